From an optimization exercise on the open Yosys and OpenROAD flow, aimed at small area; shortcuts taken in it are not production practice.
The RTL was checked by simulation tests, not by an equivalence proof against the original design.
Runs are listed by start time; runs that overlapped did not see each other's results, and the first one shown may already differ from the original design.
Some runs may be left out. An edit can pass the tests and still lose a function that they never use.
The clock cells of runs 6 to 18 come from the design's own scripts or RTL, not from TritonCTS.
No driver is modelled on the clock port, so clock power and skew are understated where the tree is cut down; a real chip needs a root buffer or a tree.
Power and IR drop assume default switching activity.

## run.sh

```bash
#!/bin/bash
# synth_recipe.tcl (not shown) runs the flow's synth.tcl, then flattens the netlist and writes it again
# the make line also repeats each setting of config.mk as NAME=value (left out here)
make -C /OpenROAD-flow-scripts/flow DESIGN_CONFIG=/design/flow/config.mk WORK_HOME=/design/flow/orfs CLKGATE_MAP_FILE= SYNTH_SCRIPT=/design/flow/synth_recipe.tcl finish
```

## config.mk

```make
export PLATFORM = sky130hd
export DESIGN_NAME = ws_core
export DESIGN_NICKNAME = ws_core
export VERILOG_FILES = /design/flow/design.v
export SDC_FILE = /design/flow/constraint.sdc
export NUM_CORES = 4
export LEC_CHECK = 0
export CAP_MARGIN = 20
export CORE_MARGIN = 2
export CORE_UTILIZATION = 40
export SLEW_MARGIN = 20
```

## constraint.sdc

```tcl
create_clock -name core_clock -period 10.0 [get_ports {clk}]
set_input_delay 2.0000 -clock core_clock [delete_from_list [all_inputs] [get_ports {clk}]]
set_output_delay 2.0000 -clock core_clock [all_outputs]
set_load 0.01 [all_outputs]
```

## design.v

```verilog
module ws_core #(
    parameter [6:0] I2C_ADDR          = 7'h50,
    parameter [7:0] CMD_RESET_STATE   = 8'h01,
    parameter [7:0] CMD_READ_SENSORS  = 8'h02,
    parameter [7:0] CMD_GET_DATA      = 8'h03,
    parameter [7:0] CMD_DATA_READY    = 8'h04,
    parameter [7:0] CMD_RESET_RAIN    = 8'h05,
    parameter integer WINDOW          = 10000    
) (
    input  wire       clk,
    input  wire       rst,           
    input  wire [2:0] pins,
    input  wire       adc_eoc,       
    input  wire [7:0] adc_drl,       
    input  wire [7:0] adc_drh,       
    output reg        adc_ch,        
    output reg        adc_en,
    output wire       adc_start,
    input  wire       bus_valid,
    input  wire [2:0] bus_op,
    input  wire [7:0] bus_data,      
    output reg  [7:0] bus_rdata,
    output reg        bus_rvalid,
    output wire       host_ready
);
    localparam TW = $clog2(WINDOW);
    localparam [2:0] OP_START = 3'd0;
    localparam [2:0] OP_WRITE = 3'd1;
    localparam [2:0] OP_READ  = 3'd2;
    localparam [2:0] OP_NACK  = 3'd3;
    localparam [2:0] OP_STOP  = 3'd4;
    localparam [2:0] OP_BERR  = 3'd5;
    localparam [1:0] PH_IDLE  = 2'd0;
    localparam [1:0] PH_SRX   = 2'd1;
    localparam [1:0] PH_STX   = 2'd2;
    localparam [1:0] PH_NACKD = 2'd3;
    localparam [1:0] ADC_IDLE = 2'd0;
    localparam [1:0] ADC_UV   = 2'd1;
    localparam [1:0] ADC_DIR  = 2'd2;
    localparam RX_CAP = 2;
    reg  [2:0]    sync1, sync2;      
    reg  [2:0]    port;              
    reg  [2:0]    snap;              
    reg           port_pending;
    reg           data_ready;
    reg           host_ready_q;
    reg           timer_running;
    reg  [TW-1:0] timer;
    reg  [1:0]    adc_state;
    reg  [1:0]    start_seq;         
    reg  [15:0]   rain_count;
    reg  [15:0]   wind_count;
    reg  [15:0]   uv_raw;
    reg  [15:0]   dir_raw;
    reg  [7:0]    reset_code;
    reg  [7:0]    rx [0:RX_CAP-1];
    reg  [1:0]    rx_cursor;
    reg  [7:0]    tx [0:7];
    reg  [3:0]    tx_cursor;
    reg  [3:0]    amount;
    reg           tx_eot;
    reg           cmd_pending;
    reg  [1:0]    bus_phase;
    reg  [2:0]    n_snap;
    reg           n_port_pending;
    reg           n_data_ready;
    reg           n_host_ready;
    reg           n_timer_running;
    reg  [TW-1:0] n_timer;
    reg  [1:0]    n_adc_state;
    reg  [1:0]    n_start_seq;
    reg           n_adc_ch;
    reg           n_adc_en;
    reg  [15:0]   n_rain_count;
    reg  [15:0]   n_wind_count;
    reg  [15:0]   n_uv_raw;
    reg  [15:0]   n_dir_raw;
    reg  [7:0]    n_reset_code;
    reg  [7:0]    n_rx [0:RX_CAP-1];
    reg  [1:0]    n_rx_cursor;
    reg  [7:0]    n_tx [0:7];
    reg  [3:0]    n_tx_cursor;
    reg  [3:0]    n_amount;
    reg           n_tx_eot;
    reg           n_cmd_pending;
    reg  [1:0]    n_bus_phase;
    reg  [7:0]    n_bus_rdata;
    reg           n_bus_rvalid;
    reg  [2:0]    changed;
    reg           expire_due;
    reg           reloaded;
    reg  [9:0]    adc_value;
    integer       i;
    always @* begin
        n_snap          = snap;
        n_port_pending  = port_pending;
        n_data_ready    = data_ready;
        n_host_ready    = host_ready_q;
        n_timer_running = timer_running;
        n_adc_state     = adc_state;
        n_start_seq     = (start_seq != 2'd0) ? start_seq - 2'd1 : 2'd0;
        n_adc_ch        = adc_ch;
        n_adc_en        = adc_en;
        n_rain_count    = rain_count;
        n_wind_count    = wind_count;
        n_uv_raw        = uv_raw;
        n_dir_raw       = dir_raw;
        n_reset_code    = reset_code;
        for (i = 0; i < RX_CAP; i = i + 1)
            n_rx[i] = rx[i];
        n_rx_cursor     = rx_cursor;
        for (i = 0; i < 8; i = i + 1)
            n_tx[i] = tx[i];
        n_tx_cursor     = tx_cursor;
        n_amount        = amount;
        n_tx_eot        = tx_eot;
        n_cmd_pending   = cmd_pending;
        n_bus_phase     = bus_phase;
        n_bus_rdata     = bus_rdata;
        n_bus_rvalid    = 1'b0;
        changed         = 3'b000;
        reloaded        = 1'b0;
        adc_value       = {adc_drh[1:0], adc_drl};
        expire_due = timer_running && (timer == {TW{1'b0}});
        if (timer_running && !expire_due)
            n_timer = timer - 1'b1;
        else
            n_timer = timer;
        if (cmd_pending) begin
            if (rx[0] == CMD_RESET_STATE) begin
                n_tx[0]      = n_reset_code;
                n_reset_code = 8'h00;
                n_amount     = 4'd1;
            end else if (rx[0] == CMD_READ_SENSORS) begin
                n_adc_state     = ADC_UV;
                n_adc_ch        = 1'b0;
                n_adc_en        = 1'b1;
                n_start_seq     = 2'd3;
                n_wind_count    = 16'd0;
                n_data_ready    = 1'b0;
                n_timer         = WINDOW - 1;
                n_timer_running = 1'b1;
                reloaded        = 1'b1;
                n_host_ready    = 1'b0;
                n_amount        = 4'd0;
            end else if (rx[0] == CMD_GET_DATA) begin
                if (n_data_ready) begin
                    n_tx[0] = n_rain_count[15:8];
                    n_tx[1] = n_rain_count[7:0];
                    n_tx[2] = n_wind_count[15:8];
                    n_tx[3] = n_wind_count[7:0];
                    n_tx[4] = n_dir_raw[15:8];
                    n_tx[5] = n_dir_raw[7:0];
                    n_tx[6] = n_uv_raw[15:8];
                    n_tx[7] = n_uv_raw[7:0];
                end else begin
                    for (i = 0; i < 8; i = i + 1)
                        n_tx[i] = 8'hAA;
                end
                n_amount = 4'd8;
            end else if (rx[0] == CMD_DATA_READY) begin
                n_tx[0]  = {7'd0, n_data_ready};
                n_amount = 4'd1;
            end else if (rx[0] == CMD_RESET_RAIN) begin
                n_rain_count = 16'd0;
                n_amount     = 4'd0;
            end else begin
                n_amount = 4'd0;
            end
            n_tx_cursor   = 4'd0;
            n_cmd_pending = 1'b0;
        end
        if (port_pending) begin
            n_port_pending = 1'b0;
            changed = port ^ n_snap;
            if (changed[0] && !port[0]) begin
                n_adc_state     = ADC_UV;
                n_adc_ch        = 1'b0;
                n_adc_en        = 1'b1;
                n_start_seq     = 2'd3;
                n_wind_count    = 16'd0;
                n_data_ready    = 1'b0;
                n_timer         = WINDOW - 1;
                n_timer_running = 1'b1;
                reloaded        = 1'b1;
                n_host_ready    = 1'b0;
            end
            if (changed[1] && port[1])
                n_rain_count = n_rain_count + 16'd1;
            if (changed[2] && port[2] && n_timer_running)
                n_wind_count = n_wind_count + 16'd1;
            n_snap = port;
        end
        if (adc_eoc && n_adc_state != ADC_IDLE) begin
            n_adc_en = 1'b0;
            if (n_adc_state == ADC_UV) begin
                n_uv_raw    = {6'd0, adc_value};
                n_adc_state = ADC_DIR;
                n_adc_ch    = 1'b1;
                n_adc_en    = 1'b1;
                n_start_seq = 2'd3;
            end else begin
                n_dir_raw   = {6'd0, adc_value};
                n_adc_state = ADC_IDLE;
            end
        end
        if (expire_due && !reloaded) begin
            n_data_ready    = 1'b1;
            n_host_ready    = 1'b1;
            n_timer_running = 1'b0;
        end
        if (bus_valid) begin
            case (bus_op)
                OP_START: begin
                    if (bus_data[7:1] == I2C_ADDR) begin
                        n_bus_phase   = bus_data[0] ? PH_STX : PH_SRX;
                        n_rx_cursor   = 2'd0;
                        n_tx_cursor   = 4'd0;
                        n_cmd_pending = 1'b0;
                    end else begin
                        n_bus_phase = PH_IDLE;
                    end
                end
                OP_WRITE: begin
                    if (n_bus_phase == PH_SRX) begin
                        if (n_rx_cursor < RX_CAP) begin
                            n_rx[n_rx_cursor] = bus_data;
                            n_rx_cursor       = n_rx_cursor + 2'd1;
                        end
                    end
                end
                OP_READ: begin
                    if (n_bus_phase == PH_STX) begin
                        n_bus_rvalid = 1'b1;
                        if (n_tx_cursor < n_amount) begin
                            n_bus_rdata = n_tx[n_tx_cursor[2:0]];
                            n_tx_cursor = n_tx_cursor + 4'd1;
                        end else begin
                            n_bus_rdata = 8'hFF;
                            n_tx_eot    = 1'b1;
                        end
                    end
                end
                OP_NACK: begin
                    if (n_bus_phase == PH_STX) begin
                        n_bus_phase = PH_NACKD;
                        n_tx_eot    = 1'b0;
                        n_tx_cursor = 4'd0;
                    end
                end
                OP_STOP: begin
                    if (n_bus_phase == PH_SRX) begin
                        n_cmd_pending = 1'b1;
                        n_rx_cursor   = 2'd0;
                    end
                    n_bus_phase = PH_IDLE;
                end
                OP_BERR: begin
                    n_bus_phase = PH_IDLE;
                end
                default: ;
            endcase
        end
        if (sync2 != port)
            n_port_pending = 1'b1;
    end
    always @(posedge clk) begin
        sync1 <= pins;
        sync2 <= sync1;
        port  <= sync2;
    end
    always @(posedge clk) begin
        if (rst) begin
            snap          <= sync2;
            port_pending  <= 1'b0;
            data_ready    <= 1'b0;
            host_ready_q  <= 1'b0;
            timer_running <= 1'b0;
            timer         <= {TW{1'b0}};
            adc_state     <= ADC_IDLE;
            start_seq     <= 2'd0;
            adc_ch        <= 1'b0;
            adc_en        <= 1'b0;
            rain_count    <= 16'd0;
            wind_count    <= 16'd0;
            uv_raw        <= 16'd0;
            dir_raw       <= 16'd0;
            reset_code    <= 8'h01;
            for (i = 0; i < RX_CAP; i = i + 1)
                rx[i] <= 8'h00;
            rx_cursor     <= 2'd0;
            for (i = 0; i < 8; i = i + 1)
                tx[i] <= 8'h00;
            tx_cursor     <= 4'd0;
            amount        <= 4'd0;
            tx_eot        <= 1'b0;
            cmd_pending   <= 1'b0;
            bus_phase     <= PH_IDLE;
            bus_rdata     <= 8'h00;
            bus_rvalid    <= 1'b0;
        end else begin
            snap          <= n_snap;
            port_pending  <= n_port_pending;
            data_ready    <= n_data_ready;
            host_ready_q  <= n_host_ready;
            timer_running <= n_timer_running;
            timer         <= n_timer;
            adc_state     <= n_adc_state;
            start_seq     <= n_start_seq;
            adc_ch        <= n_adc_ch;
            adc_en        <= n_adc_en;
            rain_count    <= n_rain_count;
            wind_count    <= n_wind_count;
            uv_raw        <= n_uv_raw;
            dir_raw       <= n_dir_raw;
            reset_code    <= n_reset_code;
            for (i = 0; i < RX_CAP; i = i + 1)
                rx[i] <= n_rx[i];
            rx_cursor     <= n_rx_cursor;
            for (i = 0; i < 8; i = i + 1)
                tx[i] <= n_tx[i];
            tx_cursor     <= n_tx_cursor;
            amount        <= n_amount;
            tx_eot        <= n_tx_eot;
            cmd_pending   <= n_cmd_pending;
            bus_phase     <= n_bus_phase;
            bus_rdata     <= n_bus_rdata;
            bus_rvalid    <= n_bus_rvalid;
        end
    end
    assign adc_start  = (start_seq == 2'd3) || (start_seq == 2'd1);
    assign host_ready = host_ready_q;
endmodule
```

==> results of run 1 <==
-- cells by family (layout without fill, tap and decap cells) --
logic type | after synthesis | count (layout) | synth area share (%)
buffers and inverters | 84 | 104 | 4.21
AO/OA/AOI/OAI | 203 | 203 | 16.7
flip-flops | 183 | 183 | 45.1
XOR/XNOR | 38 | 38 | 4.06
AND/OR/NAND/NOR | 397 | 397 | 24.4
multiplexers | 29 | 29 | 3.62
adder cells (fa/ha/maj) | 13 | 13 | 1.99
-- placed cells by master, fill, tap and decap left out, types with 6 or more instances in the layout --
cell type | netlist | layout
a211o_1 | 7 | 7
a21oi_1 | 59 | 58
a222oi_1 | 9 | 9
a22oi_1 | 28 | 28
a31oi_1 | 12 | 12
and2_1 | 14 | 14
and3_1 | 6 | 6
buf_4 | 1 | 7
clkbuf_16 | 0 | 17
clkdlybuf4s50_1 | 0 | 39
dfxtp_1 | 180 | 180
ha_1 | 13 | 13
inv_1 | 26 | 26
mux2i_1 | 24 | 24
nand2_1 | 75 | 75
nand2b_1 | 19 | 19
nand3_1 | 22 | 22
nand4_1 | 10 | 10
nor2_1 | 148 | 148
nor2b_1 | 17 | 17
nor3_1 | 25 | 25
nor4_1 | 6 | 6
o21a_1 | 7 | 7
o21ai_0 | 24 | 24
o22ai_1 | 10 | 10
or3_1 | 15 | 15
xnor2_1 | 25 | 25
xor2_1 | 13 | 13
-- registers in the layout, indices dropped and copies added, names as in the netlist, 4 cells and up --
register / flops
tx_cursor: 4
uv_raw: 10
rain_count: 16
amount: 4
dir_raw: 10
bus_rdata: 8
wind_count: 16
rx: 8
timer: 14
tx: 64
-- cells in the mapped netlist, drive strengths merged (4+ instances only) --
cell / instances
inv: 26
and3b: 4
a21oi: 60
and3: 6
nor4: 8
xnor2: 25
or3: 16
clkbuf: 38
mux2: 5
a211o: 7
a2111oi: 4
o21ai: 26
nor2b: 17
and2: 14
nand2b: 19
a222oi: 9
o211ai: 5
a22oi: 28
ha: 13
a21o: 4
o22ai: 10
nand3: 23
a221oi: 5
nor2: 149
a22o: 5
nand2: 75
o31ai: 4
a31oi: 12
o21a: 7
dfxtp: 180
nand4: 10
buf: 20
mux2i: 24
nor3: 29
a32oi: 4
xor2: 13
or2: 4
-- where the power goes --
part / internal, uW / switching, uW
clock: 371 / 294
combinational: 35.1 / 45.9
sequential: 744 / 12.2
-- layout make-up --
type | instances | area, um2 | share of cell area [%]
multi-input combinational | 680 | 4160 | 44.7
inverter | 26 | 97.6 | 1.05
timing repair buffer | 46 | 443 | 4.76
sequential | 183 | 3690 | 39.7
clock buffer | 18 | 429 | 4.61
tap | 270 | 338 | 3.63
clock inverter | 14 | 149 | 1.60
-- through the flow --
step / area, um2 / hold slack (ns)
6_report: 9310 / 0.329
3_3_place_gp: 8730 / 0.313
4_1_cts: 9310 / 0.330
5_1_grt: 9310 / 0.349
3_5_place_dp: 8730 / 0.312
2_1_floorplan: 8190 / 0.310
-- metal layers --
metal  vias to the layer above  global-route usage, %
met4                         0                   5.19
met2                       123                   30.5
li1                       3371                      -
met1                      3164                   25.5
met5                         -                      0
met3                        15                   4.19
-- path summary, 6_finish.rpt --
path | startpoint | to | slack, ns | depth (start not counted)
hold / removal | sync1[0] | sync2[0] | 0.33 | 0
setup reg to reg | rx[0][1] | bus_rdata[2] | 6.26 | 10
setup / recovery | bus_op[1] | bus_rdata[2] | 5.70 | 7
hold reg to reg | sync1[0] | sync2[0] | 0.33 | 0
-- critical path, cell delays in order --
cell	delay, ns
clkdlybuf4s50_1	0.60
and4bb_2	0.30
and2_1	0.40
nand3_1	0.23
nor3_1	0.76
a22o_1	0.26
nor3_2	0.04
==> results.yml, run 1 <==
outcome:
  status: "timing/DRC/antenna clean"
sta:
  worstMarginPinSlew_ns: 1.01
  maxSlewViolCount: 0
  setup_ws_ns: 5.70
  setup_tns_ns: 0
  grt_setup_unrepaired: "false"
  finalHoldViolCount: 0
  period_share_pct: 43.0
  fmaxAchievable_mhz: 233
  relSlewSlack_pct: 32.9
  post-route-min-period_ns: 4.30
  clock_skew_ns: 0.00731
  setup-violations-final: 0
routing:
  drtAntennaViolNets: 0
  top_layer_used: "met4"
  vias: 6673
  wl_met2_mm: 9.38
  via_per_inst: 5.39
  dr.pass1.iters: 5
  finalWirelength_mm: 20.0
  route.detailed.drc: 0
  drt-met1-wl_mm: 9.57
  drtIter0Drc: 586
  routedWlPerCell_um: 16.2
  dr_wl_met3_um: 900
logic_synthesis:
  yosysTopAreaCellShare_pct: 44.0
  yosysSeqAreaShare_pct: 45.1
  syn_area_um2: 8190
  ys_async_sr_fraction_pct: 0
  synthesis.nets: 994
  ys_types: 70
  synth-seq-cells: 183
  syn_avg_cell_area_um2: 8.65
  syn_inst: 947
  synth.area.top_cells: "dfxtp_1, nor2_1, a21oi_1, nand2_1, mux2i_1"
  synth_edf_count: 3
  synth_ff_type: "dfxtp_1"
  synth.yosys.warnings: 5
  synth_area_leader_cell: "dfxtp_1"
placed_design:
  dp_cells: 1205
  io_buffers: 40
  pre_cts_slack_ns: 5.26
  place.gp.congestion: 0.800
  hpwl_mm: 13.6
power_and_ir_drop:
  totalPowerFinal_uw: 1500
  vdd_drop_max_mv: 0.120
  cellPowerDensity_nw_per_um2: 161
  leakagePower_uw: 0.00320
worst_setup_path:
  crit_type: "in2reg"
  arrival_ns: 4.59
  required_ns: 10.30
  critPathMaxFanout: 10
  crit_path_start_kind: "input port"
  crit_path_end_kind: "flop"
die:
  ios: 47
  core-area_um2: 20200
  die_h_um: 147
  start_util_pct: 40.6
  die_w_um: 147
  dieArea_um2: 21600
  rows: 52
cts:
  post_cts_buffers: 0
  cts_sinks: 183
  ctsResizeCount: 0
  clock_latency_ns: 0.43
  ctsHoldBuffers: 0
  cts-root-buf: "clkbuf_16"
  clkTransAtPathRegs_ns: 0.07
  cts_buffers: 17
  clk_path_buf_depth: 2
  tritoncts: "built"
  htreeDepth: 4
grt:
  antenna_found_initial: 0
  grt_pass1_wl_mm: 32.7
  grt_max_degree: 92
  grt_overflow: 0
  grt_pass1_vias: 6223
  grt.total_usage_pct: 18.9
job:
  cap_violations: 0
final_layout:
  fillerInstances: 2001
  syn_to_final_growth_pct: 13.6
  finalNonFillerCells: 1237
  layout-drive-gt1-share_pct: 6.83
  antenna_cells: 0
  utilization_pct: 46.2
  fin_nets: 1001
worst_hold_path:
  worst_hold_path_type: "reg2reg"
==> run 2, diff against run 1 <==
==> design.v (replaced) <==
module ws_core (
    input  wire       clk,
    input  wire       rst,
    input  wire [2:0] pins,
    input  wire       adc_eoc,
    input  wire [7:0] adc_drl,
    input  wire [7:0] adc_drh,
    output reg        adc_ch,
    output reg        adc_en,
    output wire       adc_start,
    input  wire       bus_valid,
    input  wire [2:0] bus_op,
    input  wire [7:0] bus_data,
    output reg  [7:0] bus_rdata,
    output reg        bus_rvalid,
    output wire       host_ready
);
    localparam [13:0] T_LOAD = 14'h0001;    
    localparam [13:0] T_END  = 14'h1fd0;    
    reg  [2:0]  sync1, sync2, port;
    reg         ev_rtc, ev_rain, ev_wind;   
    reg  [13:0] timer;
    reg         running;
    reg         ready;
    reg         seq_a, seq_b;               
    reg  [15:0] rain, wind;
    reg  [9:0]  uv, dir;
    reg         rcode;
    reg  [2:0]  cmd;                        
    reg         pend;
    reg  [1:0]  phase;                      
    reg  [7:0]  tx0;
    reg         aa;
    reg  [7:0]  t_rl;
    reg  [15:0] t_w;
    reg  [9:0]  t_d, t_u;
    reg  [3:0]  cur;
    reg         a1, a8;
    reg         ff;
    wire ex      = pend;
    wire c1      = ex && cmd == 3'd1;
    wire c2      = ex && cmd == 3'd2;
    wire c3      = ex && cmd == 3'd3;
    wire c4      = ex && cmd == 3'd4;
    wire c5      = ex && cmd == 3'd5;
    wire cs      = c2 || ev_rtc;                    
    wire run_m   = cs || running;
    wire expire  = running && timer == T_END;
    wire en_m    = cs || adc_en;
    wire ch_m    = !cs && adc_ch;
    wire done    = adc_eoc && en_m;
    wire [9:0] adc_value = {adc_drh[1:0], adc_drl};
    wire srx     = phase[0];
    wire stx     = phase == 2'b10;
    wire b_start = bus_valid && bus_op == 3'd0;
    wire b_write = bus_valid && bus_op == 3'd1;
    wire b_read  = bus_valid && bus_op == 3'd2;
    wire b_nack  = bus_valid && bus_op == 3'd3;
    wire b_stop  = bus_valid && bus_op == 3'd4;
    wire b_berr  = bus_valid && bus_op == 3'd5;
    wire match   = bus_data[7:1] == 7'h50;
    wire deliver = (a8 && !cur[3]) || (a1 && !cur[0]);
    wire [15:0] rain_m = c5 ? 16'd0 : rain;
    wire [15:0] wind_m = cs ? 16'd0 : wind;
    always @(posedge clk) begin
        sync1 <= pins;
        sync2 <= sync1;
        port  <= sync2;
    end
    always @(posedge clk) begin
        timer <= cs ? T_LOAD : {timer[12:0], timer[13] ^ timer[0]};
    end
    always @(posedge clk) begin
        if (rst) begin
            ev_rtc  <= 1'b0;
            ev_rain <= 1'b0;
            ev_wind <= 1'b0;
        end else begin
            ev_rtc  <= port[0] && !sync2[0];
            ev_rain <= !port[1] && sync2[1];
            ev_wind <= !port[2] && sync2[2];
        end
    end
    always @(posedge clk) begin
        if (rst) begin
            running <= 1'b0;
            ready   <= 1'b0;
        end else begin
            running <= cs || (running && !expire);
            ready   <= !cs && (ready || expire);
        end
    end
    always @(posedge clk) begin
        if (rst) begin
            adc_en <= 1'b0;
            adc_ch <= 1'b0;
            seq_a  <= 1'b0;
            seq_b  <= 1'b0;
        end else begin
            adc_en <= en_m && !(done && ch_m);
            adc_ch <= ch_m || done;
            if (cs || (done && !ch_m)) begin
                seq_a <= 1'b1;
                seq_b <= 1'b1;
            end else begin
                seq_a <= !seq_a && seq_b;
                seq_b <= seq_a && seq_b;
            end
        end
    end
    always @(posedge clk) begin
        if (rst) begin
            rain <= 16'd0;
            wind <= 16'd0;
            uv   <= 10'd0;
            dir  <= 10'd0;
        end else begin
            rain <= rain_m + {15'd0, ev_rain};
            wind <= wind_m + {15'd0, ev_wind && run_m};
            if (done && !ch_m) uv  <= adc_value;
            if (done && ch_m)  dir <= adc_value;
        end
    end
    always @(posedge clk) begin
        if (rst) begin
            rcode <= 1'b1;
            cmd   <= 3'd0;
            pend  <= 1'b0;
            phase <= 2'b00;
            a1    <= 1'b0;
            a8    <= 1'b0;
            bus_rvalid <= 1'b0;
        end else begin
            if (c1) rcode <= 1'b0;
            if (b_write && phase == 2'b01)
                cmd <= (bus_data[7:3] == 5'd0) ? bus_data[2:0] : 3'd0;
            pend <= b_stop && srx;
            if (b_start)
                phase <= match ? (bus_data[0] ? 2'b10 : 2'b01) : 2'b00;
            else if (b_write && phase == 2'b01)
                phase <= 2'b11;
            else if (b_stop || b_berr || (b_nack && stx))
                phase <= 2'b00;
            if (ex) begin
                a1 <= c1 || c4;
                a8 <= c3;
            end
            bus_rvalid <= b_read && stx;
        end
    end
    always @(posedge clk) begin
        if (c1)
            tx0 <= {7'd0, rcode};
        else if (c4)
            tx0 <= {7'd0, ready};
        else if (c3)
            tx0 <= ready ? rain[15:8] : 8'hAA;
        if (c3) begin
            aa <= !ready;
            if (ready) begin
                t_rl <= rain[7:0];
                t_w  <= wind;
                t_d  <= dir;
                t_u  <= uv;
            end
        end
        if (ex || (b_start && match) || (b_nack && stx))
            cur <= 4'd0;
        else if (b_read && stx && deliver)
            cur <= cur + 4'd1;
        ff <= !deliver;
    end
    always @* begin
        case (cur[2:0])
            3'd1: bus_rdata = tx0;
            3'd2: bus_rdata = aa ? 8'hAA : t_rl;
            3'd3: bus_rdata = aa ? 8'hAA : t_w[15:8];
            3'd4: bus_rdata = aa ? 8'hAA : t_w[7:0];
            3'd5: bus_rdata = aa ? 8'hAA : {6'd0, t_d[9:8]};
            3'd6: bus_rdata = aa ? 8'hAA : t_d[7:0];
            3'd7: bus_rdata = aa ? 8'hAA : {6'd0, t_u[9:8]};
            default: bus_rdata = aa ? 8'hAA : t_u[7:0];
        endcase
        if (ff)
            bus_rdata = 8'hFF;
    end
    assign adc_start  = seq_a;
    assign host_ready = ready;
endmodule
==> results.yml, run 2 <==
outcome:
  status: "timing/DRC/antenna clean"
sta:
  fmaxAchievable_mhz: 198
  setup_tns_ns: 0
  post-route-min-period_ns: 5.05
  maxSlewViolCount: 0
  whs_ns: 0.326
  clock_skew_ns: 0.00681
  worstMarginPinSlew_ns: 0.633
  period_share_pct: 50.5
  setup-violations-final: 0
  grt_setup_unrepaired: "false"
  relSlewSlack_pct: 57.7
  finalHoldViolCount: 0
final_layout:
  design_area_um2: 7160
  layout-drive-gt1-share_pct: 8.97
  fin_nets: 633
  final_cell_mix: "dfxtp_1, nor2_1, edfxtp_1"
  layout_commonest_cell: "dfxtp_1"
  reg_top3: "rain: 16 flops, t_w: 16 flops, wind: 16 flops"
  antenna_cells: 0
  syn_to_final_growth_pct: 19.9
  fillerInstances: 1313
  utilization_pct: 49.3
cts:
  ctsResizeCount: 0
  ctsHoldBuffers: 0
  clk_path_buf_depth: 2
  cts-root-buf: "clkbuf_16"
  htreeDepth: 4
  cts_buffers: 17
  tritoncts: "built"
  cts_sinks: 152
  clock_latency_ns: 0.42
  clkTransAtPathRegs_ns: 0.06
  post_cts_buffers: 0
die:
  die_h_um: 126
  die_w_um: 126
  core-area_um2: 14500
  start_util_pct: 41.1
  rows: 44
  dieArea_um2: 15900
  ios: 47
logic_synthesis:
  ys_types: 60
  synth_area_leader_cell: "dfxtp_1"
  synthesis.nets: 590
  ys_async_sr_fraction_pct: 0
  synthTopCellsByCount: "dfxtp_1, nor2_1, edfxtp_1"
  syn_avg_cell_area_um2: 10.9
  synth_edf_count: 46
  synth-seq-cells: 152
  syn_inst: 546
  yosysSeqAreaShare_pct: 58.7
  yosysMostFrequentCell: "dfxtp_1"
  synth.yosys.warnings: 1
  syn_area_um2: 5970
  yosysTopAreaCellShare_pct: 35.5
  synth_ff_type: "dfxtp_1"
  synth.area.top_cells: "dfxtp_1, edfxtp_1, nor2_1, mux2i_1, ha_1"
grt:
  grt_pass1_vias: 4082
  grt_max_degree: 47
  grt_overflow: 0
  grt_pass1_wl_mm: 21.2
  antenna_found_initial: 0
  grt.total_usage_pct: 17.2
power_and_ir_drop:
  vdd_drop_max_mv: 0.131
  internal-power_uw: 1080
  cellPowerDensity_nw_per_um2: 191
  swShare_pct: 21.1
  leakagePower_uw: 0.00257
  power_frac_comb_pct: 3.7
  p_clk_share_pct: 47.5
  pwr-share-seq_pct: 48.8
  p_sw_uw: 288
placed_design:
  postPlaceCellArea_um2: 6560
  hpwl_mm: 9.17
  io_buffers: 40
  place.gp.congestion: 0.893
worst_setup_path:
  arrival_ns: 3.05
  startpoint: "cur[2]"
  crit_type: "reg2out"
  crit_path_start_kind: "flop"
  crit_path_end_kind: "primary output"
  critPathMaxFanout: 18
  worstReg2RegStart: "cmd[2]"
  required_ns: 8.00
routing:
  via_per_inst: 5.33
  vias: 4192
  dr.pass1.iters: 6
  finalWirelength_mm: 13.0
  drtIter0Drc: 253
  drtAntennaViolNets: 0
  route.detailed.drc: 0
  routedWlPerCell_um: 16.6
job:
  cap_violations: 0
worst_hold_path:
  worst_hold_path_type: "reg2reg"
  min-delay-start: "sync1[1]"
[run 2: cell count changes after synthesis, sizes merged, moves of 22 or more]
cell,previous run,this run
nor2,149,74
dfxtp,180,106
nand2,75,31
edfxtp,3,46
a21oi,60,23
a22oi,28,4
nor3,29,6
clkbuf,38,16
[run 2: final cells by class]
class                   instances  area (um2)  area share, %
clock inverters                13         170           2.38
repair buffers                 45         438           6.12
inverters                      12        45.0          0.629
well taps                     184         230           3.22
flip-flops and latches        152        3500           48.9
clock buffers                  19         433           6.05
multi-input cells             361        2340           32.7
[run 2: cells by family after synthesis]
group / synth area share (%)
compound gates: 9.74
xor+xnor: 3.37
fa+ha+maj: 2.10
buf+inv: 2.26
flops: 58.7
mux: 4.82
simple gates: 19.0
[run 2: critical path: stages (launching register included)]
cell and delay, ns:
dfxtp_1 0.72, inv_1 0.20, ha_1 0.37, a221o_1 0.36
a311oi_1 0.31, o31ai_1 0.16, clkdlybuf4s50_1 0.50
[run 2: per-stage QoR]
stage	setup slack (ns)	power, uW	instances
after global placement	5.47	729	754
after detailed placement	5.39	731	754
after global routing	4.68	1420	786
after CTS	4.94	1380	786
after floorplan	5.94	707	546
final	4.95	1370	786
[run 2: power by group through the flow]
stage / combinational, uW / sequential [uW] / clock [uW]
after global routing: 56.5 / 670 / 691
after CTS: 51.3 / 667 / 660
after floorplan: 30.4 / 676 / 0
after detailed placement: 50.3 / 680 / 0
after global placement: 49.1 / 680 / 0
final: 50.5 / 667 / 649
[run 2: final timing paths]
| check | slack, ns | cells after the start | to |
|---|---|---|---|
| max | 4.95 | 6 | bus_rdata[0] |
| min | 0.33 | 0 | sync2[1] |
| max reg2reg | 7.28 | 9 | wind[15] |
| min reg2reg | 0.33 | 0 | sync2[1] |
[run 2: routing by layer]
| metal | global-route usage, % | wire length, um |
|---|---|---|
| met1 | 23.1 | 6080 |
| met2 | 26.6 | 6070 |
| met3 | 3.87 | 538 |
| met4 | 7.63 | 332 |
| met5 | 0 | 0 |
==> run 3, diff against run 2 <==
==> flow/run.sh (new file) <==
#!/bin/bash
# Standard ORFS layout with smaller port buffers and a clock tree without dummy loads.
set -euo pipefail
bash standard.sh \
  "BUFFER_PORTS_ARGS=-buffer_cell sky130_fd_sc_hd__buf_1" \
  "CTS_ARGS=-sink_clustering_enable -repair_clock_nets -dont_use_dummy_load -buf_list sky130_fd_sc_hd__clkbuf_8" \
  finish > flow.log 2>&1
==> standard.sh (new file) <==
#!/bin/bash
# synth_recipe.tcl (not shown) runs the flow's synth.tcl, then flattens the netlist and writes it again
# the make line also repeats each setting of config.mk as NAME=value (left out here)
make -C /OpenROAD-flow-scripts/flow DESIGN_CONFIG=/design/flow/config.mk WORK_HOME=/design/flow/orfs CLKGATE_MAP_FILE= SYNTH_SCRIPT=/design/flow/synth_recipe.tcl "${@:-finish}"
removed: run.sh
==> results.yml, run 3 <==
die:
  ios: 47
  rows: 44
  die_h_um: 126
  die_w_um: 126
  dieArea_um2: 15900
  core-area_um2: 14500
  start_util_pct: 41.1
logic_synthesis:
  synthesis.nets: 590
  syn_inst: 546
  synth.yosys.warnings: 1
  syn_area_um2: 5970
  yosysMostFrequentCell: "dfxtp_1"
  synth-seq-cells: 152
  synth_ff_type: "dfxtp_1"
  synthTopCellsByCount: "dfxtp_1, nor2_1, edfxtp_1"
  synth_area_leader_cell: "dfxtp_1"
  synth.area.top_cells: "dfxtp_1, edfxtp_1, nor2_1, mux2i_1, ha_1"
  synth_edf_count: 46
  yosysTopAreaCellShare_pct: 35.5
  ys_types: 60
  ys_async_sr_fraction_pct: 0
  yosysSeqAreaShare_pct: 58.7
  syn_avg_cell_area_um2: 10.9
cts:
  ctsResizeCount: 0
  clkTransAtPathRegs_ns: 0.08
  tritoncts: "built"
  ctsHoldBuffers: 0
  cts_buffers: 17
  cts-root-buf: "clkbuf_8"
  htreeDepth: 4
  clock_latency_ns: 0.45
  clk_path_buf_depth: 2
  post_cts_buffers: 0
  cts_sinks: 152
worst_setup_path:
  crit_path_end_kind: "primary output"
  critPathMaxFanout: 18
  startpoint: "cur[2]"
  crit_path_end: "bus_rdata[0]"
  crit_path_start_kind: "flop"
  reg2reg_to: "wind[15]"
  worstReg2RegStart: "cmd[2]"
  crit_type: "reg2out"
  arrival_ns: 2.78
  worst-r2r-cell-count: 9
  required_ns: 8.00
  rrSetupSlack_ns: 7.29
routing:
  drtAntennaViolNets: 0
  via_per_inst: 5.39
  routedWlPerCell_um: 16.4
  drtIter0Drc: 241
  vias: 4157
  route.detailed.drc: 0
  finalWirelength_mm: 12.7
  dr.pass1.iters: 5
placed_design:
  io_buffers: 40
  place.gp.congestion: 0.865
  dp_cells: 754
  hpwl_mm: 9.02
grt:
  grt_pass1_wl_mm: 20.3
  grt_max_degree: 47
  antenna_found_initial: 0
  grt_overflow: 0
  grt.total_usage_pct: 16.4
  grt_pass1_vias: 3930
final_layout:
  multi_input_area_um2: 2340
  reg_top3: "rain: 16 flops, t_w: 16 flops, wind: 16 flops"
  final_cell_mix: "dfxtp_1, nor2_1, edfxtp_1"
  finalNonFillerCells: 771
  layout_commonest_cell: "dfxtp_1"
  fillerInstances: 1407
  fin_nets: 633
  antenna_cells: 0
  ff_latch_area_um2: 3500
  syn_to_final_growth_pct: 9.56
  layout-drive-gt1-share_pct: 7.16
outcome:
  status: "timing/DRC/antenna clean"
sta:
  worstMarginPinSlew_ns: 0.664
  whs_ns: 0.322
  finalHoldViolCount: 0
  setup_tns_ns: 0
  clock_skew_ns: 0.0253
  period_share_pct: 47.8
  post-route-min-period_ns: 4.78
  grt_setup_unrepaired: "false"
  setup-violations-final: 0
  fmaxAchievable_mhz: 209
  relSlewSlack_pct: 55.7
  maxSlewViolCount: 0
worst_hold_path:
  worst_hold_path_type: "reg2reg"
power_and_ir_drop:
  leakagePower_uw: 0.00230
  vdd_drop_max_mv: 0.0958
  cellPowerDensity_nw_per_um2: 160
job:
  cap_violations: 0
run 3: logic make-up (layout without fill, tap and decap cells):
kind of cell             Yosys count  in the layout  synth area share (%)
AND/OR/NAND/NOR                  216            216                  19.0
flip-flops                       152            152                  58.7
AO/OA/AOI/OAI                     84             84                  9.74
buffers and inverters             33             74                  2.26
multiplexers                      28             28                  4.82
XOR/XNOR                          23             23                  3.37
adder cells (fa/ha/maj)           10             10                  2.10
run 3: layer usage:
layer | share of wire (%) | wire length (um) | track usage [%] | vias up
met5 | 0 | 0 | 0 | -
met4 | 1.6 | 197 | 6.33 | 0
met3 | 4.6 | 584 | 3.99 | 18
met2 | 48 | 6060 | 26.1 | 109
met1 | 46 | 5840 | 21.8 | 1987
li1 | - | - | - | 2043
run 3: worst max-delay path, cell delays in order, from the launching register on:
cell and delay [ns]:
dfxtp_1 0.74, inv_1 0.21, ha_1 0.39, a221o_1 0.38
a311oi_1 0.31, o31ai_1 0.16, buf_1 0.16
run 3: worst min path at each step:
stage | from | cells past startpoint | endpoint
after floorplan | sync1[0] | 0 | sync2[0]
after global placement | sync1[1] | 0 | sync2[1]
after detailed placement | sync1[2] | 0 | sync2[2]
after CTS | sync2[1] | 0 | port[1]
after global routing | sync2[1] | 0 | port[1]
final | sync2[1] | 0 | port[1]
run 3: final cells by class:
| type | count | share of cell area (%) |
|---|---|---|
| sequential | 152 | 53.6 |
| multi-input combinational | 361 | 35.8 |
| clock buffer | 17 | 3.58 |
| tap | 184 | 3.52 |
| timing repair buffer | 45 | 2.89 |
| inverter | 12 | 0.689 |
run 3: per-stage QoR:
stage | utilization [%] | setup WS, ns | cell area (um2) | power, uW
after floorplan | - | 5.94 | 5970 | 707
final | 45.0 | 5.22 | 6540 | 1050
after global routing | 45.0 | 4.99 | 6540 | 1090
after CTS | 45.0 | 5.24 | 6540 | 1060
after global placement | 43.4 | 5.80 | 6310 | 721
after detailed placement | 43.4 | 5.70 | 6310 | 723
run 3: where the power goes:
group          internal (uW)  leakage (uW)  total, uW  switching [uW]
sequential               655       0.00135        667            11.9
combinational           20.6      0.000820       42.8            22.3
clock                    150      0.000122        336             187
total                    825       0.00230       1050             221
==> run 4, diff against run 3 <==
--- a/design.v
+++ b/design.v
@@ -36,7 +36,6 @@
     reg  [9:0]  t_d, t_u;
     reg  [3:0]  cur;
     reg         a1, a8;
-    reg         ff;
     wire ex      = pend;
     wire c1      = ex && cmd == 3'd1;
     wire c2      = ex && cmd == 3'd2;
@@ -60,8 +59,26 @@
     wire b_berr  = bus_valid && bus_op == 3'd5;
     wire match   = bus_data[7:1] == 7'h50;
     wire deliver = (a8 && !cur[3]) || (a1 && !cur[0]);
-    wire [15:0] rain_m = c5 ? 16'd0 : rain;
-    wire [15:0] wind_m = cs ? 16'd0 : wind;
+    reg  [15:0] rain_inc, wind_inc;
+    reg  [16:0] rain_c, wind_c;
+    reg  [3:0]  cur_inc;
+    reg  [4:0]  cur_c;
+    integer i;
+    always @* begin
+        rain_c[0] = ev_rain;
+        wind_c[0] = ev_wind && run_m;
+        cur_c[0]  = 1'b1;
+        for (i = 0; i < 16; i = i + 1) begin
+            rain_inc[i]  = rain[i] ^ rain_c[i];
+            rain_c[i+1]  = rain[i] & rain_c[i];
+            wind_inc[i]  = wind[i] ^ wind_c[i];
+            wind_c[i+1]  = wind[i] & wind_c[i];
+        end
+        for (i = 0; i < 4; i = i + 1) begin
+            cur_inc[i]   = cur[i] ^ cur_c[i];
+            cur_c[i+1]   = cur[i] & cur_c[i];
+        end
+    end
     always @(posedge clk) begin
         sync1 <= pins;
         sync2 <= sync1;
@@ -115,8 +132,8 @@
             uv   <= 10'd0;
             dir  <= 10'd0;
         end else begin
-            rain <= rain_m + {15'd0, ev_rain};
-            wind <= wind_m + {15'd0, ev_wind && run_m};
+            rain <= c5 ? {15'd0, ev_rain} : rain_inc;
+            wind <= cs ? {15'd0, ev_wind} : wind_inc;
             if (done && !ch_m) uv  <= adc_value;
             if (done && ch_m)  dir <= adc_value;
         end
@@ -164,11 +181,10 @@
                 t_u  <= uv;
             end
         end
-        if (ex || (b_start && match) || (b_nack && stx))
+        if (!stx || b_start)
             cur <= 4'd0;
-        else if (b_read && stx && deliver)
-            cur <= cur + 4'd1;
-        ff <= !deliver;
+        else if (b_read)
+            cur <= deliver ? cur_inc : 4'd15;
     end
     always @* begin
         case (cur[2:0])
@@ -181,8 +197,10 @@
             3'd7: bus_rdata = aa ? 8'hAA : {6'd0, t_u[9:8]};
             default: bus_rdata = aa ? 8'hAA : t_u[7:0];
         endcase
-        if (ff)
+        if (cur[3] && cur[0])
             bus_rdata = 8'hFF;
+        if (!bus_rvalid)
+            bus_rdata = 8'h00;
     end
     assign adc_start  = seq_a;
     assign host_ready = ready;
==> flow/run.sh (replaced) <==
#!/bin/bash
# Standard ORFS layout with minimum-size port buffers and a clock tree without dummy loads.
set -euo pipefail
bash standard.sh \
  "BUFFER_PORTS_ARGS=-buffer_cell sky130_fd_sc_hd__buf_1" \
  "CTS_ARGS=-sink_clustering_enable -repair_clock_nets -dont_use_dummy_load -buf_list sky130_fd_sc_hd__clkbuf_8 -sink_clustering_size 25" \
  finish > flow.log 2>&1
==> results.yml, run 4 <==
sta:
  finalHoldViolCount: 0
  setup_tns_ns: 0
  setup-violations-final: 0
  post-route-min-period_ns: 4.76
  relSlewSlack_pct: 40.4
  maxSlewViolCount: 0
  grt_setup_unrepaired: "false"
  clock_skew_ns: 0.0282
  period_share_pct: 47.6
  worstMarginPinSlew_ns: 0.891
  fmaxAchievable_mhz: 210
cts:
  ctsHoldBuffers: 0
  htreeDepth: 4
  clkTransAtPathRegs_ns: 0.07
  ctsResizeCount: 0
  clk_path_buf_depth: 2
  tritoncts: "built"
  clock_latency_ns: 0.45
  post_cts_buffers: 0
  cts-root-buf: "clkbuf_8"
  cts_sinks: 151
  cts_buffers: 17
die:
  start_util_pct: 40.8
  core-area_um2: 14400
  die_w_um: 125
  die_h_um: 125
  dieArea_um2: 15700
  ios: 47
  rows: 44
placed_design:
  postPlaceCellArea_um2: 6180
  hpwl_mm: 8.33
  io_buffers: 40
  dp_cells: 705
  place.gp.congestion: 0.904
final_layout:
  utilization_pct: 44.5
  syn_to_final_growth_pct: 9.26
  layout-drive-gt1-share_pct: 7.62
  finalNonFillerCells: 722
  final_cell_mix: "dfxtp_1, edfxtp_1, and2_1"
  layout_commonest_cell: "dfxtp_1"
  antenna_cells: 0
  reg_top3: "rain: 16 flops, t_w: 16 flops, wind: 16 flops"
  fin_nets: 610
  design_area_um2: 6420
routing:
  via_per_inst: 5.13
  drtIter0Drc: 276
  finalWirelength_mm: 11.6
  vias: 3704
  routedWlPerCell_um: 16.1
  drtAntennaViolNets: 0
  dr.pass1.iters: 4
  route.detailed.drc: 0
grt:
  grt_pass1_vias: 3795
  antenna_found_initial: 0
  grt_max_degree: 45
  grt_pass1_wl_mm: 19.2
  grt_overflow: 0
  grt.total_usage_pct: 15.9
worst_setup_path:
  critPathMaxFanout: 18
  rrSetupSlack_ns: 5.49
  worstReg2RegStart: "cmd[0]"
  arrival_ns: 2.76
  crit_path_end: "bus_rdata[1]"
  crit_path_start_kind: "flop"
  crit_type: "reg2out"
  worst-r2r-cell-count: 20
  crit_path_end_kind: "primary output"
  startpoint: "cur[2]"
  required_ns: 8.00
  reg2reg_to: "wind[15]"
logic_synthesis:
  synth.yosys.warnings: 1
  synth_edf_count: 46
  synth_ff_type: "dfxtp_1"
  ys_types: 58
  yosysTopAreaCellShare_pct: 35.8
  yosysMostFrequentCell: "dfxtp_1"
  syn_avg_cell_area_um2: 11.8
  synthTopCellsByCount: "dfxtp_1, edfxtp_1, and2_1"
  ys_async_sr_fraction_pct: 0
  syn_area_um2: 5880
  synthesis.nets: 570
  synth_area_leader_cell: "dfxtp_1"
  synth.area.top_cells: "dfxtp_1, edfxtp_1, ha_1, and2_1, mux2i_1"
  synth-seq-cells: 151
  syn_inst: 500
  yosysSeqAreaShare_pct: 59.3
power_and_ir_drop:
  pwr-share-seq_pct: 64.2
  p_sw_uw: 212
  vdd_drop_max_mv: 0.128
  power_frac_comb_pct: 3.7
  swShare_pct: 20.6
  totalPowerFinal_uw: 1030
  leakagePower_uw: 0.00246
  internal-power_uw: 818
  p_clk_share_pct: 32.2
  cellPowerDensity_nw_per_um2: 160
outcome:
  status: "timing/DRC/antenna clean"
worst_hold_path:
  worst_hold_path_type: "reg2reg"
job:
  cap_violations: 0
run 4: cell count changes in the layout (fill, tap and decap cells not counted), sizes merged, moves of 5 or more:
| cell | before | now |
|---|---|---|
| nand3 | 17 | 10 |
| nor2 | 74 | 34 |
| nand4 | 8 | 2 |
| xnor2 | 11 | 2 |
| xor2 | 12 | 2 |
| nand2 | 31 | 26 |
| and2 | 19 | 45 |
| ha | 10 | 36 |
| a211oi | 8 | 2 |
| a21oi | 23 | 28 |
run 4: layout make-up:
| cell class | count | area [um2] |
|---|---|---|
| multi-input combinational | 316 | 2250 |
| timing repair buffer | 44 | 185 |
| sequential | 151 | 3480 |
| clock buffer | 17 | 234 |
| fill | 1373 | 8000 |
| tap | 184 | 230 |
| inverter | 10 | 37.5 |
run 4: how the worst min path moves through the flow:
stage	from	endpoint	slack, ns	depth (start not counted)
6_report	sync1[1]	sync2[1]	0.33	0
5_1_grt	sync1[0]	sync2[0]	0.34	0
4_1_cts	sync1[0]	sync2[0]	0.33	0
3_5_place_dp	sync1[1]	sync2[1]	0.31	0
3_3_place_gp	sync1[0]	sync2[0]	0.31	0
2_1_floorplan	sync1[0]	sync2[0]	0.31	0
run 4: cell families after synthesis:
group / Yosys count / share of synthesized area [%]
simple gates: 162 / 15.4
buf+inv: 33 / 2.62
fa+ha+maj: 36 / 7.66
xor+xnor: 4 / 0.596
compound gates: 87 / 9.73
flops: 151 / 59.3
mux: 27 / 4.73
run 4: power groups by stage:
stage | sequential (uW) | clock, uW | combinational [uW]
2_1_floorplan | 671 | 0 | 27.2
3_3_place_gp | 673 | 0 | 37.0
3_5_place_dp | 675 | 0 | 38.7
4_1_cts | 661 | 344 | 38.7
5_1_grt | 664 | 369 | 44.1
6_report | 661 | 332 | 37.8
run 4: routing by layer:
layer	up-vias	track usage (%)	routed length, um
met4	0	6.41	221
met1	1747	20.9	5490
met2	90	24.4	5230
met5	-	0	0
met3	15	5.18	648
li1	1852	-	-
run 4: critical path, cell delays in order (launching register included):
cell and delay, ns:
dfxtp_1 0.76, inv_1 0.22, ha_1 0.40, o21ai_0 0.27, a21oi_1 0.10, nor4_1 0.25, a21oi_1 0.18, buf_1 0.16
run 4: per-stage QoR:
stage / hold WS, ns / setup slack (ns)
floorplan: 0.310 / 6.05
detailed placement: 0.314 / 5.50
global placement: 0.311 / 5.56
global route: 0.336 / 5.10
finish: 0.329 / 5.24
CTS: 0.330 / 5.31
==> run 5, diff against run 4 <==
==> flow/run.sh (replaced) <==
#!/bin/bash
# Standard ORFS layout with minimum-size port buffers and a clock tree without dummy loads.
set -euo pipefail
bash standard.sh \
  "BUFFER_PORTS_ARGS=-buffer_cell sky130_fd_sc_hd__buf_1" \
  "CTS_ARGS=-sink_clustering_enable -repair_clock_nets -dont_use_dummy_load -buf_list sky130_fd_sc_hd__clkbuf_8 -sink_clustering_size 40" \
  finish > flow.log 2>&1
==> results.yml, run 5 <==
grt:
  grt_pass1_vias: 3795
  grt_max_degree: 45
  grt.total_usage_pct: 15.9
  grt_pass1_wl_mm: 19.2
  antenna_found_initial: 0
  grt_overflow: 0
logic_synthesis:
  synth-seq-cells: 151
  yosysSeqAreaShare_pct: 59.3
  synthTopCellsByCount: "dfxtp_1, edfxtp_1, and2_1"
  syn_avg_cell_area_um2: 11.8
  synth.yosys.warnings: 1
  synthesis.nets: 570
  ys_types: 58
  yosysTopAreaCellShare_pct: 35.8
  synth_ff_type: "dfxtp_1"
  synth_edf_count: 46
  synth_area_leader_cell: "dfxtp_1"
  ys_async_sr_fraction_pct: 0
  syn_inst: 500
  syn_area_um2: 5880
  yosysMostFrequentCell: "dfxtp_1"
  synth.area.top_cells: "dfxtp_1, edfxtp_1, ha_1, and2_1, mux2i_1"
die:
  dieArea_um2: 15700
  die_h_um: 125
  core-area_um2: 14400
  start_util_pct: 40.8
  ios: 47
  rows: 44
  die_w_um: 125
cts:
  ctsHoldBuffers: 0
  clock_latency_ns: 0.45
  ctsResizeCount: 0
  cts_buffers: 17
  clkTransAtPathRegs_ns: 0.07
  cts-root-buf: "clkbuf_8"
  htreeDepth: 4
  tritoncts: "built"
  post_cts_buffers: 0
  cts_sinks: 151
  clk_path_buf_depth: 2
routing:
  finalWirelength_mm: 11.6
  dr_wl_met3_um: 648
  drt-met1-wl_mm: 5.49
  drtAntennaViolNets: 0
  vias: 3704
  wl_met2_mm: 5.23
  drtIter0Drc: 276
  top_layer_used: "met4"
  via_per_inst: 5.13
  dr.pass1.iters: 4
  route.detailed.drc: 0
  routedWlPerCell_um: 16.1
sta:
  setup-violations-final: 0
  clock_skew_ns: 0.0282
  grt_setup_unrepaired: "false"
  period_share_pct: 47.6
  setup_tns_ns: 0
  maxSlewViolCount: 0
  relSlewSlack_pct: 40.4
  finalHoldViolCount: 0
  worstMarginPinSlew_ns: 0.891
  fmaxAchievable_mhz: 210
  post-route-min-period_ns: 4.76
worst_setup_path:
  required_ns: 8.00
  crit_path_start_kind: "flop"
  critPathMaxFanout: 18
  crit_path_end_kind: "primary output"
  crit_type: "reg2out"
  arrival_ns: 2.76
placed_design:
  place.gp.congestion: 0.904
  hpwl_mm: 8.33
  io_buffers: 40
power_and_ir_drop:
  vdd_drop_max_mv: 0.128
  leakagePower_uw: 0.00246
  cellPowerDensity_nw_per_um2: 160
  totalPowerFinal_uw: 1030
final_layout:
  reg_top3: "rain: 16 flops, t_w: 16 flops, wind: 16 flops"
  layout_commonest_cell: "dfxtp_1"
  final_cell_mix: "dfxtp_1, edfxtp_1, and2_1"
  fillerInstances: 1373
  fin_nets: 610
  antenna_cells: 0
  multi_input_area_um2: 2250
  ff_latch_area_um2: 3480
  layout-drive-gt1-share_pct: 7.62
  syn_to_final_growth_pct: 9.26
job:
  cap_violations: 0
worst_hold_path:
  worst_hold_path_type: "reg2reg"
outcome:
  status: "timing/DRC/antenna clean"
[run 5: cells by family (layout without fill, tap and decap cells)]
family / count (synthesis) / count (layout) / share of synthesized area (%)
XOR/XNOR: 4 / 4 / 0.596
flip-flops: 151 / 151 / 59.3
AO/OA/AOI/OAI: 87 / 87 / 9.73
buffers and inverters: 33 / 71 / 2.62
multiplexers: 27 / 27 / 4.73
adder cells (fa/ha/maj): 36 / 36 / 7.66
AND/OR/NAND/NOR: 162 / 162 / 15.4
[run 5: per-stage QoR]
stage	cell area [um2]	hold WS, ns	worst slack [ns]	std cells	utilization [%]
finish	6420	0.329	5.24	722	44.5
global route	6420	0.336	5.10	722	44.5
CTS	6420	0.330	5.31	722	44.5
detailed placement	6180	0.314	5.50	705	42.9
global placement	6170	0.311	5.56	704	42.8
floorplan	5880	0.310	6.05	500	-
[run 5: layout make-up]
class                           instances  share of cell area (%)
Clock buffer                           17                    3.64
Sequential cell                       151                    54.2
Tap cell                              184                    3.58
Timing Repair Buffer                   44                    2.88
Multi-Input combinational cell        316                    35.1
Inverter                               10                   0.584
[run 5: path summary, 6_finish.rpt]
path / from / end / slack, ns / depth (start not counted)
worst min register to register: sync1[1] / sync2[1] / 0.33 / 0
worst min-delay path: sync1[1] / sync2[1] / 0.33 / 0
worst max-delay path: cur[2] / bus_rdata[1] / 5.24 / 7
worst max register to register: cmd[0] / wind[15] / 5.49 / 20
[run 5: worst max-delay path, stage by stage (launching register included)]
cell	delay, ns
dfxtp_1	0.76
inv_1	0.22
ha_1	0.40
o21ai_0	0.27
a21oi_1	0.10
nor4_1	0.25
a21oi_1	0.18
buf_1	0.16
[run 5: report_power, final]
group	total, uW	switching, uW	internal (uW)
clock	332	182	150
sequential	661	11.1	650
combinational	37.8	19.2	18.7
[run 5: per-layer routing]
layer / up-vias / GRT usage (%)
met4: 0 / 6.41
met1: 1747 / 20.9
met3: 15 / 5.18
met5: - / 0
met2: 90 / 24.4
li1: 1852 / -
==> run 6, diff against run 5 <==
==> flow/run.sh (replaced) <==
#!/bin/bash
# Standard ORFS layout with minimum-size port buffers and a hand-built
# two-level clock tree (flow/clock_tree.tcl, run as the CTS step's pre-hook).
set -euo pipefail
here=$(pwd)
bash standard.sh \
  "BUFFER_PORTS_ARGS=-buffer_cell sky130_fd_sc_hd__buf_1" \
  "PRE_CTS_TCL=$here/flow/clock_tree.tcl" \
  finish > flow.log 2>&1
==> flow/clock_tree.tcl (new file) <==
# Manual clock tree: the clock port drives a few clock buffers directly, each
# feeding one cluster of registers. Clusters come from recursive median
# bisection of the register positions (along the longer side each time).
proc ctree_bisect { sinks nparts } {
  if {$nparts <= 1} { return [list $sinks] }
  set xs {}; set ys {}
  foreach s $sinks { lappend xs [lindex $s 1]; lappend ys [lindex $s 2] }
  set w [expr {[tcl::mathfunc::max {*}$xs] - [tcl::mathfunc::min {*}$xs]}]
  set h [expr {[tcl::mathfunc::max {*}$ys] - [tcl::mathfunc::min {*}$ys]}]
  set idx [expr {$w >= $h ? 1 : 2}]
  set sorted [lsort -real -index $idx $sinks]
  set na [expr {$nparts / 2}]
  set cut [expr {int(round(double([llength $sinks]) * $na / $nparts))}]
  return [concat [ctree_bisect [lrange $sorted 0 [expr {$cut - 1}]] $na] \
                 [ctree_bisect [lrange $sorted $cut end] [expr {$nparts - $na}]]]
}

proc build_clock_tree { nleaf master_name {root_name ""} } {
  set block [ord::get_db_block]
  set clknet [$block findNet clk]
  set master [[ord::get_db] findMaster $master_name]
  set sinks0 [$clknet getITerms]
  set sinks {}
  foreach it $sinks0 {
    set bb [[$it getInst] getBBox]
    lappend sinks [list $it [expr {([$bb xMin] + [$bb xMax]) / 2.0}] [expr {([$bb yMin] + [$bb yMax]) / 2.0}]]
  }
  set k 0
  set sizes {}
  foreach grp [ctree_bisect $sinks $nleaf] {
    set buf [odb::dbInst_create $block $master "clkbuf_leaf_$k"]
    set net [odb::dbNet_create $block "clknet_leaf_$k"]
    $net setSigType CLOCK
    [$buf findITerm A] connect $clknet
    [$buf findITerm X] connect $net
    set sx 0.0; set sy 0.0
    foreach s $grp {
      set it [lindex $s 0]
      $it disconnect
      $it connect $net
      set sx [expr {$sx + [lindex $s 1]}]; set sy [expr {$sy + [lindex $s 2]}]
    }
    set n [llength $grp]
    $buf setLocation [expr {int($sx / $n)}] [expr {int($sy / $n)}]
    $buf setPlacementStatus PLACED
    lappend sizes $n
    incr k
  }
  if {$root_name ne ""} {
    # one root buffer between the clock port and the leaf buffers, at their centre
    set rmaster [[ord::get_db] findMaster $root_name]
    set root [odb::dbInst_create $block $rmaster "clkbuf_root"]
    set rnet [odb::dbNet_create $block "clknet_root"]
    $rnet setSigType CLOCK
    set sx 0.0; set sy 0.0; set nl 0
    foreach it [$clknet getITerms] {
      set inst [$it getInst]
      $it disconnect
      $it connect $rnet
      set loc [$inst getLocation]
      set sx [expr {$sx + [lindex $loc 0]}]; set sy [expr {$sy + [lindex $loc 1]}]; incr nl
    }
    [$root findITerm A] connect $clknet
    [$root findITerm X] connect $rnet
    $root setLocation [expr {int($sx / $nl)}] [expr {int($sy / $nl)}]
    $root setPlacementStatus PLACED
  }
  puts "manual clock tree: [llength $sinks] sinks, $nleaf leaf buffers ($master_name), cluster sizes $sizes"
}

# Build the tree before ORFS's CTS step, which then only marks the clocks as
# propagated: the leaf clusters are already balanced.
build_clock_tree 10 sky130_fd_sc_hd__clkbuf_8 sky130_fd_sc_hd__clkbuf_8
rename clock_tree_synthesis triton_clock_tree_synthesis
proc clock_tree_synthesis { args } {
  set_propagated_clock [all_clocks]
}
==> results.yml, run 6 <==
routing:
  via_per_inst: 5.20
  route.detailed.drc: 0
  finalWirelength_mm: 11.5
  routedWlPerCell_um: 16.0
  drtAntennaViolNets: 0
  dr.pass1.iters: 7
  drtIter0Drc: 248
  vias: 3721
logic_synthesis:
  syn_inst: 500
  ys_types: 58
  synth.area.top_cells: "dfxtp_1, edfxtp_1, ha_1, and2_1, mux2i_1"
  syn_avg_cell_area_um2: 11.8
  synth_edf_count: 46
  yosysTopAreaCellShare_pct: 35.8
  syn_area_um2: 5880
  synth_ff_type: "dfxtp_1"
  synthTopCellsByCount: "dfxtp_1, edfxtp_1, and2_1"
  synth-seq-cells: 151
  yosysMostFrequentCell: "dfxtp_1"
  ys_async_sr_fraction_pct: 0
  synthesis.nets: 570
  yosysSeqAreaShare_pct: 59.3
  synth_area_leader_cell: "dfxtp_1"
  synth.yosys.warnings: 1
grt:
  grt_max_degree: 45
  grt_pass1_vias: 3735
  antenna_found_initial: 0
  grt_overflow: 0
  grt_pass1_wl_mm: 19.0
  grt.total_usage_pct: 14.7
placed_design:
  pre_cts_slack_ns: 5.50
  hpwl_mm: 8.33
  io_buffers: 40
  place.gp.congestion: 0.904
final_layout:
  syn_to_final_growth_pct: 7.85
  multi_input_area_um2: 2250
  fin_nets: 604
  antenna_cells: 0
  ff_latch_area_um2: 3480
  final_cell_mix: "dfxtp_1, edfxtp_1, and2_1"
  layout-drive-gt1-share_pct: 6.58
  layout_commonest_cell: "dfxtp_1"
  reg_top3: "rain: 16 flops, t_w: 16 flops, wind: 16 flops"
  fillerInstances: 1372
worst_setup_path:
  critical-path-max-stage-delay_ns: 0.76
  required_ns: 8.00
  crit_path_start_kind: "flop"
  arrival_ns: 2.73
  startpoint: "cur[2]"
  crit_slowest_cell: "dfxtp_1"
  critPathMaxFanout: 18
  crit_type: "reg2out"
  reg2reg_to: "wind[15]"
  rrSetupSlack_ns: 5.48
  worstPathCellList: "inv_1, ha_1, o21ai_0, a21oi_1, nor4_1, a21oi_1, buf_1"
  crit_top_cell: "a21oi_1"
  crit_path_end: "bus_rdata[1]"
  worstReg2RegStart: "cmd[0]"
  crit_path_end_kind: "primary output"
  worst-r2r-cell-count: 20
die:
  rows: 44
  die_w_um: 125
  dieArea_um2: 15700
  core-area_um2: 14400
  start_util_pct: 40.8
  ios: 47
  die_h_um: 125
cts:
  clkTransAtPathRegs_ns: 0.10
  ctsHoldBuffers: 0
  ctsResizeCount: 0
  clock_latency_ns: 0.41
  post_cts_buffers: 0
sta:
  period_share_pct: 47.3
  worstMarginPinSlew_ns: 0.877
  setup_ws_ns: 5.27
  maxSlewViolCount: 0
  fmaxAchievable_mhz: 212
  post-route-min-period_ns: 4.73
  setup-violations-final: 0
  relSlewSlack_pct: 41.3
  grt_setup_unrepaired: "false"
  clock_skew_ns: 0.0134
  finalHoldViolCount: 0
  setup_tns_ns: 0
power_and_ir_drop:
  vdd_drop_max_mv: 0.135
  leakagePower_uw: 0.00241
  cellPowerDensity_nw_per_um2: 153
worst_hold_path:
  worst_hold_path_type: "reg2reg"
  min-delay-start: "sync1[1]"
outcome:
  status: "timing/DRC/antenna clean"
job:
  cap_violations: 0
run 6: layout make-up:
class | instances | share of cell area, %
buffer | 11 | 2.39
tap | 184 | 3.63
multi-input combinational | 316 | 35.5
sequential | 151 | 54.9
inverter | 10 | 0.592
timing repair buffer | 44 | 2.92
run 6: critical path: cells and delay by family (launching register included):
family,cells,cell delay [ns]
buf+inv,2,0.37
compound gates,3,0.56
flops,1,0.76
simple gates,1,0.21
fa+ha+maj,1,0.40
run 6: per-stage QoR:
step	std cells	hold slack, ns	total power, uW	cell area, um2	utilization [%]
floorplan	500	0.310	698	5880	-
global placement	704	0.311	710	6170	42.8
detailed placement	705	0.314	713	6180	42.9
CTS	716	0.336	985	6330	43.9
global route	716	0.345	1010	6340	44.0
finish	716	0.333	969	6340	44.0
run 6: logic make-up (layout without fill, tap and decap cells):
group / after synthesis / in the layout / synth area share, %
buffers and inverters: 33 / 65 / 2.62
AO/OA/AOI/OAI: 87 / 87 / 9.73
XOR/XNOR: 4 / 4 / 0.596
adder cells (fa/ha/maj): 36 / 36 / 7.66
AND/OR/NAND/NOR: 162 / 162 / 15.4
flip-flops: 151 / 151 / 59.3
multiplexers: 27 / 27 / 4.73
run 6: metal layers:
layer	GRT usage, %	part of all wire (%)	up-vias
met3	1.84	5.7	25
met5	0	0	-
met1	20.9	47	1738
met4	2.94	2.5	0
li1	-	-	1845
met2	24.2	45	113
run 6: worst min path at each step:
| stage | to | slack [ns] | cells past startpoint |
|---|---|---|---|
| final | sync2[1] | 0.33 | 0 |
| after global routing | sync2[2] | 0.35 | 0 |
| after CTS | sync2[1] | 0.34 | 0 |
| after detailed placement | sync2[1] | 0.31 | 0 |
| after global placement | sync2[0] | 0.31 | 0 |
| after floorplan | sync2[0] | 0.31 | 0 |
run 6: report_power, final:
group	internal, uW	switching [uW]	total [uW]
clock	98.9	172	271
combinational	18.7	19.1	37.7
sequential	649	11.2	661
total	767	202	969
==> run 7, diff against run 6 <==
--- a/flow/clock_tree.tcl
+++ b/flow/clock_tree.tcl
@@ -70,7 +70,7 @@
 
 # Build the tree before ORFS's CTS step, which then only marks the clocks as
 # propagated: the leaf clusters are already balanced.
-build_clock_tree 10 sky130_fd_sc_hd__clkbuf_8 sky130_fd_sc_hd__clkbuf_8
+build_clock_tree 8 sky130_fd_sc_hd__clkbuf_8 sky130_fd_sc_hd__clkbuf_8
 rename clock_tree_synthesis triton_clock_tree_synthesis
 proc clock_tree_synthesis { args } {
   set_propagated_clock [all_clocks]
==> results.yml, run 7 <==
power_and_ir_drop:
  leakagePower_uw: 0.00240
  vdd_drop_max_mv: 0.0750
  cellPowerDensity_nw_per_um2: 150
sta:
  finalHoldViolCount: 0
  setup-violations-final: 0
  period_share_pct: 47.5
  setup_ws_ns: 5.25
  relSlewSlack_pct: 39.9
  worstMarginPinSlew_ns: 0.899
  setup_tns_ns: 0
  maxSlewViolCount: 0
  grt_setup_unrepaired: "false"
  clock_skew_ns: 0.00775
  post-route-min-period_ns: 4.75
  fmaxAchievable_mhz: 210
routing:
  dr.pass1.iters: 7
  drtAntennaViolNets: 0
  drtIter0Drc: 236
  routedWlPerCell_um: 16.0
  via_per_inst: 5.17
  vias: 3688
  finalWirelength_mm: 11.4
  route.detailed.drc: 0
logic_synthesis:
  yosysSeqAreaShare_pct: 59.3
  synthTopCellsByCount: "dfxtp_1, edfxtp_1, and2_1"
  synth_comb_area_leader: "simple AND/OR/NAND/NOR gates"
  synthMuxAreaShare_pct: 4.73
  yosysMostFrequentCell: "dfxtp_1"
  ys_async_sr_fraction_pct: 0
  syn_inst: 500
  synth-xor-area-share_pct: 0.596
  synth-seq-cells: 151
  synth_edf_count: 46
  synthSimpleGateAreaFrac_pct: 15.4
  synth_area_leader_cell: "dfxtp_1"
  synth.yosys.warnings: 1
  ys_types: 58
  synth.area.top_cells: "dfxtp_1, edfxtp_1, ha_1, and2_1, mux2i_1"
  syn_avg_cell_area_um2: 11.8
  synthesis.nets: 570
  syn_area_um2: 5880
  synthAdderAreaFrac_pct: 7.66
  synth_ff_type: "dfxtp_1"
  synth_compound_area_share_pct: 9.73
  yosysTopAreaCellShare_pct: 35.8
cts:
  post_cts_buffers: 0
  clkTransAtPathRegs_ns: 0.11
  clock_latency_ns: 0.40
  ctsHoldBuffers: 0
  ctsResizeCount: 0
grt:
  antenna_found_initial: 0
  grt_max_degree: 45
  grt_pass1_vias: 3736
  grt.total_usage_pct: 14.6
  grt_overflow: 0
  grt_pass1_wl_mm: 19.0
outcome:
  status: "timing/DRC/antenna clean"
die:
  rows: 44
  start_util_pct: 40.8
  die_h_um: 125
  core-area_um2: 14400
  dieArea_um2: 15700
  ios: 47
  die_w_um: 125
worst_setup_path:
  crit_path_end_kind: "primary output"
  critical-path-max-stage-delay_ns: 0.77
  worstPathCellList: "inv_1, ha_1, o21ai_0, a21oi_1, nor4_1, a21oi_1, buf_1"
  crit_family: "flip-flops"
  crit_path_start_kind: "flop"
  path_buf_inv: 2
  crit_slowest_cell: "dfxtp_1"
  required_ns: 8.00
  critPathMaxFanout: 18
  crit_top_cell: "a21oi_1"
  crit_type: "reg2out"
  arrival_ns: 2.75
final_layout:
  antenna_cells: 0
  layout-drive-gt1-share_pct: 6.23
  fin_nets: 602
  reg_top3: "rain: 16 flops, t_w: 16 flops, wind: 16 flops"
  final_cell_mix: "dfxtp_1, edfxtp_1, and2_1"
  layout_commonest_cell: "dfxtp_1"
  syn_to_final_growth_pct: 7.39
  finalNonFillerCells: 714
placed_design:
  place.gp.congestion: 0.904
  dp_cells: 705
  io_buffers: 40
  pre_cts_slack_ns: 5.50
  hpwl_mm: 8.33
worst_hold_path:
  worst_hold_path_type: "reg2reg"
job:
  cap_violations: 0
[run 7: cell families after synthesis]
logic type / after synthesis
compound gates: 87
xor+xnor: 4
fa+ha+maj: 36
buf+inv: 33
flops: 151
mux: 27
simple gates: 162
[run 7: area by class of cell]
cell class,count,area [um2]
Timing Repair Buffer,44,185
Tap cell,184,230
Inverter,10,37.5
Sequential cell,151,3480
Buffer,9,124
Fill cell,1375,8110
Multi-Input combinational cell,316,2250
[run 7: where the power goes]
| part | total (uW) | switching [uW] | internal, uW |
|---|---|---|---|
| logic | 37.9 | 19.2 | 18.7 |
| clock network | 250 | 168 | 82.0 |
| registers | 661 | 11.2 | 650 |
| total | 949 | 198 | 750 |
[run 7: per-stage QoR]
stage | power [uW] | cell area [um2] | util [%] | hold slack (ns)
after floorplan | 698 | 5880 | - | 0.310
after global placement | 710 | 6170 | 42.8 | 0.311
after detailed placement | 713 | 6180 | 42.9 | 0.314
after CTS | 962 | 6310 | 43.7 | 0.340
after global routing | 990 | 6310 | 43.8 | 0.349
final | 949 | 6310 | 43.8 | 0.337
[run 7: path summary, 6_finish.rpt]
check / from / to / slack [ns] / cells past startpoint
worst min register to register: sync1[1] / sync2[1] / 0.34 / 0
worst max register to register: cmd[0] / wind[15] / 5.49 / 20
worst min-delay path: sync1[1] / sync2[1] / 0.34 / 0
worst max-delay path: cur[2] / bus_rdata[1] / 5.25 / 7
[run 7: per-layer routing]
layer | GRT usage [%] | share of wire [%]
met1 | 21.0 | 48
met2 | 24.2 | 44
met3 | 1.50 | 4.8
met4 | 2.68 | 2.4
met5 | 0 | 0
==> run 8, diff against run 7 <==
--- a/config.mk
+++ b/config.mk
@@ -7,5 +7,5 @@
 export LEC_CHECK = 0
 export CAP_MARGIN = 20
 export CORE_MARGIN = 2
-export CORE_UTILIZATION = 40
+export CORE_UTILIZATION = 60
 export SLEW_MARGIN = 20
==> results.yml, run 8 <==
logic_synthesis:
  synth_ff_type: "dfxtp_1"
  syn_avg_cell_area_um2: 11.8
  synth_edf_count: 46
  synth-seq-cells: 151
  syn_inst: 500
  ys_async_sr_fraction_pct: 0
  yosysTopAreaCellShare_pct: 35.8
  synth_area_leader_cell: "dfxtp_1"
  yosysSeqAreaShare_pct: 59.3
  yosysMostFrequentCell: "dfxtp_1"
  synthesis.nets: 570
  synthTopCellsByCount: "dfxtp_1, edfxtp_1, and2_1"
  synth.area.top_cells: "dfxtp_1, edfxtp_1, ha_1, and2_1, mux2i_1"
  ys_types: 58
  synth.yosys.warnings: 1
  syn_area_um2: 5880
worst_hold_path:
  worst_hold_path_type: "reg2reg"
  hold_depth: 0
  min-delay-start: "sync1[0]"
grt:
  antenna_found_initial: 0
  grt_overflow: 0
  grt_pass1_wl_mm: 17.4
  grt.total_usage_pct: 20.8
  grt_max_degree: 45
  grt_pass1_vias: 3401
sta:
  relSlewSlack_pct: 39.0
  maxSlewViolCount: 0
  whs_ns: 0.340
  period_share_pct: 46.7
  clock_skew_ns: 0.00843
  fmaxAchievable_mhz: 214
  grt_setup_unrepaired: "false"
  setup_tns_ns: 0
  setup-violations-final: 0
  finalHoldViolCount: 0
  worstMarginPinSlew_ns: 0.911
  post-route-min-period_ns: 4.67
final_layout:
  design_area_um2: 6240
  antenna_cells: 0
  final_cell_mix: "dfxtp_1, edfxtp_1, and2_1"
  syn_to_final_growth_pct: 6.22
  layout_commonest_cell: "dfxtp_1"
  fin_nets: 601
  reg_top3: "rain: 16 flops, t_w: 16 flops, wind: 16 flops"
  layout-drive-gt1-share_pct: 6.05
die:
  ios: 47
  die_w_um: 103
  core-area_um2: 9640
  dieArea_um2: 10600
  die_h_um: 103
  start_util_pct: 61.0
  rows: 36
routing:
  via_per_inst: 5.48
  routedWlPerCell_um: 16.5
  route.detailed.drc: 0
  dr.pass1.iters: 6
  vias: 3625
  finalWirelength_mm: 10.9
  drtAntennaViolNets: 0
  drtIter0Drc: 180
worst_setup_path:
  crit_family: "flip-flops"
  worstReg2RegStart: "cmd[0]"
  worst-r2r-cell-count: 20
  startpoint: "cur[2]"
  path_buf_inv: 2
  crit_path_start_kind: "flop"
  crit_slowest_cell: "dfxtp_1"
  crit_path_end_kind: "primary output"
  crit_type: "reg2out"
  cp_num_cells: 7
  crit_top_cell: "a21oi_1"
  arrival_ns: 2.67
  critical-path-max-stage-delay_ns: 0.78
  required_ns: 8.00
  critPathMaxFanout: 18
  worstPathCellList: "inv_1, ha_1, o21ai_0, a21oi_1, nor4_1, a21oi_1, buf_1"
power_and_ir_drop:
  totalPowerFinal_uw: 948
  leakagePower_uw: 0.00239
  cellPowerDensity_nw_per_um2: 152
  vdd_drop_max_mv: 0.112
cts:
  clkTransAtPathRegs_ns: 0.11
  post_cts_buffers: 0
  clock_latency_ns: 0.39
  ctsResizeCount: 0
  ctsHoldBuffers: 0
placed_design:
  postPlaceCellArea_um2: 6110
  hpwl_mm: 7.81
  io_buffers: 40
  place.gp.congestion: 0.822
outcome:
  status: "timing/DRC/antenna clean"
job:
  cap_violations: 0
## run 8: cell count changes in the layout (fill, tap and decap cells not counted)
cell and delta:
buf_6 -1, nor3_4 +1, nor3_2 -1
## run 8: layer usage
| layer | global-route usage (%) | vias up | part of all wire, % |
|---|---|---|---|
| li1 | - | 1837 | - |
| met1 | 31.8 | 1699 | 49 |
| met2 | 33.2 | 73 | 45 |
| met3 | 2.17 | 16 | 4.7 |
| met4 | 2.73 | 0 | 1.7 |
| met5 | 0 | - | 0 |
## run 8: area by class of cell
class                           count  area (um2)
Multi-Input combinational cell    316        2260
Timing Repair Buffer               43         174
Inverter                           10        37.5
Tap cell                          133         166
Buffer                              9         124
Fill cell                         796        3400
Sequential cell                   151        3480
## run 8: power breakdown
part | switching [uW] | internal (uW) | total (uW) | leakage (uW)
Sequential | 11.3 | 650 | 661 | 0.00124
Clock | 167 | 82.1 | 249 | 0.0000647
Combinational | 19.1 | 18.6 | 37.8 | 0.00109
Total | 198 | 750 | 948 | 0.00239
## run 8: logic make-up after synthesis
| group | count (synthesis) | share of synthesized area, % |
|---|---|---|
| AOI/OAI and AO/OA | 87 | 9.73 |
| xor gates and xnor gates | 4 | 0.596 |
| adders and majority gates | 36 | 7.66 |
| buffers and inverters | 33 | 2.62 |
| DFF | 151 | 59.3 |
| muxes | 27 | 4.73 |
| and+or+nand+nor | 162 | 15.4 |
## run 8: final timing paths
kind                       end  slack, ns
setup / recovery  bus_rdata[1]       5.33
hold / removal        sync2[0]       0.34
setup reg to reg      wind[15]       5.56
hold reg to reg       sync2[0]       0.34
## run 8: through the flow
step	utilization, %	instances	setup WS (ns)
after global routing	64.8	662	5.08
after detailed placement	63.4	653	5.59
after CTS	64.6	662	5.36
after floorplan	-	500	6.05
final	64.8	662	5.33
after global placement	63.4	653	5.65
==> run 9, diff against run 8 <==
--- a/design.v
+++ b/design.v
@@ -79,6 +79,11 @@
             cur_c[i+1]   = cur[i] & cur_c[i];
         end
     end
+    wire [9:0] adc_d = rst ? 10'd0 : adc_value;
+    always @(posedge clk) begin
+        if (rst || (done && !ch_m)) uv  <= adc_d;
+        if (rst || (done && ch_m))  dir <= adc_d;
+    end
     always @(posedge clk) begin
         sync1 <= pins;
         sync2 <= sync1;
@@ -129,13 +134,9 @@
         if (rst) begin
             rain <= 16'd0;
             wind <= 16'd0;
-            uv   <= 10'd0;
-            dir  <= 10'd0;
         end else begin
             rain <= c5 ? {15'd0, ev_rain} : rain_inc;
             wind <= cs ? {15'd0, ev_wind} : wind_inc;
-            if (done && !ch_m) uv  <= adc_value;
-            if (done && ch_m)  dir <= adc_value;
         end
     end
     always @(posedge clk) begin
@@ -186,21 +187,18 @@
         else if (b_read)
             cur <= deliver ? cur_inc : 4'd15;
     end
+    wire [7:0] sel;
+    genvar k;
+    generate for (k = 0; k < 8; k = k + 1) begin : g_sel
+        assign sel[k] = cur[2:0] == k;
+    end endgenerate
+    wire [7:0] snap_byte = ({8{sel[2]}} & t_rl) | ({8{sel[3]}} & t_w[15:8]) | ({8{sel[4]}} & t_w[7:0])
+                         | ({8{sel[5]}} & {6'd0, t_d[9:8]}) | ({8{sel[6]}} & t_d[7:0])
+                         | ({8{sel[7]}} & {6'd0, t_u[9:8]}) | ({8{sel[0]}} & t_u[7:0]);
+    wire rd_ff  = cur[3] && cur[0];
+    wire rd_aa  = aa && !sel[1];
     always @* begin
-        case (cur[2:0])
-            3'd1: bus_rdata = tx0;
-            3'd2: bus_rdata = aa ? 8'hAA : t_rl;
-            3'd3: bus_rdata = aa ? 8'hAA : t_w[15:8];
-            3'd4: bus_rdata = aa ? 8'hAA : t_w[7:0];
-            3'd5: bus_rdata = aa ? 8'hAA : {6'd0, t_d[9:8]};
-            3'd6: bus_rdata = aa ? 8'hAA : t_d[7:0];
-            3'd7: bus_rdata = aa ? 8'hAA : {6'd0, t_u[9:8]};
-            default: bus_rdata = aa ? 8'hAA : t_u[7:0];
-        endcase
-        if (cur[3] && cur[0])
-            bus_rdata = 8'hFF;
-        if (!bus_rvalid)
-            bus_rdata = 8'h00;
+        bus_rdata = {8{bus_rvalid}} & ({8{rd_ff}} | ({8{rd_aa}} & 8'hAA) | ({8{sel[1]}} & tx0) | ({8{!aa}} & snap_byte));
     end
     assign adc_start  = seq_a;
     assign host_ready = ready;
--- a/flow/run.sh
+++ b/flow/run.sh
@@ -6,4 +6,5 @@
 bash standard.sh \
   "BUFFER_PORTS_ARGS=-buffer_cell sky130_fd_sc_hd__buf_1" \
   "PRE_CTS_TCL=$here/flow/clock_tree.tcl" \
+  RECOVER_POWER=100 \
   finish > flow.log 2>&1
--- a/config.mk
+++ b/config.mk
@@ -7,5 +7,5 @@
 export LEC_CHECK = 0
 export CAP_MARGIN = 20
 export CORE_MARGIN = 2
-export CORE_UTILIZATION = 60
+export CORE_UTILIZATION = 40
 export SLEW_MARGIN = 20
==> results.yml, run 9 <==
outcome:
  status: "finished with violations"
  so_faults: "capacitance limit, slew limit"
grt:
  antenna_found_initial: 0
  grt_pass1_vias: 3253
  grt_pass1_wl_mm: 16.1
  grt.total_usage_pct: 13.2
  grt_max_degree: 45
  grt_overflow: 0
routing:
  routedWlPerCell_um: 15.0
  route.detailed.drc: 0
  vias: 3363
  via_per_inst: 5.02
  drtIter0Drc: 163
  finalWirelength_mm: 10.0
  dr.pass1.iters: 4
  drtAntennaViolNets: 0
final_layout:
  antenna_cells: 0
  syn_to_final_growth_pct: 7.39
  fin_nets: 562
  fillerInstances: 1270
  layout-drive-gt1-share_pct: 3.27
  utilization_pct: 44.1
  layout_commonest_cell: "dfxtp_1"
  reg_top3: "rain: 16 flops, t_w: 16 flops, wind: 16 flops"
  final_cell_mix: "dfxtp_1, edfxtp_1, buf_1"
job:
  cap_violations: 2
cts:
  ctsResizeCount: 0
  post_cts_buffers: 0
  ctsHoldBuffers: 0
  clkTransAtPathRegs_ns: 0.11
  clock_latency_ns: 0.39
worst_hold_path:
  worst_hold_path_type: "reg2reg"
die:
  rows: 43
  ios: 47
  die_w_um: 124
  dieArea_um2: 15300
  die_h_um: 124
  start_util_pct: 41.1
  core-area_um2: 13900
worst_setup_path:
  required_ns: 8.00
  crit_path_end_kind: "primary output"
  crit_path_start_kind: "flop"
  critPathMaxFanout: 22
  arrival_ns: 2.53
  crit_type: "reg2out"
logic_synthesis:
  ys_async_sr_fraction_pct: 0
  syn_area_um2: 5720
  synth_area_leader_cell: "edfxtp_1"
  ys_types: 51
  yosysSeqAreaShare_pct: 64.4
  yosysMostFrequentCell: "dfxtp_1"
  synth.yosys.warnings: 1
  synth_edf_count: 66
  yosysTopAreaCellShare_pct: 34.6
  synth-seq-cells: 151
  syn_inst: 456
  synth.area.top_cells: "edfxtp_1, dfxtp_1, ha_1, and2_1, a21oi_1"
  synthTopCellsByCount: "dfxtp_1, edfxtp_1, and2_1"
  synthesis.nets: 526
  synth_ff_type: "dfxtp_1"
  syn_avg_cell_area_um2: 12.5
sta:
  period_share_pct: 45.3
  grt_setup_unrepaired: "false"
  worstMarginPinSlew_ns: 2.34
  setup_ws_ns: 5.47
  setup_tns_ns: 0
  finalHoldViolCount: 0
  post-route-min-period_ns: 4.53
  maxSlewViolCount: 81
  setup-violations-final: 0
  relSlewSlack_pct: -55.8
  clock_skew_ns: 0.00847
  fmaxAchievable_mhz: 221
power_and_ir_drop:
  vdd_drop_max_mv: 0.109
  cellPowerDensity_nw_per_um2: 157
  leakagePower_uw: 0.00224
  totalPowerFinal_uw: 967
placed_design:
  hpwl_mm: 7.01
  io_buffers: 40
  pre_cts_slack_ns: 5.73
  place.gp.congestion: 0.769
[run 9: changes by cell type after synthesis, moves of 7 or more]
cell      before  now
mux2i_1       21    1
nor2_1        34   21
a221oi_1       0    7
nand2_1       26   18
dfxtp_1      105   85
nor2b_1        7   18
a21oi_1       28   37
o21ai_0       16    8
a22oi_1        5   12
edfxtp_1      46   66
[run 9: stage by stage]
stage | hold slack [ns] | area [um2] | std cells
floorplan | 0.310 | 5720 | 456
global placement | 0.310 | 6050 | 661
detailed placement | 0.314 | 6050 | 661
CTS | 0.340 | 6180 | 670
global route | 0.346 | 6140 | 670
finish | 0.338 | 6140 | 670
[run 9: layer usage]
layer	global-route usage, %	up-vias	share of wire [%]
met5	0	-	0
met4	1.99	0	1.6
met3	1.42	11	4.6
met2	22.3	56	46
met1	18.8	1587	48
li1	-	1709	-
[run 9: worst paths after layout]
path | start | endpoint | slack (ns) | cells after the start
min reg2reg | sync1[2] | sync2[2] | 0.34 | 0
max reg2reg | cmd[0] | wind[15] | 5.65 | 20
max | cur[2] | bus_rdata[0] | 5.47 | 7
min | sync1[2] | sync2[2] | 0.34 | 0
[run 9: power by group]
part	internal, uW	total, uW	switching, uW
Clock	82.2	250	168
Combinational	17.0	36.2	19.2
Sequential	668	680	11.9
[run 9: layout make-up]
type	instances	area, um2	share of cell area [%]
sequential	151	3680	60.0
multi-input combinational	277	1910	31.1
tap	180	225	3.67
timing repair buffer	43	163	2.65
buffer	9	124	2.02
inverter	10	37.5	0.611
[run 9: cells by family after synthesis]
logic type / count (synthesis) / share of synthesized area (%)
mux: 2 / 0.372
simple gates: 145 / 14.7
flops: 151 / 64.4
buf+inv: 28 / 2.03
compound gates: 90 / 10.0
xor+xnor: 4 / 0.613
fa+ha+maj: 36 / 7.87
[run 9: worst max-delay path: stages (launching register included)]
cell      delay [ns]
dfxtp_1         0.85
inv_1           0.16
ha_1            0.36
a22oi_1         0.19
o211ai_1        0.13
o21ai_0         0.20
a31oi_1         0.12
buf_1           0.14
==> run 10, diff against run 9 <==
--- a/flow/run.sh
+++ b/flow/run.sh
@@ -6,5 +6,4 @@
 bash standard.sh \
   "BUFFER_PORTS_ARGS=-buffer_cell sky130_fd_sc_hd__buf_1" \
   "PRE_CTS_TCL=$here/flow/clock_tree.tcl" \
-  RECOVER_POWER=100 \
   finish > flow.log 2>&1
==> results.yml, run 10 <==
outcome:
  status: "timing/DRC/antenna clean"
routing:
  route.detailed.drc: 0
  routedWlPerCell_um: 14.9
  finalWirelength_mm: 10.0
  dr.pass1.iters: 4
  drtIter0Drc: 140
  via_per_inst: 5.06
  drtAntennaViolNets: 0
  vias: 3388
logic_synthesis:
  yosysTopAreaCellShare_pct: 34.6
  synth-seq-cells: 151
  synth_edf_count: 66
  yosysMostFrequentCell: "dfxtp_1"
  synthTopCellsByCount: "dfxtp_1, edfxtp_1, and2_1"
  synth_area_leader_cell: "edfxtp_1"
  ys_async_sr_fraction_pct: 0
  syn_area_um2: 5720
  synth.area.top_cells: "edfxtp_1, dfxtp_1, ha_1, and2_1, a21oi_1"
  ys_types: 51
  syn_avg_cell_area_um2: 12.5
  syn_inst: 456
  synth.yosys.warnings: 1
  yosysSeqAreaShare_pct: 64.4
  synth_ff_type: "dfxtp_1"
  synthesis.nets: 526
grt:
  grt_pass1_wl_mm: 16.1
  grt_overflow: 0
  grt.total_usage_pct: 13.2
  antenna_found_initial: 0
  grt_pass1_vias: 3253
  grt_max_degree: 45
power_and_ir_drop:
  cellPowerDensity_nw_per_um2: 157
  vdd_drop_max_mv: 0.109
  leakagePower_uw: 0.00227
  totalPowerFinal_uw: 968
cts:
  ctsResizeCount: 0
  clock_latency_ns: 0.39
  post_cts_buffers: 0
  ctsHoldBuffers: 0
  clkTransAtPathRegs_ns: 0.11
sta:
  clock_skew_ns: 0.00853
  worstMarginPinSlew_ns: 0.800
  maxSlewViolCount: 0
  fmaxAchievable_mhz: 222
  grt_setup_unrepaired: "false"
  post-route-min-period_ns: 4.51
  relSlewSlack_pct: 45.9
  setup_tns_ns: 0
  finalHoldViolCount: 0
  setup-violations-final: 0
  period_share_pct: 45.1
worst_setup_path:
  worst-r2r-cell-count: 20
  crit_type: "reg2out"
  crit_path_start_kind: "flop"
  crit_path_end_kind: "primary output"
  critPathMaxFanout: 22
  worstReg2RegStart: "cmd[0]"
  rrSetupSlack_ns: 5.72
  arrival_ns: 2.51
  reg2reg_to: "wind[15]"
  required_ns: 8.00
worst_hold_path:
  worst_hold_path_type: "reg2reg"
  min-delay-start: "sync1[2]"
  hold_end: "sync2[2]"
  hold_depth: 0
final_layout:
  reg_top3: "rain: 16 flops, t_w: 16 flops, wind: 16 flops"
  finalNonFillerCells: 670
  final_cell_mix: "dfxtp_1, edfxtp_1, and2_1"
  syn_to_final_growth_pct: 8.11
  fin_nets: 562
  layout_commonest_cell: "dfxtp_1"
  antenna_cells: 0
  layout-drive-gt1-share_pct: 5.10
job:
  cap_violations: 0
die:
  ios: 47
  rows: 43
  dieArea_um2: 15300
  start_util_pct: 41.1
  die_h_um: 124
  die_w_um: 124
  core-area_um2: 13900
placed_design:
  hpwl_mm: 7.01
  dp_cells: 661
  place.gp.congestion: 0.769
  io_buffers: 40
==> run 10: area by class of cell <==
cell class	count	area, um2
Fill cell	1263	7750
Sequential cell	151	3680
Multi-Input combinational cell	277	1940
Tap cell	180	225
Timing Repair Buffer	43	174
Buffer	9	124
Inverter	10	37.5
==> run 10: layer usage <==
metal  vias up  part of all wire [%]  global-route usage (%)
met5         -                     0                       0
met4         0                   1.6                    1.99
met3        11                   5.2                    1.42
met2        58                    46                    22.3
met1      1607                    47                    18.8
li1       1712                     -                       -
==> run 10: logic make-up (layout without fill, tap and decap cells) <==
family	count (synthesis)	count (layout)	share of synthesized area, %
buffers and inverters	28	62	2.03
AO/OA/AOI/OAI	90	90	10.0
multiplexers	2	2	0.372
adder cells (fa/ha/maj)	36	36	7.87
XOR/XNOR	4	4	0.613
AND/OR/NAND/NOR	145	145	14.7
flip-flops	151	151	64.4
==> run 10: report_power, final <==
group	leakage (uW)	switching, uW	internal [uW]
sequential	0.00129	11.9	668
combinational	0.000924	19.6	18.1
clock	0.0000647	168	82.2
total	0.00227	200	768
==> run 10: metrics by stage <==
step / utilization, % / hold WS (ns) / setup slack (ns) / area (um2)
after floorplan: - / 0.310 / 6.05 / 5720
after global placement: 43.4 / 0.310 / 5.74 / 6050
after detailed placement: 43.4 / 0.314 / 5.73 / 6050
after CTS: 44.3 / 0.340 / 5.49 / 6180
after global routing: 44.4 / 0.346 / 5.31 / 6180
final: 44.4 / 0.338 / 5.49 / 6180
==> run 10: worst max-delay path by stage <==
stage / to / cells past startpoint / startpoint / slack (ns)
floorplan: wind[15] / 22 / cmd[0] / 6.05
global placement: wind[15] / 20 / cmd[0] / 5.74
detailed placement: wind[15] / 20 / cmd[0] / 5.73
CTS: bus_rdata[0] / 7 / cur[2] / 5.49
global route: bus_rdata[0] / 7 / cur[2] / 5.31
finish: bus_rdata[0] / 7 / cur[2] / 5.49
==> run 10: worst max-delay path, stage by stage (launching register included) <==
cell and delay (ns):
dfxtp_1 0.83, inv_1 0.16, ha_1 0.36, a22oi_1 0.19, o211ai_1 0.13, o21ai_0 0.20
a31oi_1 0.12, buf_1 0.14
==> run 11, diff against run 10 <==
==> flow/run.sh (replaced) <==
#!/bin/bash
# Standard ORFS layout with minimum-size port buffers, a hand-built two-level
# clock tree (flow/clock_tree.tcl, run as the CTS step's pre-hook) and power
# recovery (gate downsizing) after global routing, followed by a design-rule
# repair (flow/post_grt.tcl).
set -euo pipefail
here=$(pwd)
bash standard.sh \
  "BUFFER_PORTS_ARGS=-buffer_cell sky130_fd_sc_hd__buf_1" \
  "PRE_CTS_TCL=$here/flow/clock_tree.tcl" \
  "RECOVER_POWER=100" \
  "POST_GLOBAL_ROUTE_TCL=$here/flow/post_grt.tcl" \
  finish > flow.log 2>&1
==> flow/post_grt.tcl (new file) <==
# Power recovery (RECOVER_POWER) downsizes gates that have timing slack; fix
# any slew or capacitance limit this breaks, then route the changed nets.
log_cmd estimate_parasitics -global_routing
log_cmd global_route -start_incremental
repair_design_helper
log_cmd detailed_placement
log_cmd global_route -end_incremental
==> results.yml, run 11 <==
logic_synthesis:
  syn_avg_cell_area_um2: 12.5
  synth_area_leader_cell: "edfxtp_1"
  yosysTopAreaCellShare_pct: 34.6
  ys_types: 51
  ys_async_sr_fraction_pct: 0
  synthTopCellsByCount: "dfxtp_1, edfxtp_1, and2_1"
  synth.yosys.warnings: 1
  yosysSeqAreaShare_pct: 64.4
  syn_area_um2: 5720
  synthesis.nets: 526
  synth_ff_type: "dfxtp_1"
  yosysMostFrequentCell: "dfxtp_1"
  synth_edf_count: 66
  synth-seq-cells: 151
  synth.area.top_cells: "edfxtp_1, dfxtp_1, ha_1, and2_1, a21oi_1"
  syn_inst: 456
sta:
  finalHoldViolCount: 0
  setup_ws_ns: 5.49
  clock_skew_ns: 0.00691
  fmaxAchievable_mhz: 222
  setup_tns_ns: 0
  worstMarginPinSlew_ns: 0.814
  setup-violations-final: 0
  relSlewSlack_pct: 44.9
  whs_ns: 0.338
  post-route-min-period_ns: 4.51
  maxSlewViolCount: 0
  period_share_pct: 45.1
placed_design:
  hpwl_mm: 7.01
  postPlaceCellArea_um2: 6050
  pre_cts_slack_ns: 5.73
  place.gp.congestion: 0.769
  io_buffers: 40
die:
  dieArea_um2: 15300
  rows: 43
  core-area_um2: 13900
  start_util_pct: 41.1
  die_w_um: 124
  ios: 47
  die_h_um: 124
final_layout:
  ff_latch_area_um2: 3680
  final_cell_mix: "dfxtp_1, edfxtp_1, buf_1"
  reg_top3: "rain: 16 flops, t_w: 16 flops, wind: 16 flops"
  fillerInstances: 1263
  layout_commonest_cell: "dfxtp_1"
  antenna_cells: 0
  multi_input_area_um2: 1920
  syn_to_final_growth_pct: 8.01
  layout-drive-gt1-share_pct: 4.28
  design_area_um2: 6180
  fin_nets: 563
grt:
  grt_pass1_vias: 3253
  grt_max_degree: 45
  grt.total_usage_pct: 13.2
  antenna_found_initial: 0
  grt_pass1_wl_mm: 16.1
  grt_overflow: 0
cts:
  ctsHoldBuffers: 0
  clkTransAtPathRegs_ns: 0.11
  post_cts_buffers: 0
  ctsResizeCount: 0
  clock_latency_ns: 0.39
routing:
  route.detailed.drc: 0
  drtIter0Drc: 157
  vias: 3370
  routedWlPerCell_um: 15.0
  via_per_inst: 5.02
  finalWirelength_mm: 10.1
  dr.pass1.iters: 4
  drtAntennaViolNets: 0
power_and_ir_drop:
  p_sw_uw: 199
  totalPowerFinal_uw: 967
  power_frac_comb_pct: 3.8
  leakagePower_uw: 0.00226
  internal-power_uw: 767
  swShare_pct: 20.6
  cellPowerDensity_nw_per_um2: 156
  pwr-share-seq_pct: 70.3
  vdd_drop_max_mv: 0.109
  p_clk_share_pct: 25.9
worst_hold_path:
  min-delay-start: "sync1[2]"
  worst_hold_path_type: "reg2reg"
worst_setup_path:
  required_ns: 8.00
  worstReg2RegStart: "cmd[0]"
  critPathMaxFanout: 22
  crit_type: "reg2out"
  crit_path_end_kind: "primary output"
  crit_path_start_kind: "flop"
  startpoint: "cur[2]"
  arrival_ns: 2.51
job:
  cap_violations: 0
outcome:
  status: "timing/DRC/antenna clean"
==> run 11: cell counts after synthesis <==
Identical to the previous run, type by type.
==> run 11: worst paths after layout <==
kind | endpoint | slack (ns) | cells after the start
max | bus_rdata[0] | 5.49 | 7
min | sync2[2] | 0.34 | 0
max reg2reg | wind[15] | 5.67 | 20
min reg2reg | sync2[2] | 0.34 | 0
==> run 11: power by group through the flow <==
| stage | Combinational [uW] | Sequential (uW) | Clock, uW |
|---|---|---|---|
| floorplan | 25.9 | 690 | 0 |
| global placement | 35.7 | 692 | 0 |
| detailed placement | 38.5 | 694 | 0 |
| CTS | 38.6 | 680 | 263 |
| finish | 36.6 | 680 | 250 |
==> run 11: critical path, cell delays in order (launching register included) <==
cell      delay [ns]
dfxtp_1         0.83
inv_1           0.16
ha_1            0.36
a22oi_1         0.19
o211ai_1        0.13
o21ai_0         0.20
a31oi_1         0.12
buf_1           0.14
==> run 11: layout make-up <==
| cell class | instances | area share [%] |
|---|---|---|
| well taps | 180 | 3.65 |
| plain buffers | 9 | 2.00 |
| repair buffers | 44 | 3.00 |
| multi-input cells | 277 | 31.1 |
| inverters | 10 | 0.608 |
| flip-flops and latches | 151 | 59.6 |
==> run 11: logic make-up after synthesis <==
kind of cell | count (synthesis) | synth area share, %
AO/OA/AOI/OAI | 90 | 10.0
AND/OR/NAND/NOR | 145 | 14.7
buffers and inverters | 28 | 2.03
XOR/XNOR | 4 | 0.613
flip-flops | 151 | 64.4
adder cells (fa/ha/maj) | 36 | 7.87
multiplexers | 2 | 0.372
==> run 11: stage by stage <==
step	util, %	cells
2_1_floorplan	-	456
3_5_place_dp	43.4	661
6_report	44.3	671
3_3_place_gp	43.4	661
4_1_cts	44.3	670
==> run 11: per-layer routing <==
| metal | vias up | track usage, % | share of wire, % |
|---|---|---|---|
| met5 | - | 0 | 0 |
| li1 | 1714 | - | - |
| met1 | 1585 | 18.8 | 48 |
| met3 | 11 | 1.42 | 5.4 |
| met4 | 0 | 1.99 | 1.6 |
| met2 | 60 | 22.3 | 45 |
==> run 12, diff against run 11 <==
==> flow/run.sh (replaced) <==
#!/bin/bash
# Standard ORFS layout with minimum-size port buffers and a hand-built
# two-level clock tree (flow/clock_tree.tcl, run as the CTS step's pre-hook).
set -euo pipefail
here=$(pwd)
bash standard.sh \
  "BUFFER_PORTS_ARGS=-buffer_cell sky130_fd_sc_hd__buf_1" \
  "PRE_CTS_TCL=$here/flow/clock_tree.tcl" \
  finish > flow.log 2>&1
--- a/flow/clock_tree.tcl
+++ b/flow/clock_tree.tcl
@@ -70,7 +70,7 @@
 
 # Build the tree before ORFS's CTS step, which then only marks the clocks as
 # propagated: the leaf clusters are already balanced.
-build_clock_tree 8 sky130_fd_sc_hd__clkbuf_8 sky130_fd_sc_hd__clkbuf_8
+build_clock_tree 8 sky130_fd_sc_hd__clkbuf_8 sky130_fd_sc_hd__clkbuf_4
 rename clock_tree_synthesis triton_clock_tree_synthesis
 proc clock_tree_synthesis { args } {
   set_propagated_clock [all_clocks]
--- a/config.mk
+++ b/config.mk
@@ -5,7 +5,7 @@
 export SDC_FILE = /design/flow/constraint.sdc
 export NUM_CORES = 4
 export LEC_CHECK = 0
-export CAP_MARGIN = 20
+export CAP_MARGIN = 0
 export CORE_MARGIN = 2
 export CORE_UTILIZATION = 40
-export SLEW_MARGIN = 20
+export SLEW_MARGIN = 0
removed: flow/post_grt.tcl
==> results.yml, run 12 <==
outcome:
  status: "timing/DRC/antenna clean"
sta:
  fmaxAchievable_mhz: 219
  worstMarginPinSlew_ns: 1.25
  period_share_pct: 45.7
  maxSlewViolCount: 0
  relSlewSlack_pct: 15.6
  setup-violations-final: 0
  clock_skew_ns: 0.0105
  post-route-min-period_ns: 4.57
  grt_setup_unrepaired: "false"
  setup_tns_ns: 0
  finalHoldViolCount: 0
  setup_ws_ns: 5.43
worst_hold_path:
  worst_hold_path_type: "reg2reg"
die:
  die_h_um: 124
  core-area_um2: 13900
  rows: 43
  die_w_um: 124
  start_util_pct: 41.1
  ios: 47
  dieArea_um2: 15300
logic_synthesis:
  synth.area.top_cells: "edfxtp_1, dfxtp_1, ha_1, and2_1, a21oi_1"
  synthTopCellsByCount: "dfxtp_1, edfxtp_1, and2_1"
  synth.yosys.warnings: 1
  syn_inst: 456
  synth_area_leader_cell: "edfxtp_1"
  yosysSeqAreaShare_pct: 64.4
  synth_ff_type: "dfxtp_1"
  synthesis.nets: 526
  ys_types: 51
  syn_avg_cell_area_um2: 12.5
  synth_edf_count: 66
  yosysMostFrequentCell: "dfxtp_1"
  syn_area_um2: 5720
  synth-seq-cells: 151
  ys_async_sr_fraction_pct: 0
  yosysTopAreaCellShare_pct: 34.6
worst_setup_path:
  crit_type: "reg2out"
  crit_path_start_kind: "flop"
  critPathMaxFanout: 22
  startpoint: "cur[2]"
  crit_path_end: "bus_rdata[0]"
  reg2reg_to: "wind[15]"
  crit_path_end_kind: "primary output"
  worstReg2RegStart: "cmd[0]"
  worst-r2r-cell-count: 20
  required_ns: 8.00
  arrival_ns: 2.57
  rrSetupSlack_ns: 5.73
placed_design:
  place.gp.congestion: 0.769
  io_buffers: 40
  pre_cts_slack_ns: 5.72
  hpwl_mm: 7.05
routing:
  drtIter0Drc: 167
  vias: 3393
  dr.pass1.iters: 4
  finalWirelength_mm: 10.0
  routedWlPerCell_um: 15.0
  drtAntennaViolNets: 0
  via_per_inst: 5.06
  route.detailed.drc: 0
cts:
  ctsResizeCount: 0
  clock_latency_ns: 0.48
  ctsHoldBuffers: 0
  post_cts_buffers: 0
  clkTransAtPathRegs_ns: 0.12
grt:
  grt.total_usage_pct: 13.3
  grt_max_degree: 45
  antenna_found_initial: 1
  grt_overflow: 0
  grt_pass1_vias: 3251
  grt_pass1_wl_mm: 16.3
power_and_ir_drop:
  p_sw_uw: 201
  power_frac_comb_pct: 3.9
  p_clk_share_pct: 25.6
  swShare_pct: 20.9
  internal-power_uw: 763
  cellPowerDensity_nw_per_um2: 156
  vdd_drop_max_mv: 0.0953
  leakagePower_uw: 0.00227
  pwr-share-seq_pct: 70.6
final_layout:
  fillerInstances: 1285
  fin_nets: 562
  reg_top3: "rain: 16 flops, t_w: 16 flops, wind: 16 flops"
  antenna_cells: 0
  final_cell_mix: "dfxtp_1, edfxtp_1, and2_1"
  layout-drive-gt1-share_pct: 4.69
  layout_commonest_cell: "dfxtp_1"
  syn_to_final_growth_pct: 7.79
job:
  cap_violations: 0
## run 12: cell counts after synthesis
Identical to the previous run, type by type.
## run 12: cell families after synthesis
kind of cell | after synthesis | share of synthesized area (%)
flip-flops | 151 | 64.4
AND/OR/NAND/NOR | 145 | 14.7
multiplexers | 2 | 0.372
adder cells (fa/ha/maj) | 36 | 7.87
buffers and inverters | 28 | 2.03
XOR/XNOR | 4 | 0.613
AO/OA/AOI/OAI | 90 | 10.0
## run 12: area by class of cell
cell class	count	area (um2)	area share (%)
Sequential cell	151	3680	59.7
Multi-Input combinational cell	277	1930	31.3
Tap cell	180	225	3.65
Timing Repair Buffer	43	174	2.82
Buffer	9	118	1.91
Inverter	10	37.5	0.609
## run 12: critical path: stages, from the launching register on
cell and delay [ns]:
dfxtp_1 0.81, inv_1 0.16, ha_1 0.34, a22oi_1 0.18, o211ai_1 0.13, o21ai_0 0.19
a31oi_1 0.12, buf_1 0.14
## run 12: per-layer routing
metal	track usage, %	wire length [um]
met1	19.6	4930
met2	22.1	4600
met3	1.10	329
met4	1.85	163
met5	0	13
## run 12: power groups by stage
stage / registers (uW) / logic [uW] / clock network [uW]
after global placement: 692 / 35.7 / 0
final: 680 / 37.3 / 246
after detailed placement: 694 / 38.1 / 0
after CTS: 680 / 38.3 / 256
after global routing: 684 / 41.9 / 280
after floorplan: 690 / 25.9 / 0
## run 12: worst min-delay path by stage
stage | from | endpoint | slack (ns) | depth (start not counted)
3_3_place_gp | sync1[2] | sync2[2] | 0.31 | 0
3_5_place_dp | sync1[0] | sync2[0] | 0.32 | 0
4_1_cts | sync1[0] | sync2[0] | 0.34 | 0
2_1_floorplan | sync1[0] | sync2[0] | 0.31 | 0
6_report | sync1[0] | sync2[0] | 0.34 | 0
5_1_grt | sync1[1] | sync2[1] | 0.35 | 0
## run 12: metrics by stage
stage               hold WS (ns)  cells  power (uW)  utilization [%]  area [um2]
floorplan                  0.310    456         716                -        5720
global placement           0.310    661         728             43.4        6050
detailed placement         0.316    661         732             43.4        6050
CTS                        0.343    670         975             44.2        6170
global route               0.348    670        1010             44.2        6170
finish                     0.339    670         964             44.2        6170
==> run 13, diff against run 12 <==
--- a/flow/clock_tree.tcl
+++ b/flow/clock_tree.tcl
@@ -1,6 +1,8 @@
-# Manual clock tree: the clock port drives a few clock buffers directly, each
-# feeding one cluster of registers. Clusters come from recursive median
-# bisection of the register positions (along the longer side each time).
+# Hand-built clock tree: the clock port drives one root buffer (or, without a
+# root, the leaf buffers directly), and each leaf buffer feeds one cluster of
+# registers. Clusters come from recursive median bisection of the register
+# positions (along the longer side each time), so they are equal in size and
+# compact; the leaf buffers sit at their cluster's centre.
 proc ctree_bisect { sinks nparts } {
   if {$nparts <= 1} { return [list $sinks] }
   set xs {}; set ys {}
==> results.yml, run 13 <==
logic_synthesis:
  synthSimpleGateAreaFrac_pct: 14.7
  synth-xor-area-share_pct: 0.612
  synth_ff_type: "dfxtp_1"
  syn_inst: 456
  synthTopCellsByCount: "dfxtp_1, edfxtp_1, and2_1"
  synth_edf_count: 66
  synthesis.nets: 526
  syn_area_um2: 5720
  yosysMostFrequentCell: "dfxtp_1"
  yosysTopAreaCellShare_pct: 34.6
  synth_comb_area_leader: "simple AND/OR/NAND/NOR gates"
  synthMuxAreaShare_pct: 0.372
  synth_area_leader_cell: "edfxtp_1"
  yosysSeqAreaShare_pct: 64.4
  ys_async_sr_fraction_pct: 0
  synth.area.top_cells: "edfxtp_1, dfxtp_1, ha_1, and2_1, a21oi_1"
  synth_compound_area_share_pct: 10.0
  ys_types: 51
  synth.yosys.warnings: 1
  synth-seq-cells: 151
  synthAdderAreaFrac_pct: 7.87
  syn_avg_cell_area_um2: 12.5
cts:
  ctsHoldBuffers: 0
  post_cts_buffers: 0
  clock_latency_ns: 0.48
  ctsResizeCount: 0
  clkTransAtPathRegs_ns: 0.12
sta:
  maxSlewViolCount: 0
  worstMarginPinSlew_ns: 1.25
  setup-violations-final: 0
  grt_setup_unrepaired: "false"
  period_share_pct: 45.7
  finalHoldViolCount: 0
  relSlewSlack_pct: 15.6
  setup_tns_ns: 0
  fmaxAchievable_mhz: 219
  clock_skew_ns: 0.0105
  post-route-min-period_ns: 4.57
  whs_ns: 0.339
die:
  ios: 47
  start_util_pct: 41.1
  core-area_um2: 13900
  dieArea_um2: 15300
  rows: 43
  die_w_um: 124
  die_h_um: 124
routing:
  dr.pass1.iters: 4
  route.detailed.drc: 0
  drtIter0Drc: 167
  finalWirelength_mm: 10.0
  drtAntennaViolNets: 0
  routedWlPerCell_um: 15.0
  vias: 3393
  via_per_inst: 5.06
final_layout:
  reg_top3: "rain: 16 flops, t_w: 16 flops, wind: 16 flops"
  layout_commonest_cell: "dfxtp_1"
  fin_nets: 562
  syn_to_final_growth_pct: 7.79
  utilization_pct: 44.2
  final_cell_mix: "dfxtp_1, edfxtp_1, and2_1"
  layout-drive-gt1-share_pct: 4.69
  finalNonFillerCells: 670
  fillerInstances: 1285
  antenna_cells: 0
power_and_ir_drop:
  cellPowerDensity_nw_per_um2: 156
  totalPowerFinal_uw: 964
  vdd_drop_max_mv: 0.0953
  leakagePower_uw: 0.00227
job:
  cap_violations: 0
grt:
  grt_overflow: 0
  grt_pass1_wl_mm: 16.3
  grt_max_degree: 45
  antenna_found_initial: 1
  grt_pass1_vias: 3251
  grt.total_usage_pct: 13.3
placed_design:
  io_buffers: 40
  hpwl_mm: 7.05
  dp_cells: 661
  place.gp.congestion: 0.769
worst_setup_path:
  arrival_ns: 2.57
  required_ns: 8.00
  critPathMaxFanout: 22
  crit_path_end_kind: "primary output"
  crit_type: "reg2out"
  crit_path_start_kind: "flop"
worst_hold_path:
  worst_hold_path_type: "reg2reg"
outcome:
  status: "timing/DRC/antenna clean"
run 13: cell counts in the layout (fill, tap and decap cells not counted):
Identical to the previous run, type by type.
run 13: metal layers:
metal / GRT usage, % / vias to the layer above / part of all wire (%)
met1: 19.6 / 1614 / 49
met2: 22.1 / 51 / 46
met3: 1.10 / 14 / 3.3
li1: - / 1712 / -
met5: 0 / - / 0.13
met4: 1.85 / 2 / 1.6
run 13: layout make-up:
type | instances | area [um2] | share of cell area, %
Buffer | 9 | 118 | 1.91
Inverter | 10 | 37.5 | 0.609
Multi-Input combinational cell | 277 | 1930 | 31.3
Sequential cell | 151 | 3680 | 59.7
Tap cell | 180 | 225 | 3.65
Timing Repair Buffer | 43 | 174 | 2.82
run 13: worst max-delay path, stage by stage (launching register included):
cell	delay, ns
dfxtp_1	0.81
inv_1	0.16
ha_1	0.34
a22oi_1	0.18
o211ai_1	0.13
o21ai_0	0.19
a31oi_1	0.12
buf_1	0.14
run 13: path summary, 6_finish.rpt:
path	from	end	slack, ns	cells after the start
setup / recovery	cur[2]	bus_rdata[0]	5.43	7
hold / removal	sync1[0]	sync2[0]	0.34	0
setup reg to reg	cmd[0]	wind[15]	5.73	20
hold reg to reg	sync1[0]	sync2[0]	0.34	0
run 13: metrics by stage:
stage                     setup WS [ns]  instance area, um2
after floorplan                    6.05                5720
after global placement             5.74                6050
after detailed placement           5.72                6050
after CTS                          5.39                6170
after global routing               5.10                6170
final                              5.43                6170
run 13: power by group:
part           leakage, uW  switching, uW  internal, uW
Clock            0.0000621            170          76.6
Sequential         0.00129           11.9           668
Combinational     0.000923           19.4          17.9
Total              0.00227            201           763
run 13: kinds of logic after synthesis:
family | after synthesis
xor gates and xnor gates | 4
and+or+nand+nor | 145
AOI/OAI and AO/OA | 90
buffers and inverters | 28
muxes | 2
adders and majority gates | 36
DFF | 151
==> run 14, diff against run 13 <==
==> flow/run.sh (replaced) <==
#!/bin/bash
# The standard ORFS layout, with three changes:
#  - synthesis maps the logic with an area-oriented ABC script
#    (flow/abc_area.script, used in place of ORFS's abc_speed.script; the rest
#    of the synthesis, including its registers, is the standard one);
#  - the port buffers are minimum size;
#  - a hand-built two-level clock tree (flow/clock_tree.tcl, run as the CTS
#    step's pre-hook).
# Each step's full log is under orfs/logs; make's output is in synth.log and
# flow.log here.
set -euo pipefail
here=$(pwd)
rm -rf "$here/orfs_scripts"
cp -r "$FLOW_HOME/scripts" "$here/orfs_scripts"
cp "$here/flow/abc_area.script" "$here/orfs_scripts/abc_speed.script"
bash standard.sh "SCRIPTS_DIR=$here/orfs_scripts" synth > synth.log 2>&1
bash standard.sh \
  "BUFFER_PORTS_ARGS=-buffer_cell sky130_fd_sc_hd__buf_1" \
  "PRE_CTS_TCL=$here/flow/clock_tree.tcl" \
  finish > flow.log 2>&1
==> flow/abc_area.script (new file) <==
strash
&get -n
&fraig -x
&put
dc2
dc2
strash
&get -n
&dch -f
&nf -R 1000
&put
==> results.yml, run 14 <==
final_layout:
  ff_latch_area_um2: 3680
  utilization_pct: 45.1
  antenna_cells: 0
  final_cell_mix: "dfxtp_1, edfxtp_1, and2_0"
  fillerInstances: 1262
  layout_commonest_cell: "dfxtp_1"
  layout-drive-gt1-share_pct: 2.72
  syn_to_final_growth_pct: 9.28
  finalNonFillerCells: 654
  fin_nets: 550
  reg_top3: "rain: 16 flops, t_w: 16 flops, wind: 16 flops"
  multi_input_area_um2: 1790
logic_synthesis:
  yosysMostFrequentCell: "dfxtp_1"
  synth-seq-cells: 151
  yosysSeqAreaShare_pct: 66.8
  ys_async_sr_fraction_pct: 0
  synth.yosys.warnings: 1
  synth_area_leader_cell: "edfxtp_1"
  synth_edf_count: 66
  syn_area_um2: 5510
  synth.area.top_cells: "edfxtp_1, dfxtp_1, ha_1, and2_0, nor2b_1"
  ys_types: 33
  synth_ff_type: "dfxtp_1"
  syn_inst: 426
  syn_avg_cell_area_um2: 12.9
  yosysTopAreaCellShare_pct: 36.0
  synthTopCellsByCount: "dfxtp_1, edfxtp_1, and2_0"
  synthesis.nets: 496
worst_setup_path:
  crit_type: "reg2out"
  path_buf_inv: 2
  worstPathCellList: "clkinv_1, ha_1, and2_0, a222oi_1, a21oi_1, a221oi_1, nor2b_1, buf_1"
  crit_family: "compound AO/OA/AOI/OAI gates"
  rrSetupSlack_ns: 5.54
  required_ns: 8.00
  crit_slowest_cell: "a222oi_1"
  arrival_ns: 3.17
  critPathMaxFanout: 10
  crit_path_end_kind: "primary output"
  worst-r2r-cell-count: 21
  crit_path_start_kind: "flop"
  worstReg2RegStart: "cmd[0]"
  reg2reg_to: "wind[15]"
  critical-path-max-stage-delay_ns: 0.66
die:
  dieArea_um2: 14700
  start_util_pct: 41.3
  ios: 47
  rows: 42
  core-area_um2: 13300
  die_h_um: 121
  die_w_um: 121
placed_design:
  hpwl_mm: 7.14
  io_buffers: 40
  dp_cells: 645
  place.gp.congestion: 0.798
grt:
  grt_pass1_wl_mm: 16.3
  grt_pass1_vias: 3253
  grt_overflow: 0
  grt_max_degree: 45
  grt.total_usage_pct: 13.8
  antenna_found_initial: 1
sta:
  fmaxAchievable_mhz: 194
  relSlewSlack_pct: 33.8
  whs_ns: 0.338
  post-route-min-period_ns: 5.17
  setup_tns_ns: 0
  worstMarginPinSlew_ns: 0.993
  grt_setup_unrepaired: "false"
  maxSlewViolCount: 0
  clock_skew_ns: 0.0145
  setup-violations-final: 0
  period_share_pct: 51.7
  finalHoldViolCount: 0
worst_hold_path:
  worst_hold_path_type: "reg2reg"
  min-delay-start: "sync1[0]"
  hold_depth: 0
  hold_end: "sync2[0]"
job:
  cap_violations: 0
cts:
  clock_latency_ns: 0.48
  ctsHoldBuffers: 0
  clkTransAtPathRegs_ns: 0.12
  ctsResizeCount: 0
  post_cts_buffers: 0
power_and_ir_drop:
  cellPowerDensity_nw_per_um2: 159
  totalPowerFinal_uw: 957
  vdd_drop_max_mv: 0.114
  leakagePower_uw: 0.00222
routing:
  routedWlPerCell_um: 15.3
  via_per_inst: 5.04
  finalWirelength_mm: 9.97
  drtIter0Drc: 264
  drtAntennaViolNets: 0
  route.detailed.drc: 0
  vias: 3297
  dr.pass1.iters: 4
outcome:
  status: "timing/DRC/antenna clean"
-- run 14: cell types whose count changed after synthesis, sizes merged, moves of 6 or more --
cell    delta
a21oi     -11
a222oi     +8
clkinv     +9
clkbuf    -11
o22ai      -7
nor2       +6
inv        -9
buf        -7
nor2b      +6
-- run 14: area by class of cell --
type,count,share of cell area (%)
Buffer,9,1.95
Inverter,10,0.623
Multi-Input combinational cell,265,29.7
Sequential cell,151,61.1
Tap cell,176,3.66
Timing Repair Buffer,43,2.89
-- run 14: worst max-delay path by stage --
stage / depth (start not counted) / endpoint / from / slack [ns]
final: 8 / bus_rdata[6] / cur[0] / 4.83
after global routing: 8 / bus_rdata[6] / cur[0] / 4.64
after CTS: 8 / bus_rdata[6] / cur[0] / 4.80
after detailed placement: 8 / bus_rdata[6] / cur[0] / 5.38
after global placement: 8 / bus_rdata[6] / cur[0] / 5.44
after floorplan: 21 / wind[15] / cmd[0] / 6.15
-- run 14: per-stage QoR --
step | cell area [um2] | worst slack [ns]
after detailed placement | 5910 | 5.38
after global routing | 6020 | 4.64
after floorplan | 5510 | 6.15
after CTS | 6020 | 4.80
final | 6020 | 4.83
after global placement | 5910 | 5.44
-- run 14: worst reg2reg max path: cells and delay by family, from the launching register on --
family / cells / cell delay (ns)
AOI/OAI and AO/OA: 1 / 0.32
adders and majority gates: 15 / 2.85
buffers and inverters: 1 / 0.16
xor gates and xnor gates: 1 / 0.18
and+or+nand+nor: 3 / 0.36
DFF: 1 / 0.47
-- run 14: kinds of logic after synthesis --
kind of cell,count (synthesis),synth area share (%)
xor+xnor,4,0.636
compound gates,71,8.72
buf+inv,10,0.681
flops,151,66.8
simple gates,154,15.0
fa+ha+maj,36,8.17
-- run 14: metal layers --
layer | vias up | global-route usage, % | wire, um
li1 | 1653 | - | -
met1 | 1566 | 19.7 | 4770
met2 | 62 | 23.1 | 4600
met3 | 14 | 1.32 | 409
met4 | 2 | 2.44 | 182
met5 | - | 0 | 12
-- run 14: power by group --
group,internal [uW],switching (uW)
combinational,15.6,19.1
clock,76.5,166
sequential,668,11.4
total,760,196
==> run 15, diff against run 14 <==
==> flow/run.sh (replaced) <==
#!/bin/bash
# The standard ORFS layout, with three changes:
#  - synthesis maps the logic with an area-oriented ABC script
#    (flow/abc_area.script, used in place of ORFS's abc_speed.script) and
#    leaves adders to ABC instead of mapping them to half/full-adder cells
#    first (ADDER_MAP_FILE empty); the rest of the synthesis, including its
#    registers, is the standard one;
#  - the port buffers are minimum size;
#  - a hand-built two-level clock tree (flow/clock_tree.tcl, run as the CTS
#    step's pre-hook).
# Each step's full log is under orfs/logs; make's output is in synth.log and
# flow.log here.
set -euo pipefail
here=$(pwd)
rm -rf "$here/orfs_scripts"
cp -r "$FLOW_HOME/scripts" "$here/orfs_scripts"
cp "$here/flow/abc_area.script" "$here/orfs_scripts/abc_speed.script"
bash standard.sh "SCRIPTS_DIR=$here/orfs_scripts" "ADDER_MAP_FILE=" synth > synth.log 2>&1
bash standard.sh \
  "BUFFER_PORTS_ARGS=-buffer_cell sky130_fd_sc_hd__buf_1" \
  "PRE_CTS_TCL=$here/flow/clock_tree.tcl" \
  finish > flow.log 2>&1
==> results.yml, run 15 <==
final_layout:
  fin_nets: 530
  reg_top3: "rain: 16 flops, t_w: 16 flops, wind: 16 flops"
  finalNonFillerCells: 671
  multi_input_area_um2: 1620
  design_area_um2: 5840
  layout-drive-gt1-share_pct: 2.63
  layout_commonest_cell: "dfxtp_1"
  fillerInstances: 1233
  syn_to_final_growth_pct: 9.78
  ff_latch_area_um2: 3680
  final_cell_mix: "dfxtp_1, edfxtp_1, nor2_1"
logic_synthesis:
  syn_avg_cell_area_um2: 12.1
  syn_inst: 441
  synth-seq-cells: 151
  syn_area_um2: 5320
  synthTopCellsByCount: "dfxtp_1, edfxtp_1, nor2_1"
  synth.area.top_cells: "edfxtp_1, dfxtp_1, a21oi_1, nor2_1, nor3_1"
  synth_area_leader_cell: "edfxtp_1"
  yosysMostFrequentCell: "dfxtp_1"
  yosysTopAreaCellShare_pct: 37.2
  yosysSeqAreaShare_pct: 69.2
  ys_types: 33
  ys_async_sr_fraction_pct: 0
  synth_ff_type: "dfxtp_1"
  synth.yosys.warnings: 1
  synthesis.nets: 475
  synth_edf_count: 66
routing:
  dr.pass1.iters: 5
  finalWirelength_mm: 10.3
  routedWlPerCell_um: 15.3
  drtAntennaViolNets: 0
  route.detailed.drc: 0
  vias: 3529
  via_per_inst: 5.26
  drtIter0Drc: 251
worst_setup_path:
  path_buf_inv: 1
  crit_path_end_kind: "primary output"
  worstReg2RegStart: "pend"
  required_ns: 8.00
  crit_slowest_cell: "nor3_1"
  worst-r2r-cell-count: 16
  crit_type: "reg2out"
  rrSetupSlack_ns: 6.15
  critPathMaxFanout: 15
  worstPathCellList: "nor3_1, a222oi_1, a21oi_1, a221oi_1, nor2b_1, buf_1"
  arrival_ns: 2.88
  reg2reg_to: "wind[15]"
  critical-path-max-stage-delay_ns: 0.93
  crit_path_start_kind: "flop"
  crit_family: "simple AND/OR/NAND/NOR gates"
die:
  ios: 47
  die_h_um: 119
  die_w_um: 119
  core-area_um2: 13100
  dieArea_um2: 14200
  start_util_pct: 40.5
  rows: 42
sta:
  fmaxAchievable_mhz: 205
  maxSlewViolCount: 0
  period_share_pct: 48.8
  relSlewSlack_pct: 19.5
  worstMarginPinSlew_ns: 1.20
  grt_setup_unrepaired: "false"
  clock_skew_ns: 0.0175
  setup_tns_ns: 0
  finalHoldViolCount: 0
  post-route-min-period_ns: 4.88
  setup-violations-final: 0
power_and_ir_drop:
  cellPowerDensity_nw_per_um2: 164
  vdd_drop_max_mv: 0.0848
  leakagePower_uw: 0.00195
cts:
  clock_latency_ns: 0.50
  ctsHoldBuffers: 0
  post_cts_buffers: 0
  ctsResizeCount: 0
  clkTransAtPathRegs_ns: 0.12
grt:
  grt.total_usage_pct: 14.3
  grt_pass1_vias: 3395
  grt_pass1_wl_mm: 16.8
  antenna_found_initial: 1
  grt_max_degree: 44
  grt_overflow: 0
placed_design:
  place.gp.congestion: 0.771
  postPlaceCellArea_um2: 5720
  dp_cells: 661
  io_buffers: 40
  hpwl_mm: 7.17
worst_hold_path:
  hold_end: "sync2[1]"
  worst_hold_path_type: "reg2reg"
  min-delay-start: "sync1[1]"
  hold_depth: 0
job:
  cap_violations: 0
outcome:
  status: "timing/DRC/antenna clean"
-- run 15: changes by cell type in the layout (fill, tap and decap cells not counted), sizes merged, moves of 3 or more --
cell / change
nand2b: +5
nor2: +16
o21ai: +5
nor3: +15
clkinv: -4
and2: -24
and3: +15
o21a: +3
a21oi: +13
ha: -36
-- run 15: logic make-up (layout without fill, tap and decap cells) --
logic type | count (synthesis) | after routing | synth area share [%]
and+or+nand+nor | 185 | 185 | 18.2
DFF | 151 | 151 | 69.2
AOI/OAI and AO/OA | 94 | 94 | 11.4
buffers and inverters | 6 | 59 | 0.423
xor gates and xnor gates | 5 | 5 | 0.823
other | 0 | 1 | 0
-- run 15: where the power goes --
group	leakage (uW)	internal, uW	total (uW)	switching [uW]
clock	0.0000621	76.4	245	169
sequential	0.00129	668	680	11.8
combinational	0.000606	16.0	35.6	19.6
-- run 15: how the worst max path moves through the flow --
stage                       from      endpoint  depth (start not counted)  slack, ns
after floorplan           cur[2]  bus_rdata[4]                          5       6.34
after global placement    cur[0]  bus_rdata[6]                          6       5.65
after detailed placement  cur[0]  bus_rdata[6]                          6       5.68
after CTS                 cur[0]  bus_rdata[6]                          6       5.10
after global routing      cur[1]  bus_rdata[5]                          6       4.89
final                     cur[0]  bus_rdata[6]                          6       5.12
-- run 15: area by class of cell --
type	count	share of cell area, %
Sequential cell	151	63.1
Tap cell	176	3.77
Timing Repair Buffer	44	3.08
Inverter	6	0.386
Multi-Input combinational cell	284	27.7
Antenna cell	1	0.0428
Buffer	9	2.01
-- run 15: metal layers --
layer / GRT usage, % / share of wire (%) / up-vias
li1: - / - / 1727
met1: 21.0 / 48 / 1703
met2: 23.8 / 46 / 83
met3: 0.910 / 4.4 / 16
met4: 2.35 / 2.0 / 0
met5: 0 / 0 / -
-- run 15: worst reg2reg max path, cell delays in order (launching register included) --
cell and delay, ns:
dfxtp_1 0.36, clkinv_1 0.10, nor2_1 0.23, a31o_1 0.34
nor2_1 0.10, nor2b_1 0.24, and3_1 0.24, and2_0 0.25
and3_1 0.22, and2_0 0.23, and3_1 0.23, and2_0 0.24
and3_1 0.23, and2_0 0.24, and3_1 0.26, and3_1 0.17
nor3_1 0.05
-- run 15: per-stage QoR --
step,setup slack [ns],utilization [%],hold slack [ns],power [uW]
2_1_floorplan,6.34,-,0.310,713
3_5_place_dp,5.68,43.6,0.314,730
3_3_place_gp,5.65,43.6,0.311,727
6_report,5.12,44.5,0.338,961
5_1_grt,4.89,44.5,0.351,1000
4_1_cts,5.10,44.4,0.340,974
==> run 16, diff against run 15 <==
--- a/flow/clock_tree.tcl
+++ b/flow/clock_tree.tcl
@@ -72,7 +72,7 @@
 
 # Build the tree before ORFS's CTS step, which then only marks the clocks as
 # propagated: the leaf clusters are already balanced.
-build_clock_tree 8 sky130_fd_sc_hd__clkbuf_8 sky130_fd_sc_hd__clkbuf_4
+build_clock_tree 9 sky130_fd_sc_hd__buf_6 sky130_fd_sc_hd__clkbuf_4
 rename clock_tree_synthesis triton_clock_tree_synthesis
 proc clock_tree_synthesis { args } {
   set_propagated_clock [all_clocks]
==> results.yml, run 16 <==
die:
  core-area_um2: 13100
  start_util_pct: 40.5
  rows: 42
  die_h_um: 119
  die_w_um: 119
  ios: 47
  dieArea_um2: 14200
worst_setup_path:
  crit_family: "simple AND/OR/NAND/NOR gates"
  critPathMaxFanout: 15
  crit_path_end_kind: "primary output"
  critical-path-max-stage-delay_ns: 0.95
  crit_type: "reg2out"
  required_ns: 8.00
  worstPathCellList: "nor3_1, a222oi_1, a21oi_1, a221oi_1, nor2b_1, buf_1"
  worstReg2RegStart: "pend"
  reg2reg_to: "wind[15]"
  rrSetupSlack_ns: 6.15
  path_buf_inv: 1
  crit_path_start_kind: "flop"
  arrival_ns: 2.90
  worst-r2r-cell-count: 16
  crit_slowest_cell: "nor3_1"
logic_synthesis:
  syn_avg_cell_area_um2: 12.1
  yosysMostFrequentCell: "dfxtp_1"
  yosysTopAreaCellShare_pct: 37.2
  yosysSeqAreaShare_pct: 69.2
  synth-seq-cells: 151
  synth.area.top_cells: "edfxtp_1, dfxtp_1, a21oi_1, nor2_1, nor3_1"
  ys_async_sr_fraction_pct: 0
  synthesis.nets: 475
  synthTopCellsByCount: "dfxtp_1, edfxtp_1, nor2_1"
  ys_types: 33
  syn_inst: 441
  synth_edf_count: 66
  synth_area_leader_cell: "edfxtp_1"
  synth.yosys.warnings: 1
  synth_ff_type: "dfxtp_1"
  syn_area_um2: 5320
power_and_ir_drop:
  vdd_drop_max_mv: 0.0895
  cellPowerDensity_nw_per_um2: 165
  leakagePower_uw: 0.00195
sta:
  setup_ws_ns: 5.10
  clock_skew_ns: 0.0144
  setup_tns_ns: 0
  post-route-min-period_ns: 4.90
  finalHoldViolCount: 0
  grt_setup_unrepaired: "false"
  maxSlewViolCount: 0
  fmaxAchievable_mhz: 204
  relSlewSlack_pct: 19.4
  worstMarginPinSlew_ns: 1.21
  setup-violations-final: 0
  period_share_pct: 49.0
worst_hold_path:
  hold_depth: 0
  worst_hold_path_type: "reg2reg"
  hold_end: "sync2[1]"
  min-delay-start: "sync1[1]"
placed_design:
  hpwl_mm: 7.17
  io_buffers: 40
  pre_cts_slack_ns: 5.68
  place.gp.congestion: 0.771
cts:
  ctsHoldBuffers: 0
  ctsResizeCount: 0
  clock_latency_ns: 0.49
  clkTransAtPathRegs_ns: 0.11
  post_cts_buffers: 0
routing:
  dr.pass1.iters: 6
  routedWlPerCell_um: 15.3
  finalWirelength_mm: 10.3
  via_per_inst: 5.24
  vias: 3521
  drtAntennaViolNets: 0
  drtIter0Drc: 271
  route.detailed.drc: 0
grt:
  grt.total_usage_pct: 14.4
  grt_max_degree: 44
  grt_overflow: 0
  antenna_found_initial: 1
  grt_pass1_vias: 3379
  grt_pass1_wl_mm: 16.9
job:
  cap_violations: 0
final_layout:
  final_cell_mix: "dfxtp_1, edfxtp_1, nor2_1"
  fin_nets: 531
  layout-drive-gt1-share_pct: 2.83
  utilization_pct: 44.4
  layout_commonest_cell: "dfxtp_1"
  reg_top3: "rain: 16 flops, t_w: 16 flops, wind: 16 flops"
  syn_to_final_growth_pct: 9.62
outcome:
  status: "timing/DRC/antenna clean"
run 16: cell counts after synthesis:
Identical to the previous run, type by type.
run 16: kinds of logic after synthesis:
family | Yosys count | synth area share (%)
xor+xnor | 5 | 0.823
buf+inv | 6 | 0.423
simple gates | 185 | 18.2
compound gates | 94 | 11.4
flops | 151 | 69.2
run 16: cell type report:
class | count | area (um2)
fill | 1232 | 7300
sequential | 151 | 3680
multi-input combinational | 284 | 1620
tap | 176 | 220
timing repair buffer | 44 | 180
buffer | 10 | 109
inverter | 6 | 22.5
antenna | 1 | 2.50
run 16: worst reg2reg max path: stages (launching register included):
cell and delay [ns]:
dfxtp_1 0.36, clkinv_1 0.10, nor2_1 0.24, a31o_1 0.34, nor2_1 0.10, nor2b_1 0.24, and3_1 0.24, and2_0 0.25
and3_1 0.22, and2_0 0.23, and3_1 0.23, and2_0 0.24, and3_1 0.23, and2_0 0.24, and3_1 0.26, and3_1 0.17
nor3_1 0.05
run 16: power breakdown:
part	total [uW]	switching, uW	internal, uW	leakage [uW]
clock	249	176	73.7	0.0000591
sequential	680	11.9	668	0.00129
combinational	35.5	19.5	16.0	0.000606
run 16: how the worst max path moves through the flow:
stage | cells past startpoint | start | end
4_1_cts | 6 | cur[0] | bus_rdata[6]
2_1_floorplan | 5 | cur[2] | bus_rdata[4]
5_1_grt | 6 | cur[1] | bus_rdata[5]
3_5_place_dp | 6 | cur[0] | bus_rdata[6]
3_3_place_gp | 6 | cur[0] | bus_rdata[6]
6_report | 6 | cur[0] | bus_rdata[6]
run 16: metal layers:
metal  part of all wire, %  global-route usage, %  vias to the layer above
met5                     0                      0                        -
met4                   1.7                   1.99                        0
met3                   4.1                   1.20                       12
met2                    46                   23.8                       63
met1                    48                   21.4                     1713
li1                      -                      -                     1733
run 16: metrics by stage:
| stage | instance area (um2) | total power [uW] | hold WS, ns | std cells |
|---|---|---|---|---|
| finish | 5830 | 965 | 0.338 | 672 |
| global route | 5830 | 1010 | 0.351 | 672 |
| CTS | 5830 | 974 | 0.340 | 671 |
| detailed placement | 5720 | 730 | 0.314 | 661 |
| global placement | 5720 | 727 | 0.311 | 661 |
| floorplan | 5320 | 713 | 0.310 | 441 |
==> run 17, diff against run 16 <==
--- a/design.v
+++ b/design.v
@@ -79,11 +79,6 @@
             cur_c[i+1]   = cur[i] & cur_c[i];
         end
     end
-    wire [9:0] adc_d = rst ? 10'd0 : adc_value;
-    always @(posedge clk) begin
-        if (rst || (done && !ch_m)) uv  <= adc_d;
-        if (rst || (done && ch_m))  dir <= adc_d;
-    end
     always @(posedge clk) begin
         sync1 <= pins;
         sync2 <= sync1;
@@ -134,9 +129,13 @@
         if (rst) begin
             rain <= 16'd0;
             wind <= 16'd0;
+            uv   <= 10'd0;
+            dir  <= 10'd0;
         end else begin
             rain <= c5 ? {15'd0, ev_rain} : rain_inc;
             wind <= cs ? {15'd0, ev_wind} : wind_inc;
+            if (done && !ch_m) uv  <= adc_value;
+            if (done && ch_m)  dir <= adc_value;
         end
     end
     always @(posedge clk) begin
==> results.yml, run 17 <==
routing:
  vias: 3704
  drtIter0Drc: 310
  dr.pass1.iters: 5
  route.detailed.drc: 0
  via_per_inst: 5.15
  finalWirelength_mm: 10.8
  routedWlPerCell_um: 15.1
  drtAntennaViolNets: 0
sta:
  period_share_pct: 49.2
  fmaxAchievable_mhz: 203
  maxSlewViolCount: 0
  post-route-min-period_ns: 4.92
  clock_skew_ns: 0.00913
  setup_ws_ns: 5.08
  setup-violations-final: 0
  worstMarginPinSlew_ns: 1.09
  grt_setup_unrepaired: "false"
  finalHoldViolCount: 0
  relSlewSlack_pct: 26.8
  setup_tns_ns: 0
worst_setup_path:
  critPathMaxFanout: 16
  worstPathCellList: "nor3b_1, a222oi_1, a21oi_1, a221oi_1, nor2b_1, buf_1"
  reg2reg_to: "wind[15]"
  rrSetupSlack_ns: 6.13
  critical-path-max-stage-delay_ns: 0.95
  crit_path_start_kind: "flop"
  worst-r2r-cell-count: 16
  crit_type: "reg2out"
  crit_path_end_kind: "primary output"
  crit_slowest_cell: "nor3b_1"
  required_ns: 8.00
  arrival_ns: 2.92
  worstReg2RegStart: "pend"
logic_synthesis:
  synthTopCellsByCount: "dfxtp_1, nand2_1, a21oi_1"
  synth-seq-cells: 151
  syn_area_um2: 5310
  syn_avg_cell_area_um2: 10.9
  yosysTopAreaCellShare_pct: 39.6
  synth_comb_area_leader: "simple AND/OR/NAND/NOR gates"
  ys_types: 33
  synthesis.nets: 523
  yosysSeqAreaShare_pct: 65.6
  synth_compound_area_share_pct: 13.6
  synth.yosys.warnings: 1
  synth.area.top_cells: "dfxtp_1, edfxtp_1, a21oi_1, nand2_1, nor2_1"
  synth_ff_type: "dfxtp_1"
  ys_async_sr_fraction_pct: 0
  synth-xor-area-share_pct: 0.660
  yosysMostFrequentCell: "dfxtp_1"
  syn_inst: 489
  synth_area_leader_cell: "dfxtp_1"
  synthSimpleGateAreaFrac_pct: 19.7
  synthAdderAreaFrac_pct: 0
  synth_edf_count: 46
  synthMuxAreaShare_pct: 0
die:
  rows: 42
  die_w_um: 119
  core-area_um2: 13100
  dieArea_um2: 14200
  die_h_um: 119
  start_util_pct: 40.6
  ios: 47
power_and_ir_drop:
  p_clk_share_pct: 26.0
  vdd_drop_max_mv: 0.0846
  swShare_pct: 21.4
  totalPowerFinal_uw: 941
  pwr-share-seq_pct: 70.2
  cellPowerDensity_nw_per_um2: 162
  p_sw_uw: 202
  internal-power_uw: 739
  leakagePower_uw: 0.00195
  power_frac_comb_pct: 3.8
placed_design:
  place.gp.congestion: 0.777
  pre_cts_slack_ns: 5.64
  hpwl_mm: 7.63
  io_buffers: 40
  postPlaceCellArea_um2: 5700
final_layout:
  fin_nets: 578
  layout_commonest_cell: "dfxtp_1"
  fillerInstances: 1242
  syn_to_final_growth_pct: 9.52
  multi_input_area_um2: 1800
  final_cell_mix: "dfxtp_1, nand2_1, a21oi_1"
  reg_top3: "rain: 16 flops, t_w: 16 flops, wind: 16 flops"
  layout-drive-gt1-share_pct: 2.58
  design_area_um2: 5810
  ff_latch_area_um2: 3480
grt:
  antenna_found_initial: 0
  grt_pass1_vias: 3623
  grt_pass1_wl_mm: 18.0
  grt_overflow: 0
  grt.total_usage_pct: 15.3
  grt_max_degree: 48
worst_hold_path:
  min-delay-start: "sync1[1]"
  hold_end: "sync2[1]"
  hold_depth: 0
  worst_hold_path_type: "reg2reg"
cts:
  ctsResizeCount: 0
  ctsHoldBuffers: 0
  post_cts_buffers: 0
  clock_latency_ns: 0.48
  clkTransAtPathRegs_ns: 0.11
job:
  cap_violations: 0
outcome:
  status: "timing/DRC/antenna clean"
run 17: cell count changes after synthesis, moves of 2 or more:
| cell | before | now |
|---|---|---|
| nand2_1 | 21 | 61 |
| nor4_1 | 2 | 0 |
| dfxtp_1 | 85 | 105 |
| a31oi_1 | 2 | 4 |
| or2_0 | 3 | 1 |
| a21oi_1 | 39 | 57 |
| nand3_1 | 7 | 4 |
| nand2b_1 | 8 | 6 |
| edfxtp_1 | 66 | 46 |
| nand4_1 | 2 | 5 |
| nor2b_1 | 22 | 13 |
| nor4b_1 | 2 | 4 |
run 17: cell type report:
cell class                 instances  share of cell area (%)
antenna                            1                  0.0430
buffer                            10                    1.87
inverter                           7                   0.452
multi-input combinational        331                    30.9
sequential                       151                    59.9
tap                              176                    3.79
timing repair buffer              43                    2.99
run 17: cell families after synthesis:
| kind of cell | after synthesis |
|---|---|
| and+or+nand+nor | 212 |
| DFF | 151 |
| AOI/OAI and AO/OA | 115 |
| buffers and inverters | 7 |
| xor gates and xnor gates | 4 |
run 17: power by group through the flow:
| stage | clock [uW] | sequential (uW) | combinational [uW] |
|---|---|---|---|
| finish | 244 | 661 | 36.0 |
| global placement | 0 | 674 | 35.0 |
| CTS | 257 | 661 | 36.3 |
| floorplan | 0 | 672 | 21.9 |
| global route | 281 | 664 | 41.4 |
| detailed placement | 0 | 675 | 36.0 |
run 17: through the flow:
step / util (%) / cells / hold WS, ns
global placement: 43.6 / 708 / 0.310
CTS: 44.4 / 718 / 0.338
detailed placement: 43.6 / 708 / 0.312
global route: 44.4 / 718 / 0.345
finish: 44.4 / 719 / 0.337
floorplan: - / 489 / 0.310
run 17: per-layer routing:
metal | up-vias | share of wire, % | GRT usage (%)
li1 | 1884 | - | -
met1 | 1715 | 49 | 21.7
met2 | 93 | 45 | 25.6
met3 | 12 | 5.2 | 1.96
met4 | 0 | 1.5 | 2.08
met5 | - | 0 | 0
run 17: worst max-delay path: cells and delay by family (launching register included):
family / cells / cell delay, ns
buffers and inverters: 1 / 0.16
AND/OR/NAND/NOR: 2 / 1.10
flip-flops: 1 / 0.47
AO/OA/AOI/OAI: 3 / 0.71
run 17: how the worst max path moves through the flow:
stage	cells past startpoint	from	slack (ns)	end
after floorplan	5	cur[0]	6.34	bus_rdata[1]
after global placement	6	cur[0]	5.63	bus_rdata[3]
after detailed placement	6	cur[0]	5.64	bus_rdata[2]
after CTS	6	cur[0]	5.08	bus_rdata[2]
after global routing	6	cur[0]	4.83	bus_rdata[2]
final	6	cur[0]	5.08	bus_rdata[2]
==> run 18, diff against run 17 <==
==> flow/abc_area.script (replaced) <==
strash
&get -n
&fraig -x
&put
dc2
dc2
strash
&get -n
&deepsyn -T 90
&put
dc2
strash
&get -n
&deepsyn -T 90
&dch -f
&nf -R 1000
&put
==> results.yml, run 18 <==
grt:
  grt-busiest-layer: "met2"
  antenna_found_initial: 0
  grt_util_met3_pct: 1.36
  grt_max_degree: 46
  met1_usage_pct: 21.1
  grt_overflow: 0
  globalRouteMet2Util_pct: 23.2
  grt_pass1_vias: 3339
  grt.total_usage_pct: 14.4
  grt_pass1_wl_mm: 16.8
cts:
  clock_latency_ns: 0.46
  ctsHoldBuffers: 0
  ctsResizeCount: 0
  post_cts_buffers: 0
  clkTransAtPathRegs_ns: 0.11
sta:
  period_share_pct: 46.2
  maxSlewViolCount: 0
  finalHoldViolCount: 0
  post-route-min-period_ns: 4.62
  grt_setup_unrepaired: "false"
  setup_tns_ns: 0
  relSlewSlack_pct: 40.8
  clock_skew_ns: 0.00568
  fmaxAchievable_mhz: 216
  worstMarginPinSlew_ns: 0.884
  setup-violations-final: 0
worst_setup_path:
  arrival_ns: 4.98
  crit_type: "in2reg"
  crit_path_end_kind: "flop"
  critPathMaxFanout: 21
  required_ns: 10.36
  crit_path_start_kind: "input port"
final_layout:
  syn_to_final_growth_pct: 9.78
  reg_top3: "rain: 16 flops, t_w: 16 flops, wind: 16 flops"
  final_cell_mix: "dfxtp_1, edfxtp_1, buf_1"
  layout-drive-gt1-share_pct: 2.82
  utilization_pct: 45.1
  layout_commonest_cell: "dfxtp_1"
  fillerInstances: 1243
  fin_nets: 533
logic_synthesis:
  synth-seq-cells: 151
  synth.yosys.warnings: 1
  yosysSeqAreaShare_pct: 67.2
  yosysTopAreaCellShare_pct: 40.6
  synth_ff_type: "dfxtp_1"
  synthTopCellsByCount: "dfxtp_1, edfxtp_1, nor2_1"
  ys_async_sr_fraction_pct: 0
  synth_edf_count: 46
  ys_types: 38
  synthesis.nets: 477
  synth_area_leader_cell: "dfxtp_1"
  syn_avg_cell_area_um2: 11.7
  yosysMostFrequentCell: "dfxtp_1"
  syn_inst: 443
  syn_area_um2: 5180
  synth.area.top_cells: "dfxtp_1, edfxtp_1, a22o_1, nor3_1, a21oi_1"
power_and_ir_drop:
  leakagePower_uw: 0.00201
  vdd_drop_max_mv: 0.0717
  cellPowerDensity_nw_per_um2: 164
routing:
  drtAntennaViolNets: 0
  vias: 3521
  route.detailed.drc: 0
  finalWirelength_mm: 10.2
  drtIter0Drc: 252
  routedWlPerCell_um: 15.2
  dr.pass1.iters: 6
  via_per_inst: 5.26
worst_hold_path:
  worst_hold_path_type: "reg2reg"
placed_design:
  hpwl_mm: 7.26
  io_buffers: 40
  place.gp.congestion: 0.787
die:
  rows: 41
  dieArea_um2: 13900
  ios: 47
  die_w_um: 118
  core-area_um2: 12600
  die_h_um: 118
  start_util_pct: 41.1
outcome:
  status: "timing/DRC/antenna clean"
job:
  cap_violations: 0
-- run 18: logic make-up (layout without fill, tap and decap cells) --
group / after synthesis / after routing / synth area share (%)
flops: 151 / 151 / 67.2
simple gates: 167 / 167 / 16.7
compound gates: 110 / 110 / 14.7
mux: 1 / 1 / 0.193
xor+xnor: 2 / 2 / 0.338
other cells: 0 / 1 / 0
buf+inv: 12 / 66 / 0.869
-- run 18: final cells by class --
type	count	area [um2]	area share, %
buffer	10	109	1.91
timing repair buffer	44	180	3.17
tap	172	215	3.78
sequential	151	3480	61.2
multi-input combinational	280	1650	29.1
inverter	12	45.0	0.792
antenna	1	2.50	0.0440
-- run 18: metrics by stage --
stage | hold slack (ns) | instances | cell area (um2) | setup slack [ns] | total power [uW]
final | 0.335 | 670 | 5690 | 5.38 | 934
after global routing | 0.350 | 669 | 5690 | 5.22 | 978
after CTS | 0.337 | 669 | 5690 | 5.41 | 949
after detailed placement | 0.315 | 659 | 5580 | 4.88 | 710
after global placement | 0.314 | 659 | 5580 | 4.89 | 708
after floorplan | 0.310 | 443 | 5180 | 5.77 | 694
-- run 18: worst max-delay path, cell delays in order --
cell and delay [ns]:
buf_1 0.07, buf_4 0.24, nor3_1 0.09, buf_4 0.18
and4_1 0.35, nor2_1 0.62, o31a_1 0.25, and2_0 0.57
nor2_1 0.34, a22o_1 0.27
-- run 18: final timing paths --
path | startpoint | end | slack [ns] | cells past startpoint
worst min-delay path | sync1[0] | sync2[0] | 0.34 | 0
worst max-delay path | rst | uv[4] | 5.38 | 10
worst min register to register | sync1[0] | sync2[0] | 0.34 | 0
worst max register to register | pend | uv[4] | 6.26 | 11
-- run 18: metal layers --
layer | share of wire, % | wire length (um)
met5 | 0 | 0
met4 | 2.4 | 247
met3 | 3.6 | 369
met2 | 44 | 4470
met1 | 50 | 5120
-- run 18: power by group --
group	switching [uW]	internal (uW)	leakage (uW)	total (uW)
Combinational	17.3	16.6	0.000690	33.9
Clock	165	73.8	0.0000591	239
Sequential	11.9	650	0.00126	662
Total	194	740	0.00201	934

==> port drivers added, routing unchanged <==
How much do the figures lean on ideal ports? The routed layouts below were timed once more, with nothing changed but the port constraints. Step 1 assumes that a clkbuf_16 drives the clock port and a buf_2 every other input. Step 2 also shifts input and output timing later by t, the mid clock arrival at the registers, as if the neighbouring blocks saw the same clock. a / b / c = ideal / step 1 / step 2; a / b = the first two.
run | shift t [ns] | setup WS [ns] | worst setup path at the end | latest minus earliest clock arrival (ns) | cell pins on the clock port's net
run 1 | 0.476 | 5.705 / 5.730 / 5.254 | input to register | 0.008 / 0.007 | 1
run 2 | 0.457 | 4.949 / 4.907 / 5.364 | register to output | 0.010 / 0.010 | 1
run 3 | 0.467 | 5.218 / 5.186 / 5.653 | register to output | 0.026 / 0.025 | 1
run 4 | 0.470 | 5.236 / 5.202 / 5.489 | register to register | 0.028 / 0.028 | 1
run 5 | 0.470 | 5.236 / 5.202 / 5.489 | register to register | 0.028 / 0.028 | 1
run 6 | 0.438 | 5.272 / 5.241 / 5.476 | register to register | 0.014 / 0.013 | 1
run 7 | 0.426 | 5.249 / 5.216 / 5.492 | register to register | 0.009 / 0.009 | 1
run 8 | 0.414 | 5.331 / 5.300 / 5.561 | register to register | 0.010 / 0.010 | 1
run 9 | 0.416 | 5.473 / 5.439 / 5.654 | register to register | 0.009 / 0.009 | 1
run 10 | 0.418 | 5.491 / 5.457 / 5.718 | register to register | 0.008 / 0.008 | 1
run 11 | 0.418 | 5.487 / 5.453 / 5.674 | register to register | 0.008 / 0.008 | 1
run 12 | 0.508 | 5.427 / 5.396 / 5.734 | register to register | 0.012 / 0.011 | 1
run 13 | 0.508 | 5.427 / 5.396 / 5.734 | register to register | 0.012 / 0.011 | 1
run 14 | 0.506 | 4.833 / 4.802 / 5.308 | register to output | 0.015 / 0.014 | 1
run 15 | 0.524 | 5.117 / 5.083 / 5.607 | register to output | 0.018 / 0.018 | 1
run 16 | 0.520 | 5.101 / 5.069 / 5.588 | register to output | 0.015 / 0.015 | 1
run 17 | 0.500 | 5.079 / 5.049 / 5.549 | register to output | 0.010 / 0.011 | 1
run 18 | 0.487 | 5.378 / 5.387 / 4.900 | input to register | 0.005 / 0.005 | 1
The setup slack of run 18, which loses most, moves by +0.009 ns with the drivers and by -0.478 ns with both steps.
